What follows belongs to an exercise in optimizing a design on an open flow for small area and a short achievable clock period; a production flow would make more cautious choices. Where RTL was checked, it was by simulation tests only, not by an equivalence proof against the original. The runs stand in the order in which they began. Some may have run side by side, so a run need not build on the results above it, and the first need not be the original design. Some runs may be left out. An edit can pass the tests and still lose a function that they never use. For runs 6 to 10, 14, 20 to 23, 29, 31 and 32, only the layout was checked, not whether the RTL still works. No driver is modelled on the clock port, so clocking that relies on it looks cheaper here than on a real chip.

## design/flow/config.mk

```make
export PLATFORM = sky130hd
export DESIGN_NAME = frame_rx
export DESIGN_NICKNAME = frame_rx
export VERILOG_FILES = /design/flow/design.v
export SDC_FILE = /design/flow/constraint.sdc
export NUM_CORES = 4
export LEC_CHECK = 0
export CAP_MARGIN = 20
export CORE_MARGIN = 2
export CORE_UTILIZATION = 40
export PLACE_DENSITY = 0.6
export SLEW_MARGIN = 20
```

## design/flow/run.sh

```bash
#!/bin/bash
# synth_recipe.tcl (not shown) runs the flow's synth.tcl, then flattens the netlist and writes it again
# the make line also repeats each setting of config.mk as NAME=value (left out here)
make -C /OpenROAD-flow-scripts/flow DESIGN_CONFIG=/design/flow/config.mk WORK_HOME=/design/flow/orfs CLKGATE_MAP_FILE= SYNTH_SCRIPT=/design/flow/synth_recipe.tcl finish
```

## design/flow/design.v

```verilog
module frame_rx (
    input  wire        clk,
    input  wire        rst,           
    input  wire        in_valid,
    input  wire [7:0]  in_byte,
    output reg         pl_valid,      
    output reg  [7:0]  pl_byte,
    output reg         fr_valid,      
    output reg  [2:0]  fr_status,
    output reg  [7:0]  fr_ver,
    output reg  [7:0]  fr_type,
    output reg  [7:0]  fr_seq,
    output reg  [15:0] fr_len
);
    localparam [16:0] RX_BUF_CAP = 17'd65802;
    localparam [7:0]  SYNC       = 8'hA5;
    localparam [2:0] ST_OK        = 3'd0;
    localparam [2:0] ST_TOO_SHORT = 3'd1;
    localparam [2:0] ST_TRUNCATED = 3'd2;
    localparam [2:0] ST_OVERFLOW  = 3'd3;
    localparam [2:0] ST_BAD_SYNC  = 3'd4;
    localparam [2:0] ST_BAD_LEN   = 3'd5;
    localparam [2:0] ST_BAD_CRC   = 3'd6;
    function [15:0] crc_step;
        input [15:0] acc_in;
        input [7:0]  b;
        reg   [15:0] acc;
        integer      k;
        begin
            acc = acc_in ^ {b, 8'h00};
            for (k = 0; k < 8; k = k + 1) begin
                if (acc[15])
                    acc = {acc[14:0], 1'b0} ^ 16'h1021;
                else
                    acc = {acc[14:0], 1'b0};
            end
            crc_step = acc;
        end
    endfunction
    reg [16:0] wcnt;       
    reg        ovf;        
    reg        first;      
    reg [7:0]  rem;        
    reg        zpend;      
    reg [16:0] dcnt;       
    reg [7:0]  d_sync, d_ver, d_type, d_seq, d_len_lo, d_len_hi;
    reg [7:0]  b1, b2;     
    reg [15:0] crc;        
    wire        is_term = in_valid && (in_byte == 8'h00);
    wire        is_data = in_valid && (in_byte != 8'h00);
    wire        store   = is_data && (wcnt != RX_BUF_CAP);
    wire        is_code = (rem == 8'd0);
    wire        dec_valid = store && (is_code ? (!first && zpend) : 1'b1);
    wire [7:0]  dec_byte  = is_code ? 8'h00 : in_byte;
    wire [15:0] len_field   = {d_len_hi, d_len_lo};
    wire [16:0] pay_idx     = dcnt - 17'd6;
    wire        dec_payload = dec_valid && (dcnt >= 17'd6) && (pay_idx < {1'b0, len_field});
    wire        short_fr  = (dcnt < 17'd8);
    wire        len_bad   = (dcnt != ({1'b0, len_field} + 17'd8));
    wire        crc_bad   = ({b1, b2} != crc);
    reg  [2:0]  verdict;
    always @(*) begin
        if (ovf)                 verdict = ST_OVERFLOW;
        else if (rem != 8'd0)    verdict = ST_TRUNCATED;
        else if (short_fr)       verdict = ST_TOO_SHORT;
        else if (d_sync != SYNC) verdict = ST_BAD_SYNC;
        else if (len_bad)        verdict = ST_BAD_LEN;
        else if (crc_bad)        verdict = ST_BAD_CRC;
        else                     verdict = ST_OK;
    end
    always @(posedge clk) begin
        if (rst) begin
            wcnt      <= 17'd0;
            ovf       <= 1'b0;
            first     <= 1'b1;
            rem       <= 8'd0;
            zpend     <= 1'b0;
            dcnt      <= 17'd0;
            d_sync    <= 8'd0;
            d_ver     <= 8'd0;
            d_type    <= 8'd0;
            d_seq     <= 8'd0;
            d_len_lo  <= 8'd0;
            d_len_hi  <= 8'd0;
            b1        <= 8'd0;
            b2        <= 8'd0;
            crc       <= 16'hFFFF;
            pl_valid  <= 1'b0;
            pl_byte   <= 8'd0;
            fr_valid  <= 1'b0;
            fr_status <= 3'd0;
            fr_ver    <= 8'd0;
            fr_type   <= 8'd0;
            fr_seq    <= 8'd0;
            fr_len    <= 16'd0;
        end else begin
            pl_valid <= 1'b0;
            fr_valid <= 1'b0;
            if (is_term) begin
                fr_valid  <= 1'b1;
                fr_status <= verdict;
                fr_ver    <= d_ver;
                fr_type   <= d_type;
                fr_seq    <= d_seq;
                fr_len    <= len_field;
                wcnt  <= 17'd0;
                ovf   <= 1'b0;
                first <= 1'b1;
                rem   <= 8'd0;
                zpend <= 1'b0;
                dcnt  <= 17'd0;
                crc   <= 16'hFFFF;
            end else if (is_data && !store) begin
                ovf <= 1'b1;
            end else if (store) begin
                wcnt  <= wcnt + 17'd1;
                first <= 1'b0;
                if (is_code) begin
                    rem   <= in_byte - 8'd1;
                    zpend <= (in_byte != 8'hFF);
                end else begin
                    rem   <= rem - 8'd1;
                end
                if (dec_valid) begin
                    dcnt <= dcnt + 17'd1;
                    case (dcnt)
                        17'd0: d_sync   <= dec_byte;
                        17'd1: d_ver    <= dec_byte;
                        17'd2: d_type   <= dec_byte;
                        17'd3: d_seq    <= dec_byte;
                        17'd4: d_len_lo <= dec_byte;
                        17'd5: d_len_hi <= dec_byte;
                        default: ;
                    endcase
                    b1 <= dec_byte;
                    b2 <= b1;
                    if (dcnt >= 17'd3)
                        crc <= crc_step(crc, b2);
                    if (dec_payload) begin
                        pl_valid <= 1'b1;
                        pl_byte  <= dec_byte;
                    end
                end
            end
        end
    end
endmodule
```

## design/flow/constraint.sdc

```tcl
create_clock -name core_clock -period 5.0 [get_ports {clk}]
set_input_delay 1.0000 -clock core_clock [delete_from_list [all_inputs] [get_ports {clk}]]
set_output_delay 1.0000 -clock core_clock [all_outputs]
set_load 0.01 [all_outputs]
```

==> impl_metrics.toml, run 1 <==
[logic_synthesis]
ys_dominant_reg_cell = "dfxtp_1"
postSynthCellCount = 1037
synth_area_leader_cell = "dfxtp_1"
ys_warn_count = 1
synth_edf_count = 0
async_reset_ff_frac = 0
netlist_top_cells_area = "dfxtp_1 40%, mux2i_1 8.3%, nand2_1 6.2%, xnor2_1 5.3%, nand2b_1 4.2%"
synth-seq-area-share = 0.401
synth.distinct_cells = 60
syn_nets = 1074
synth-seq-cells = 178
synth_top_area_frac = 0.401
synth.avg_cell_area_sq_um = 8.58
synthesis.area_sq_um = 8890

[clock_tree]
cts_tree = "done"
cts_sinks = 178
htree_levels = 4
ctsHoldBuffers = 0
cts_resized = 0
post-cts-setup-buffers = 0
clk_latency_ns = 0.43
cts.root.buffer_cell = "clkbuf_16"
cts-buffers-inserted = 17
clkTransAtPathRegs_ns = 0.07
max-clock-path-buffers = 2

[floorplanning]
die_h_um = 153
die_area_sq_um = 23400
fp-row-count = 54
die_w_um = 153
start_util = 0.407
io_pins = 64
coreArea_sq_um = 21800

[grt]
overflow = 0
grt_max_degree = 63
grt_util_all_layers = 0.176
antenna_found_initial = 0
grt_pass1_vias = 6603
grt_pass1_wl_um = 34000

[sta]
worstMarginPinSlew_ns = 0.955
fmax_ghz = 0.261
post-route-period-util = 0.767
setup_viol = 0
rsz0062_at_grt = "false"
slew_violations = 0
whs_ns = 0.448
finalHoldViolCount = 0
setup_tns_ns = 0
slew_headroom = 0.357
finalCriticalPeriod_ns = 3.83
finClkSkew_ns = 0.0182

[layout]
nets = 1094
utilization = 0.468
diodes = 0
mostFrequentLayoutCells = "178 x dfxtp_1, 146 x nand2_1, 74 x mux2i_1"
area_growth_pct = 14.9
drive_gt1_frac = 0.0514
final_common_cell = "dfxtp_1"

[worst_setup_path]
crit_type = "reg2reg"
worst_setup_path_end_kind = "flip-flop"
crit_arrival_ns = 4.18
reg2regPathDepth = 10
reg2reg_setup_slack_ns = 1.17
cp-start-kind = "flip-flop"
r2r-start = "dcnt[3]"
cp.required_ns = 5.34
reg2reg_to = "pl_byte[2]"
crit_fanout = 10

[routing]
vias = 7104
drtAntennaViolNets = 0
drt_iter0_drc = 326
drtPass1Iterations = 5
viasPerCell = 5.26
wl_per_cell_um = 15.4
drc = 0
drt-total-wl_um = 20800

[job]
drv_cap = 0

[hold_path]
hold_class = "reg2reg"
hold_depth = 2
hp-start = "first"
whs_endpoint = "first"

[placed_design]
gp_congestion = 0.868
dpl.hpwl_um = 14300
portBuffers = 63

[outcome]
status = "timing/DRC/antenna clean"
[layer usage]
| metal | wire, um | share of wire | global-route usage |
|---|---|---|---|
| met5 | 0 | 0 | 0 |
| met4 | 320 | 0.015 | 0.0503 |
| met3 | 772 | 0.037 | 0.0352 |
| met2 | 9400 | 0.45 | 0.268 |
| met1 | 10300 | 0.49 | 0.253 |
[worst max-delay path, stage by stage, from the launching register on]
cell,delay (ns)
dfxtp_1,0.40
or4_1,0.63
nor3_2,0.35
o21ai_0,0.26
nand2_1,0.15
ha_1,0.24
and4_1,0.22
a221o_1,0.33
o21ai_0,0.24
nand4b_1,0.58
mux2i_1,0.34
[state kept, by name, indices dropped and copies added (netlist names), 16 cells and up]
register / flops
crc: 16
dcnt: 17
fr_len: 16
wcnt: 17
[synthesized netlist by cell type, drive strengths merged (2+ instances only)]
| master | n |
|---|---|
| a21oi | 66 |
| a211oi | 12 |
| nand4b | 3 |
| xor2 | 42 |
| o2111ai | 2 |
| nor2 | 73 |
| clkbuf | 54 |
| mux2i | 74 |
| a31oi | 3 |
| o21a | 3 |
| a21o | 4 |
| nand4 | 20 |
| nand3 | 38 |
| o22ai | 2 |
| and3 | 8 |
| buf | 16 |
| nor4 | 21 |
| nand2b | 59 |
| nand2 | 146 |
| inv | 27 |
| and3b | 2 |
| or3 | 7 |
| and2 | 4 |
| or4 | 3 |
| nor3 | 28 |
| nor2b | 5 |
| dfxtp | 178 |
| and4 | 4 |
| xnor2 | 54 |
| and4b | 2 |
| ha | 26 |
| o31ai | 2 |
| nor4b | 2 |
| o21ai | 28 |
| or2 | 3 |
[kinds of logic (layout without fill, tap and decap cells)]
group,count (synthesis),count (layout),synth area share
fa+ha+maj,26,26,0.0366
xor+xnor,96,96,0.0946
compound gates,135,135,0.0932
flops,178,178,0.401
simple gates,431,431,0.242
mux,74,74,0.0833
buf+inv,97,130,0.0492
[worst max path at each step]
stage | start | to | depth (start not counted)
6_report | dcnt[3] | pl_byte[2] | 10
5_1_grt | dcnt[3] | pl_byte[2] | 12
4_1_cts | dcnt[3] | pl_byte[2] | 12
3_5_place_dp | dcnt[3] | pl_byte[4] | 12
3_3_place_gp | in_byte[5] | pl_byte[4] | 7
2_1_floorplan | dcnt[4] | pl_byte[0] | 14
[stage by stage]
stage | cells | setup WS [ns] | area [sq um]
final | 1350 | 1.17 | 10200
after CTS | 1350 | 1.14 | 10200
after global placement | 1318 | 1.27 | 9600
after global routing | 1350 | 0.749 | 10200
after floorplan | 1037 | 1.86 | 8890
after detailed placement | 1318 | 1.16 | 9600
[final cells by class]
type / count / area, sq um
multi-input cells: 762 / 4900
clock buffers: 18 / 429
clock inverters: 14 / 186
repair buffers: 71 / 688
inverters: 27 / 101
fillers: 2124 / 11600
flip-flops and latches: 178 / 3560
well taps: 280 / 350
Power of run 1 is not shown: the default activity estimate is doubtful for this run.
==> run 2, diff against run 1 <==
==> design/flow/design.v (replaced) <==
module frame_rx (
    input  wire        clk,
    input  wire        rst,           
    input  wire        in_valid,
    input  wire [7:0]  in_byte,
    output reg         pl_valid,      
    output wire [7:0]  pl_byte,
    output reg         fr_valid,      
    output reg  [2:0]  fr_status,
    output wire [7:0]  fr_ver,
    output wire [7:0]  fr_type,
    output wire [7:0]  fr_seq,
    output wire [15:0] fr_len
);
    localparam [7:0]  SYNC = 8'hA5;
    localparam [16:0] WCNT_CAP = 17'h1E23C;
    localparam [2:0] ST_OK        = 3'd0;
    localparam [2:0] ST_TOO_SHORT = 3'd1;
    localparam [2:0] ST_TRUNCATED = 3'd2;
    localparam [2:0] ST_OVERFLOW  = 3'd3;
    localparam [2:0] ST_BAD_SYNC  = 3'd4;
    localparam [2:0] ST_BAD_LEN   = 3'd5;
    localparam [2:0] ST_BAD_CRC   = 3'd6;
    function [15:0] crc_step;
        input [15:0] acc_in;
        input [7:0]  b;
        reg   [15:0] acc;
        integer      k;
        begin
            acc = acc_in ^ {b, 8'h00};
            for (k = 0; k < 8; k = k + 1) begin
                if (acc[15])
                    acc = {acc[14:0], 1'b0} ^ 16'h1021;
                else
                    acc = {acc[14:0], 1'b0};
            end
            crc_step = acc;
        end
    endfunction
    reg [16:0] wcnt;       
    reg        ovf;        
    reg [7:0]  rem;
    reg        zpend;      
    reg [3:0]  cnt;        
    reg [15:0] pl_left;    
    reg [1:0]  tail;       
    reg        sync_ok;    
    reg [7:0]  d_ver, d_type, d_seq, d_len_lo, d_len_hi;
    reg [7:0]  b1;         
    reg [15:0] crc;        
    reg        crc_ok;     
    wire        full    = (wcnt == WCNT_CAP);
    wire        in_nz   = |in_byte;
    wire        is_term = in_valid && !in_nz;
    wire        is_data = in_valid && in_nz;
    wire        store   = is_data && !full;
    wire        is_code = (rem[7:1] == 7'd0);
    wire        first   = is_code && !rem[0];
    wire        dec_valid = store && (is_code ? (!first && zpend) : 1'b1);
    wire [7:0]  dec_byte  = is_code ? 8'h00 : in_byte;
    wire        hdr_done  = (cnt >= 4'd6);
    wire        pl_zero   = (pl_left == 16'd0);
    wire        in_pl     = hdr_done && !pl_zero;
    assign pl_byte = b1;
    assign fr_ver  = d_ver;
    assign fr_type = d_type;
    assign fr_seq  = d_seq;
    assign fr_len  = {d_len_hi, d_len_lo};
    reg  [2:0]  verdict;
    always @(*) begin
        if (ovf)                          verdict = ST_OVERFLOW;
        else if (!is_code)                verdict = ST_TRUNCATED;
        else if (cnt != 4'd8)             verdict = ST_TOO_SHORT;
        else if (!sync_ok)                verdict = ST_BAD_SYNC;
        else if (!pl_zero || tail != 2'd2) verdict = ST_BAD_LEN;
        else if (!crc_ok)                 verdict = ST_BAD_CRC;
        else                              verdict = ST_OK;
    end
    always @(posedge clk) begin
        if (rst) begin
            wcnt     <= 17'd0;
            ovf      <= 1'b0;
            rem      <= 8'd0;
            cnt      <= 4'd0;
            pl_valid <= 1'b0;
            fr_valid <= 1'b0;
        end else begin
            pl_valid <= dec_valid && in_pl;
            fr_valid <= is_term;
            if (is_term) begin
                wcnt <= 17'd0;
                ovf  <= 1'b0;
                rem  <= 8'd0;
                cnt  <= 4'd0;
            end else begin
                if (is_data && full)
                    ovf <= 1'b1;
                if (store) begin
                    wcnt <= {wcnt[15:0], ~(wcnt[16] ^ wcnt[13])};
                    rem  <= is_code ? in_byte : rem - 8'd1;
                end
                if (dec_valid && cnt != 4'd8)
                    cnt <= cnt + 4'd1;
            end
        end
    end
    always @(posedge clk) begin
        fr_status <= verdict;
        if (store && is_code)
            zpend <= (in_byte != 8'hFF);
        if (in_valid) begin
            case (cnt)
                4'd0: sync_ok  <= (dec_byte == SYNC);
                4'd1: d_ver    <= dec_byte;
                4'd2: d_type   <= dec_byte;
                4'd3: d_seq    <= dec_byte;
                4'd4: d_len_lo <= dec_byte;
                4'd5: d_len_hi <= dec_byte;
                default: ;
            endcase
        end
        if (dec_valid) begin
            b1     <= dec_byte;
            crc_ok <= (crc == {dec_byte, b1});
            if (cnt < 4'd2)
                crc <= 16'hFFFF;
            else
                crc <= crc_step(crc, b1);
            if (cnt == 4'd5) begin
                pl_left <= {dec_byte, d_len_lo};
                tail    <= 2'd0;
            end else if (in_pl) begin
                pl_left <= pl_left - 16'd1;
            end else if (hdr_done && tail != 2'd3) begin
                tail <= tail + 2'd1;
            end
        end
    end
endmodule
==> impl_metrics.toml, run 2 <==
[routing]
drt-total-wl_um = 12000
drt_iter0_drc = 301
drtAntennaViolNets = 0
drtPass1Iterations = 4
drc = 0
viasPerCell = 5.20
vias = 3747
wl_per_cell_um = 16.7

[worst_setup_path]
crit_fanout = 26
cp-start-kind = "primary input"
max_stage_delay_ns = 0.70
cp.required_ns = 5.30
critPathBufInv = 2
crit_path_top_delay_cell = "nor4_1"
crit_type = "in2reg"
cp_top_family = "compound AO/OA/AOI/OAI gates"
worst_setup_path_end_kind = "flip-flop"
worstPathCellList = "clkdlybuf4s50_1, nor4_1, a21oi_1, o21a_1, nand2_1, inv_1, a41o_1"
r2r-start = "pl_left[0]"
crit_arrival_ns = 3.87
startpoint = "in_byte[6]"

[grt]
overflow = 0
antenna_found_initial = 0
grt_max_degree = 31
grt_pass1_wl_um = 19000
grt_util_all_layers = 0.176
grt_pass1_vias = 3593

[clock_tree]
max-clock-path-buffers = 2
cts.root.buffer_cell = "clkbuf_16"
clkTransAtPathRegs_ns = 0.05
cts-buffers-inserted = 17
cts_sinks = 120
ctsHoldBuffers = 0
post-cts-setup-buffers = 0
htree_levels = 4
cts_resized = 0
cts_tree = "done"
clk_latency_ns = 0.41

[logic_synthesis]
ys_dominant_reg_cell = "edfxtp_1"
netlist_top_cells_area = "edfxtp_1 48%, dfxtp_1 13%, xnor2_1 4.7%, nor2_1 4.4%, mux2i_1 3.6%"
synthTopCellsByCount = "85 x edfxtp_1, 63 x nor2_1, 35 x dfxtp_1"
synth_top_area_frac = 0.477
yosysMostFrequentCell = "edfxtp_1"
synth-seq-area-share = 0.608
async_reset_ff_frac = 0
synthesis.area_sq_um = 5350
synth.avg_cell_area_sq_um = 11.6
synth_area_leader_cell = "edfxtp_1"
synth_edf_count = 85
synth-seq-cells = 120
ys_warn_count = 1
synth.distinct_cells = 46
syn_nets = 479
postSynthCellCount = 460

[sta]
slew_headroom = 0.343
setup_viol = 0
fmax_ghz = 0.280
setup_tns_ns = 0
finalCriticalPeriod_ns = 3.57
worstMarginPinSlew_ns = 0.985
slew_violations = 0
rsz0062_at_grt = "false"
finalHoldViolCount = 0
post-route-period-util = 0.714
finClkSkew_ns = 0.00634

[floorplanning]
io_pins = 64
fp-row-count = 42
die_w_um = 120
coreArea_sq_um = 13100
start_util = 0.407
die_area_sq_um = 14300
die_h_um = 120

[job]
drv_cap = 0

[placed_design]
portBuffers = 63
gp_congestion = 0.876
dpl.hpwl_um = 8380

[layout]
top_regs = "wcnt: 17 flops, crc: 16 flops, pl_left: 16 flops"
largest_reg_flops = 17
drive_gt1_frac = 0.0662
mostFrequentLayoutCells = "85 x edfxtp_1, 63 x clkdlybuf4s50_1, 62 x nor2_1"
area_growth_pct = 24.9
largest_register = "wcnt"
final_common_cell = "edfxtp_1"
utilization = 0.509
diodes = 0
nets = 550

[outcome]
status = "timing/DRC/antenna clean"

[hold_path]
hold_class = "reg2reg"
hp-start = "rem[6]"
[run 2: metal layers]
metal  part of all wire  vias to the layer above  wire (um)  track usage
li1                   -                     1816          -            -
met1               0.45                     1793       5400        0.225
met2               0.47                      114       5700        0.276
met3              0.051                       24        617       0.0556
met4              0.026                        0        307       0.0757
met5                  0                        -          0            0
[run 2: worst paths after layout]
check	slack, ns	to	cells past startpoint
worst max-delay path	1.43	cnt[2]	7
worst min-delay path	0.47	rem[6]	2
worst max register to register	2.29	pl_left[13]	8
worst min register to register	0.47	rem[6]	2
[run 2: cell families after synthesis]
family / after synthesis / synth area share
simple gates: 167 / 0.157
flops: 120 / 0.608
compound gates: 68 / 0.0779
xor+xnor: 49 / 0.0802
buf+inv: 29 / 0.0222
mux: 19 / 0.0355
fa+ha+maj: 8 / 0.0187
[run 2: area by class of cell]
class | count | area (sq um)
timing repair buffer | 66 | 653
sequential | 120 | 3250
clock buffer | 18 | 429
clock inverter | 14 | 85.1
inverter | 15 | 56.3
tap | 176 | 220
multi-input combinational | 311 | 1980
fill | 1202 | 6460
[run 2: per-stage QoR]
stage | cell area [sq um] | instances | worst slack [ns] | hold WS (ns)
after detailed placement | 6160 | 688 | 1.02 | 0.467
after global placement | 6160 | 688 | 1.13 | 0.466
after floorplan | 5350 | 460 | 1.70 | 0.441
final | 6680 | 720 | 1.43 | 0.473
after CTS | 6680 | 720 | 1.45 | 0.475
after global routing | 6680 | 720 | 1.24 | 0.503
[run 2: worst min-delay path, delay by kind of cell (launching register included)]
family	cells	cell delay, ns
AOI/OAI and AO/OA	2	0.11
DFF	1	0.31
Power of run 2 is not shown: the default activity estimate is doubtful for this run.
==> run 3, diff against run 2 <==
--- a/design/flow/config.mk
+++ b/design/flow/config.mk
@@ -10,3 +10,4 @@
 export CORE_UTILIZATION = 40
 export PLACE_DENSITY = 0.6
+export SETUP_SLACK_MARGIN = 2.5
 export SLEW_MARGIN = 20
==> impl_metrics.toml, run 3 <==
[sta]
finClkSkew_ns = 0.0161
slew_headroom = 0.351
whs_ns = 0.492
post-route-period-util = 0.512
finalHoldViolCount = 0
setup_tns_ns = 0
finalCriticalPeriod_ns = 2.56
slew_violations = 0
setup_viol = 0
rsz0062_at_grt = "true"
worstMarginPinSlew_ns = 0.972
fmax_ghz = 0.391

[floorplanning]
die_w_um = 120
io_pins = 64
die_h_um = 120
start_util = 0.407
fp-row-count = 42
die_area_sq_um = 14300
coreArea_sq_um = 13100

[job]
drv_cap = 0

[worst_setup_path]
reg2reg_setup_slack_ns = 2.44
worstPathCellList = "inv_1, ha_2, or4b_4, or4_4, buf_4, nor4b_4, nand2_1, o31ai_4"
cp_top_family = "simple AND/OR/NAND/NOR gates"
crit_type = "reg2reg"
startpoint = "pl_left[0]"
worst_setup_path_end_kind = "flip-flop"
max_stage_delay_ns = 0.51
cp-start-kind = "flip-flop"
crit_arrival_ns = 2.87
cp.required_ns = 5.31
r2r-start = "pl_left[0]"
crit_path_top_delay_cell = "or4_4"
crit_fanout = 6
critPathBufInv = 2

[logic_synthesis]
postSynthCellCount = 460
synth.avg_cell_area_sq_um = 11.6
synthesis.area_sq_um = 5350
synth_area_leader_cell = "edfxtp_1"
synth-seq-cells = 120
synth-seq-area-share = 0.608
async_reset_ff_frac = 0
netlist_top_cells_area = "edfxtp_1 48%, dfxtp_1 13%, xnor2_1 4.7%, nor2_1 4.4%, mux2i_1 3.6%"
yosysMostFrequentCell = "edfxtp_1"
synth.distinct_cells = 46
synthTopCellsByCount = "85 x edfxtp_1, 63 x nor2_1, 35 x dfxtp_1"
synth_edf_count = 85
synth_top_area_frac = 0.477
syn_nets = 479
ys_dominant_reg_cell = "edfxtp_1"
ys_warn_count = 1

[grt]
overflow = 0
grt_util_all_layers = 0.189
grt_pass1_vias = 3840
grt_max_degree = 31
antenna_found_initial = 0
grt_pass1_wl_um = 20300

[routing]
top_layer = "met4"
viasPerCell = 5.27
wl_per_cell_um = 17.7
drt-total-wl_um = 12900
drtAntennaViolNets = 0
wl_met2_um = 6160
drc = 0
drt_iter0_drc = 278
wl_met3_um = 662
vias = 3849
drtPass1Iterations = 5
wl_met1_um = 5820

[layout]
diodes = 0
largest_reg_flops = 17
final_cells = 731
drive_gt1_frac = 0.119
fillers = 1158
top_regs = "wcnt: 17 flops, crc: 16 flops, pl_left: 16 flops"
largest_register = "wcnt"
area_growth_pct = 31.4
utilization = 0.535
mostFrequentLayoutCells = "85 x edfxtp_1, 61 x nor2_1, 54 x clkdlybuf4s50_1"
nets = 561
final_common_cell = "edfxtp_1"

[clock_tree]
cts.root.buffer_cell = "clkbuf_16"
max-clock-path-buffers = 2
cts_tree = "done"
clkTransAtPathRegs_ns = 0.05
ctsHoldBuffers = 0
cts_sinks = 120
cts-buffers-inserted = 17
clk_latency_ns = 0.42
htree_levels = 4

[placed_design]
portBuffers = 63
dp.cells = 687
dpl.hpwl_um = 8530
gp_congestion = 0.798

[hold_path]
hp-start = "rem[6]"
hold_class = "reg2reg"

[outcome]
status = "timing/DRC/antenna clean"
-- run 3: cell count changes in the layout (fill, tap and decap cells not counted), sizes merged --
cell,before,now
buf,3,12
bufinv,0,3
clkbuf,18,19
clkdlybuf4s15,0,2
clkdlybuf4s50,63,54
clkinv,8,7
clkinvlp,5,6
dlygate4sd2,0,6
inv,16,15
-- run 3: per-stage QoR --
step                setup slack (ns)  area (sq um)
finish                          2.44          7030
global route                    2.38          7030
detailed placement              1.52          6210
floorplan                       2.49          5420
CTS                             2.45          6960
global placement                1.59          6210
-- run 3: area by class of cell --
class / instances / area, sq um / area share
Sequential cell: 120 / 3250 / 0.463
Multi-Input combinational cell: 311 / 2120 / 0.302
Timing Repair Buffer: 76 / 762 / 0.108
Clock buffer: 17 / 425 / 0.0605
Tap cell: 176 / 220 / 0.0313
Clock inverter: 15 / 179 / 0.0255
Inverter: 15 / 60.1 / 0.00855
Timing Repair inverter: 1 / 7.51 / 0.00107
-- run 3: cells by family (layout without fill, tap and decap cells) --
| family | after synthesis | count (layout) | synth area share |
|---|---|---|---|
| DFF | 120 | 120 | 0.608 |
| buffers and inverters | 29 | 124 | 0.0222 |
| AOI/OAI and AO/OA | 68 | 68 | 0.0779 |
| muxes | 19 | 19 | 0.0355 |
| adders and majority gates | 8 | 8 | 0.0187 |
| and+or+nand+nor | 167 | 167 | 0.157 |
| xor gates and xnor gates | 49 | 49 | 0.0802 |
-- run 3: what timing repair did --
| action | CTS | global route |
|---|---|---|
| setup endpoints to repair | 88 | 30 |
| cloned | 1 | 1 |
| gates resized for setup | 20 | 11 |
| pin swaps | 3 | 2 |
| setup buffers | 9 | 1 |
-- run 3: worst paths after layout --
kind / cells after the start / to
min reg2reg: 2 / rem[6]
max reg2reg: 8 / fr_status[1]
max: 8 / fr_status[1]
min: 2 / rem[6]
-- run 3: routing by layer --
metal  vias up  track usage
li1       1831            -
met1      1880        0.243
met2       112        0.296
met3        26       0.0551
met4         0       0.0831
met5         -            0
-- run 3: tightest hold or removal path: cells and delay by family, from the launching register on --
family / cells / cell delay (ns)
flops: 1 / 0.32
compound gates: 2 / 0.12
Power of run 3 is not shown: the default activity estimate is doubtful for this run.
==> run 4, diff against run 3 <==
--- a/design/flow/config.mk
+++ b/design/flow/config.mk
@@ -10,4 +10,4 @@
 export CORE_UTILIZATION = 40
 export PLACE_DENSITY = 0.6
-export SETUP_SLACK_MARGIN = 2.5
+export SETUP_SLACK_MARGIN = 1.5
 export SLEW_MARGIN = 20
==> impl_metrics.toml, run 4 <==
[layout]
drive_gt1_frac = 0.0751
largest_register = "wcnt"
top_regs = "wcnt: 17 flops, crc: 16 flops, pl_left: 16 flops"
nets = 552
area_growth_pct = 25.7
mostFrequentLayoutCells = "85 x edfxtp_1, 63 x clkdlybuf4s50_1, 62 x nor2_1"
diodes = 0
largest_reg_flops = 17
design_area_sq_um = 6730
fillers = 1200
final_common_cell = "edfxtp_1"

[clock_tree]
cts-buffers-inserted = 17
cts_tree = "done"
max-clock-path-buffers = 2
cts_sinks = 120
cts.root.buffer_cell = "clkbuf_16"
htree_levels = 4
clkTransAtPathRegs_ns = 0.05
clk_latency_ns = 0.41

[logic_synthesis]
postSynthCellCount = 460
ys_dominant_reg_cell = "edfxtp_1"
synthesis.area_sq_um = 5350
synth.avg_cell_area_sq_um = 11.6
netlist_top_cells_area = "edfxtp_1 48%, dfxtp_1 13%, xnor2_1 4.7%, nor2_1 4.4%, mux2i_1 3.6%"
synth-seq-area-share = 0.608
async_reset_ff_frac = 0
synth.distinct_cells = 46
synth_top_area_frac = 0.477
synth_area_leader_cell = "edfxtp_1"
syn_nets = 479
synthTopCellsByCount = "85 x edfxtp_1, 63 x nor2_1, 35 x dfxtp_1"
synth_edf_count = 85
synth-seq-cells = 120
ys_warn_count = 1
yosysMostFrequentCell = "edfxtp_1"

[floorplanning]
coreArea_sq_um = 13100
start_util = 0.407
fp-row-count = 42
die_h_um = 120
die_area_sq_um = 14300
die_w_um = 120
io_pins = 64

[sta]
finClkSkew_ns = 0.00931
finalCriticalPeriod_ns = 3.30
finalHoldViolCount = 0
fmax_ghz = 0.303
setup_viol = 0
slew_violations = 0
post-route-period-util = 0.659
setup_slack_ns = 1.70
slew_headroom = 0.346
worstMarginPinSlew_ns = 0.974
rsz0062_at_grt = "false"
setup_tns_ns = 0

[placed_design]
gp_congestion = 0.876
portBuffers = 63
dpl.hpwl_um = 8380
dpl_cell_area_sq_um = 6160
pre_cts_ws_ns = 1.02

[worst_setup_path]
worst_setup_path_end_kind = "flip-flop"
crit_arrival_ns = 3.37
cp-start-kind = "primary input"
cp.required_ns = 5.07
max_stage_delay_ns = 0.53
crit_path_top_delay_cell = "clkdlybuf4s50_1"
cp_top_family = "buffers and inverters"
critPathBufInv = 2
crit_fanout = 13
crit_type = "in2reg"
reg2reg_setup_slack_ns = 2.28
worstPathCellList = "clkdlybuf4s50_1, nor4_2, a21oi_1, o21a_1, nand2_1, clkinvlp_4"

[grt]
overflow = 0
grt_pass1_vias = 3597
grt_max_degree = 31
grt_util_all_layers = 0.176
grt_pass1_wl_um = 19000
antenna_found_initial = 0

[routing]
drt_iter0_drc = 346
drtAntennaViolNets = 0
drc = 0
wl_per_cell_um = 17.0
drt-total-wl_um = 12300
drtPass1Iterations = 5
viasPerCell = 5.20
vias = 3755

[job]
drv_cap = 0

[outcome]
status = "timing/DRC/antenna clean"

[hold_path]
hold_class = "reg2reg"
## run 4: worst register-to-register path: cells and delay by family, from the launching register on
| kind | cells | cell delay [ns] |
|---|---|---|
| adders and majority gates | 1 | 0.17 |
| DFF | 1 | 0.41 |
| buffers and inverters | 2 | 0.35 |
| and+or+nand+nor | 4 | 1.48 |
| AOI/OAI and AO/OA | 1 | 0.06 |
## run 4: final cells by class
cell class              instances  area (sq um)  area share
clock buffers                  18           429      0.0638
flip-flops and latches        120          3250       0.484
clock inverters                14          85.1      0.0127
repair buffers                 67           673       0.100
repair inverters                1          7.51     0.00112
multi-input cells             311          2000       0.297
inverters                      15          60.1     0.00893
well taps                     176           220      0.0327
## run 4: logic make-up (layout without fill, tap and decap cells)
| family | Yosys count | in the layout | share of synthesized area |
|---|---|---|---|
| AOI/OAI and AO/OA | 68 | 68 | 0.0779 |
| xor gates and xnor gates | 49 | 49 | 0.0802 |
| adders and majority gates | 8 | 8 | 0.0187 |
| buffers and inverters | 29 | 115 | 0.0222 |
| DFF | 120 | 120 | 0.608 |
| muxes | 19 | 19 | 0.0355 |
| and+or+nand+nor | 167 | 167 | 0.157 |
## run 4: final timing paths
path / start / to / cells after the start
max reg2reg: pl_left[0] / pl_left[13] / 8
min: rem[6] / rem[6] / 2
min reg2reg: rem[6] / rem[6] / 2
max: in_byte[6] / crc[13] / 6
## run 4: layer usage
metal / global-route usage / up-vias / part of all wire
li1: - / 1815 / -
met1: 0.224 / 1824 / 0.45
met2: 0.278 / 100 / 0.49
met3: 0.0556 / 16 / 0.048
met4: 0.0757 / 0 / 0.018
met5: 0 / - / 0
## run 4: repair_timing
item | in CTS | in global routing
cloned | 0 | 1
setup buffers | 0 | 1
hold buffers | 0 | 0
endpoints found under the setup margin | 1 | 26
gates resized for setup | 1 | 3
## run 4: through the flow
step                      utilization  hold slack, ns  instances
after floorplan                     -           0.441        460
after global placement          0.469           0.466        688
after detailed placement        0.469           0.467        688
after CTS                       0.509           0.475        720
after global routing            0.512           0.503        722
final                           0.512           0.475        722
Power of run 4 is not shown: the default activity estimate is doubtful for this run.
==> run 5, diff against run 4 <==
--- a/design/flow/config.mk
+++ b/design/flow/config.mk
@@ -6,8 +6,9 @@
 export NUM_CORES = 4
 export LEC_CHECK = 0
+export ABC_CLOCK_PERIOD_IN_PS = 2000
 export CAP_MARGIN = 20
 export CORE_MARGIN = 2
 export CORE_UTILIZATION = 40
 export PLACE_DENSITY = 0.6
-export SETUP_SLACK_MARGIN = 1.5
+export SETUP_SLACK_MARGIN = 3.0
 export SLEW_MARGIN = 20
==> impl_metrics.toml, run 5 <==
[outcome]
status = "timing/DRC/antenna clean"

[logic_synthesis]
syn_nets = 479
synthesis.area_sq_um = 5350
synth-seq-cells = 120
async_reset_ff_frac = 0
synth.distinct_cells = 46
ys_dominant_reg_cell = "edfxtp_1"
synth-seq-area-share = 0.608
yosysMostFrequentCell = "edfxtp_1"
synth_area_leader_cell = "edfxtp_1"
postSynthCellCount = 460
synth.avg_cell_area_sq_um = 11.6
ys_warn_count = 1
synthTopCellsByCount = "85 x edfxtp_1, 63 x nor2_1, 35 x dfxtp_1"
synth_edf_count = 85
netlist_top_cells_area = "edfxtp_1 48%, dfxtp_1 13%, xnor2_1 4.7%, nor2_1 4.4%, mux2i_1 3.6%"
synth_top_area_frac = 0.477

[sta]
slew_violations = 0
post-route-period-util = 0.497
finClkSkew_ns = 0.0114
rsz0062_at_grt = "true"
setup_tns_ns = 0
finalHoldViolCount = 0
finalCriticalPeriod_ns = 2.49
slew_headroom = 0.606
fmax_ghz = 0.402
worstMarginPinSlew_ns = 0.588
setup_viol = 0

[worst_setup_path]
crit_fanout = 6
crit_arrival_ns = 2.63
cp.depth = 7
cp-start-kind = "flip-flop"
r2r-start = "pl_left[1]"
crit_type = "reg2reg"
reg2reg_setup_slack_ns = 2.51
max_stage_delay_ns = 0.51
reg2regPathDepth = 7
reg2reg_to = "pl_left[12]"
worstPathCellList = "inv_1, ha_4, or4b_4, or4_4, or3_1, xor2_1, a21oi_1"
endpoint = "pl_left[12]"
cp_top_family = "simple AND/OR/NAND/NOR gates"
startpoint = "pl_left[1]"
critPathBufInv = 1
cp.required_ns = 5.14
crit_path_top_delay_cell = "or4_4"
worst_setup_path_end_kind = "flip-flop"

[routing]
drt-total-wl_um = 13600
drt_iter0_drc = 251
drtAntennaViolNets = 0
vias = 3978
wl_met2_um = 6550
viasPerCell = 5.21
wl_met1_um = 6200
top_layer = "met4"
wl_per_cell_um = 17.7
drtPass1Iterations = 4
drc = 0
wl_met3_um = 536

[layout]
nets = 595
final_common_cell = "edfxtp_1"
largest_register = "wcnt"
area_growth_pct = 35.1
mostFrequentLayoutCells = "85 x edfxtp_1, 60 x nor2_1, 51 x buf_2"
top_regs = "wcnt: 17 flops, crc: 16 flops, pl_left: 16 flops"
drive_gt1_frac = 0.303
largest_reg_flops = 17
diodes = 0

[floorplanning]
coreArea_sq_um = 13100
die_area_sq_um = 14300
die_h_um = 120
die_w_um = 120
fp-row-count = 42
io_pins = 64
start_util = 0.407

[grt]
grt_pass1_vias = 3887
overflow = 0
grt_util_all_layers = 0.187
antenna_found_initial = 0
grt_max_degree = 31
grt_pass1_wl_um = 20400

[hold_path]
hold_class = "reg2reg"

[clock_tree]
cts_sinks = 120
max-clock-path-buffers = 2
cts.root.buffer_cell = "clkbuf_16"
clk_latency_ns = 0.42
htree_levels = 4
clkTransAtPathRegs_ns = 0.05
cts_tree = "done"
cts-buffers-inserted = 17

[placed_design]
gp_congestion = 0.795
portBuffers = 63
dpl.hpwl_um = 8580

[job]
drv_cap = 0
[run 5: worst reg2reg max path, delay by kind of cell (launching register included)]
family / cells / cell delay [ns]
AOI/OAI and AO/OA: 1 / 0.08
adders and majority gates: 1 / 0.14
buffers and inverters: 1 / 0.11
DFF: 1 / 0.38
and+or+nand+nor: 3 / 1.33
xor gates and xnor gates: 1 / 0.18
[run 5: routing by layer]
layer | global-route usage | vias up
li1 | - | 1905
met1 | 0.252 | 1974
met2 | 0.289 | 83
met3 | 0.0409 | 16
met4 | 0.0890 | 0
met5 | 0 | -
[run 5: worst min path at each step]
stage / from / end / slack, ns / cells after the start
floorplan: crc_ok / fr_status[1] / 0.44 / 1
global route: rem[6] / rem[6] / 0.55 / 2
detailed placement: rem[6] / rem[6] / 0.48 / 2
finish: rem[6] / rem[6] / 0.51 / 2
CTS: rem[1] / rem[1] / 0.52 / 2
global placement: rem[6] / rem[6] / 0.47 / 2
[run 5: area by class of cell]
type                    instances  area, sq um
flip-flops and latches        120         3260
inverters                      15         60.1
multi-input cells             311         2260
clock inverters                12          105
clock buffers                  19          433
well taps                     176          220
repair inverters                1         7.51
fillers                      1163         5910
repair buffers                110          880
[run 5: cells by family (layout without fill, tap and decap cells)]
kind of cell,count (synthesis),after routing,synth area share
AND/OR/NAND/NOR,167,167,0.157
flip-flops,120,120,0.608
AO/OA/AOI/OAI,68,68,0.0779
XOR/XNOR,49,49,0.0802
buffers and inverters,29,157,0.0222
multiplexers,19,19,0.0355
adder cells (fa/ha/maj),8,8,0.0187
[run 5: stage by stage]
stage | hold slack, ns | area, sq um | util | setup WS (ns) | std cells
finish | 0.514 | 7230 | 0.550 | 2.51 | 764
global route | 0.546 | 7230 | 0.550 | 2.39 | 764
CTS | 0.519 | 6870 | 0.523 | 2.52 | 744
detailed placement | 0.478 | 6250 | 0.476 | 1.51 | 688
global placement | 0.470 | 6250 | 0.476 | 1.59 | 688
floorplan | 0.441 | 5500 | - | 2.49 | 460
[run 5: repair_timing]
item / 4_1_cts / 5_1_grt
hold buffers: 0 / 0
cloned: 2 / 4
endpoints found under the setup margin: 201 / 84
pin swaps: 7 / 14
resized for setup: 270 / 44
setup buffers: 23 / 16
Power of run 5 is not shown: the default activity estimate is doubtful for this run.
==> run 6, diff against run 5 <==
--- a/design/flow/design.v
+++ b/design/flow/design.v
@@ -14,5 +14,5 @@
 );
     localparam [7:0]  SYNC = 8'hA5;
-    localparam [16:0] WCNT_CAP = 17'h1E23C;
+    localparam [16:0] WCNT_PRE = 17'h0F11E;
     localparam [2:0] ST_OK        = 3'd0;
     localparam [2:0] ST_TOO_SHORT = 3'd1;
@@ -39,4 +39,5 @@
     endfunction
     reg [16:0] wcnt;       
+    reg        full;       
     reg        ovf;        
     reg [7:0]  rem;
@@ -44,4 +45,5 @@
     reg [3:0]  cnt;        
     reg [15:0] pl_left;    
+    reg        pl_zero;    
     reg [1:0]  tail;       
     reg        sync_ok;    
@@ -50,5 +52,4 @@
     reg [15:0] crc;        
     reg        crc_ok;     
-    wire        full    = (wcnt == WCNT_CAP);
     wire        in_nz   = |in_byte;
     wire        is_term = in_valid && !in_nz;
@@ -60,5 +61,4 @@
     wire [7:0]  dec_byte  = is_code ? 8'h00 : in_byte;
     wire        hdr_done  = (cnt >= 4'd6);
-    wire        pl_zero   = (pl_left == 16'd0);
     wire        in_pl     = hdr_done && !pl_zero;
     assign pl_byte = b1;
@@ -80,4 +80,5 @@
         if (rst) begin
             wcnt     <= 17'd0;
+            full     <= 1'b0;
             ovf      <= 1'b0;
             rem      <= 8'd0;
@@ -90,4 +91,5 @@
             if (is_term) begin
                 wcnt <= 17'd0;
+                full <= 1'b0;
                 ovf  <= 1'b0;
                 rem  <= 8'd0;
@@ -98,4 +100,5 @@
                 if (store) begin
                     wcnt <= {wcnt[15:0], ~(wcnt[16] ^ wcnt[13])};
+                    full <= (wcnt == WCNT_PRE);
                     rem  <= is_code ? in_byte : rem - 8'd1;
                 end
@@ -129,7 +132,9 @@
             if (cnt == 4'd5) begin
                 pl_left <= {dec_byte, d_len_lo};
+                pl_zero <= (dec_byte == 8'd0) && (d_len_lo == 8'd0);
                 tail    <= 2'd0;
             end else if (in_pl) begin
                 pl_left <= pl_left - 16'd1;
+                pl_zero <= (pl_left == 16'd1);
             end else if (hdr_done && tail != 2'd3) begin
                 tail <= tail + 2'd1;
==> design/flow/flow/run.sh (new file) <==
#!/bin/bash
# Standard layout (standard.sh, standard synthesis unchanged), with
# the port buffers inserted as the smallest buffer cell instead of the
# default choice. Every tool's output goes to standard.log.
bash standard.sh "BUFFER_PORTS_ARGS=-buffer_cell sky130_fd_sc_hd__buf_1" finish > standard.log 2>&1
==> design/flow/standard.sh (new file) <==
#!/bin/bash
# synth_recipe.tcl (not shown) runs the flow's synth.tcl, then flattens the netlist and writes it again
# the make line also repeats each setting of config.mk as NAME=value (left out here)
make -C /OpenROAD-flow-scripts/flow DESIGN_CONFIG=/design/flow/config.mk WORK_HOME=/design/flow/orfs CLKGATE_MAP_FILE= SYNTH_SCRIPT=/design/flow/synth_recipe.tcl "${@:-finish}"
--- a/design/flow/config.mk
+++ b/design/flow/config.mk
@@ -6,9 +6,8 @@
 export NUM_CORES = 4
 export LEC_CHECK = 0
-export ABC_CLOCK_PERIOD_IN_PS = 2000
 export CAP_MARGIN = 20
 export CORE_MARGIN = 2
 export CORE_UTILIZATION = 40
 export PLACE_DENSITY = 0.6
-export SETUP_SLACK_MARGIN = 3.0
+export SETUP_SLACK_MARGIN = 2.5
 export SLEW_MARGIN = 20
removed: design/flow/run.sh
==> impl_metrics.toml, run 6 <==
[routing]
drtPass1Iterations = 5
drt_iter0_drc = 228
wl_per_cell_um = 17.2
drc = 0
drtAntennaViolNets = 0
viasPerCell = 5.21
drt-total-wl_um = 12700
vias = 3858

[clock_tree]
max-clock-path-buffers = 2
cts-buffers-inserted = 17
cts_tree = "done"
clkTransAtPathRegs_ns = 0.05
cts_sinks = 122
htree_levels = 4
ctsHoldBuffers = 0
cts.root.buffer_cell = "clkbuf_16"
clk_latency_ns = 0.43

[logic_synthesis]
synth_xor_area_frac = 0.0821
synth.distinct_cells = 63
synth_area_leader_cell = "edfxtp_1"
synth-compound-area-share = 0.0875
postSynthCellCount = 477
yosysMostFrequentCell = "edfxtp_1"
synthesis.area_sq_um = 5530
synthTopCellsByCount = "86 x edfxtp_1, 63 x nand2_1, 44 x nor2_1"
synthMuxAreaShare = 0.00362
ys_dominant_reg_cell = "edfxtp_1"
synth-seq-area-share = 0.597
ys_warn_count = 1
synth-seq-cells = 122
netlist_top_cells_area = "edfxtp_1 47%, dfxtp_1 13%, xnor2_1 6.3%, nand2_1 4.3%, a21oi_1 3.3%"
synth_edf_count = 86
syn_nets = 497
synth_comb_area_leader = "simple AND/OR/NAND/NOR gates"
synth.avg_cell_area_sq_um = 11.6
synth-simple-area-share = 0.183
synth_fa_ha_area_frac = 0.0204
synth_top_area_frac = 0.467
async_reset_ff_frac = 0

[grt]
grt_pass1_vias = 3615
antenna_found_initial = 0
grt_util_all_layers = 0.179
grt_util_met1 = 0.250
use_met2 = 0.261
grt.busiest_layer = "met2"
overflow = 0
use_met3 = 0.0595
grt_pass1_wl_um = 19400
grt_max_degree = 33

[layout]
largest_register = "wcnt"
top_regs = "wcnt: 17 flops, crc: 16 flops, pl_left: 16 flops"
area_growth_pct = 19.3
mostFrequentLayoutCells = "86 x edfxtp_1, 63 x buf_1, 62 x nand2_1"
utilization = 0.494
final_common_cell = "edfxtp_1"
drive_gt1_frac = 0.121
diodes = 0
nets = 571
largest_reg_flops = 17
final_cells = 740

[placed_design]
dp.cells = 702
portBuffers = 63
gp_congestion = 0.798
dpl.hpwl_um = 8430

[floorplanning]
die_area_sq_um = 14800
coreArea_sq_um = 13300
die_w_um = 122
die_h_um = 122
fp-row-count = 42
io_pins = 64
start_util = 0.414

[sta]
slew_violations = 0
finClkSkew_ns = 0.0102
worstMarginPinSlew_ns = 0.901
finalHoldViolCount = 0
slew_headroom = 0.398
whs_ns = 0.467
setup_viol = 0
setup_tns_ns = 0
fmax_ghz = 0.408
finalCriticalPeriod_ns = 2.45
rsz0062_at_grt = "true"
post-route-period-util = 0.490

[worst_setup_path]
cp-start-kind = "primary input"
crit_fanout = 17
worst_setup_path_end_kind = "flip-flop"
crit_arrival_ns = 2.58
crit_type = "in2reg"
cp.required_ns = 5.13

[hold_path]
hold_class = "reg2reg"

[outcome]
status = "timing/DRC/antenna clean"

[job]
drv_cap = 0
[run 6: cell types whose count changed after synthesis, moves of 5 or more]
cell      before  now
nand2_1       33   63
nor2_1        63   44
mux2i_1       19    2
xnor2_1       29   40
xor2_1        20   10
a21oi_1       28   37
or3_1          8    0
buf_4          0    5
clkbuf_1       9    4
o31ai_1        6    1
[run 6: logic make-up after synthesis]
| kind of cell | after synthesis |
|---|---|
| AND/OR/NAND/NOR | 191 |
| flip-flops | 122 |
| AO/OA/AOI/OAI | 75 |
| XOR/XNOR | 51 |
| buffers and inverters | 27 |
| adder cells (fa/ha/maj) | 9 |
| multiplexers | 2 |
[run 6: area by class of cell]
| class | count | area [sq um] |
|---|---|---|
| Tap cell | 176 | 220 |
| Timing Repair inverter | 1 | 7.51 |
| Multi-Input combinational cell | 329 | 2120 |
| Timing Repair Buffer | 67 | 292 |
| Fill cell | 1217 | 6750 |
| Inverter | 13 | 52.6 |
| Sequential cell | 122 | 3300 |
| Clock buffer | 17 | 425 |
| Clock inverter | 15 | 175 |
[run 6: critical path, stage by stage]
cell	delay (ns)
buf_1	0.29
nor2b_1	0.42
o21a_4	0.36
nand2_4	0.15
a21oi_4	0.16
buf_12	0.18
[run 6: routing by layer]
metal  share of wire  vias to the layer above  wire, um
met5               0                        -         0
met4           0.018                        0       226
met3           0.053                       17       667
met2            0.45                       86      5740
met1            0.48                     1888      6070
li1                -                     1867         -
[run 6: path summary, 6_finish.rpt]
path / from / end / slack, ns / cells past startpoint
max reg2reg: rem[3] / crc_ok / 2.73 / 5
min: wcnt[7] / wcnt[8] / 0.47 / 2
max: in_valid / pl_left[5] / 2.55 / 6
min reg2reg: wcnt[7] / wcnt[8] / 0.47 / 2
[run 6: per-stage QoR]
stage	cell area, sq um	worst slack [ns]
3_3_place_gp	5910	1.72
5_1_grt	6600	2.50
6_report	6600	2.55
2_1_floorplan	5550	2.26
4_1_cts	6580	2.52
3_5_place_dp	5910	1.67
[run 6: timing repair]
| item | CTS | global route |
|---|---|---|
| setup buffers | 4 | 0 |
| setup endpoints to repair | 42 | 58 |
| cloned | 1 | 1 |
| gates resized for setup | 2 | 2 |
Power of run 6 is not shown: the default activity estimate is doubtful for this run.
==> run 7, diff against run 6 <==
--- a/design/flow/design.v
+++ b/design/flow/design.v
@@ -58,5 +58,7 @@
     wire        is_code = (rem[7:1] == 7'd0);
     wire        first   = is_code && !rem[0];
-    wire        dec_valid = store && (is_code ? (!first && zpend) : 1'b1);
+    wire        dec_cond  = is_code ? (!first && zpend) : 1'b1;
+    wire        dec_valid = store && dec_cond;
+    wire        dec_wr    = in_valid && dec_cond;
     wire [7:0]  dec_byte  = is_code ? 8'h00 : in_byte;
     wire        hdr_done  = (cnt >= 4'd6);
@@ -110,5 +112,5 @@
     always @(posedge clk) begin
         fr_status <= verdict;
-        if (store && is_code)
+        if (in_valid && is_code)
             zpend <= (in_byte != 8'hFF);
         if (in_valid) begin
@@ -123,5 +125,5 @@
             endcase
         end
-        if (dec_valid) begin
+        if (dec_wr) begin
             b1     <= dec_byte;
             crc_ok <= (crc == {dec_byte, b1});
==> impl_metrics.toml, run 7 <==
[logic_synthesis]
postSynthCellCount = 483
synthesis.area_sq_um = 5450
synth_edf_count = 86
synth-seq-area-share = 0.606
synth-seq-cells = 122
synth.distinct_cells = 52
synthMuxAreaShare = 0.00367
synth_top_area_frac = 0.474
synth-simple-area-share = 0.181
synth-compound-area-share = 0.0877
ys_dominant_reg_cell = "edfxtp_1"
netlist_top_cells_area = "edfxtp_1 47%, dfxtp_1 13%, xnor2_1 5.8%, nand2_1 4.3%, nor2_1 3.5%"
syn_nets = 503
synth_fa_ha_area_frac = 0.0207
synth_area_leader_cell = "edfxtp_1"
yosysMostFrequentCell = "edfxtp_1"
async_reset_ff_frac = 0
synth_xor_area_frac = 0.0771
ys_warn_count = 1
synth.avg_cell_area_sq_um = 11.3
synthTopCellsByCount = "86 x edfxtp_1, 62 x nand2_1, 51 x nor2_1"
synth_comb_area_leader = "simple AND/OR/NAND/NOR gates"

[worst_setup_path]
crit_type = "in2reg"
crit_fanout = 24
cp_top_family = "compound AO/OA/AOI/OAI gates"
cp-start-kind = "primary input"
worst_setup_path_end_kind = "flip-flop"
worstPathCellList = "buf_1, or4_1, o21ai_4, a211oi_1, a211oi_1"
reg2reg_setup_slack_ns = 2.75
cpMostUsedCell = "a211oi_1"
crit_path_top_delay_cell = "or4_1"
critPathBufInv = 1
crit_arrival_ns = 2.73
max_stage_delay_ns = 0.67
cp.required_ns = 5.32

[routing]
drt-total-wl_um = 12500
drc = 0
drt_iter0_drc = 245
wl_per_cell_um = 16.9
drtAntennaViolNets = 0
viasPerCell = 5.23
vias = 3877
drtPass1Iterations = 4

[clock_tree]
cts-buffers-inserted = 17
max-clock-path-buffers = 2
cts_sinks = 122
post-cts-setup-buffers = 0
cts_tree = "done"
cts.root.buffer_cell = "clkbuf_16"
htree_levels = 4
clkTransAtPathRegs_ns = 0.06
clk_latency_ns = 0.42

[floorplanning]
die_area_sq_um = 14600
die_h_um = 121
coreArea_sq_um = 13300
die_w_um = 121
fp-row-count = 42
io_pins = 64
start_util = 0.410

[grt]
grt_pass1_vias = 3750
antenna_found_initial = 0
grt_max_degree = 32
overflow = 0
grt_util_all_layers = 0.178
grt_pass1_wl_um = 19500

[layout]
fillers = 1209
drive_gt1_frac = 0.0883
top_regs = "wcnt: 17 flops, crc: 16 flops, pl_left: 16 flops"
nets = 573
final_common_cell = "edfxtp_1"
diodes = 0
design_area_sq_um = 6490
largest_reg_flops = 17
area_growth_pct = 19.2
largest_register = "wcnt"
mostFrequentLayoutCells = "86 x edfxtp_1, 63 x buf_1, 61 x nand2_1"

[sta]
finClkSkew_ns = 0.00994
slew_headroom = 0.463
setup_tns_ns = 0
rsz0062_at_grt = "false"
post-route-period-util = 0.481
fmax_ghz = 0.416
finalCriticalPeriod_ns = 2.41
setup_viol = 0
slew_violations = 0
worstMarginPinSlew_ns = 0.803
finalHoldViolCount = 0

[placed_design]
portBuffers = 63
dpl.hpwl_um = 8300
dpl_cell_area_sq_um = 5840
gp_congestion = 0.793

[hold_path]
hold_class = "reg2reg"

[outcome]
status = "timing/DRC/antenna clean"

[job]
drv_cap = 0
[run 7: cell types whose count changed after synthesis, sizes merged, moves of 3 or more]
cell / delta
a22oi: -3
nor2: +6
or2: +3
xnor2: -4
[run 7: path summary, 6_finish.rpt]
kind	from	endpoint	cells after the start
setup / recovery	in_byte[5]	rem[1]	5
hold / removal	wcnt[6]	wcnt[7]	2
setup reg to reg	rem[3]	crc[15]	5
hold reg to reg	wcnt[6]	wcnt[7]	2
[run 7: area by class of cell]
cell class	count	area, sq um	share of cell area
multi-input combinational	334	2050	0.316
tap	176	220	0.0339
clock buffer	20	437	0.0672
clock inverter	12	174	0.0268
inverter	12	45.0	0.00694
timing repair buffer	66	267	0.0410
sequential	122	3300	0.509
[run 7: worst min-delay path, stage by stage (launching register included)]
cell and delay [ns]:
dfxtp_1 0.32, nand2_1 0.05, a21oi_1 0.05
[run 7: repair_timing]
item	4_1_cts	5_1_grt
endpoints found under the setup margin	32	43
resized for setup	4	4
hold buffers	0	0
gates cloned	0	0
[run 7: kinds of logic (layout without fill, tap and decap cells)]
logic type | count (synthesis) | in the layout
DFF | 122 | 122
xor gates and xnor gates | 48 | 48
muxes | 2 | 2
and+or+nand+nor | 197 | 197
buffers and inverters | 27 | 110
adders and majority gates | 9 | 9
AOI/OAI and AO/OA | 78 | 78
[run 7: per-stage QoR]
step / setup WS, ns / std cells / utilization / hold WS (ns)
floorplan: 2.62 / 483 / - / 0.436
global placement: 1.80 / 709 / 0.439 / 0.450
detailed placement: 1.73 / 709 / 0.439 / 0.458
CTS: 2.51 / 741 / 0.486 / 0.468
global route: 2.50 / 742 / 0.489 / 0.485
finish: 2.59 / 742 / 0.489 / 0.468
[run 7: layer usage]
metal,up-vias,global-route usage,routed length (um)
met5,-,0,0
met2,94,0.277,5990
met4,0,0.0654,172
met3,11,0.0557,719
li1,1885,-,-
met1,1887,0.233,5660
Power of run 7 is not shown: the default activity estimate is doubtful for this run.
==> run 8, diff against run 7 <==
--- a/design/flow/config.mk
+++ b/design/flow/config.mk
@@ -10,4 +10,4 @@
 export CORE_UTILIZATION = 40
 export PLACE_DENSITY = 0.6
-export SETUP_SLACK_MARGIN = 2.5
+export SETUP_SLACK_MARGIN = 3.0
 export SLEW_MARGIN = 20
==> impl_metrics.toml, run 8 <==
[routing]
viasPerCell = 5.39
top_layer = "met4"
wl_met3_um = 774
drtPass1Iterations = 5
wl_per_cell_um = 18.3
drc = 0
drt_iter0_drc = 368
wl_met2_um = 6790
wl_met1_um = 6620
drtAntennaViolNets = 0
vias = 4250
drt-total-wl_um = 14400

[logic_synthesis]
synth-compound-area-share = 0.0877
synthTopCellsByCount = "86 x edfxtp_1, 62 x nand2_1, 51 x nor2_1"
synth-seq-area-share = 0.606
yosysMostFrequentCell = "edfxtp_1"
postSynthCellCount = 483
async_reset_ff_frac = 0
synth.avg_cell_area_sq_um = 11.3
synth_fa_ha_area_frac = 0.0207
ys_warn_count = 1
ys_dominant_reg_cell = "edfxtp_1"
synth.distinct_cells = 52
netlist_top_cells_area = "edfxtp_1 47%, dfxtp_1 13%, xnor2_1 5.8%, nand2_1 4.3%, nor2_1 3.5%"
synthMuxAreaShare = 0.00367
synth_xor_area_frac = 0.0771
synth_edf_count = 86
synth_top_area_frac = 0.474
synth_comb_area_leader = "simple AND/OR/NAND/NOR gates"
synthesis.area_sq_um = 5450
synth-simple-area-share = 0.181
syn_nets = 503
synth-seq-cells = 122
synth_area_leader_cell = "edfxtp_1"

[sta]
finalCriticalPeriod_ns = 2.09
setup_viol = 0
slew_headroom = 0.401
setup_tns_ns = 0
post-route-period-util = 0.418
fmax_ghz = 0.478
slew_violations = 0
whs_ns = 0.464
rsz0062_at_grt = "true"
worstMarginPinSlew_ns = 0.891
finalHoldViolCount = 0
finClkSkew_ns = 0.00967

[clock_tree]
max-clock-path-buffers = 2
cts_sinks = 122
cts_tree = "done"
ctsHoldBuffers = 0
clk_latency_ns = 0.42
htree_levels = 4
cts-buffers-inserted = 17
cts.root.buffer_cell = "clkbuf_16"
clkTransAtPathRegs_ns = 0.05

[placed_design]
dp.cells = 707
dpl.hpwl_um = 8510
gp_congestion = 0.800
portBuffers = 63

[layout]
drive_gt1_frac = 0.250
diodes = 0
final_cells = 789
top_regs = "wcnt: 17 flops, crc: 16 flops, pl_left: 16 flops"
nets = 620
largest_register = "wcnt"
final_common_cell = "edfxtp_1"
area_growth_pct = 33.3
fillers = 1120
mostFrequentLayoutCells = "86 x edfxtp_1, 57 x nand2_1, 46 x nor2_1"
largest_reg_flops = 17

[floorplanning]
start_util = 0.410
die_w_um = 121
coreArea_sq_um = 13300
die_area_sq_um = 14600
die_h_um = 121
fp-row-count = 42
io_pins = 64

[worst_setup_path]
startpoint = "in_byte[7]"
r2r-start = "rem[1]"
cp-start-kind = "primary input"
crit_fanout = 6
reg2regPathDepth = 5
reg2reg_setup_slack_ns = 3.02
reg2reg_to = "b1[0]"
cp.required_ns = 5.35
crit_arrival_ns = 2.44
endpoint = "wcnt[5]"
crit_type = "in2reg"
worst_setup_path_end_kind = "flip-flop"

[grt]
grt_util_all_layers = 0.200
grt_pass1_wl_um = 21800
grt_pass1_vias = 4043
grt_max_degree = 27
overflow = 0
antenna_found_initial = 0

[hold_path]
hold_class = "reg2reg"

[job]
drv_cap = 0

[outcome]
status = "timing/DRC/antenna clean"
run 8: cell counts after synthesis:
Identical to the previous run, type by type.
run 8: cells by family (layout without fill, tap and decap cells):
group,after synthesis,in the layout
fa+ha+maj,9,9
compound gates,78,81
simple gates,197,200
xor+xnor,48,48
buf+inv,27,151
flops,122,122
mux,2,2
run 8: through the flow:
stage	utilization	worst slack [ns]	instance area, sq um
finish	0.547	2.91	7270
global route	0.547	2.87	7270
CTS	0.527	2.96	7010
detailed placement	0.441	1.75	5860
global placement	0.441	1.85	5860
floorplan	-	2.71	5510
run 8: per-layer routing:
metal / track usage / vias to the layer above
li1: - / 1991
met1: 0.269 / 2094
met5: 0 / -
met4: 0.0698 / 0
met3: 0.0542 / 20
met2: 0.312 / 145
run 8: how the worst min path moves through the flow:
stage | startpoint | endpoint | slack, ns | cells after the start
2_1_floorplan | crc_ok | fr_status[1] | 0.44 | 1
3_3_place_gp | wcnt[6] | wcnt[7] | 0.45 | 2
3_5_place_dp | wcnt[1] | wcnt[2] | 0.46 | 2
4_1_cts | wcnt[7] | wcnt[8] | 0.47 | 2
5_1_grt | wcnt[1] | wcnt[1] | 0.48 | 2
6_report | wcnt[1] | wcnt[1] | 0.46 | 2
run 8: cell type report:
class | count | area, sq um | share of cell area
clock buffer | 19 | 433 | 0.0596
clock inverter | 13 | 175 | 0.0241
inverter | 12 | 48.8 | 0.00671
multi-input combinational | 340 | 2340 | 0.322
sequential | 122 | 3300 | 0.455
tap | 176 | 220 | 0.0303
timing repair buffer | 105 | 733 | 0.101
timing repair inverter | 2 | 15.0 | 0.00207
run 8: worst max-delay path, stage by stage:
cell and delay, ns:
buf_8 0.10, or4_4 0.60, o21ai_4 0.22, buf_4 0.17, buf_16 0.12, nand2_1 0.07, a21oi_2 0.16
run 8: repair_timing:
action / CTS / global route
cloned: 8 / 2
resized for setup: 59 / 37
setup buffers: 28 / 12
setup endpoints to repair: 157 / 99
pin swaps: 14 / 10
Power of run 8 is not shown: the default activity estimate is doubtful for this run.
==> run 9, diff against run 8 <==
==> design/flow/flow/run.sh (replaced) <==
#!/bin/bash
# Standard layout (standard.sh, standard synthesis unchanged), with
# the port buffers inserted as the smallest buffer cell, and clock tree
# synthesis without dummy balancing loads. Every tool's output goes to
# standard.log.
bash standard.sh "BUFFER_PORTS_ARGS=-buffer_cell sky130_fd_sc_hd__buf_1" \
  "CTS_ARGS=-sink_clustering_enable -repair_clock_nets -dont_use_dummy_load -buf_list sky130_fd_sc_hd__clkbuf_8 -sink_clustering_size 30" \
  finish > standard.log 2>&1
==> impl_metrics.toml, run 9 <==
[outcome]
status = "timing/DRC/antenna clean"

[logic_synthesis]
yosysMostFrequentCell = "edfxtp_1"
synth.distinct_cells = 52
synth_fa_ha_area_frac = 0.0207
synth_comb_area_leader = "simple AND/OR/NAND/NOR gates"
synth_edf_count = 86
ys_dominant_reg_cell = "edfxtp_1"
ys_warn_count = 1
synth-simple-area-share = 0.181
synth_top_area_frac = 0.474
synth-compound-area-share = 0.0877
postSynthCellCount = 483
synth-seq-cells = 122
synthesis.area_sq_um = 5450
synth.avg_cell_area_sq_um = 11.3
synth-seq-area-share = 0.606
synthMuxAreaShare = 0.00367
async_reset_ff_frac = 0
syn_nets = 503
synth_area_leader_cell = "edfxtp_1"
synthTopCellsByCount = "86 x edfxtp_1, 62 x nand2_1, 51 x nor2_1"
netlist_top_cells_area = "edfxtp_1 47%, dfxtp_1 13%, xnor2_1 5.8%, nand2_1 4.3%, nor2_1 3.5%"
synth_xor_area_frac = 0.0771

[clock_tree]
cts_tree = "done"
max-clock-path-buffers = 2
clk_latency_ns = 0.45
ctsHoldBuffers = 0
htree_levels = 4
cts_sinks = 122
cts-buffers-inserted = 17
clkTransAtPathRegs_ns = 0.06
cts.root.buffer_cell = "clkbuf_8"

[job]
drv_cap = 0

[placed_design]
dpl.hpwl_um = 8510
dp.cells = 707
pre_cts_ws_ns = 1.75
portBuffers = 63
gp_congestion = 0.800

[layout]
largest_register = "wcnt"
fillers = 1194
area_growth_pct = 25.9
final_cells = 768
nets = 614
mostFrequentLayoutCells = "86 x edfxtp_1, 54 x nand2_1, 47 x nor2_1"
top_regs = "wcnt: 17 flops, crc: 16 flops, pl_left: 16 flops"
drive_gt1_frac = 0.243
seq_area_sq_um = 3300
final_common_cell = "edfxtp_1"
largest_reg_flops = 17
diodes = 0
multi_input_area_sq_um = 2310

[worst_setup_path]
critPathBufInv = 3
reg2reg_setup_slack_ns = 3.08
startpoint = "in_byte[7]"
r2r-start = "rem[1]"
cp-start-kind = "primary input"
reg2regPathDepth = 5
crit_arrival_ns = 2.42
worstPathCellList = "buf_8, or4_4, buf_12, o21ai_4, clkbuf_16, nand2_2, a21oi_1"
cp.depth = 7
reg2reg_to = "b1[6]"
worst_setup_path_end_kind = "flip-flop"
crit_path_top_delay_cell = "or4_4"
crit_fanout = 5
endpoint = "wcnt[11]"
cp_top_family = "simple AND/OR/NAND/NOR gates"
crit_type = "in2reg"
cp.required_ns = 5.37
max_stage_delay_ns = 0.61

[routing]
drt-total-wl_um = 13900
wl_per_cell_um = 18.0
drtAntennaViolNets = 0
viasPerCell = 5.38
vias = 4128
drt_iter0_drc = 322
drc = 0
drtPass1Iterations = 7

[sta]
slew_headroom = 0.455
worstMarginPinSlew_ns = 0.812
setup_viol = 0
setup_tns_ns = 0
post-route-period-util = 0.411
setup_slack_ns = 2.95
finClkSkew_ns = 0.0257
fmax_ghz = 0.487
slew_violations = 0
rsz0062_at_grt = "true"
finalHoldViolCount = 0
finalCriticalPeriod_ns = 2.05

[grt]
grt_max_degree = 27
overflow = 0
antenna_found_initial = 0
grt_pass1_vias = 3875
grt_util_all_layers = 0.194
grt_pass1_wl_um = 20900

[floorplanning]
start_util = 0.410
fp-row-count = 42
die_h_um = 121
die_area_sq_um = 14600
io_pins = 64
coreArea_sq_um = 13300
die_w_um = 121

[hold_path]
hold_depth = 2
hold_class = "reg2reg"
==> run 9: per-layer routing <==
metal,GRT usage,vias up,share of wire
li1,-,1956,-
met1,0.263,2005,0.46
met2,0.298,152,0.47
met3,0.0557,15,0.055
met4,0.0654,0,0.014
met5,0,-,0
==> run 9: worst min path at each step <==
stage                     startpoint            to  slack (ns)
after floorplan               crc_ok  fr_status[1]        0.44
after detailed placement     wcnt[1]       wcnt[2]        0.46
final                        wcnt[7]       wcnt[8]        0.47
after global placement       wcnt[6]       wcnt[7]        0.45
after CTS                    wcnt[7]       wcnt[8]        0.46
after global routing         wcnt[7]       wcnt[8]        0.49
==> run 9: final cells by class <==
class                           count  share of cell area
Sequential cell                   122               0.482
Multi-Input combinational cell    340               0.337
Timing Repair Buffer              100               0.107
Clock buffer                       17              0.0341
Tap cell                          176              0.0321
Inverter                           12             0.00711
Timing Repair inverter              1             0.00109
==> run 9: tightest hold or removal path, stage by stage (launching register included) <==
cell     delay [ns]
dfxtp_1        0.32
nand2_1        0.06
a21oi_1        0.05
==> run 9: kinds of logic (layout without fill, tap and decap cells) <==
logic type | Yosys count | after routing
AND/OR/NAND/NOR | 197 | 200
XOR/XNOR | 48 | 48
AO/OA/AOI/OAI | 78 | 81
buffers and inverters | 27 | 130
adder cells (fa/ha/maj) | 9 | 9
multiplexers | 2 | 2
flip-flops | 122 | 122
==> run 9: timing repair <==
action / CTS / global route
pin swaps: 7 / 18
endpoints found under the setup margin: 159 / 103
gates cloned: 7 / 2
resized for setup: 45 / 61
setup buffers: 24 / 11
endpoints found under the hold margin: 0 / 0
==> run 9: through the flow <==
stage / hold WS [ns] / util / instance area, sq um
2_1_floorplan: 0.436 / - / 5510
3_3_place_gp: 0.452 / 0.441 / 5860
3_5_place_dp: 0.459 / 0.441 / 5860
4_1_cts: 0.456 / 0.491 / 6530
5_1_grt: 0.491 / 0.516 / 6860
6_report: 0.468 / 0.516 / 6860
Power of run 9 is not shown: the default activity estimate is doubtful for this run.
==> run 10, diff against run 9 <==
==> design/flow/flow/run.sh (replaced) <==
#!/bin/bash
# Standard layout (standard.sh, standard synthesis unchanged), with
# the port buffers inserted as the smallest buffer cell instead of the
# default choice. Every tool's output goes to standard.log.
bash standard.sh "BUFFER_PORTS_ARGS=-buffer_cell sky130_fd_sc_hd__buf_1" finish > standard.log 2>&1
--- a/design/flow/config.mk
+++ b/design/flow/config.mk
@@ -9,4 +9,6 @@
 export CORE_MARGIN = 2
 export CORE_UTILIZATION = 40
+export CTS_BUF_LIST = sky130_fd_sc_hd__clkbuf_8
+export CTS_CLUSTER_SIZE = 30
 export PLACE_DENSITY = 0.6
 export SETUP_SLACK_MARGIN = 3.0
==> impl_metrics.toml, run 10 <==
[outcome]
status = "timing/DRC/antenna clean"

[hold_path]
hold_class = "reg2reg"

[clock_tree]
ctsHoldBuffers = 0
max-clock-path-buffers = 2
cts_sinks = 122
clk_latency_ns = 0.45
cts.root.buffer_cell = "clkbuf_8"
cts-buffers-inserted = 17
cts_tree = "done"
clkTransAtPathRegs_ns = 0.07
htree_levels = 4

[routing]
drc = 0
viasPerCell = 5.31
drt-total-wl_um = 14100
drtAntennaViolNets = 0
wl_per_cell_um = 17.9
drt_iter0_drc = 342
drtPass1Iterations = 5
vias = 4173

[placed_design]
dpl.hpwl_um = 8510
gp_congestion = 0.800
portBuffers = 63

[sta]
slew_violations = 0
post-route-period-util = 0.409
setup_tns_ns = 0
setup_viol = 0
whs_ns = 0.475
slew_headroom = 0.411
fmax_ghz = 0.489
finalCriticalPeriod_ns = 2.05
finClkSkew_ns = 0.0120
worstMarginPinSlew_ns = 0.877
rsz0062_at_grt = "true"
finalHoldViolCount = 0

[logic_synthesis]
yosysMostFrequentCell = "edfxtp_1"
async_reset_ff_frac = 0
syn_nets = 503
synthTopCellsByCount = "86 x edfxtp_1, 62 x nand2_1, 51 x nor2_1"
synth.avg_cell_area_sq_um = 11.3
synth_area_leader_cell = "edfxtp_1"
synth-seq-cells = 122
netlist_top_cells_area = "edfxtp_1 47%, dfxtp_1 13%, xnor2_1 5.8%, nand2_1 4.3%, nor2_1 3.5%"
postSynthCellCount = 483
synth_edf_count = 86
ys_dominant_reg_cell = "edfxtp_1"
synth-seq-area-share = 0.606
synthesis.area_sq_um = 5450
synth.distinct_cells = 52
ys_warn_count = 1
synth_top_area_frac = 0.474

[grt]
grt_util_all_layers = 0.199
grt_pass1_vias = 4018
overflow = 0
antenna_found_initial = 0
grt_pass1_wl_um = 21600
grt_max_degree = 27

[layout]
mostFrequentLayoutCells = "86 x edfxtp_1, 52 x nand2_1, 48 x nor2_1"
largest_reg_flops = 17
top_regs = "wcnt: 17 flops, crc: 16 flops, pl_left: 16 flops"
diodes = 0
largest_register = "wcnt"
drive_gt1_frac = 0.272
area_growth_pct = 29.2
nets = 617
final_common_cell = "edfxtp_1"

[worst_setup_path]
crit_type = "reg2out"
cp_top_family = "flip-flops"
cp-start-kind = "flip-flop"
critPathBufInv = 1
worstPathCellList = "buf_1"
crit_arrival_ns = 1.05
worst_setup_path_end_kind = "output pin"
crit_path_top_delay_cell = "edfxtp_1"
max_stage_delay_ns = 0.45
cp.required_ns = 4.00
crit_fanout = 3

[floorplanning]
io_pins = 64
die_h_um = 121
die_w_um = 121
fp-row-count = 42
coreArea_sq_um = 13300
start_util = 0.410
die_area_sq_um = 14600

[job]
drv_cap = 0
-- run 10: repair_timing --
item,in CTS,in global routing
setup buffers,28,11
cloned,7,1
endpoints found under the setup margin,160,107
resized for setup,42,67
pin swaps,10,22
-- run 10: logic make-up (layout without fill, tap and decap cells) --
logic type / after synthesis / in the layout / synth area share
buffers and inverters: 27 / 148 / 0.0234
multiplexers: 2 / 2 / 0.00367
adder cells (fa/ha/maj): 9 / 9 / 0.0207
XOR/XNOR: 48 / 48 / 0.0771
flip-flops: 122 / 122 / 0.606
AO/OA/AOI/OAI: 78 / 81 / 0.0877
AND/OR/NAND/NOR: 197 / 200 / 0.181
-- run 10: worst reg2reg max path, delay by kind of cell, from the launching register on --
family / cells / cell delay [ns]
flip-flops: 1 / 0.48
buffers and inverters: 1 / 0.18
XOR/XNOR: 1 / 0.17
AND/OR/NAND/NOR: 3 / 0.72
AO/OA/AOI/OAI: 1 / 0.08
-- run 10: layout make-up --
type	instances	area, sq um
Clock buffer	17	234
Clock inverter	15	183
Fill cell	1184	6250
Inverter	12	48.8
Multi-Input combinational cell	340	2330
Sequential cell	122	3300
Tap cell	176	220
Timing Repair Buffer	103	713
Timing Repair inverter	1	7.51
-- run 10: path summary, 6_finish.rpt --
kind | from | to | slack, ns | depth (start not counted)
worst max-delay path | d_len_lo[5] | fr_len[5] | 2.95 | 1
worst min-delay path | wcnt[9] | wcnt[9] | 0.48 | 2
worst max register to register | pl_left[6] | pl_left[11] | 3.11 | 6
worst min register to register | wcnt[9] | wcnt[9] | 0.48 | 2
-- run 10: layer usage --
layer  vias up  part of all wire  wire, um  GRT usage
met5         -                 0         0          0
met4         0             0.018       248     0.0828
met3        25             0.056       794     0.0557
met2       117              0.48      6720      0.309
met1      2050              0.45      6320      0.263
li1       1981                 -         -          -
-- run 10: metrics by stage --
| step | instances | utilization | area, sq um | worst slack [ns] |
|---|---|---|---|---|
| after floorplan | 483 | - | 5510 | 2.71 |
| after global placement | 707 | 0.441 | 5860 | 1.85 |
| after detailed placement | 707 | 0.441 | 5860 | 1.75 |
| after CTS | 774 | 0.506 | 6720 | 2.93 |
| after global routing | 786 | 0.530 | 7040 | 2.91 |
| final | 786 | 0.530 | 7040 | 2.95 |
Power of run 10 is not shown: the default activity estimate is doubtful for this run.
==> run 11, diff against run 10 <==
--- a/design/flow/design.v
+++ b/design/flow/design.v
@@ -14,5 +14,5 @@
 );
     localparam [7:0]  SYNC = 8'hA5;
-    localparam [16:0] WCNT_PRE = 17'h0F11E;
+    localparam [16:0] WCNT_PRE = 17'h0788F;
     localparam [2:0] ST_OK        = 3'd0;
     localparam [2:0] ST_TOO_SHORT = 3'd1;
@@ -38,9 +38,9 @@
         end
     endfunction
+    reg [7:0]  rem;
+    reg        zpend;      
     reg [16:0] wcnt;       
     reg        full;       
     reg        ovf;        
-    reg [7:0]  rem;
-    reg        zpend;      
     reg [3:0]  cnt;        
     reg [15:0] pl_left;    
@@ -52,16 +52,13 @@
     reg [15:0] crc;        
     reg        crc_ok;     
-    wire        in_nz   = |in_byte;
-    wire        is_term = in_valid && !in_nz;
-    wire        is_data = in_valid && in_nz;
-    wire        store   = is_data && !full;
-    wire        is_code = (rem[7:1] == 7'd0);
-    wire        first   = is_code && !rem[0];
-    wire        dec_cond  = is_code ? (!first && zpend) : 1'b1;
-    wire        dec_valid = store && dec_cond;
-    wire        dec_wr    = in_valid && dec_cond;
-    wire [7:0]  dec_byte  = is_code ? 8'h00 : in_byte;
-    wire        hdr_done  = (cnt >= 4'd6);
-    wire        in_pl     = hdr_done && !pl_zero;
+    wire        in_nz    = |in_byte;
+    wire        is_code  = (rem[7:1] == 7'd0);
+    wire        first    = is_code && !rem[0];
+    wire        take     = in_valid && (first || !full);
+    wire        dec_cond = is_code ? (!first && zpend) : 1'b1;
+    wire        dec_wr   = in_valid && dec_cond;
+    wire [7:0]  dec_byte = is_code ? 8'h00 : in_byte;
+    wire        hdr_done = (cnt >= 4'd6);
+    wire        in_pl    = hdr_done && !pl_zero;
     assign pl_byte = b1;
     assign fr_ver  = d_ver;
@@ -71,40 +68,28 @@
     reg  [2:0]  verdict;
     always @(*) begin
-        if (ovf)                          verdict = ST_OVERFLOW;
-        else if (!is_code)                verdict = ST_TRUNCATED;
-        else if (cnt != 4'd8)             verdict = ST_TOO_SHORT;
-        else if (!sync_ok)                verdict = ST_BAD_SYNC;
+        if (first)                         verdict = ST_TOO_SHORT;
+        else if (ovf)                      verdict = ST_OVERFLOW;
+        else if (!is_code)                 verdict = ST_TRUNCATED;
+        else if (cnt != 4'd8)              verdict = ST_TOO_SHORT;
+        else if (!sync_ok)                 verdict = ST_BAD_SYNC;
         else if (!pl_zero || tail != 2'd2) verdict = ST_BAD_LEN;
-        else if (!crc_ok)                 verdict = ST_BAD_CRC;
-        else                              verdict = ST_OK;
+        else if (!crc_ok)                  verdict = ST_BAD_CRC;
+        else                               verdict = ST_OK;
     end
     always @(posedge clk) begin
         if (rst) begin
-            wcnt     <= 17'd0;
-            full     <= 1'b0;
-            ovf      <= 1'b0;
             rem      <= 8'd0;
-            cnt      <= 4'd0;
             pl_valid <= 1'b0;
             fr_valid <= 1'b0;
         end else begin
-            pl_valid <= dec_valid && in_pl;
-            fr_valid <= is_term;
-            if (is_term) begin
-                wcnt <= 17'd0;
-                full <= 1'b0;
-                ovf  <= 1'b0;
-                rem  <= 8'd0;
-                cnt  <= 4'd0;
-            end else begin
-                if (is_data && full)
-                    ovf <= 1'b1;
-                if (store) begin
-                    wcnt <= {wcnt[15:0], ~(wcnt[16] ^ wcnt[13])};
-                    full <= (wcnt == WCNT_PRE);
-                    rem  <= is_code ? in_byte : rem - 8'd1;
-                end
-                if (dec_valid && cnt != 4'd8)
-                    cnt <= cnt + 4'd1;
+            pl_valid <= dec_wr && in_nz && !full && in_pl;
+            fr_valid <= in_valid && !in_nz;
+            if (in_valid) begin
+                if (is_code)
+                    rem <= in_byte;
+                else if (in_nz)
+                    rem <= rem - 8'd1;
+                else
+                    rem <= 8'd0;
             end
         end
@@ -112,6 +97,16 @@
     always @(posedge clk) begin
         fr_status <= verdict;
+        if (take) begin
+            wcnt <= first ? 17'd0 : {wcnt[15:0], ~(wcnt[16] ^ wcnt[13])};
+            full <= !first && (wcnt == WCNT_PRE);
+        end
+        if (in_valid)
+            ovf <= !first && (ovf || full);
         if (in_valid && is_code)
             zpend <= (in_byte != 8'hFF);
+        if (in_valid && first)
+            cnt <= 4'd0;
+        else if (dec_wr && cnt != 4'd8)
+            cnt <= cnt + 4'd1;
         if (in_valid) begin
             case (cnt)
==> design/flow/flow/run.sh (replaced) <==
#!/bin/bash
# Standard layout (standard.sh, standard synthesis unchanged), with
# the port buffers inserted as the smallest buffer cell, and clock tree
# synthesis without dummy balancing loads. Every tool's output goes to
# standard.log.
bash standard.sh "BUFFER_PORTS_ARGS=-buffer_cell sky130_fd_sc_hd__buf_1" \
  "CTS_ARGS=-sink_clustering_enable -repair_clock_nets -dont_use_dummy_load -buf_list sky130_fd_sc_hd__clkbuf_8 -sink_clustering_size 30" \
  finish > standard.log 2>&1
--- a/design/flow/config.mk
+++ b/design/flow/config.mk
@@ -9,6 +9,4 @@
 export CORE_MARGIN = 2
 export CORE_UTILIZATION = 40
-export CTS_BUF_LIST = sky130_fd_sc_hd__clkbuf_8
-export CTS_CLUSTER_SIZE = 30
 export PLACE_DENSITY = 0.6
 export SETUP_SLACK_MARGIN = 3.0
==> impl_metrics.toml, run 11 <==
[outcome]
status = "timing/DRC/antenna clean"

[sta]
fmax_ghz = 0.487
finClkSkew_ns = 0.0250
finalCriticalPeriod_ns = 2.05
slew_violations = 0
slew_headroom = 0.541
finalHoldViolCount = 0
setup_viol = 0
post-route-period-util = 0.411
rsz0062_at_grt = "true"
worstMarginPinSlew_ns = 0.688
setup_tns_ns = 0

[grt]
grt_util_met1 = 0.233
grt_util_all_layers = 0.178
grt_max_degree = 29
use_met3 = 0.0473
grt_pass1_wl_um = 19500
use_met2 = 0.283
grt.busiest_layer = "met2"
overflow = 0
grt_pass1_vias = 3690
antenna_found_initial = 0

[floorplanning]
die_w_um = 122
die_h_um = 122
coreArea_sq_um = 13300
io_pins = 64
die_area_sq_um = 14800
start_util = 0.414
fp-row-count = 42

[layout]
utilization = 0.504
top_regs = "wcnt: 17 flops, crc: 16 flops, pl_left: 16 flops"
mostFrequentLayoutCells = "105 x edfxtp_1, 42 x buf_1, 40 x nand2_1"
drive_gt1_frac = 0.218
final_common_cell = "edfxtp_1"
diodes = 0
design_area_sq_um = 6730
final_cells = 722
largest_register = "wcnt"
area_growth_pct = 21.6
largest_reg_flops = 17
nets = 568

[logic_synthesis]
async_reset_ff_frac = 0
ys_dominant_reg_cell = "edfxtp_1"
synth_edf_count = 105
synthesis.area_sq_um = 5530
synth_area_leader_cell = "edfxtp_1"
synth-seq-area-share = 0.632
synth-seq-cells = 122
synth_top_area_frac = 0.570
synthTopCellsByCount = "105 x edfxtp_1, 42 x nand2_1, 35 x xnor2_1"
postSynthCellCount = 444
netlist_top_cells_area = "edfxtp_1 57%, dfxtp_1 6.2%, xnor2_1 5.5%, nand2_1 2.9%, xor2_1 2.4%"
yosysMostFrequentCell = "edfxtp_1"
synth.distinct_cells = 54
syn_nets = 464
synth.avg_cell_area_sq_um = 12.5
ys_warn_count = 1

[worst_setup_path]
worst_setup_path_end_kind = "flip-flop"
crit_type = "in2reg"
cp-start-kind = "primary input"
crit_fanout = 7
cp.required_ns = 5.27
crit_arrival_ns = 2.32

[placed_design]
dp.cells = 670
dpl_cell_area_sq_um = 6020
dpl.hpwl_um = 8710
portBuffers = 63
gp_congestion = 0.842

[clock_tree]
cts-buffers-inserted = 17
max-clock-path-buffers = 2
cts.root.buffer_cell = "clkbuf_8"
ctsHoldBuffers = 0
htree_levels = 4
cts_tree = "done"
cts_sinks = 122
clkTransAtPathRegs_ns = 0.06
clk_latency_ns = 0.43

[routing]
viasPerCell = 5.35
drt_iter0_drc = 227
drc = 0
drtAntennaViolNets = 0
wl_per_cell_um = 17.8
drtPass1Iterations = 4
vias = 3862
drt-total-wl_um = 12800

[job]
drv_cap = 0

[hold_path]
hold_class = "reg2reg"
[run 11: area by class of cell]
class	instances	area [sq um]
Timing Repair inverter	1	7.51
Inverter	17	100
Timing Repair Buffer	98	574
Clock buffer	17	234
Sequential cell	122	3490
Tap cell	176	220
Fill cell	1221	6620
Multi-Input combinational cell	291	2100
[run 11: layer usage]
metal | vias up | share of wire
li1 | 1838 | -
met1 | 1918 | 0.45
met2 | 89 | 0.49
met3 | 17 | 0.038
met4 | 0 | 0.018
met5 | - | 0
[run 11: metrics by stage]
step           worst slack, ns  hold slack (ns)
3_5_place_dp              2.15            0.520
3_3_place_gp              2.20            0.503
2_1_floorplan             2.77            0.443
5_1_grt                   2.91            0.554
4_1_cts                   2.93            0.534
6_report                  2.95            0.529
[run 11: timing repair]
item | 4_1_cts | 5_1_grt
pin swaps | 3 | 5
endpoints found under the setup margin | 142 | 54
gates cloned | 1 | 0
setup buffers | 23 | 11
resized for setup | 21 | 38
[run 11: worst paths after layout]
kind | from | to | slack [ns] | depth (start not counted)
min reg2reg | cnt[1] | cnt[1] | 0.53 | 2
max reg2reg | rem[4] | crc[0] | 3.09 | 3
min | cnt[1] | cnt[1] | 0.53 | 2
max | in_byte[3] | rem[6] | 2.95 | 6
[run 11: cell families (layout without fill, tap and decap cells)]
| logic type | Yosys count | count (layout) | synth area share |
|---|---|---|---|
| simple gates | 173 | 173 | 0.175 |
| flops | 122 | 122 | 0.632 |
| compound gates | 58 | 58 | 0.0697 |
| xor+xnor | 50 | 50 | 0.0792 |
| buf+inv | 31 | 133 | 0.0222 |
| fa+ha+maj | 9 | 9 | 0.0204 |
| mux | 1 | 1 | 0.00181 |
[run 11: critical path, stage by stage]
cell and delay, ns:
buf_12 0.11, or4_4 0.53, nand4b_1 0.28, nand4b_1 0.17, buf_6 0.16, o22ai_2 0.08
Power of run 11 is not shown: the default activity estimate is doubtful for this run.
==> run 12, diff against run 11 <==
--- a/design/flow/flow/run.sh
+++ b/design/flow/flow/run.sh
@@ -5,4 +5,4 @@
 # standard.log.
 bash standard.sh "BUFFER_PORTS_ARGS=-buffer_cell sky130_fd_sc_hd__buf_1" \
-  "CTS_ARGS=-sink_clustering_enable -repair_clock_nets -dont_use_dummy_load -buf_list sky130_fd_sc_hd__clkbuf_8 -sink_clustering_size 30" \
+  "CTS_ARGS=-sink_clustering_enable -repair_clock_nets -dont_use_dummy_load -buf_list sky130_fd_sc_hd__clkbuf_4 -sink_clustering_size 30" \
   finish > standard.log 2>&1
==> impl_metrics.toml, run 12 <==
[logic_synthesis]
synthMuxAreaShare = 0.00181
synth.avg_cell_area_sq_um = 12.5
ys_dominant_reg_cell = "edfxtp_1"
synthTopCellsByCount = "105 x edfxtp_1, 42 x nand2_1, 35 x xnor2_1"
postSynthCellCount = 444
synth_edf_count = 105
synth_xor_area_frac = 0.0792
syn_nets = 464
async_reset_ff_frac = 0
synth-simple-area-share = 0.175
ys_warn_count = 1
synth_top_area_frac = 0.570
netlist_top_cells_area = "edfxtp_1 57%, dfxtp_1 6.2%, xnor2_1 5.5%, nand2_1 2.9%, xor2_1 2.4%"
synth-seq-area-share = 0.632
synth_fa_ha_area_frac = 0.0204
synth-compound-area-share = 0.0697
synth.distinct_cells = 54
yosysMostFrequentCell = "edfxtp_1"
synth_comb_area_leader = "simple AND/OR/NAND/NOR gates"
synth-seq-cells = 122
synthesis.area_sq_um = 5530
synth_area_leader_cell = "edfxtp_1"

[floorplanning]
fp-row-count = 42
die_h_um = 122
die_w_um = 122
die_area_sq_um = 14800
coreArea_sq_um = 13300
io_pins = 64
start_util = 0.414

[worst_setup_path]
crit_path_top_delay_cell = "edfxtp_1"
crit_arrival_ns = 1.14
critPathBufInv = 1
cp-start-kind = "flip-flop"
worst_setup_path_end_kind = "output pin"
worstPathCellList = "clkbuf_2"
max_stage_delay_ns = 0.46
crit_fanout = 2
cp.required_ns = 4.00
crit_type = "reg2out"
cp_top_family = "flip-flops"
reg2reg_setup_slack_ns = 3.11

[layout]
fillers = 1237
largest_register = "wcnt"
utilization = 0.493
nets = 567
drive_gt1_frac = 0.255
area_growth_pct = 18.9
mostFrequentLayoutCells = "105 x edfxtp_1, 41 x nand2_1, 35 x xnor2_1, 35 x clkbuf_2, 33 x buf_4"
top_regs = "wcnt: 17 flops, crc: 16 flops, pl_left: 16 flops"
diodes = 0
final_common_cell = "edfxtp_1"
largest_reg_flops = 17

[clock_tree]
htree_levels = 4
clkTransAtPathRegs_ns = 0.09
cts_tree = "done"
clk_latency_ns = 0.53
cts-buffers-inserted = 17
max-clock-path-buffers = 2
cts.root.buffer_cell = "clkbuf_4"
cts_sinks = 122

[hold_path]
hold_class = "reg2reg"

[grt]
overflow = 0
antenna_found_initial = 0
grt_util_met1 = 0.236
use_met3 = 0.0473
grt_pass1_wl_um = 19500
grt_max_degree = 29
grt_util_all_layers = 0.177
grt_pass1_vias = 3651
grt.busiest_layer = "met2"
use_met2 = 0.275

[routing]
drt_iter0_drc = 243
viasPerCell = 5.34
drtAntennaViolNets = 0
wl_per_cell_um = 17.5
drc = 0
drtPass1Iterations = 5
vias = 3847
drt-total-wl_um = 12700

[sta]
finalCriticalPeriod_ns = 2.14
slew_headroom = 0.604
post-route-period-util = 0.428
worstMarginPinSlew_ns = 0.592
finClkSkew_ns = 0.0407
setup_tns_ns = 0
rsz0062_at_grt = "true"
setup_viol = 0
finalHoldViolCount = 0
slew_violations = 0
fmax_ghz = 0.467

[placed_design]
portBuffers = 63
dpl.hpwl_um = 8710
gp_congestion = 0.842

[job]
drv_cap = 0

[outcome]
status = "timing/DRC/antenna clean"
==> run 12: cell counts after synthesis <==
Identical to the previous run, type by type.
==> run 12: worst paths after layout <==
check / start / depth (start not counted) / endpoint
worst max-delay path: b1[4] / 1 / pl_byte[4]
worst min register to register: ovf / 1 / fr_status[2]
worst min-delay path: ovf / 1 / fr_status[2]
worst max register to register: rem[5] / 4 / crc_ok
==> run 12: cell families after synthesis <==
kind of cell               count (synthesis)
muxes                                      1
DFF                                      122
adders and majority gates                  9
AOI/OAI and AO/OA                         58
and+or+nand+nor                          173
buffers and inverters                     31
xor gates and xnor gates                  50
==> run 12: routing by layer <==
metal | vias to the layer above | share of wire
met5 | - | 0
met4 | 0 | 0.021
met3 | 21 | 0.043
met2 | 102 | 0.48
met1 | 1881 | 0.45
li1 | 1843 | -
==> run 12: cell type report <==
class | count | area [sq um] | share of cell area
Clock buffer | 17 | 128 | 0.0194
Tap cell | 176 | 220 | 0.0335
Timing Repair inverter | 1 | 7.51 | 0.00114
Sequential cell | 122 | 3500 | 0.532
Inverter | 17 | 100 | 0.0152
Multi-Input combinational cell | 291 | 2030 | 0.309
Timing Repair Buffer | 97 | 592 | 0.0900
==> run 12: stage by stage <==
| stage | hold WS, ns | worst slack (ns) | instance area (sq um) | std cells |
|---|---|---|---|---|
| floorplan | 0.443 | 2.77 | 5660 | 444 |
| global placement | 0.503 | 2.20 | 6020 | 670 |
| detailed placement | 0.520 | 2.15 | 6020 | 670 |
| CTS | 0.541 | 2.81 | 6340 | 707 |
| global route | 0.558 | 2.79 | 6580 | 721 |
| finish | 0.522 | 2.86 | 6580 | 721 |
==> run 12: timing repair <==
action,4_1_cts,5_1_grt
cloned,1,0
setup buffers,19,14
hold buffers,0,0
resized for setup,20,55
setup endpoints to repair,166,130
pin swaps,2,5
Power of run 12 is not shown: the default activity estimate is doubtful for this run.
==> run 13, diff against run 12 <==
--- a/design/flow/flow/run.sh
+++ b/design/flow/flow/run.sh
@@ -5,4 +5,4 @@
 # standard.log.
 bash standard.sh "BUFFER_PORTS_ARGS=-buffer_cell sky130_fd_sc_hd__buf_1" \
-  "CTS_ARGS=-sink_clustering_enable -repair_clock_nets -dont_use_dummy_load -buf_list sky130_fd_sc_hd__clkbuf_4 -sink_clustering_size 30" \
+  "CTS_ARGS=-sink_clustering_enable -repair_clock_nets -dont_use_dummy_load -buf_list sky130_fd_sc_hd__clkbuf_8 -sink_clustering_size 30" \
   finish > standard.log 2>&1
--- a/design/flow/config.mk
+++ b/design/flow/config.mk
@@ -8,6 +8,6 @@
 export CAP_MARGIN = 20
 export CORE_MARGIN = 2
-export CORE_UTILIZATION = 40
-export PLACE_DENSITY = 0.6
+export CORE_UTILIZATION = 60
+export PLACE_DENSITY = 0.75
 export SETUP_SLACK_MARGIN = 3.0
 export SLEW_MARGIN = 20
==> impl_metrics.toml, run 13 <==
[outcome]
status = "timing/DRC/antenna clean"

[grt]
grt_util_all_layers = 0.261
grt_pass1_vias = 3870
antenna_found_initial = 0
overflow = 0
grt_pass1_wl_um = 19700
grt_max_degree = 29

[logic_synthesis]
synth-seq-cells = 122
synth_top_area_frac = 0.570
syn_nets = 464
synthesis.area_sq_um = 5530
ys_dominant_reg_cell = "edfxtp_1"
synth_area_leader_cell = "edfxtp_1"
netlist_top_cells_area = "edfxtp_1 57%, dfxtp_1 6.2%, xnor2_1 5.5%, nand2_1 2.9%, xor2_1 2.4%"
postSynthCellCount = 444
ys_warn_count = 1
synthTopCellsByCount = "105 x edfxtp_1, 42 x nand2_1, 35 x xnor2_1"
synth_edf_count = 105
synth-seq-area-share = 0.632
synth.distinct_cells = 54
async_reset_ff_frac = 0
yosysMostFrequentCell = "edfxtp_1"
synth.avg_cell_area_sq_um = 12.5

[layout]
diodes = 0
design_area_sq_um = 6610
mostFrequentLayoutCells = "105 x edfxtp_1, 44 x buf_1, 40 x nand2_1"
utilization = 0.725
area_growth_pct = 19.4
seq_area_sq_um = 3490
drive_gt1_frac = 0.193
fillers = 623
largest_register = "wcnt"
nets = 566
final_common_cell = "edfxtp_1"
top_regs = "wcnt: 17 flops, crc: 16 flops, pl_left: 16 flops"
multi_input_area_sq_um = 2040
largest_reg_flops = 17

[sta]
slew_headroom = 0.600
setup_tns_ns = 0
post-route-period-util = 0.414
finalCriticalPeriod_ns = 2.07
setup_viol = 0
finClkSkew_ns = 0.0217
worstMarginPinSlew_ns = 0.595
finalHoldViolCount = 0
fmax_ghz = 0.484
rsz0062_at_grt = "true"
slew_violations = 0

[placed_design]
dpl.hpwl_um = 8280
dpl_cell_area_sq_um = 5940
gp_congestion = 0.901
portBuffers = 63

[routing]
drtPass1Iterations = 6
drtAntennaViolNets = 0
vias = 3963
drc = 0
drt_iter0_drc = 403
wl_per_cell_um = 19.2
viasPerCell = 6.05
drt-total-wl_um = 12600

[worst_setup_path]
crit_type = "in2reg"
max_stage_delay_ns = 0.53
cp.required_ns = 5.29
cp-start-kind = "primary input"
crit_arrival_ns = 2.36
cpMostUsedCell = "nand4b_1"
worstPathCellList = "buf_8, or4_4, nand4b_1, nand4b_1, buf_4, o22ai_2"
r2r-start = "cnt[0]"
startpoint = "in_byte[1]"
worst_setup_path_end_kind = "flip-flop"
crit_path_top_delay_cell = "or4_4"
crit_fanout = 5

[hold_path]
hp-start = "ovf"
hold_class = "reg2reg"

[clock_tree]
clkTransAtPathRegs_ns = 0.07
max-clock-path-buffers = 2
htree_levels = 4
cts_tree = "done"
cts.root.buffer_cell = "clkbuf_8"
cts_sinks = 122
clk_latency_ns = 0.42
cts-buffers-inserted = 17
ctsHoldBuffers = 0

[floorplanning]
die_h_um = 100
die_area_sq_um = 10000
start_util = 0.607
io_pins = 64
coreArea_sq_um = 9110
fp-row-count = 35
die_w_um = 100

[job]
drv_cap = 0
==> run 13: cell counts after synthesis <==
Identical to the previous run, type by type.
==> run 13: through the flow <==
step / cells / hold slack, ns / worst slack, ns
2_1_floorplan: 444 / 0.443 / 2.77
3_3_place_gp: 605 / 0.501 / 2.24
3_5_place_dp: 605 / 0.518 / 2.19
4_1_cts: 646 / 0.525 / 2.98
5_1_grt: 655 / 0.552 / 2.89
6_report: 655 / 0.523 / 2.93
==> run 13: area by class of cell <==
| type | instances | share of cell area |
|---|---|---|
| inverters | 17 | 0.0155 |
| clock buffers | 17 | 0.0354 |
| flip-flops and latches | 122 | 0.529 |
| multi-input cells | 291 | 0.309 |
| repair inverters | 1 | 0.00114 |
| repair buffers | 96 | 0.0890 |
| well taps | 111 | 0.0210 |
==> run 13: routing by layer <==
metal  global-route usage  vias up  share of wire
met4               0.0980        0          0.020
met3               0.0564       36          0.074
met1                0.358     1912           0.42
li1                     -     1831              -
met5                    0        -              0
met2                0.413      184           0.49
==> run 13: logic make-up after synthesis <==
kind of cell,count (synthesis),synth area share
compound gates,58,0.0697
fa+ha+maj,9,0.0204
simple gates,173,0.175
mux,1,0.00181
xor+xnor,50,0.0792
flops,122,0.632
buf+inv,31,0.0222
==> run 13: critical path, delay by kind of cell <==
| family | cells | cell delay [ns] |
|---|---|---|
| and+or+nand+nor | 3 | 1.03 |
| AOI/OAI and AO/OA | 1 | 0.07 |
| buffers and inverters | 2 | 0.26 |
==> run 13: timing repair <==
action                     4_1_cts  5_1_grt
setup buffers                   23        9
pin swaps                        6        3
resized for setup               21       25
setup endpoints to repair      157       76
gates cloned                     1        0
hold endpoints to repair         0        0
==> run 13: worst paths after layout <==
kind / slack, ns / depth (start not counted) / endpoint
worst min register to register: 0.52 / 1 / fr_status[2]
worst max-delay path: 2.93 / 6 / rem[1]
worst min-delay path: 0.52 / 1 / fr_status[2]
worst max register to register: 2.99 / 6 / cnt[2]
Power of run 13 is not shown: the default activity estimate is doubtful for this run.
==> run 14, diff against run 13 <==
--- a/design/flow/design.v
+++ b/design/flow/design.v
@@ -15,4 +15,5 @@
     localparam [7:0]  SYNC = 8'hA5;
     localparam [16:0] WCNT_PRE = 17'h0788F;
+    localparam [3:0] CNT_OVF = 4'd15;
     localparam [2:0] ST_OK        = 3'd0;
     localparam [2:0] ST_TOO_SHORT = 3'd1;
@@ -42,6 +43,5 @@
     reg [16:0] wcnt;       
     reg        full;       
-    reg        ovf;        
-    reg [3:0]  cnt;        
+    reg [3:0]  cnt;
     reg [15:0] pl_left;    
     reg        pl_zero;    
@@ -59,5 +59,5 @@
     wire        dec_wr   = in_valid && dec_cond;
     wire [7:0]  dec_byte = is_code ? 8'h00 : in_byte;
-    wire        hdr_done = (cnt >= 4'd6);
+    wire        hdr_done = (cnt >= 4'd6);      
     wire        in_pl    = hdr_done && !pl_zero;
     assign pl_byte = b1;
@@ -69,5 +69,5 @@
     always @(*) begin
         if (first)                         verdict = ST_TOO_SHORT;
-        else if (ovf)                      verdict = ST_OVERFLOW;
+        else if (cnt == CNT_OVF)           verdict = ST_OVERFLOW;
         else if (!is_code)                 verdict = ST_TRUNCATED;
         else if (cnt != 4'd8)              verdict = ST_TOO_SHORT;
@@ -101,11 +101,11 @@
             full <= !first && (wcnt == WCNT_PRE);
         end
-        if (in_valid)
-            ovf <= !first && (ovf || full);
         if (in_valid && is_code)
             zpend <= (in_byte != 8'hFF);
         if (in_valid && first)
             cnt <= 4'd0;
-        else if (dec_wr && cnt != 4'd8)
+        else if (in_valid && full)
+            cnt <= CNT_OVF;
+        else if (dec_wr && !cnt[3])
             cnt <= cnt + 4'd1;
         if (in_valid) begin
--- a/design/flow/flow/run.sh
+++ b/design/flow/flow/run.sh
@@ -5,4 +5,4 @@
 # standard.log.
 bash standard.sh "BUFFER_PORTS_ARGS=-buffer_cell sky130_fd_sc_hd__buf_1" \
-  "CTS_ARGS=-sink_clustering_enable -repair_clock_nets -dont_use_dummy_load -buf_list sky130_fd_sc_hd__clkbuf_8 -sink_clustering_size 30" \
+  "CTS_ARGS=-sink_clustering_enable -repair_clock_nets -dont_use_dummy_load -buf_list sky130_fd_sc_hd__clkbuf_4 -sink_clustering_size 30" \
   finish > standard.log 2>&1
--- a/design/flow/config.mk
+++ b/design/flow/config.mk
@@ -8,6 +8,6 @@
 export CAP_MARGIN = 20
 export CORE_MARGIN = 2
-export CORE_UTILIZATION = 60
-export PLACE_DENSITY = 0.75
+export CORE_UTILIZATION = 40
+export PLACE_DENSITY = 0.6
 export SETUP_SLACK_MARGIN = 3.0
 export SLEW_MARGIN = 20
==> impl_metrics.toml, run 14 <==
[outcome]
status = "timing/DRC/antenna clean"

[floorplanning]
coreArea_sq_um = 13800
die_w_um = 122
io_pins = 64
die_area_sq_um = 14900
fp-row-count = 43
start_util = 0.406
die_h_um = 122

[routing]
drc = 0
drtAntennaViolNets = 0
drtPass1Iterations = 5
viasPerCell = 5.29
drt-total-wl_um = 13000
wl_per_cell_um = 17.3
vias = 3973
drt_iter0_drc = 376

[clock_tree]
cts-buffers-inserted = 17
clkTransAtPathRegs_ns = 0.11
clk_latency_ns = 0.52
max-clock-path-buffers = 2
cts_sinks = 121
cts.root.buffer_cell = "clkbuf_4"
htree_levels = 4
cts_tree = "done"

[grt]
grt_pass1_wl_um = 19300
grt_util_all_layers = 0.176
overflow = 0
grt_max_degree = 25
antenna_found_initial = 0
grt_pass1_vias = 3675

[logic_synthesis]
synthTopCellsByCount = "104 x edfxtp_1, 44 x nor2_1, 34 x xnor2_1"
synthesis.area_sq_um = 5590
synth_top_area_frac = 0.559
synth-seq-cells = 121
ys_warn_count = 1
ys_dominant_reg_cell = "edfxtp_1"
synth_area_leader_cell = "edfxtp_1"
synth.avg_cell_area_sq_um = 12.3
synth_edf_count = 104
synth-seq-area-share = 0.620
async_reset_ff_frac = 0
postSynthCellCount = 454
synth.distinct_cells = 54
yosysMostFrequentCell = "edfxtp_1"
syn_nets = 474
netlist_top_cells_area = "edfxtp_1 56%, dfxtp_1 6.1%, xnor2_1 5.3%, nor2_1 3.0%, xor2_1 2.4%"

[layout]
largest_reg_flops = 17
drive_gt1_frac = 0.311
mostFrequentLayoutCells = "104 x edfxtp_1, 46 x clkbuf_2, 45 x buf_4"
final_common_cell = "edfxtp_1"
nets = 592
top_regs = "wcnt: 17 flops, crc: 16 flops, pl_left: 16 flops"
area_growth_pct = 21.8
largest_register = "wcnt"

[placed_design]
gp_congestion = 0.823
portBuffers = 63
dpl.hpwl_um = 8250

[sta]
slew_headroom = 0.469
worstMarginPinSlew_ns = 0.790
finalCriticalPeriod_ns = 2.12
rsz0062_at_grt = "true"
slew_violations = 0
setup_tns_ns = 0
finalHoldViolCount = 0
post-route-period-util = 0.425
finClkSkew_ns = 0.0295
setup_viol = 0
fmax_ghz = 0.471

[worst_setup_path]
crit_path_top_delay_cell = "edfxtp_1"
max_stage_delay_ns = 0.45
worst_setup_path_end_kind = "output pin"
cp_top_family = "flip-flops"
cp.required_ns = 4.00
worstPathCellList = "clkbuf_2"
crit_type = "reg2out"
cp-start-kind = "flip-flop"
critPathBufInv = 1
crit_fanout = 2
crit_arrival_ns = 1.12

[hold_path]
hold_class = "reg2reg"

[job]
drv_cap = 0
==> run 14: final timing paths <==
path	start	to	slack, ns	depth (start not counted)
hold / removal	rem[0]	rem[0]	0.56	2
setup reg to reg	pl_left[7]	pl_left[11]	3.00	5
setup / recovery	b1[2]	pl_byte[2]	2.88	1
hold reg to reg	rem[0]	rem[0]	0.56	2
==> run 14: cell type report <==
cell class	count	area [sq um]
fill	1273	6970
sequential	121	3470
multi-input combinational	302	2130
timing repair buffer	114	773
tap	180	225
clock buffer	17	128
inverter	15	63.8
timing repair inverter	1	7.51
antenna	1	2.50
==> run 14: logic make-up (layout without fill, tap and decap cells) <==
logic type      Yosys count  count (layout)  synth area share
simple gates            177             179             0.178
flops                   121             121             0.620
compound gates           64              64            0.0750
xor+xnor                 49              49            0.0768
buf+inv                  33             147            0.0280
fa+ha+maj                 9               9            0.0202
mux                       1               1           0.00179
other cells               0               1                 0
==> run 14: worst min-delay path, stage by stage (launching register included) <==
cell and delay (ns):
dfxtp_2 0.37, nor2_1 0.10, a211oi_1 0.05
==> run 14: layer usage <==
| metal | global-route usage | vias to the layer above | share of wire |
|---|---|---|---|
| met3 | 0.0524 | 12 | 0.056 |
| met4 | 0.0532 | 0 | 0.011 |
| li1 | - | 1890 | - |
| met5 | 0 | - | 0 |
| met2 | 0.271 | 119 | 0.48 |
| met1 | 0.240 | 1952 | 0.45 |
==> run 14: what timing repair did <==
item,4_1_cts,5_1_grt
resized for setup,24,68
hold buffers,0,0
pin swaps,6,16
setup buffers,32,18
endpoints found under the setup margin,165,113
gates cloned,2,1
==> run 14: through the flow <==
step / utilization / instance area (sq um) / hold slack (ns) / worst slack [ns] / std cells
CTS: 0.471 / 6480 / 0.541 / 2.83 / 731
global route: 0.494 / 6800 / 0.595 / 2.79 / 750
detailed placement: 0.436 / 6010 / 0.523 / 2.13 / 680
global placement: 0.436 / 6010 / 0.520 / 2.16 / 680
finish: 0.494 / 6810 / 0.560 / 2.88 / 751
floorplan: - / 5670 / 0.495 / 2.87 / 454
Power of run 14 is not shown: the default activity estimate is doubtful for this run.
==> run 15, diff against run 14 <==
--- a/design/flow/design.v
+++ b/design/flow/design.v
@@ -15,5 +15,4 @@
     localparam [7:0]  SYNC = 8'hA5;
     localparam [16:0] WCNT_PRE = 17'h0788F;
-    localparam [3:0] CNT_OVF = 4'd15;
     localparam [2:0] ST_OK        = 3'd0;
     localparam [2:0] ST_TOO_SHORT = 3'd1;
@@ -43,5 +42,6 @@
     reg [16:0] wcnt;       
     reg        full;       
-    reg [3:0]  cnt;
+    reg        ovf;        
+    reg [3:0]  cnt;        
     reg [15:0] pl_left;    
     reg        pl_zero;    
@@ -59,5 +59,5 @@
     wire        dec_wr   = in_valid && dec_cond;
     wire [7:0]  dec_byte = is_code ? 8'h00 : in_byte;
-    wire        hdr_done = (cnt >= 4'd6);      
+    wire        hdr_done = (cnt >= 4'd6);
     wire        in_pl    = hdr_done && !pl_zero;
     assign pl_byte = b1;
@@ -69,5 +69,5 @@
     always @(*) begin
         if (first)                         verdict = ST_TOO_SHORT;
-        else if (cnt == CNT_OVF)           verdict = ST_OVERFLOW;
+        else if (ovf)                      verdict = ST_OVERFLOW;
         else if (!is_code)                 verdict = ST_TRUNCATED;
         else if (cnt != 4'd8)              verdict = ST_TOO_SHORT;
@@ -101,11 +101,11 @@
             full <= !first && (wcnt == WCNT_PRE);
         end
+        if (in_valid)
+            ovf <= !first && (ovf || full);
         if (in_valid && is_code)
             zpend <= (in_byte != 8'hFF);
         if (in_valid && first)
             cnt <= 4'd0;
-        else if (in_valid && full)
-            cnt <= CNT_OVF;
-        else if (dec_wr && !cnt[3])
+        else if (dec_wr && cnt != 4'd8)
             cnt <= cnt + 4'd1;
         if (in_valid) begin
--- a/design/flow/config.mk
+++ b/design/flow/config.mk
@@ -10,4 +10,4 @@
 export CORE_UTILIZATION = 40
 export PLACE_DENSITY = 0.6
-export SETUP_SLACK_MARGIN = 3.0
+export SETUP_SLACK_MARGIN = 3.3
 export SLEW_MARGIN = 20
==> impl_metrics.toml, run 15 <==
[floorplanning]
start_util = 0.414
die_w_um = 122
die_area_sq_um = 14800
die_h_um = 122
io_pins = 64
coreArea_sq_um = 13300
fp-row-count = 42

[grt]
overflow = 0
use_met3 = 0.0529
grt_pass1_wl_um = 21200
grt_util_met1 = 0.251
use_met2 = 0.302
grt_util_all_layers = 0.193
antenna_found_initial = 1
grt_max_degree = 23
grt.busiest_layer = "met2"
grt_pass1_vias = 3954

[job]
drv_cap = 0

[worst_setup_path]
critPathBufInv = 1
reg2reg_setup_slack_ns = 3.15
worstPathCellList = "clkbuf_2"
cp_top_family = "flip-flops"
crit_fanout = 2
crit_type = "reg2out"
worst_setup_path_end_kind = "output pin"
cp.required_ns = 4.00
cp-start-kind = "flip-flop"
crit_arrival_ns = 1.15
max_stage_delay_ns = 0.46
crit_path_top_delay_cell = "edfxtp_1"

[logic_synthesis]
synthesis.area_sq_um = 5530
ys_dominant_reg_cell = "edfxtp_1"
synth.avg_cell_area_sq_um = 12.5
synth_xor_area_frac = 0.0792
ys_warn_count = 1
synthTopCellsByCount = "105 x edfxtp_1, 42 x nand2_1, 35 x xnor2_1"
synth.distinct_cells = 54
synth-compound-area-share = 0.0697
synth-simple-area-share = 0.175
synth_edf_count = 105
synth_fa_ha_area_frac = 0.0204
synth-seq-cells = 122
synth-seq-area-share = 0.632
synthMuxAreaShare = 0.00181
synth_top_area_frac = 0.570
synth_comb_area_leader = "simple AND/OR/NAND/NOR gates"
async_reset_ff_frac = 0
yosysMostFrequentCell = "edfxtp_1"
synth_area_leader_cell = "edfxtp_1"
syn_nets = 464
netlist_top_cells_area = "edfxtp_1 57%, dfxtp_1 6.2%, xnor2_1 5.5%, nand2_1 2.9%, xor2_1 2.4%"
postSynthCellCount = 444

[routing]
drtAntennaViolNets = 0
drt-total-wl_um = 14400
drc = 0
wl_per_cell_um = 18.9
vias = 4152
viasPerCell = 5.45
drtPass1Iterations = 5
drt_iter0_drc = 344

[layout]
area_growth_pct = 34.7
largest_reg_flops = 17
drive_gt1_frac = 0.400
mostFrequentLayoutCells = "105 x edfxtp_1, 58 x buf_4, 39 x clkbuf_2"
nets = 607
largest_register = "wcnt"
fillers = 1124
top_regs = "wcnt: 17 flops, crc: 16 flops, pl_left: 16 flops"
final_common_cell = "edfxtp_1"

[clock_tree]
cts-buffers-inserted = 17
ctsHoldBuffers = 0
cts_tree = "done"
cts.root.buffer_cell = "clkbuf_4"
clkTransAtPathRegs_ns = 0.10
cts_sinks = 122
clk_latency_ns = 0.53
max-clock-path-buffers = 2
htree_levels = 4

[sta]
finalHoldViolCount = 0
setup_viol = 0
finalCriticalPeriod_ns = 2.15
fmax_ghz = 0.464
finClkSkew_ns = 0.0285
worstMarginPinSlew_ns = 0.864
rsz0062_at_grt = "true"
slew_headroom = 0.424
slew_violations = 0
post-route-period-util = 0.431
setup_tns_ns = 0

[placed_design]
portBuffers = 63
dpl.hpwl_um = 8770
gp_congestion = 0.842

[outcome]
status = "timing/DRC/antenna clean"

[hold_path]
hold_class = "reg2reg"
-- run 15: changes by cell type in the layout (fill, tap and decap cells not counted), moves of 8 or more --
| cell | delta |
|---|---|
| and2_1 | +8 |
| a21oi_1 | -8 |
| nand2b_1 | +9 |
| buf_4 | +13 |
| nor2b_1 | -14 |
| nor2_1 | -25 |
-- run 15: final cells by class --
class / instances / area [sq um] / share of cell area
repair buffers: 136 / 1050 / 0.141
repair inverters: 1 / 7.51 / 0.00101
inverters: 17 / 114 / 0.0153
diodes: 1 / 2.50 / 0.000336
well taps: 176 / 220 / 0.0295
multi-input cells: 292 / 2410 / 0.324
flip-flops and latches: 122 / 3520 / 0.472
clock buffers: 17 / 128 / 0.0171
-- run 15: cells by family after synthesis --
group	count (synthesis)
and+or+nand+nor	173
AOI/OAI and AO/OA	58
DFF	122
buffers and inverters	31
adders and majority gates	9
xor gates and xnor gates	50
muxes	1
-- run 15: layer usage --
| metal | vias to the layer above | wire [um] | share of wire |
|---|---|---|---|
| met5 | - | 0 | 0 |
| li1 | 1928 | - | - |
| met1 | 2045 | 6070 | 0.42 |
| met2 | 152 | 7080 | 0.49 |
| met3 | 27 | 922 | 0.064 |
| met4 | 0 | 317 | 0.022 |
-- run 15: what timing repair did --
action                                  in CTS  in global routing
endpoints found under the setup margin     264                170
pin swaps                                   13                 22
setup buffers                               41                 27
cloned                                       2                  5
resized for setup                           73                105
-- run 15: worst paths after layout --
check / to / startpoint / cells after the start
worst min-delay path: fr_status[2] / ovf / 1
worst max-delay path: pl_byte[5] / b1[5] / 1
worst max register to register: pl_zero / pl_left[4] / 4
worst min register to register: fr_status[2] / ovf / 1
-- run 15: metrics by stage --
stage	area (sq um)	instances	worst slack, ns	utilization	hold WS [ns]
finish	7450	762	2.85	0.558	0.528
global route	7450	762	2.78	0.558	0.558
CTS	6810	729	2.80	0.510	0.536
detailed placement	6060	669	2.15	0.454	0.507
global placement	6060	669	2.19	0.454	0.507
floorplan	5710	444	2.77	-	0.443
Power of run 15 is not shown: the default activity estimate is doubtful for this run.
==> run 16, diff against run 15 <==
--- a/design/flow/flow/run.sh
+++ b/design/flow/flow/run.sh
@@ -6,3 +6,3 @@
 bash standard.sh "BUFFER_PORTS_ARGS=-buffer_cell sky130_fd_sc_hd__buf_1" \
   "CTS_ARGS=-sink_clustering_enable -repair_clock_nets -dont_use_dummy_load -buf_list sky130_fd_sc_hd__clkbuf_4 -sink_clustering_size 30" \
-  finish > standard.log 2>&1
+  RECOVER_POWER=50 finish > standard.log 2>&1
--- a/design/flow/config.mk
+++ b/design/flow/config.mk
@@ -10,4 +10,4 @@
 export CORE_UTILIZATION = 40
 export PLACE_DENSITY = 0.6
-export SETUP_SLACK_MARGIN = 3.3
+export SETUP_SLACK_MARGIN = 3.0
 export SLEW_MARGIN = 20
==> impl_metrics.toml, run 16 <==
[worst_setup_path]
worst_setup_path_end_kind = "flip-flop"
cp.required_ns = 5.15
r2r-start = "rem[4]"
cp-start-kind = "primary input"
reg2reg_to = "d_len_hi[2]"
crit_type = "in2reg"
crit_arrival_ns = 3.40
reg2reg_setup_slack_ns = 2.46
crit_fanout = 22
reg2regPathDepth = 4

[floorplanning]
fp-row-count = 42
io_pins = 64
coreArea_sq_um = 13300
start_util = 0.414
die_w_um = 122
die_h_um = 122
die_area_sq_um = 14800

[logic_synthesis]
synth_area_leader_cell = "edfxtp_1"
synth-seq-area-share = 0.632
postSynthCellCount = 444
synth_edf_count = 105
synth.distinct_cells = 54
ys_dominant_reg_cell = "edfxtp_1"
yosysMostFrequentCell = "edfxtp_1"
synthesis.area_sq_um = 5530
synth_top_area_frac = 0.570
synthTopCellsByCount = "105 x edfxtp_1, 42 x nand2_1, 35 x xnor2_1"
syn_nets = 464
synth-seq-cells = 122
synth.avg_cell_area_sq_um = 12.5
async_reset_ff_frac = 0
netlist_top_cells_area = "edfxtp_1 57%, dfxtp_1 6.2%, xnor2_1 5.5%, nand2_1 2.9%, xor2_1 2.4%"
ys_warn_count = 1

[routing]
wl_met3_um = 559
vias = 3881
drt_iter0_drc = 252
drt-total-wl_um = 12600
wl_met1_um = 5700
drtPass1Iterations = 5
wl_per_cell_um = 17.5
viasPerCell = 5.38
drc = 0
drtAntennaViolNets = 0
wl_met2_um = 6130
top_layer = "met4"

[clock_tree]
cts_tree = "done"
cts_sinks = 122
cts.root.buffer_cell = "clkbuf_4"
ctsHoldBuffers = 0
clk_latency_ns = 0.53
htree_levels = 4
clkTransAtPathRegs_ns = 0.08
cts-buffers-inserted = 17
max-clock-path-buffers = 2

[layout]
diodes = 0
mostFrequentLayoutCells = "105 x edfxtp_1, 42 x nand2_1, 35 x xnor2_1, 35 x clkbuf_2, 26 x buf_4"
largest_register = "wcnt"
area_growth_pct = 16.7
design_area_sq_um = 6460
nets = 567
largest_reg_flops = 17
final_common_cell = "edfxtp_1"
drive_gt1_frac = 0.224
top_regs = "wcnt: 17 flops, crc: 16 flops, pl_left: 16 flops"

[hold_path]
hold_class = "reg2reg"
whs_endpoint = "fr_status[2]"
hold_depth = 1
hp-start = "ovf"

[grt]
grt_max_degree = 29
overflow = 0
grt_util_all_layers = 0.177
grt_pass1_wl_um = 19500
antenna_found_initial = 0
grt_pass1_vias = 3651

[job]
drv_cap = 0

[sta]
worstMarginPinSlew_ns = 1.23
rsz0062_at_grt = "true"
finClkSkew_ns = 0.0389
slew_headroom = 0.173
setup_tns_ns = 0
slew_violations = 0
setup_viol = 0
finalCriticalPeriod_ns = 3.25
post-route-period-util = 0.649
fmax_ghz = 0.308
finalHoldViolCount = 0

[placed_design]
dpl_cell_area_sq_um = 6020
dpl.hpwl_um = 8710
gp_congestion = 0.842
portBuffers = 63

[outcome]
status = "timing/DRC/antenna clean"
run 16: cell counts after synthesis:
Identical to the previous run, type by type.
run 16: area by class of cell:
type	count	area (sq um)
Timing Repair Buffer	97	556
Timing Repair inverter	1	7.51
Sequential cell	122	3500
Inverter	17	88.8
Multi-Input combinational cell	291	1960
Clock buffer	17	128
Tap cell	176	220
Fill cell	1256	6890
run 16: worst max-delay path by stage:
stage,startpoint,slack [ns],depth (start not counted),to
after CTS,b1[3],2.81,1,pl_byte[3]
after detailed placement,in_valid,2.15,4,pl_left[2]
final,in_valid,1.75,5,b1[1]
after floorplan,in_byte[1],2.77,4,rem[1]
after global routing,in_valid,1.57,5,crc_ok
after global placement,in_valid,2.20,4,pl_left[2]
run 16: cell families after synthesis:
kind of cell             Yosys count  synth area share
AO/OA/AOI/OAI                     58            0.0697
adder cells (fa/ha/maj)            9            0.0204
multiplexers                       1           0.00181
buffers and inverters             31            0.0222
AND/OR/NAND/NOR                  173             0.175
XOR/XNOR                          50            0.0792
flip-flops                       122             0.632
run 16: critical path: stages:
cell and delay [ns]:
clkbuf_1 0.33, clkinvlp_2 0.75, a31o_1 0.59, clkinvlp_4 0.13, clkbuf_1 0.59
run 16: what timing repair did:
| action | 4_1_cts | 5_1_grt |
|---|---|---|
| pin swaps | 2 | 5 |
| resized for setup | 20 | 55 |
| endpoints found under the setup margin | 166 | 130 |
| setup buffers | 19 | 14 |
| gates cloned | 1 | 0 |
run 16: stage by stage:
stage          worst slack [ns]  utilization  hold slack, ns  instances
3_3_place_gp               2.20        0.451           0.503        670
6_report                   1.75        0.484           0.523        721
3_5_place_dp               2.15        0.451           0.520        670
2_1_floorplan              2.77            -           0.443        444
4_1_cts                    2.81        0.475           0.541        707
5_1_grt                    1.57        0.484           0.558        721
run 16: layer usage:
| layer | vias up | global-route usage |
|---|---|---|
| li1 | 1843 | - |
| met1 | 1914 | 0.236 |
| met5 | - | 0 |
| met3 | 20 | 0.0473 |
| met4 | 0 | 0.0726 |
| met2 | 104 | 0.275 |
Power of run 16 is not shown: the default activity estimate is doubtful for this run.
==> run 17, diff against run 16 <==
--- a/design/flow/flow/run.sh
+++ b/design/flow/flow/run.sh
@@ -6,3 +6,3 @@
 bash standard.sh "BUFFER_PORTS_ARGS=-buffer_cell sky130_fd_sc_hd__buf_1" \
   "CTS_ARGS=-sink_clustering_enable -repair_clock_nets -dont_use_dummy_load -buf_list sky130_fd_sc_hd__clkbuf_4 -sink_clustering_size 30" \
-  RECOVER_POWER=50 finish > standard.log 2>&1
+  RECOVER_POWER=100 finish > standard.log 2>&1
==> impl_metrics.toml, run 17 <==
[outcome]
status = "finished with violations"
violations = "capacitance limit, slew limit"

[layout]
mostFrequentLayoutCells = "105 x edfxtp_1, 55 x clkbuf_1, 42 x nand2_1"
drive_gt1_frac = 0.127
nets = 567
area_growth_pct = 14.3
diodes = 0
largest_reg_flops = 17
top_regs = "wcnt: 17 flops, crc: 16 flops, pl_left: 16 flops"
largest_register = "wcnt"
final_cells = 721
utilization = 0.474
final_common_cell = "edfxtp_1"

[grt]
overflow = 0
grt_pass1_vias = 3651
grt_util_all_layers = 0.177
grt_max_degree = 29
antenna_found_initial = 0
grt_pass1_wl_um = 19500

[placed_design]
gp_congestion = 0.842
dp.cells = 670
dpl.hpwl_um = 8710
portBuffers = 63

[routing]
viasPerCell = 5.40
wl_per_cell_um = 17.6
drc = 0
drtAntennaViolNets = 0
drtPass1Iterations = 5
drt-total-wl_um = 12700
vias = 3897
drt_iter0_drc = 187

[worst_setup_path]
cp_top_family = "compound AO/OA/AOI/OAI gates"
r2r-start = "rem[4]"
crit_arrival_ns = 3.52
crit_type = "in2reg"
worstPathCellList = "clkbuf_1, clkinvlp_2, o21ai_1"
reg2reg_setup_slack_ns = 2.30
critPathBufInv = 2
cp.required_ns = 5.12
crit_fanout = 22
reg2reg_to = "wcnt[11]"
reg2regPathDepth = 3
worst_setup_path_end_kind = "flip-flop"
crit_path_top_delay_cell = "o21ai_1"
max_stage_delay_ns = 1.44
cp-start-kind = "primary input"

[logic_synthesis]
ys_dominant_reg_cell = "edfxtp_1"
synth.distinct_cells = 54
ys_warn_count = 1
synth_edf_count = 105
postSynthCellCount = 444
synth_top_area_frac = 0.570
yosysMostFrequentCell = "edfxtp_1"
syn_nets = 464
synth-seq-area-share = 0.632
synth.avg_cell_area_sq_um = 12.5
synthTopCellsByCount = "105 x edfxtp_1, 42 x nand2_1, 35 x xnor2_1"
synthesis.area_sq_um = 5530
synth-seq-cells = 122
synth_area_leader_cell = "edfxtp_1"
netlist_top_cells_area = "edfxtp_1 57%, dfxtp_1 6.2%, xnor2_1 5.5%, nand2_1 2.9%, xor2_1 2.4%"
async_reset_ff_frac = 0

[floorplanning]
die_w_um = 122
coreArea_sq_um = 13300
start_util = 0.414
die_area_sq_um = 14800
die_h_um = 122
fp-row-count = 42
io_pins = 64

[clock_tree]
htree_levels = 4
cts_sinks = 122
cts.root.buffer_cell = "clkbuf_4"
cts_tree = "done"
clkTransAtPathRegs_ns = 0.08
cts-buffers-inserted = 17
clk_latency_ns = 0.53
ctsHoldBuffers = 0
max-clock-path-buffers = 2

[sta]
post-route-period-util = 0.680
fmax_ghz = 0.294
rsz0062_at_grt = "true"
slew_headroom = -0.0445
finalHoldViolCount = 0
finClkSkew_ns = 0.0407
finalCriticalPeriod_ns = 3.40
worstMarginPinSlew_ns = 1.56
slew_violations = 19
setup_tns_ns = 0
setup_viol = 0

[hold_path]
hp-start = "ovf"
hold_depth = 1
hold_class = "reg2reg"
whs_endpoint = "fr_status[2]"

[job]
drv_cap = 1
## run 17: changes by cell type in the layout (fill, tap and decap cells not counted), moves of 2 or more
cell	delta
buf_6	-2
buf_2	-9
buf_4	-4
dfxtp_1	+2
clkbuf_2	-32
clkbuf_1	+47
dfxtp_2	-2
## run 17: through the flow
stage          hold slack [ns]  instance area [sq um]  setup WS [ns]
5_1_grt                  0.558                   6320           1.40
2_1_floorplan            0.443                   5660           2.77
6_report                 0.522                   6320           1.60
4_1_cts                  0.541                   6340           2.81
3_5_place_dp             0.520                   6020           2.15
3_3_place_gp             0.503                   6020           2.20
## run 17: worst max path at each step
stage / startpoint / cells past startpoint / end
2_1_floorplan: in_byte[1] / 4 / rem[1]
3_3_place_gp: in_valid / 4 / pl_left[2]
3_5_place_dp: in_valid / 4 / pl_left[2]
4_1_cts: b1[3] / 1 / pl_byte[3]
5_1_grt: in_valid / 3 / wcnt[11]
6_report: in_valid / 3 / wcnt[11]
## run 17: cell families (layout without fill, tap and decap cells)
kind of cell / count (synthesis) / after routing / synth area share
buffers and inverters: 31 / 132 / 0.0222
AO/OA/AOI/OAI: 58 / 58 / 0.0697
multiplexers: 1 / 1 / 0.00181
adder cells (fa/ha/maj): 9 / 9 / 0.0204
XOR/XNOR: 50 / 50 / 0.0792
AND/OR/NAND/NOR: 173 / 173 / 0.175
flip-flops: 122 / 122 / 0.632
## run 17: cell type report
cell class / count / area (sq um)
Multi-Input combinational cell: 291 / 1910
Timing Repair Buffer: 97 / 474
Inverter: 17 / 88.8
Tap cell: 176 / 220
Sequential cell: 122 / 3490
Timing Repair inverter: 1 / 5.00
Fill cell: 1290 / 7020
Clock buffer: 17 / 128
## run 17: routing by layer
metal  GRT usage  vias to the layer above  share of wire
li1            -                     1841              -
met4      0.0726                        0          0.023
met2       0.275                      120           0.48
met5           0                        -              0
met3      0.0473                       21          0.055
met1       0.236                     1915           0.44
## run 17: worst register-to-register path, delay by kind of cell, from the launching register on
family	cells	cell delay (ns)
flops	1	0.36
simple gates	2	1.05
compound gates	1	0.90
## run 17: repair_timing
item	4_1_cts	5_1_grt
setup endpoints to repair	166	130
setup buffers	19	14
pin swaps	2	5
cloned	1	0
gates resized for setup	20	55
hold endpoints to repair	0	0
Power of run 17 is not shown: the default activity estimate is doubtful for this run.
==> run 18, diff against run 17 <==
--- a/design/flow/design.v
+++ b/design/flow/design.v
@@ -38,4 +38,6 @@
         end
     endfunction
+    reg        first;      
+    reg        is_code;    
     reg [7:0]  rem;
     reg        zpend;      
@@ -52,7 +54,11 @@
     reg [15:0] crc;        
     reg        crc_ok;     
-    wire        in_nz    = |in_byte;
-    wire        is_code  = (rem[7:1] == 7'd0);
-    wire        first    = is_code && !rem[0];
+    wire        in_hz;       
+    wire        in_sync;     
+    wire        in_eq_crc;   
+    frx_zero7 u_zero7 (.b(in_byte[7:1]), .z(in_hz));
+    frx_sync  u_sync  (.b(in_byte), .s(in_sync));
+    frx_eq8   u_eq8   (.a(in_byte), .b(crc[15:8]), .eq(in_eq_crc));
+    wire        in_nz    = !in_hz || in_byte[0];
     wire        take     = in_valid && (first || !full);
     wire        dec_cond = is_code ? (!first && zpend) : 1'b1;
@@ -79,5 +85,6 @@
     always @(posedge clk) begin
         if (rst) begin
-            rem      <= 8'd0;
+            first    <= 1'b1;
+            is_code  <= 1'b1;
             pl_valid <= 1'b0;
             fr_valid <= 1'b0;
@@ -86,10 +93,6 @@
             fr_valid <= in_valid && !in_nz;
             if (in_valid) begin
-                if (is_code)
-                    rem <= in_byte;
-                else if (in_nz)
-                    rem <= rem - 8'd1;
-                else
-                    rem <= 8'd0;
+                first   <= !in_nz;
+                is_code <= !in_nz || (is_code ? in_hz : (rem == 8'd2));
             end
         end
@@ -97,4 +100,6 @@
     always @(posedge clk) begin
         fr_status <= verdict;
+        if (in_valid)
+            rem <= is_code ? in_byte : rem - 8'd1;
         if (take) begin
             wcnt <= first ? 17'd0 : {wcnt[15:0], ~(wcnt[16] ^ wcnt[13])};
@@ -111,5 +116,5 @@
         if (in_valid) begin
             case (cnt)
-                4'd0: sync_ok  <= (dec_byte == SYNC);
+                4'd0: sync_ok  <= !is_code && in_sync;
                 4'd1: d_ver    <= dec_byte;
                 4'd2: d_type   <= dec_byte;
@@ -122,5 +127,5 @@
         if (dec_wr) begin
             b1     <= dec_byte;
-            crc_ok <= (crc == {dec_byte, b1});
+            crc_ok <= (is_code ? (crc[15:8] == 8'd0) : in_eq_crc) && (crc[7:0] == b1);
             if (cnt < 4'd2)
                 crc <= 16'hFFFF;
@@ -129,5 +134,5 @@
             if (cnt == 4'd5) begin
                 pl_left <= {dec_byte, d_len_lo};
-                pl_zero <= (dec_byte == 8'd0) && (d_len_lo == 8'd0);
+                pl_zero <= (is_code || !in_nz) && (d_len_lo == 8'd0);
                 tail    <= 2'd0;
             end else if (in_pl) begin
@@ -140,2 +145,21 @@
     end
 endmodule
+module frx_zero7 (
+    input  wire [6:0] b,
+    output wire       z
+);
+    assign z = (b == 7'd0);
+endmodule
+module frx_sync (
+    input  wire [7:0] b,
+    output wire       s
+);
+    assign s = (b == 8'hA5);
+endmodule
+module frx_eq8 (
+    input  wire [7:0] a,
+    input  wire [7:0] b,
+    output wire       eq
+);
+    assign eq = (a == b);
+endmodule
==> design/flow/flow/run.sh (replaced) <==
#!/bin/bash
# Standard layout (standard.sh, standard synthesis unchanged) with:
#  - the port buffers inserted as the smallest buffer cell;
#  - a one-level clock tree built by flow/manual_cts.tcl before clock tree
#    synthesis (the clock port drives four buffers, each driving a quarter of
#    the registers).
# Every tool's output goes to standard.log.
here=$(pwd)
bash standard.sh "BUFFER_PORTS_ARGS=-buffer_cell sky130_fd_sc_hd__buf_1" \
  "PRE_CTS_TCL=$here/flow/manual_cts.tcl" \
  finish > standard.log 2>&1
==> design/flow/flow/manual_cts.tcl (new file) <==
# Clock tree, sourced before ORFS's clock tree synthesis (PRE_CTS_TCL).
# The clock port drives four clock buffers; each drives the clock pins of a
# quarter of the registers, split by their placed position (two halves by x,
# each split in two by y), and sits at their centroid. Every register's clock
# passes through exactly one buffer, so all arrive together. TritonCTS then
# finds no unbuffered clock net and leaves the tree as it is.
set cts_buf sky130_fd_sc_hd__clkbuf_16
if { [info exists ::env(MANUAL_CTS_BUF)] } { set cts_buf $::env(MANUAL_CTS_BUF) }
set block [ord::get_db_block]
set clknet [[$block findBTerm clk] getNet]
set sinks {}
foreach it [$clknet getITerms] {
  set inst [$it getInst]
  set loc [$inst getLocation]
  lappend sinks [list [lindex $loc 0] [lindex $loc 1] "[$inst getName]/[[$it getMTerm] getName]"]
}
puts "manual_cts: [llength $sinks] clock sinks, buffer $cts_buf"
set xs [lsort -integer -index 0 $sinks]
set half [expr {[llength $xs] / 2}]
set groups {}
foreach g [list [lrange $xs 0 [expr {$half - 1}]] [lrange $xs $half end]] {
  set ys [lsort -integer -index 1 $g]
  set h [expr {[llength $ys] / 2}]
  lappend groups [lrange $ys 0 [expr {$h - 1}]]
  lappend groups [lrange $ys $h end]
}
set dbu [$block getDbUnitsPerMicron]
set k 0
foreach g $groups {
  set sx 0
  set sy 0
  set pins {}
  foreach s $g {
    incr sx [lindex $s 0]
    incr sy [lindex $s 1]
    lappend pins [sta::find_pin [lindex $s 2]]
  }
  set cx [expr {double($sx) / [llength $g] / $dbu}]
  set cy [expr {double($sy) / [llength $g] / $dbu}]
  insert_buffer -buffer_cell $cts_buf -net [$clknet getName] -load_pins $pins \
    -location [list $cx $cy] -buffer_name clkbuf_m$k -net_name clknet_m$k
  puts "manual_cts: clkbuf_m$k drives [llength $g] sinks at ($cx, $cy)"
  incr k
}
foreach n [$block getNets] {
  if { [string match clknet_m* [$n getName]] } { $n setSigType CLOCK }
}
$clknet setSigType CLOCK
detailed_placement
set_propagated_clock [all_clocks]
--- a/design/flow/config.mk
+++ b/design/flow/config.mk
@@ -10,4 +10,6 @@
 export CORE_UTILIZATION = 40
 export PLACE_DENSITY = 0.6
-export SETUP_SLACK_MARGIN = 3.0
+export SETUP_SLACK_MARGIN = 3.2
 export SLEW_MARGIN = 20
+export SYNTH_HIERARCHICAL = 1
+export SYNTH_MINIMUM_KEEP_SIZE = 0
==> impl_metrics.toml, run 18 <==
[outcome]
status = "timing/DRC/antenna clean"

[logic_synthesis]
synth.avg_cell_area_sq_um = 12.7
synth_area_leader_cell = "edfxtp_1"
ys_dominant_reg_cell = "edfxtp_1"
async_reset_ff_frac = 0
synthTopCellsByCount = "113 x edfxtp_1, 52 x nand2_1, 41 x xnor2_1"
synth_top_area_frac = 0.607
synth-seq-area-share = 0.647
ys_warn_count = 7
yosysMostFrequentCell = "edfxtp_1"
synthesis.area_sq_um = 5590
postSynthCellCount = 439
synth.distinct_cells = 47
syn_nets = 460
netlist_top_cells_area = "edfxtp_1 61%, xnor2_1 6.4%, dfxtp_1 3.9%, nand2_1 3.5%, xor2_1 3.1%"
synth_edf_count = 113
synth-seq-cells = 124

[floorplanning]
fp-row-count = 43
coreArea_sq_um = 13800
die_area_sq_um = 14900
die_h_um = 122
die_w_um = 122
start_util = 0.406
io_pins = 64

[sta]
fmax_ghz = 0.463
whs_ns = 0.520
slew_headroom = 0.608
slew_violations = 0
setup_viol = 0
finalHoldViolCount = 0
post-route-period-util = 0.432
finClkSkew_ns = 0.00949
setup_tns_ns = 0
finalCriticalPeriod_ns = 2.16
worstMarginPinSlew_ns = 0.589
rsz0062_at_grt = "true"

[clock_tree]
ctsHoldBuffers = 0
clkTransAtPathRegs_ns = 0.12
clk_latency_ns = 0.17

[hold_path]
hold_class = "reg2reg"
whs_endpoint = "fr_status[0]"
hold_depth = 2
hp-start = "ovf"

[layout]
final_cells = 719
mostFrequentLayoutCells = "113 x edfxtp_1, 51 x buf_1, 48 x nand2_1"
top_regs = "wcnt: 17 flops, crc: 16 flops, pl_left: 16 flops"
area_growth_pct = 23.0
fillers = 1248
drive_gt1_frac = 0.224
diodes = 0
final_common_cell = "edfxtp_1"
nets = 562
largest_register = "wcnt"
largest_reg_flops = 17

[worst_setup_path]
cp.required_ns = 5.05
crit_fanout = 3
reg2regPathDepth = 5
worst_setup_path_end_kind = "flip-flop"
cp-start-kind = "primary input"
r2r-start = "pl_left[5]"
reg2reg_setup_slack_ns = 3.17
reg2reg_to = "pl_left[10]"
crit_type = "in2reg"
crit_arrival_ns = 2.21

[routing]
drtAntennaViolNets = 0
vias = 3665
top_layer = "met4"
drc = 0
viasPerCell = 5.10
wl_met1_um = 5460
wl_per_cell_um = 16.8
drt-total-wl_um = 12100
drt_iter0_drc = 252
drtPass1Iterations = 4
wl_met3_um = 552
wl_met2_um = 5890

[placed_design]
dpl.hpwl_um = 7830
dp.cells = 671
portBuffers = 63
gp_congestion = 0.813

[grt]
grt_max_degree = 35
grt_pass1_vias = 3495
antenna_found_initial = 0
overflow = 0
grt_pass1_wl_um = 18800
grt_util_all_layers = 0.160

[job]
drv_cap = 0
-- run 18: cell count changes after synthesis, sizes merged, moves of 5 or more --
cell	change
nand2	+10
xnor2	+6
xor2	+5
nand3	-11
dfxtp	-6
edfxtp	+8
a21oi	-6
and2	-13
nor4	-5
o22ai	-8
nor2	+8
o21ai	+9
nor2b	+24
-- run 18: area by class of cell, clock buffers not listed --
class,count,area [sq um],share of cell area
Inverter,16,60.1,0.00874
Multi-Input combinational cell,288,2150,0.312
Sequential cell,124,3620,0.526
Tap cell,180,225,0.0328
Timing Repair Buffer,107,726,0.106
-- run 18: worst max-delay path by stage --
stage	slack [ns]	endpoint	start	cells past startpoint
2_1_floorplan	2.73	pl_left[0]	in_valid	2
3_3_place_gp	2.04	pl_left[9]	in_valid	4
3_5_place_dp	1.96	pl_left[3]	in_valid	4
4_1_cts	2.79	pl_zero	in_byte[5]	7
5_1_grt	2.76	pl_zero	in_byte[5]	7
6_report	2.84	pl_zero	in_byte[5]	7
-- run 18: modules after synthesis (local to each module, per instance) --
| module | copies in the design | cells inside | area (sq um) | flops+latches |
|---|---|---|---|---|
| frx_zero7 | 1 | 2 | 20.0 | 0 |
| frx_sync | 1 | 3 | 26.3 | 0 |
| frx_eq8 | 1 | 11 | 86.3 | 0 |
| frame_rx | 1 | 423 | 5460 | 124 |
-- run 18: logic make-up (layout without fill, tap and decap cells) --
group,Yosys count,after routing,share of synthesized area
mux,1,1,0.00179
fa+ha+maj,10,10,0.0224
compound gates,43,44,0.0452
buf+inv,30,127,0.0210
flops,124,124,0.647
simple gates,170,172,0.167
xor+xnor,61,61,0.0956
-- run 18: worst max-delay path: stages --
cell       delay, ns
buf_8           0.10
or4_4           0.53
nor4_4          0.15
inv_2           0.09
nor2_4          0.13
o2111ai_1       0.12
nand2_1         0.09
-- run 18: stage by stage --
stage	utilization	setup slack, ns	cell area (sq um)
2_1_floorplan	-	2.73	5670
3_3_place_gp	0.441	2.04	6070
3_5_place_dp	0.441	1.96	6070
4_1_cts	0.480	2.79	6620
5_1_grt	0.499	2.76	6870
6_report	0.499	2.84	6870
-- run 18: repair_timing --
item | CTS | global route
pin swaps | 10 | 8
endpoints found under the hold margin | 0 | 0
cloned | 4 | 0
gates resized for setup | 60 | 32
endpoints found under the setup margin | 181 | 76
setup buffers | 22 | 18
-- run 18: routing by layer --
metal / GRT usage / up-vias
met3: 0.0103 / 14
met4: 0.0266 / 0
met2: 0.267 / 89
met5: 0 / -
li1: - / 1756
met1: 0.234 / 1806
Power of run 18 is not shown: the default activity estimate is doubtful for this run.
==> run 19, diff against run 18 <==
--- a/design/flow/config.mk
+++ b/design/flow/config.mk
@@ -12,4 +12,2 @@
 export SETUP_SLACK_MARGIN = 3.2
 export SLEW_MARGIN = 20
-export SYNTH_HIERARCHICAL = 1
-export SYNTH_MINIMUM_KEEP_SIZE = 0
==> impl_metrics.toml, run 19 <==
[logic_synthesis]
synth-seq-cells = 124
synth_comb_area_leader = "simple AND/OR/NAND/NOR gates"
synthMuxAreaShare = 0.00363
synthTopCellsByCount = "113 x edfxtp_1, 47 x xnor2_1, 42 x nand2_1"
synth-simple-area-share = 0.159
netlist_top_cells_area = "edfxtp_1 62%, xnor2_1 7.5%, dfxtp_1 4.0%, nand2_1 2.9%, nor2b_1 2.8%"
synth-seq-area-share = 0.656
synth_fa_ha_area_frac = 0.0227
synth.distinct_cells = 43
postSynthCellCount = 431
synth.avg_cell_area_sq_um = 12.8
synth_edf_count = 113
yosysMostFrequentCell = "edfxtp_1"
ys_dominant_reg_cell = "edfxtp_1"
synthesis.area_sq_um = 5510
syn_nets = 452
synth-compound-area-share = 0.0413
ys_warn_count = 1
async_reset_ff_frac = 0
synth_top_area_frac = 0.616
synth_xor_area_frac = 0.0986
synth_area_leader_cell = "edfxtp_1"

[sta]
finClkSkew_ns = 0.00692
slew_headroom = 0.626
finalHoldViolCount = 0
worstMarginPinSlew_ns = 0.561
slew_violations = 0
setup_tns_ns = 0
setup_viol = 0
finalCriticalPeriod_ns = 1.94
whs_ns = 0.541
rsz0062_at_grt = "true"
fmax_ghz = 0.516
post-route-period-util = 0.387
setup_slack_ns = 3.06

[routing]
drc = 0
drtAntennaViolNets = 0
wl_per_cell_um = 16.7
drt_iter0_drc = 272
viasPerCell = 5.08
vias = 3529
drtPass1Iterations = 6
drt-total-wl_um = 11600

[floorplanning]
die_w_um = 121
die_area_sq_um = 14700
start_util = 0.413
io_pins = 64
coreArea_sq_um = 13300
fp-row-count = 42
die_h_um = 121

[layout]
diodes = 0
largest_reg_flops = 17
nets = 542
drive_gt1_frac = 0.210
final_common_cell = "edfxtp_1"
design_area_sq_um = 6680
largest_register = "wcnt"
fillers = 1196
area_growth_pct = 21.3
top_regs = "wcnt: 17 flops, crc: 16 flops, pl_left: 16 flops"
mostFrequentLayoutCells = "113 x edfxtp_1, 51 x buf_1, 39 x xnor2_1, 39 x nand2_1, 32 x nor2_1"

[hold_path]
hold_class = "reg2reg"
hold_depth = 2

[worst_setup_path]
cp_top_family = "simple AND/OR/NAND/NOR gates"
crit_path_top_delay_cell = "nor4_2"
crit_type = "in2reg"
cp-start-kind = "primary input"
critPathBufInv = 2
worstPathCellList = "buf_8, buf_12, xnor2_2, nand4_1, nor4_2, a31oi_1, nor3_2"
max_stage_delay_ns = 0.23
crit_fanout = 2
cp.required_ns = 5.01
reg2regPathDepth = 5
cp.depth = 7
worst_setup_path_end_kind = "flip-flop"
crit_arrival_ns = 1.95

[placed_design]
dpl.hpwl_um = 7780
gp_congestion = 0.778
pre_cts_ws_ns = 2.29
dpl_cell_area_sq_um = 6010
portBuffers = 63

[grt]
grt_util_all_layers = 0.154
grt_pass1_vias = 3374
grt_max_degree = 32
overflow = 0
grt_pass1_wl_um = 18100
antenna_found_initial = 0

[clock_tree]
clk_latency_ns = 0.17
clkTransAtPathRegs_ns = 0.11

[outcome]
status = "timing/DRC/antenna clean"

[job]
drv_cap = 0
-- run 19: cell type report, clock buffers not listed --
type / instances / area (sq um) / share of cell area
inverters: 14 / 62.6 / 0.00936
multi-input cells: 280 / 2080 / 0.311
flip-flops and latches: 124 / 3620 / 0.542
well taps: 176 / 220 / 0.0329
repair buffers: 97 / 599 / 0.0897
-- run 19: worst paths after layout --
kind / from / end / slack, ns
max: in_byte[1] / crc_ok / 3.06
min: ovf / fr_status[0] / 0.54
max reg2reg: pl_left[8] / pl_left[15] / 3.16
min reg2reg: ovf / fr_status[0] / 0.54
-- run 19: logic make-up (layout without fill, tap and decap cells) --
family	Yosys count	in the layout
compound gates	40	40
simple gates	166	166
flops	124	124
buf+inv	27	115
mux	2	2
fa+ha+maj	10	10
xor+xnor	62	62
-- run 19: per-layer routing --
layer  track usage  up-vias  wire [um]
met5             0        -          0
li1              -     1694          -
met3       0.00658       10        450
met4        0.0208        0        163
met1         0.225     1753       5190
met2         0.262       72       5790
-- run 19: tightest hold or removal path, delay by kind of cell, from the launching register on --
family	cells	cell delay, ns
simple gates	2	0.12
flops	1	0.40
-- run 19: stage by stage --
step,cells,utilization
2_1_floorplan,431,-
3_3_place_gp,659,0.451
3_5_place_dp,659,0.451
4_1_cts,682,0.480
5_1_grt,695,0.501
6_report,695,0.501
-- run 19: what timing repair did --
action / in CTS / in global routing
setup buffers: 19 / 13
hold buffers: 0 / 0
gates resized for setup: 44 / 35
endpoints found under the setup margin: 191 / 79
pin swaps: 7 / 13
Power of run 19 is not shown: the default activity estimate is doubtful for this run.
==> run 20, diff against run 19 <==
--- a/design/flow/design.v
+++ b/design/flow/design.v
@@ -54,11 +54,6 @@
     reg [15:0] crc;        
     reg        crc_ok;     
-    wire        in_hz;       
-    wire        in_sync;     
-    wire        in_eq_crc;   
-    frx_zero7 u_zero7 (.b(in_byte[7:1]), .z(in_hz));
-    frx_sync  u_sync  (.b(in_byte), .s(in_sync));
-    frx_eq8   u_eq8   (.a(in_byte), .b(crc[15:8]), .eq(in_eq_crc));
-    wire        in_nz    = !in_hz || in_byte[0];
+    wire        in_hz     = (in_byte[7:1] == 7'd0);
+    wire        in_nz     = !in_hz || in_byte[0];
     wire        take     = in_valid && (first || !full);
     wire        dec_cond = is_code ? (!first && zpend) : 1'b1;
@@ -116,5 +111,5 @@
         if (in_valid) begin
             case (cnt)
-                4'd0: sync_ok  <= !is_code && in_sync;
+                4'd0: sync_ok  <= !is_code && (in_byte == SYNC);
                 4'd1: d_ver    <= dec_byte;
                 4'd2: d_type   <= dec_byte;
@@ -127,5 +122,6 @@
         if (dec_wr) begin
             b1     <= dec_byte;
-            crc_ok <= (is_code ? (crc[15:8] == 8'd0) : in_eq_crc) && (crc[7:0] == b1);
+            crc_ok <= (is_code ? (crc[15:8] == 8'd0) : (in_byte == crc[15:8])) &&
+                      (crc[7:0] == b1);
             if (cnt < 4'd2)
                 crc <= 16'hFFFF;
@@ -134,5 +130,5 @@
             if (cnt == 4'd5) begin
                 pl_left <= {dec_byte, d_len_lo};
-                pl_zero <= (is_code || !in_nz) && (d_len_lo == 8'd0);
+                pl_zero <= is_code && (d_len_lo == 8'd0);
                 tail    <= 2'd0;
             end else if (in_pl) begin
@@ -145,21 +141,2 @@
     end
 endmodule
-module frx_zero7 (
-    input  wire [6:0] b,
-    output wire       z
-);
-    assign z = (b == 7'd0);
-endmodule
-module frx_sync (
-    input  wire [7:0] b,
-    output wire       s
-);
-    assign s = (b == 8'hA5);
-endmodule
-module frx_eq8 (
-    input  wire [7:0] a,
-    input  wire [7:0] b,
-    output wire       eq
-);
-    assign eq = (a == b);
-endmodule
==> impl_metrics.toml, run 20 <==
[logic_synthesis]
synth_top_area_frac = 0.613
synth.avg_cell_area_sq_um = 12.9
async_reset_ff_frac = 0
synth-seq-cells = 124
synthesis.area_sq_um = 5530
netlist_top_cells_area = "edfxtp_1 61%, xnor2_1 7.3%, dfxtp_1 4.0%, nor2_1 2.8%, nor2b_1 2.6%"
synth_area_leader_cell = "edfxtp_1"
ys_warn_count = 1
synthTopCellsByCount = "113 x edfxtp_1, 46 x xnor2_1, 42 x nor2_1"
synth-seq-area-share = 0.653
synth.distinct_cells = 45
synth_edf_count = 113
postSynthCellCount = 430
ys_dominant_reg_cell = "edfxtp_1"
syn_nets = 451
yosysMostFrequentCell = "edfxtp_1"

[routing]
drc = 0
viasPerCell = 4.98
vias = 3530
drt_iter0_drc = 236
wl_per_cell_um = 16.8
drtPass1Iterations = 5
drt-total-wl_um = 11900
drtAntennaViolNets = 0

[layout]
diodes = 0
mostFrequentLayoutCells = "113 x edfxtp_1, 56 x buf_1, 45 x xnor2_1"
utilization = 0.504
largest_reg_flops = 17
area_growth_pct = 22.2
drive_gt1_frac = 0.201
top_regs = "wcnt: 17 flops, crc: 16 flops, pl_left: 16 flops"
largest_register = "wcnt"
final_common_cell = "edfxtp_1"
nets = 556
final_cells = 709

[sta]
slew_headroom = 0.425
fmax_ghz = 0.434
rsz0062_at_grt = "true"
finClkSkew_ns = 0.00725
setup_viol = 0
slew_violations = 0
post-route-period-util = 0.461
setup_slack_ns = 2.69
finalHoldViolCount = 0
setup_tns_ns = 0
worstMarginPinSlew_ns = 0.862
finalCriticalPeriod_ns = 2.31

[worst_setup_path]
crit_arrival_ns = 2.44
worst_setup_path_end_kind = "flip-flop"
cp.required_ns = 5.13
crit_fanout = 3
crit_type = "in2reg"
cp-start-kind = "primary input"

[clock_tree]
clk_latency_ns = 0.17
clkTransAtPathRegs_ns = 0.12

[placed_design]
portBuffers = 63
pre_cts_ws_ns = 2.24
dpl.hpwl_um = 7690
gp_congestion = 0.820
dp.cells = 657

[grt]
antenna_found_initial = 0
overflow = 0
grt_util_all_layers = 0.161
grt_max_degree = 33
grt_pass1_wl_um = 18800
grt_pass1_vias = 3553

[hold_path]
hold_class = "reg2reg"

[floorplanning]
die_w_um = 122
die_area_sq_um = 14800
io_pins = 64
coreArea_sq_um = 13400
start_util = 0.413
fp-row-count = 42
die_h_um = 122

[job]
drv_cap = 0

[outcome]
status = "timing/DRC/antenna clean"
-- run 20: critical path, stage by stage --
cell and delay, ns:
buf_8 0.09, or4_4 0.53, or4_4 0.43, nand2b_4 0.17, a21oi_2 0.12, or2_1 0.09
-- run 20: area by class of cell, clock buffers not listed --
class	instances	area [sq um]
fill	1193	6640
sequential	124	3610
multi-input combinational	279	2010
timing repair buffer	111	747
tap	176	220
inverter	14	56.3
timing repair inverter	1	7.51
-- run 20: timing repair --
action | 4_1_cts | 5_1_grt
cloned | 5 | 0
hold buffers | 0 | 0
setup buffers | 32 | 11
setup endpoints to repair | 186 | 141
resized for setup | 45 | 18
pin swaps | 11 | 7
-- run 20: path summary, 6_finish.rpt --
kind         slack (ns)            to  cells after the start       start
max                2.69         first                      6  in_byte[3]
min                0.52  fr_status[0]                      2         ovf
max reg2reg        2.96        cnt[1]                      7       first
min reg2reg        0.52  fr_status[0]                      2         ovf
-- run 20: stage by stage --
stage	hold WS (ns)	cell area, sq um
finish	0.519	6760
global route	0.560	6760
CTS	0.522	6610
detailed placement	0.493	6010
global placement	0.482	6010
floorplan	0.464	5630
-- run 20: kinds of logic after synthesis --
family / share of synthesized area
compound gates: 0.0409
fa+ha+maj: 0.0226
simple gates: 0.158
mux: 0.00565
flops: 0.653
xor+xnor: 0.0981
buf+inv: 0.0217
-- run 20: layer usage --
metal / share of wire / GRT usage / vias up
met2: 0.50 / 0.277 / 60
li1: - / - / 1726
met4: 0.012 / 0.0280 / 0
met5: 0 / 0 / -
met1: 0.45 / 0.225 / 1733
met3: 0.039 / 0.0164 / 11
Power of run 20 is not shown: the default activity estimate is doubtful for this run.
==> run 21, diff against run 20 <==
--- a/design/flow/design.v
+++ b/design/flow/design.v
@@ -54,6 +54,17 @@
     reg [15:0] crc;        
     reg        crc_ok;     
-    wire        in_hz     = (in_byte[7:1] == 7'd0);
-    wire        in_nz     = !in_hz || in_byte[0];
+    wire        in_z_hi, in_z_lo, in_z_31;
+    frx_nor4 u_z_hi (.a(in_byte[7:4]), .y(in_z_hi));
+    frx_nor4 u_z_lo (.a(in_byte[3:0]), .y(in_z_lo));
+    frx_nor3 u_z_31 (.a(in_byte[3:1]), .y(in_z_31));
+    wire        in_hz     = in_z_hi && in_z_31;    
+    wire        in_nz     = !(in_z_hi && in_z_lo);
+    wire [7:0]  in_xnor_crc;                       
+    genvar gi;
+    generate
+        for (gi = 0; gi < 8; gi = gi + 1) begin : g_eq
+            frx_xnor2 u_x (.a(in_byte[gi]), .b(crc[8+gi]), .y(in_xnor_crc[gi]));
+        end
+    endgenerate
     wire        take     = in_valid && (first || !full);
     wire        dec_cond = is_code ? (!first && zpend) : 1'b1;
@@ -122,5 +133,5 @@
         if (dec_wr) begin
             b1     <= dec_byte;
-            crc_ok <= (is_code ? (crc[15:8] == 8'd0) : (in_byte == crc[15:8])) &&
+            crc_ok <= (is_code ? (crc[15:8] == 8'd0) : (&in_xnor_crc)) &&
                       (crc[7:0] == b1);
             if (cnt < 4'd2)
@@ -141,2 +152,21 @@
     end
 endmodule
+module frx_nor4 (
+    input  wire [3:0] a,
+    output wire       y
+);
+    assign y = ~|a;
+endmodule
+module frx_nor3 (
+    input  wire [2:0] a,
+    output wire       y
+);
+    assign y = ~|a;
+endmodule
+module frx_xnor2 (
+    input  wire a,
+    input  wire b,
+    output wire y
+);
+    assign y = a ~^ b;
+endmodule
--- a/design/flow/config.mk
+++ b/design/flow/config.mk
@@ -12,2 +12,4 @@
 export SETUP_SLACK_MARGIN = 3.2
 export SLEW_MARGIN = 20
+export SYNTH_HIERARCHICAL = 1
+export SYNTH_MINIMUM_KEEP_SIZE = 0
==> impl_metrics.toml, run 21 <==
[grt]
grt_pass1_vias = 3537
overflow = 0
grt_util_all_layers = 0.166
grt_pass1_wl_um = 19300
antenna_found_initial = 0
grt_max_degree = 35

[sta]
finClkSkew_ns = 0.0161
rsz0062_at_grt = "true"
fmax_ghz = 0.521
post-route-period-util = 0.384
slew_violations = 0
slew_headroom = 0.643
finalCriticalPeriod_ns = 1.92
setup_tns_ns = 0
finalHoldViolCount = 0
worstMarginPinSlew_ns = 0.533
setup_viol = 0

[clock_tree]
clkTransAtPathRegs_ns = 0.12
ctsHoldBuffers = 0
clk_latency_ns = 0.18

[worst_setup_path]
crit_type = "in2reg"
crit_fanout = 5
crit_arrival_ns = 1.83
cp.required_ns = 4.91
cp-start-kind = "primary input"
worst_setup_path_end_kind = "flip-flop"

[routing]
drtPass1Iterations = 4
vias = 3664
viasPerCell = 5.06
drtAntennaViolNets = 0
wl_per_cell_um = 17.3
drc = 0
drt-total-wl_um = 12600
drt_iter0_drc = 238

[layout]
diodes = 0
nets = 567
design_area_sq_um = 7160
largest_register = "wcnt"
largest_reg_flops = 17
mostFrequentLayoutCells = "113 x edfxtp_1, 50 x nand2_1, 50 x buf_1"
area_growth_pct = 28.9
top_regs = "wcnt: 17 flops, crc: 16 flops, pl_left: 16 flops"
final_common_cell = "edfxtp_1"
drive_gt1_frac = 0.243
final_cells = 724

[logic_synthesis]
synth.distinct_cells = 43
netlist_top_cells_area = "edfxtp_1 61%, xnor2_1 7.3%, dfxtp_1 4.0%, nand2_1 3.7%, xor2_1 2.7%"
synth-seq-cells = 124
synth_area_leader_cell = "edfxtp_1"
async_reset_ff_frac = 0
synthTopCellsByCount = "113 x edfxtp_1, 54 x nand2_1, 46 x xnor2_1"
synthesis.area_sq_um = 5550
yosysMostFrequentCell = "edfxtp_1"
postSynthCellCount = 431
synth_top_area_frac = 0.611
ys_dominant_reg_cell = "edfxtp_1"
synth_edf_count = 113
ys_warn_count = 7
synth-seq-area-share = 0.651
syn_nets = 452
synth.avg_cell_area_sq_um = 12.9

[floorplanning]
die_h_um = 122
die_area_sq_um = 14800
io_pins = 64
die_w_um = 122
start_util = 0.405
coreArea_sq_um = 13700
fp-row-count = 43

[placed_design]
dp.cells = 665
gp_congestion = 0.758
dpl_cell_area_sq_um = 6020
dpl.hpwl_um = 7780
portBuffers = 63

[hold_path]
hold_class = "reg2reg"

[job]
drv_cap = 0

[outcome]
status = "timing/DRC/antenna clean"
[run 21: changes by cell type after synthesis, moves of 3 or more]
cell	change
a21oi_1	-8
o21ai_0	+7
nor2_1	-17
or4_1	-4
nor4_2	+3
nand2_1	+17
clkbuf_1	-3
and3_1	+5
[run 21: per-layer routing]
layer / up-vias / part of all wire / track usage
met5: - / 0 / 0
met4: 0 / 0.015 / 0.0244
met3: 9 / 0.045 / 0.00890
met2: 80 / 0.49 / 0.283
met1: 1814 / 0.45 / 0.241
li1: 1761 / - / -
[run 21: cell type report, clock buffers not listed]
type,count,area (sq um)
Fill cell,1159,6560
Inverter,14,52.6
Multi-Input combinational cell,284,2140
Sequential cell,124,3620
Tap cell,180,225
Timing Repair Buffer,118,1020
[run 21: final timing paths]
path         depth (start not counted)      endpoint  slack, ns       start
max                                  7      wcnt[13]       3.08    in_valid
min                                  2  fr_status[0]       0.57         ovf
min reg2reg                          2  fr_status[0]       0.57         ovf
max reg2reg                          5   pl_left[10]       3.22  pl_left[5]
[run 21: metrics by stage]
step / hold slack [ns] / util / worst slack [ns]
global route: 0.603 / 0.522 / 3.06
floorplan: 0.464 / - / 2.60
detailed placement: 0.511 / 0.439 / 1.97
finish: 0.567 / 0.522 / 3.08
global placement: 0.507 / 0.439 / 2.03
CTS: 0.554 / 0.506 / 3.09
[run 21: worst max-delay path, stage by stage]
cell,delay [ns]
buf_12,0.09
buf_12,0.10
buf_8,0.08
a21boi_4,0.21
buf_12,0.14
buf_12,0.10
buf_16,0.10
[run 21: Yosys stat by module (local to each module, per instance)]
module	cells inside	cell area (sq um)	copies in the design	flip-flops and latches
frx_xnor2	1	8.76	8	0
frx_nor3	1	10.0	1	0
frx_nor4	1	12.5	2	0
frame_rx	420	5450	1	124
[run 21: repair_timing]
| action | 4_1_cts | 5_1_grt |
|---|---|---|
| gates resized for setup | 84 | 24 |
| setup endpoints to repair | 178 | 96 |
| setup buffers | 30 | 16 |
| cloned | 9 | 0 |
| hold endpoints to repair | 0 | 0 |
| pin swaps | 10 | 8 |
[run 21: cells by family (layout without fill, tap and decap cells)]
family	after synthesis	in the layout	share of synthesized area
and+or+nand+nor	168	170	0.166
DFF	124	124	0.651
xor gates and xnor gates	63	63	0.0994
AOI/OAI and AO/OA	38	39	0.0397
buffers and inverters	26	136	0.0180
adders and majority gates	10	10	0.0225
muxes	2	2	0.00361
Power of run 21 is not shown: the default activity estimate is doubtful for this run.
==> run 22, diff against run 21 <==
--- a/design/flow/config.mk
+++ b/design/flow/config.mk
@@ -10,5 +10,5 @@
 export CORE_UTILIZATION = 40
 export PLACE_DENSITY = 0.6
-export SETUP_SLACK_MARGIN = 3.2
+export SETUP_SLACK_MARGIN = 3.05
 export SLEW_MARGIN = 20
 export SYNTH_HIERARCHICAL = 1
==> impl_metrics.toml, run 22 <==
[grt]
overflow = 0
grt_util_all_layers = 0.157
grt_max_degree = 35
grt_pass1_vias = 3398
grt_pass1_wl_um = 18400
antenna_found_initial = 0

[sta]
slew_violations = 0
worstMarginPinSlew_ns = 0.575
finClkSkew_ns = 0.0125
fmax_ghz = 0.497
finalHoldViolCount = 0
setup_viol = 0
finalCriticalPeriod_ns = 2.01
slew_headroom = 0.615
setup_tns_ns = 0
rsz0062_at_grt = "true"
post-route-period-util = 0.403

[layout]
nets = 526
final_common_cell = "edfxtp_1"
largest_register = "wcnt"
mostFrequentLayoutCells = "113 x edfxtp_1, 60 x buf_1, 53 x nand2_1"
area_growth_pct = 15.5
largest_reg_flops = 17
top_regs = "wcnt: 17 flops, crc: 16 flops, pl_left: 16 flops"
fillers = 1256
drive_gt1_frac = 0.113
diodes = 0

[worst_setup_path]
r2r-start = "cnt[1]"
endpoint = "crc_ok"
reg2regPathDepth = 8
crit_arrival_ns = 2.03
max_stage_delay_ns = 0.35
cp.required_ns = 5.02
cp.depth = 6
worstPathCellList = "buf_1, xnor2_1, nand4_1, nor3_1, a31oi_1, nor3_1"
cpMostUsedCell = "nor3_1"
reg2reg_setup_slack_ns = 3.17
cp_top_family = "simple AND/OR/NAND/NOR gates"
startpoint = "in_byte[2]"
critPathBufInv = 1
crit_type = "in2reg"
cp-start-kind = "primary input"
crit_path_top_delay_cell = "buf_1"
crit_fanout = 6
reg2reg_to = "pl_zero"
worst_setup_path_end_kind = "flip-flop"

[logic_synthesis]
synth.avg_cell_area_sq_um = 12.9
ys_dominant_reg_cell = "edfxtp_1"
synth-seq-cells = 124
ys_warn_count = 7
synth-seq-area-share = 0.651
synthesis.area_sq_um = 5550
synthTopCellsByCount = "113 x edfxtp_1, 54 x nand2_1, 46 x xnor2_1"
synth.distinct_cells = 43
async_reset_ff_frac = 0
synth_edf_count = 113
yosysMostFrequentCell = "edfxtp_1"
postSynthCellCount = 431
netlist_top_cells_area = "edfxtp_1 61%, xnor2_1 7.3%, dfxtp_1 4.0%, nand2_1 3.7%, xor2_1 2.7%"
synth_area_leader_cell = "edfxtp_1"
synth_top_area_frac = 0.611
syn_nets = 452

[placed_design]
gp_congestion = 0.767
portBuffers = 63
dpl.hpwl_um = 7790

[hold_path]
hold_class = "reg2reg"
hold_depth = 2

[floorplanning]
coreArea_sq_um = 13700
start_util = 0.405
die_w_um = 122
die_area_sq_um = 14800
io_pins = 64
die_h_um = 122
fp-row-count = 43

[routing]
wl_per_cell_um = 17.2
vias = 3463
drc = 0
viasPerCell = 5.07
drt-total-wl_um = 11800
drt_iter0_drc = 282
drtPass1Iterations = 4
drtAntennaViolNets = 0

[clock_tree]
clkTransAtPathRegs_ns = 0.12
ctsHoldBuffers = 0
clk_latency_ns = 0.18

[job]
drv_cap = 0

[outcome]
status = "timing/DRC/antenna clean"
-- run 22: cell counts after synthesis --
No cell type changed its count.
-- run 22: logic make-up after synthesis --
group	count (synthesis)	share of synthesized area
flops	124	0.651
mux	2	0.00361
simple gates	168	0.166
fa+ha+maj	10	0.0225
xor+xnor	63	0.0994
buf+inv	26	0.0180
compound gates	38	0.0397
-- run 22: tightest hold or removal path, stage by stage (launching register included) --
cell	delay (ns)
edfxtp_1	0.39
nor2_1	0.06
nand2_1	0.06
-- run 22: how the worst min path moves through the flow --
stage	from	to	slack (ns)
global route	pl_zero	pl_valid	0.58
finish	ovf	fr_status[0]	0.54
CTS	ovf	fr_status[0]	0.55
detailed placement	pl_zero	pl_valid	0.50
global placement	ovf	fr_status[0]	0.50
floorplan	ovf	fr_status[0]	0.46
-- run 22: repair_timing --
action / 4_1_cts / 5_1_grt
endpoints found under the setup margin: 157 / 36
resized for setup: 25 / 10
pin swaps: 1 / 0
setup buffers: 6 / 3
gates cloned: 5 / 0
-- run 22: metal layers --
layer	vias up	track usage	wire length, um
met4	0	0.0251	204
li1	1682	-	-
met5	-	0	0
met1	1719	0.234	5550
met2	51	0.262	5650
met3	11	0.00702	345
-- run 22: per-module statistics from Yosys, one instance, submodules excluded --
module     times used  flip-flops and latches  area (sq um)
frx_xnor2           8                       0          8.76
frx_nor4            2                       0          12.5
frx_nor3            1                       0          10.0
frame_rx            1                     124          5450
-- run 22: area by class of cell, clock buffers not listed --
class	instances	area, sq um	share of cell area
tap	180	225	0.0351
inverter	14	52.6	0.00819
multi-input combinational	284	1980	0.309
sequential	124	3610	0.564
timing repair buffer	77	438	0.0683
-- run 22: metrics by stage --
step	hold slack, ns	utilization	setup slack (ns)	std cells	area (sq um)
global route	0.582	0.467	2.98	683	6410
global placement	0.503	0.439	2.02	665	6020
detailed placement	0.504	0.439	1.96	665	6020
finish	0.539	0.467	2.99	683	6410
floorplan	0.464	-	2.60	431	5600
CTS	0.548	0.463	3.05	680	6360
Power of run 22 is not shown: the default activity estimate is doubtful for this run.
==> run 23, diff against run 22 <==
--- a/design/flow/config.mk
+++ b/design/flow/config.mk
@@ -10,5 +10,5 @@
 export CORE_UTILIZATION = 40
 export PLACE_DENSITY = 0.6
-export SETUP_SLACK_MARGIN = 3.05
+export SETUP_SLACK_MARGIN = 2.9
 export SLEW_MARGIN = 20
 export SYNTH_HIERARCHICAL = 1
==> impl_metrics.toml, run 23 <==
[outcome]
status = "timing/DRC/antenna clean"

[routing]
drtAntennaViolNets = 0
vias = 3395
drc = 0
drtPass1Iterations = 4
drt_iter0_drc = 246
viasPerCell = 5.01
drt-total-wl_um = 11300
wl_per_cell_um = 16.6

[grt]
grt_max_degree = 35
antenna_found_initial = 0
overflow = 0
grt_pass1_vias = 3452
grt_pass1_wl_um = 18200
grt_util_all_layers = 0.154

[layout]
area_growth_pct = 12.8
design_area_sq_um = 6260
fillers = 1287
diodes = 0
largest_reg_flops = 17
drive_gt1_frac = 0.0884
nets = 521
final_common_cell = "edfxtp_1"
largest_register = "wcnt"
top_regs = "wcnt: 17 flops, crc: 16 flops, pl_left: 16 flops"
mostFrequentLayoutCells = "113 x edfxtp_1, 61 x buf_1, 54 x nand2_1"

[floorplanning]
start_util = 0.405
die_area_sq_um = 14800
fp-row-count = 43
io_pins = 64
die_w_um = 122
coreArea_sq_um = 13700
die_h_um = 122

[logic_synthesis]
synth.avg_cell_area_sq_um = 12.9
synth_edf_count = 113
yosysMostFrequentCell = "edfxtp_1"
synth.distinct_cells = 43
synth_top_area_frac = 0.611
synth_xor_area_frac = 0.0994
synth-compound-area-share = 0.0397
synthTopCellsByCount = "113 x edfxtp_1, 54 x nand2_1, 46 x xnor2_1"
syn_nets = 452
synthesis.area_sq_um = 5550
netlist_top_cells_area = "edfxtp_1 61%, xnor2_1 7.3%, dfxtp_1 4.0%, nand2_1 3.7%, xor2_1 2.7%"
postSynthCellCount = 431
synth_area_leader_cell = "edfxtp_1"
async_reset_ff_frac = 0
synthMuxAreaShare = 0.00361
synth_comb_area_leader = "simple AND/OR/NAND/NOR gates"
synth-simple-area-share = 0.166
ys_dominant_reg_cell = "edfxtp_1"
synth-seq-cells = 124
ys_warn_count = 7
synth-seq-area-share = 0.651
synth_fa_ha_area_frac = 0.0225

[placed_design]
gp_congestion = 0.799
dpl.hpwl_um = 7880
dpl_cell_area_sq_um = 6020
portBuffers = 63

[worst_setup_path]
crit_arrival_ns = 1.92
crit_path_top_delay_cell = "and2_4"
max_stage_delay_ns = 0.32
cp-start-kind = "primary input"
worstPathCellList = "buf_1, buf_6, a21boi_4, and2_4"
worst_setup_path_end_kind = "flip-flop"
cp.required_ns = 4.87
crit_fanout = 28
crit_type = "in2reg"

[sta]
finalCriticalPeriod_ns = 2.05
fmax_ghz = 0.488
slew_violations = 0
rsz0062_at_grt = "true"
finClkSkew_ns = 0.0101
slew_headroom = 0.619
setup_tns_ns = 0
finalHoldViolCount = 0
post-route-period-util = 0.409
setup_viol = 0
worstMarginPinSlew_ns = 0.567

[clock_tree]
clkTransAtPathRegs_ns = 0.11
clk_latency_ns = 0.18

[hold_path]
hold_class = "reg2reg"

[job]
drv_cap = 0
## run 23: cell counts after synthesis
No cell type changed its count.
## run 23: worst paths after layout
kind / slack, ns / cells past startpoint / startpoint / to
min reg2reg: 0.54 / 2 / ovf / fr_status[0]
max: 2.95 / 4 / in_valid / pl_left[5]
max reg2reg: 3.01 / 6 / cnt[1] / pl_left[5]
min: 0.54 / 2 / ovf / fr_status[0]
## run 23: layout make-up, clock buffers not listed
type / instances / area [sq um] / share of cell area
well taps: 180 / 225 / 0.0360
repair buffers: 74 / 350 / 0.0559
multi-input cells: 282 / 1920 / 0.307
inverters: 14 / 52.6 / 0.00839
flip-flops and latches: 124 / 3610 / 0.577
## run 23: metrics by stage
stage | cells | setup slack [ns] | hold slack, ns | utilization
after floorplan | 431 | 2.60 | 0.464 | -
after global placement | 665 | 2.01 | 0.500 | 0.439
after detailed placement | 665 | 1.97 | 0.514 | 0.439
after CTS | 672 | 2.91 | 0.542 | 0.451
after global routing | 678 | 2.88 | 0.578 | 0.457
final | 678 | 2.95 | 0.543 | 0.457
## run 23: layer usage
layer / GRT usage / routed length [um] / up-vias
met5: 0 / 0 / -
met4: 0.0259 / 229 / 0
met3: 0.0108 / 442 / 12
met2: 0.261 / 5470 / 60
met1: 0.222 / 5110 / 1665
li1: - / - / 1658
## run 23: kinds of logic after synthesis
logic type	after synthesis
buffers and inverters	26
DFF	124
adders and majority gates	10
xor gates and xnor gates	63
AOI/OAI and AO/OA	38
muxes	2
and+or+nand+nor	168
## run 23: critical path: cells and delay by family
family | cells | cell delay, ns
AO/OA/AOI/OAI | 1 | 0.26
AND/OR/NAND/NOR | 1 | 0.32
buffers and inverters | 2 | 0.32
## run 23: modules after synthesis, one instance, submodules excluded
module	area, sq um	times used
frx_nor4	12.5	2
frx_xnor2	8.76	8
frx_nor3	10.0	1
frame_rx	5450	1
## run 23: what timing repair did
| item | 4_1_cts | 5_1_grt |
|---|---|---|
| hold buffers | 0 | 0 |
| setup buffers | 2 | 6 |
| gates cloned | 1 | 0 |
| pin swaps | 0 | 0 |
| setup endpoints to repair | 105 | 58 |
| hold endpoints to repair | 0 | 0 |
| gates resized for setup | 9 | 5 |
Power of run 23 is not shown: the default activity estimate is doubtful for this run.
==> run 24, diff against run 23 <==
--- a/design/flow/design.v
+++ b/design/flow/design.v
@@ -120,15 +120,13 @@
         else if (dec_wr && cnt != 4'd8)
             cnt <= cnt + 4'd1;
-        if (in_valid) begin
-            case (cnt)
-                4'd0: sync_ok  <= !is_code && (in_byte == SYNC);
-                4'd1: d_ver    <= dec_byte;
-                4'd2: d_type   <= dec_byte;
-                4'd3: d_seq    <= dec_byte;
-                4'd4: d_len_lo <= dec_byte;
-                4'd5: d_len_hi <= dec_byte;
-                default: ;
-            endcase
-        end
+        case (cnt)
+            4'd0: sync_ok  <= !is_code && (in_byte == SYNC);
+            4'd1: d_ver    <= dec_byte;
+            4'd2: d_type   <= dec_byte;
+            4'd3: d_seq    <= dec_byte;
+            4'd4: d_len_lo <= dec_byte;
+            4'd5: d_len_hi <= dec_byte;
+            default: ;
+        endcase
         if (dec_wr) begin
             b1     <= dec_byte;
--- a/design/flow/config.mk
+++ b/design/flow/config.mk
@@ -10,6 +10,4 @@
 export CORE_UTILIZATION = 40
 export PLACE_DENSITY = 0.6
-export SETUP_SLACK_MARGIN = 2.9
+export SETUP_SLACK_MARGIN = 3.2
 export SLEW_MARGIN = 20
-export SYNTH_HIERARCHICAL = 1
-export SYNTH_MINIMUM_KEEP_SIZE = 0
==> impl_metrics.toml, run 24 <==
[logic_synthesis]
ys_warn_count = 1
synth_area_leader_cell = "edfxtp_1"
synth_fa_ha_area_frac = 0.0227
synth-seq-area-share = 0.655
synth.avg_cell_area_sq_um = 13.1
synthesis.area_sq_um = 5520
netlist_top_cells_area = "edfxtp_1 61%, xnor2_1 5.2%, xor2_1 4.3%, dfxtp_1 4.0%, nor2b_1 2.6%"
synth-seq-cells = 124
synthMuxAreaShare = 0.00567
yosysMostFrequentCell = "edfxtp_1"
synth_edf_count = 113
synth_xor_area_frac = 0.0952
synth-compound-area-share = 0.0499
synth.distinct_cells = 51
synth_comb_area_leader = "simple AND/OR/NAND/NOR gates"
synthTopCellsByCount = "113 x edfxtp_1, 38 x nand2_1, 33 x xnor2_1"
ys_dominant_reg_cell = "edfxtp_1"
synth-simple-area-share = 0.156
synth_top_area_frac = 0.615
postSynthCellCount = 423
async_reset_ff_frac = 0
syn_nets = 444

[grt]
grt_pass1_vias = 3474
overflow = 0
grt_max_degree = 32
antenna_found_initial = 0
grt_pass1_wl_um = 18700
grt_util_all_layers = 0.160

[clock_tree]
clkTransAtPathRegs_ns = 0.12
clk_latency_ns = 0.18

[layout]
seq_area_sq_um = 3620
largest_reg_flops = 17
fillers = 1191
final_common_cell = "edfxtp_1"
mostFrequentLayoutCells = "113 x edfxtp_1, 51 x buf_1, 37 x nand2_1"
diodes = 0
multi_input_area_sq_um = 2040
nets = 552
area_growth_pct = 23.9
drive_gt1_frac = 0.202
largest_register = "wcnt"
top_regs = "wcnt: 17 flops, crc: 16 flops, pl_left: 16 flops"

[sta]
finClkSkew_ns = 0.0123
slew_violations = 0
rsz0062_at_grt = "true"
finalCriticalPeriod_ns = 2.22
setup_tns_ns = 0
slew_headroom = 0.494
fmax_ghz = 0.450
post-route-period-util = 0.444
setup_viol = 0
finalHoldViolCount = 0
worstMarginPinSlew_ns = 0.759

[routing]
drtAntennaViolNets = 0
drt-total-wl_um = 12000
drt_iter0_drc = 269
vias = 3574
drtPass1Iterations = 4
viasPerCell = 5.07
drc = 0
wl_per_cell_um = 17.0

[worst_setup_path]
worst_setup_path_end_kind = "flip-flop"
max_stage_delay_ns = 0.53
cp.required_ns = 5.13
cp_top_family = "simple AND/OR/NAND/NOR gates"
crit_arrival_ns = 2.35
crit_fanout = 3
startpoint = "in_byte[4]"
crit_path_top_delay_cell = "or4_4"
cp-start-kind = "primary input"
worstPathCellList = "buf_8, or4_4, or4_4, o21ai_2, a211o_1"
critPathBufInv = 1
crit_type = "in2reg"
r2r-start = "is_code"
cpMostUsedCell = "or4_4"

[floorplanning]
die_w_um = 121
die_h_um = 121
start_util = 0.414
die_area_sq_um = 14800
coreArea_sq_um = 13300
io_pins = 64
fp-row-count = 42

[hold_path]
hold_class = "reg2reg"
hp-start = "ovf"

[job]
drv_cap = 0

[placed_design]
dpl.hpwl_um = 7850
gp_congestion = 0.821
portBuffers = 63

[outcome]
status = "timing/DRC/antenna clean"
==> run 24: changes by cell type after synthesis, moves of 6 or more <==
cell,before,now
nand2_1,54,38
nor2_1,25,31
o21ai_0,19,1
o21ai_1,1,19
xnor2_1,46,33
xor2_1,17,27
==> run 24: logic make-up (layout without fill, tap and decap cells) <==
family / Yosys count / in the layout
AND/OR/NAND/NOR: 157 / 157
AO/OA/AOI/OAI: 45 / 45
buffers and inverters: 24 / 130
multiplexers: 3 / 3
flip-flops: 124 / 124
adder cells (fa/ha/maj): 10 / 10
XOR/XNOR: 60 / 60
==> run 24: final timing paths <==
| check | slack (ns) | to | cells after the start |
|---|---|---|---|
| worst min-delay path | 0.54 | fr_status[0] | 2 |
| worst min register to register | 0.54 | fr_status[0] | 2 |
| worst max register to register | 3.02 | crc[4] | 5 |
| worst max-delay path | 2.78 | is_code | 5 |
==> run 24: what timing repair did <==
item | CTS | global route
setup endpoints to repair | 147 | 83
gates cloned | 4 | 0
setup buffers | 24 | 21
pin swaps | 6 | 9
hold endpoints to repair | 0 | 0
hold buffers | 0 | 0
resized for setup | 55 | 22
==> run 24: per-stage QoR <==
stage / std cells / worst slack, ns / instance area [sq um] / utilization / hold WS (ns)
2_1_floorplan: 423 / 2.76 / 5580 / - / 0.475
3_3_place_gp: 652 / 2.44 / 5990 / 0.448 / 0.503
5_1_grt: 705 / 2.77 / 6840 / 0.512 / 0.588
6_report: 705 / 2.78 / 6840 / 0.512 / 0.543
4_1_cts: 684 / 2.80 / 6590 / 0.494 / 0.543
3_5_place_dp: 652 / 2.42 / 5990 / 0.448 / 0.499
==> run 24: area by class of cell, clock buffers not listed <==
type	count	area share
Sequential cell	124	0.529
Inverter	13	0.00805
Multi-Input combinational cell	275	0.298
Tap cell	176	0.0322
Timing Repair inverter	2	0.00220
Timing Repair Buffer	111	0.116
==> run 24: worst register-to-register path, cell delays in order, from the launching register on <==
cell and delay, ns:
dfxtp_2 0.85, nand2b_1 0.30, nand2_8 0.16, buf_4 0.17, clkinvlp_4 0.11, buf_12 0.15
==> run 24: per-layer routing <==
| metal | vias to the layer above | wire length, um | track usage |
|---|---|---|---|
| met5 | - | 0 | 0 |
| met4 | 0 | 179 | 0.0287 |
| met3 | 9 | 398 | 0.00893 |
| met2 | 52 | 5880 | 0.263 |
| met1 | 1777 | 5520 | 0.239 |
| li1 | 1736 | - | - |
Power of run 24 is not shown: the default activity estimate is doubtful for this run.
==> run 25, diff against run 24 <==
--- a/design/flow/config.mk
+++ b/design/flow/config.mk
@@ -10,4 +10,6 @@
 export CORE_UTILIZATION = 40
 export PLACE_DENSITY = 0.6
-export SETUP_SLACK_MARGIN = 3.2
+export SETUP_SLACK_MARGIN = 2.9
 export SLEW_MARGIN = 20
+export SYNTH_HIERARCHICAL = 1
+export SYNTH_MINIMUM_KEEP_SIZE = 0
==> impl_metrics.toml, run 25 <==
[outcome]
status = "timing/DRC/antenna clean"

[sta]
setup_tns_ns = 0
post-route-period-util = 0.398
finClkSkew_ns = 0.0152
rsz0062_at_grt = "true"
setup_viol = 0
finalHoldViolCount = 0
slew_headroom = 0.461
slew_violations = 0
finalCriticalPeriod_ns = 1.99
worstMarginPinSlew_ns = 0.808
fmax_ghz = 0.503

[logic_synthesis]
synth_edf_count = 113
synth-simple-area-share = 0.157
netlist_top_cells_area = "edfxtp_1 61%, xnor2_1 6.8%, dfxtp_1 4.0%, xor2_1 2.8%, nor2b_1 2.8%"
yosysMostFrequentCell = "edfxtp_1"
synthTopCellsByCount = "113 x edfxtp_1, 43 x xnor2_1, 39 x nand2_1"
synth_top_area_frac = 0.613
synth-seq-area-share = 0.653
synth.avg_cell_area_sq_um = 13.2
synth-seq-cells = 124
synthesis.area_sq_um = 5530
synth-compound-area-share = 0.0534
synth_area_leader_cell = "edfxtp_1"
synth_fa_ha_area_frac = 0.0226
synth_comb_area_leader = "simple AND/OR/NAND/NOR gates"
synthMuxAreaShare = 0.00181
postSynthCellCount = 419
ys_dominant_reg_cell = "edfxtp_1"
ys_warn_count = 7
async_reset_ff_frac = 0
synth.distinct_cells = 53
syn_nets = 440
synth_xor_area_frac = 0.0965

[layout]
diodes = 0
area_growth_pct = 12.0
largest_register = "wcnt"
final_common_cell = "edfxtp_1"
nets = 506
final_cells = 659
design_area_sq_um = 6200
drive_gt1_frac = 0.104
fillers = 1241
largest_reg_flops = 17
mostFrequentLayoutCells = "113 x edfxtp_1, 57 x buf_1, 43 x xnor2_1"
top_regs = "wcnt: 17 flops, crc: 16 flops, pl_left: 16 flops"

[routing]
wl_per_cell_um = 17.6
drt_iter0_drc = 226
vias = 3419
drtAntennaViolNets = 0
viasPerCell = 5.19
drtPass1Iterations = 4
drc = 0
drt-total-wl_um = 11600

[clock_tree]
clkTransAtPathRegs_ns = 0.12
ctsHoldBuffers = 0
clk_latency_ns = 0.18

[floorplanning]
die_h_um = 122
start_util = 0.413
coreArea_sq_um = 13400
die_area_sq_um = 14800
die_w_um = 122
io_pins = 64
fp-row-count = 42

[grt]
antenna_found_initial = 0
grt_util_all_layers = 0.156
grt_pass1_vias = 3410
grt_max_degree = 32
grt_util_met1 = 0.233
use_met2 = 0.264
grt_pass1_wl_um = 18500
use_met3 = 0.00749
overflow = 0
grt.busiest_layer = "met2"

[worst_setup_path]
endpoint = "crc_ok"
worst_setup_path_end_kind = "flip-flop"
cp-start-kind = "primary input"
r2r-start = "first"
crit_path_top_delay_cell = "buf_1"
startpoint = "in_byte[7]"
reg2reg_to = "cnt[1]"
crit_type = "in2reg"
max_stage_delay_ns = 0.25
crit_fanout = 5
worstPathCellList = "buf_1, xnor2_1, nand4_1, nor3_1, a31oi_1, nor3_1"
crit_arrival_ns = 1.98
reg2regPathDepth = 4
cpMostUsedCell = "nor3_1"
cp.required_ns = 4.99
reg2reg_setup_slack_ns = 3.06

[placed_design]
portBuffers = 63
dpl_cell_area_sq_um = 5980
gp_congestion = 0.792
dp.cells = 649
dpl.hpwl_um = 8080

[job]
drv_cap = 0

[hold_path]
hp-start = "ovf"
hold_class = "reg2reg"
[run 25: cell types whose count changed after synthesis, sizes merged, moves of 3 or more]
cell,before,now
a21oi,9,12
buf,0,3
clkbuf,11,7
nor2,32,24
nor4,8,12
nor4b,0,3
or4,5,2
xnor2,33,43
xor2,27,18
[run 25: what timing repair did]
| action | in CTS | in global routing |
|---|---|---|
| setup buffers | 5 | 0 |
| gates cloned | 1 | 0 |
| endpoints found under the setup margin | 101 | 54 |
| resized for setup | 12 | 9 |
[run 25: critical path, delay by kind of cell]
family	cells	cell delay [ns]
simple gates	3	0.49
buf+inv	1	0.25
xor+xnor	1	0.16
compound gates	1	0.08
[run 25: modules after synthesis (local to each module, per instance)]
module | cells inside | cell area [sq um] | times used
frx_xnor2 | 1 | 8.76 | 8
frx_nor4 | 1 | 12.5 | 2
frx_nor3 | 1 | 10.0 | 1
frame_rx | 408 | 5430 | 1
[run 25: how the worst min path moves through the flow]
stage,end,slack (ns),cells after the start
3_3_place_gp,fr_status[0],0.50,2
3_5_place_dp,fr_status[0],0.51,2
5_1_grt,fr_status[0],0.60,2
2_1_floorplan,fr_status[0],0.47,2
4_1_cts,fr_status[0],0.54,2
6_report,fr_status[0],0.53,2
[run 25: final cells by class, clock buffers not listed]
cell class | instances | area [sq um] | area share
Inverter | 13 | 58.8 | 0.00949
Multi-Input combinational cell | 272 | 1880 | 0.303
Timing Repair Buffer | 69 | 314 | 0.0507
Tap cell | 176 | 220 | 0.0355
Sequential cell | 124 | 3620 | 0.584
Timing Repair inverter | 1 | 7.51 | 0.00121
[run 25: metrics by stage]
step / hold WS (ns) / utilization / setup slack, ns
floorplan: 0.469 / - / 3.00
global placement: 0.499 / 0.446 / 2.31
detailed placement: 0.508 / 0.446 / 2.22
CTS: 0.537 / 0.461 / 2.91
global route: 0.599 / 0.462 / 2.88
finish: 0.534 / 0.462 / 3.01
[run 25: cells by family (layout without fill, tap and decap cells)]
group,Yosys count,after routing
AND/OR/NAND/NOR,150,150
buffers and inverters,23,87
multiplexers,1,1
AO/OA/AOI/OAI,50,50
flip-flops,124,124
adder cells (fa/ha/maj),10,10
XOR/XNOR,61,61
[run 25: metal layers]
metal | share of wire | wire (um) | vias to the layer above
li1 | - | - | 1646
met1 | 0.47 | 5490 | 1716
met2 | 0.49 | 5760 | 50
met3 | 0.020 | 236 | 7
met4 | 0.013 | 146 | 0
met5 | 0 | 0 | -
Power of run 25 is not shown: the default activity estimate is doubtful for this run.
==> run 26, diff against run 25 <==
--- a/design/flow/config.mk
+++ b/design/flow/config.mk
@@ -10,5 +10,5 @@
 export CORE_UTILIZATION = 40
 export PLACE_DENSITY = 0.6
-export SETUP_SLACK_MARGIN = 2.9
+export SETUP_SLACK_MARGIN = 3.1
 export SLEW_MARGIN = 20
 export SYNTH_HIERARCHICAL = 1
==> impl_metrics.toml, run 26 <==
[worst_setup_path]
reg2regPathDepth = 3
cp-start-kind = "primary input"
reg2reg_setup_slack_ns = 3.17
crit_fanout = 6
worst_setup_path_end_kind = "flip-flop"
r2r-start = "pl_left[3]"
reg2reg_to = "pl_left[7]"
endpoint = "crc_ok"
crit_type = "in2reg"
startpoint = "in_byte[6]"
cp.required_ns = 5.00
crit_arrival_ns = 1.89

[sta]
slew_headroom = 0.608
fmax_ghz = 0.529
finalHoldViolCount = 0
finalCriticalPeriod_ns = 1.89
setup_viol = 0
finClkSkew_ns = 0.00777
slew_violations = 0
post-route-period-util = 0.378
setup_tns_ns = 0
rsz0062_at_grt = "true"
worstMarginPinSlew_ns = 0.583

[logic_synthesis]
syn_nets = 440
synth_area_leader_cell = "edfxtp_1"
synth.distinct_cells = 53
synth_top_area_frac = 0.613
netlist_top_cells_area = "edfxtp_1 61%, xnor2_1 6.8%, dfxtp_1 4.0%, xor2_1 2.8%, nor2b_1 2.8%"
postSynthCellCount = 419
synthTopCellsByCount = "113 x edfxtp_1, 43 x xnor2_1, 39 x nand2_1"
yosysMostFrequentCell = "edfxtp_1"
ys_dominant_reg_cell = "edfxtp_1"
ys_warn_count = 7
synth-seq-area-share = 0.653
synth.avg_cell_area_sq_um = 13.2
synth_edf_count = 113
synthesis.area_sq_um = 5530
async_reset_ff_frac = 0
synth-seq-cells = 124

[grt]
antenna_found_initial = 0
grt_pass1_wl_um = 18200
use_met2 = 0.256
grt_util_all_layers = 0.155
grt_pass1_vias = 3340
grt_max_degree = 32
grt.busiest_layer = "met2"
overflow = 0
grt_util_met1 = 0.233
use_met3 = 0.0103

[clock_tree]
ctsHoldBuffers = 0
clkTransAtPathRegs_ns = 0.11
clk_latency_ns = 0.17

[floorplanning]
die_w_um = 122
start_util = 0.413
die_area_sq_um = 14800
coreArea_sq_um = 13400
die_h_um = 122
io_pins = 64
fp-row-count = 42

[layout]
diodes = 0
area_growth_pct = 15.8
final_common_cell = "edfxtp_1"
largest_register = "wcnt"
utilization = 0.478
nets = 520
mostFrequentLayoutCells = "113 x edfxtp_1, 54 x buf_1, 39 x nand2_1, 39 x xnor2_1, 24 x nor2_1"
largest_reg_flops = 17
drive_gt1_frac = 0.149
top_regs = "wcnt: 17 flops, crc: 16 flops, pl_left: 16 flops"

[job]
drv_cap = 0

[routing]
drtPass1Iterations = 4
drc = 0
drt_iter0_drc = 301
wl_per_cell_um = 17.4
vias = 3418
drt-total-wl_um = 11700
drtAntennaViolNets = 0
viasPerCell = 5.08

[placed_design]
gp_congestion = 0.765
dpl.hpwl_um = 8000
portBuffers = 63

[hold_path]
hp-start = "ovf"
hold_class = "reg2reg"

[outcome]
status = "timing/DRC/antenna clean"
run 26: worst min path at each step:
stage                         endpoint  depth (start not counted)  slack, ns
after floorplan           fr_status[0]                          2       0.47
after detailed placement  fr_status[0]                          2       0.50
final                     fr_status[0]                          2       0.53
after global placement    fr_status[0]                          2       0.50
after global routing      fr_status[1]                          1       0.60
after CTS                 fr_status[0]                          2       0.53
run 26: kinds of logic (layout without fill, tap and decap cells):
kind of cell	Yosys count	after routing	share of synthesized area
AOI/OAI and AO/OA	50	50	0.0534
xor gates and xnor gates	61	61	0.0965
buffers and inverters	23	101	0.0158
DFF	124	124	0.653
and+or+nand+nor	150	150	0.157
adders and majority gates	10	10	0.0226
muxes	1	1	0.00181
run 26: layer usage:
metal  wire length, um  share of wire  vias up
met1              5630           0.48     1689
met2              5660           0.48       49
li1                  -              -     1672
met5                 0              0        -
met4               116         0.0099        0
met3               310          0.026        8
run 26: critical path: stages:
cell and delay, ns:
buf_2 0.17, xnor2_1 0.13, nand4_1 0.12, nor3_2 0.17, a31oi_1 0.07, nor3_1 0.23
run 26: stage by stage:
step / cells / hold slack (ns) / setup WS [ns] / cell area, sq um
finish: 673 / 0.528 / 3.11 / 6410
global route: 673 / 0.599 / 3.07 / 6410
CTS: 659 / 0.533 / 3.10 / 6210
detailed placement: 649 / 0.504 / 2.28 / 5990
global placement: 649 / 0.498 / 2.33 / 5990
floorplan: 419 / 0.469 / 3.09 / 5590
run 26: layout make-up, clock buffers not listed:
| type | count | area [sq um] |
|---|---|---|
| fill | 1224 | 6990 |
| inverter | 13 | 58.8 |
| multi-input combinational | 272 | 1960 |
| sequential | 124 | 3620 |
| tap | 176 | 220 |
| timing repair buffer | 83 | 447 |
| timing repair inverter | 1 | 7.51 |
run 26: Yosys stat by module, one instance, submodules excluded:
module / cells / area [sq um] / copies in the design
frx_nor3: 1 / 10.0 / 1
frx_nor4: 1 / 12.5 / 2
frame_rx: 408 / 5430 / 1
frx_xnor2: 1 / 8.76 / 8
run 26: repair_timing:
item	CTS	global route
gates resized for setup	25	18
cloned	1	0
setup endpoints to repair	144	69
pin swaps	0	4
hold endpoints to repair	0	0
setup buffers	5	14
Power of run 26 is not shown: the default activity estimate is doubtful for this run.
==> run 27, diff against run 26 <==
--- a/design/flow/config.mk
+++ b/design/flow/config.mk
@@ -10,5 +10,5 @@
 export CORE_UTILIZATION = 40
 export PLACE_DENSITY = 0.6
-export SETUP_SLACK_MARGIN = 3.1
+export SETUP_SLACK_MARGIN = 3.2
 export SLEW_MARGIN = 20
 export SYNTH_HIERARCHICAL = 1
==> impl_metrics.toml, run 27 <==
[floorplanning]
coreArea_sq_um = 13400
start_util = 0.413
fp-row-count = 42
die_w_um = 122
io_pins = 64
die_area_sq_um = 14800
die_h_um = 122

[outcome]
status = "timing/DRC/antenna clean"

[layout]
final_cells = 717
top_regs = "wcnt: 17 flops, crc: 16 flops, pl_left: 16 flops"
final_common_cell = "edfxtp_1"
diodes = 0
nets = 564
largest_register = "wcnt"
drive_gt1_frac = 0.253
area_growth_pct = 27.3
largest_reg_flops = 17
mostFrequentLayoutCells = "113 x edfxtp_1, 51 x buf_4, 49 x buf_1"

[worst_setup_path]
reg2regPathDepth = 3
max_stage_delay_ns = 0.15
cp-start-kind = "primary input"
r2r-start = "pl_left[0]"
crit_path_top_delay_cell = "a21oi_4"
worst_setup_path_end_kind = "flip-flop"
cp.required_ns = 4.91
cp_top_family = "buffers and inverters"
reg2reg_setup_slack_ns = 3.20
crit_type = "in2reg"
critPathBufInv = 5
worstPathCellList = "buf_12, buf_8, buf_6, o21ai_4, a21oi_4, buf_12, clkbuf_16"
reg2reg_to = "pl_left[7]"
cpMostUsedCell = "buf_12"
crit_arrival_ns = 1.77
crit_fanout = 4

[sta]
slew_violations = 0
slew_headroom = 0.605
fmax_ghz = 0.538
setup_viol = 0
finClkSkew_ns = 0.00848
finalHoldViolCount = 0
post-route-period-util = 0.372
worstMarginPinSlew_ns = 0.587
setup_tns_ns = 0
finalCriticalPeriod_ns = 1.86
rsz0062_at_grt = "true"

[grt]
overflow = 0
grt_util_all_layers = 0.165
grt_max_degree = 32
grt_pass1_wl_um = 19300
grt_pass1_vias = 3536
antenna_found_initial = 0

[logic_synthesis]
synth-seq-cells = 124
syn_nets = 440
synth_area_leader_cell = "edfxtp_1"
synth.avg_cell_area_sq_um = 13.2
netlist_top_cells_area = "edfxtp_1 61%, xnor2_1 6.8%, dfxtp_1 4.0%, xor2_1 2.8%, nor2b_1 2.8%"
ys_dominant_reg_cell = "edfxtp_1"
yosysMostFrequentCell = "edfxtp_1"
synth-seq-area-share = 0.653
synthTopCellsByCount = "113 x edfxtp_1, 43 x xnor2_1, 39 x nand2_1"
synth.distinct_cells = 53
synth_edf_count = 113
synth_top_area_frac = 0.613
postSynthCellCount = 419
async_reset_ff_frac = 0
synthesis.area_sq_um = 5530
ys_warn_count = 7

[placed_design]
dp.cells = 649
dpl.hpwl_um = 8000
gp_congestion = 0.765
portBuffers = 63

[hold_path]
hold_depth = 2
hp-start = "ovf"
whs_endpoint = "fr_status[0]"
hold_class = "reg2reg"

[routing]
drt_iter0_drc = 274
wl_per_cell_um = 17.7
drtPass1Iterations = 4
drt-total-wl_um = 12700
drc = 0
drtAntennaViolNets = 0
vias = 3632
viasPerCell = 5.07

[clock_tree]
ctsHoldBuffers = 0
clk_latency_ns = 0.17
clkTransAtPathRegs_ns = 0.12

[job]
drv_cap = 0
[run 27: cell counts after synthesis]
Identical to the previous run, type by type.
[run 27: how the worst max path moves through the flow]
stage                     startpoint           to  slack [ns]  cells past startpoint
final                       in_valid  pl_left[15]        3.14                      7
after global routing      pl_left[0]  pl_left[14]        3.12                      6
after CTS                   in_valid   pl_left[6]        3.15                      6
after detailed placement    in_valid   pl_left[8]        2.28                      4
after global placement      in_valid   pl_left[6]        2.33                      4
after floorplan             in_valid   pl_left[0]        3.09                      3
[run 27: layer usage]
layer / wire, um / global-route usage
met5: 0 / 0
met2: 6300 / 0.278
met4: 132 / 0.0165
met3: 425 / 0.00983
met1: 5830 / 0.245
[run 27: cells by family (layout without fill, tap and decap cells)]
family          Yosys count  count (layout)  synth area share
simple gates            150             150             0.157
compound gates           50              50            0.0534
flops                   124             124             0.653
xor+xnor                 61              61            0.0965
buf+inv                  23             145            0.0158
mux                       1               1           0.00181
fa+ha+maj                10              10            0.0226
[run 27: layout make-up, clock buffers not listed]
class	count	area, sq um
well taps	176	220
multi-input cells	272	2040
flip-flops and latches	124	3620
fillers	1174	6360
inverters	13	63.8
repair inverters	1	7.51
repair buffers	127	991
[run 27: per-stage QoR]
step,worst slack [ns],utilization,instance area (sq um),hold slack [ns]
after floorplan,3.09,-,5590,0.469
after global placement,2.33,0.447,5990,0.498
after detailed placement,2.28,0.447,5990,0.504
after CTS,3.15,0.498,6670,0.533
after global routing,3.12,0.526,7040,0.599
final,3.14,0.526,7040,0.529
[run 27: what timing repair did]
action / 4_1_cts / 5_1_grt
gates cloned: 4 / 1
setup endpoints to repair: 156 / 98
pin swaps: 7 / 14
setup buffers: 33 / 26
gates resized for setup: 64 / 33
[run 27: Yosys stat by module, one instance, submodules excluded]
module	copies in the design	cell area, sq um	flip-flops and latches	cells inside
frame_rx	1	5430	124	408
frx_nor3	1	10.0	0	1
frx_nor4	2	12.5	0	1
frx_xnor2	8	8.76	0	1
[run 27: tightest hold or removal path: cells and delay by family, from the launching register on]
family          cells  cell delay (ns)
simple gates        1             0.06
flops               1             0.39
compound gates      1             0.06
Power of run 27 is not shown: the default activity estimate is doubtful for this run.
==> run 28, diff against run 27 <==
--- a/design/flow/design.v
+++ b/design/flow/design.v
@@ -67,4 +67,8 @@
         end
     endgenerate
+    wire        in_ne_lo, in_ne_hi, in_eq_crc;     
+    frx_nand4 u_ne_lo (.a(in_xnor_crc[3:0]), .y(in_ne_lo));
+    frx_nand4 u_ne_hi (.a(in_xnor_crc[7:4]), .y(in_ne_hi));
+    frx_nor2  u_eq    (.a(in_ne_lo), .b(in_ne_hi), .y(in_eq_crc));
     wire        take     = in_valid && (first || !full);
     wire        dec_cond = is_code ? (!first && zpend) : 1'b1;
@@ -131,5 +135,5 @@
         if (dec_wr) begin
             b1     <= dec_byte;
-            crc_ok <= (is_code ? (crc[15:8] == 8'd0) : (&in_xnor_crc)) &&
+            crc_ok <= (is_code ? (crc[15:8] == 8'd0) : in_eq_crc) &&
                       (crc[7:0] == b1);
             if (cnt < 4'd2)
@@ -169,2 +173,15 @@
     assign y = a ~^ b;
 endmodule
+module frx_nand4 (
+    input  wire [3:0] a,
+    output wire       y
+);
+    assign y = ~&a;
+endmodule
+module frx_nor2 (
+    input  wire a,
+    input  wire b,
+    output wire y
+);
+    assign y = ~(a | b);
+endmodule
--- a/design/flow/config.mk
+++ b/design/flow/config.mk
@@ -10,5 +10,5 @@
 export CORE_UTILIZATION = 40
 export PLACE_DENSITY = 0.6
-export SETUP_SLACK_MARGIN = 3.2
+export SETUP_SLACK_MARGIN = 3.1
 export SLEW_MARGIN = 20
 export SYNTH_HIERARCHICAL = 1
==> impl_metrics.toml, run 28 <==
[sta]
slew_headroom = 0.652
slew_violations = 0
whs_ns = 0.528
worstMarginPinSlew_ns = 0.517
finalCriticalPeriod_ns = 1.85
fmax_ghz = 0.541
post-route-period-util = 0.369
setup_viol = 0
setup_tns_ns = 0
finalHoldViolCount = 0
rsz0062_at_grt = "true"
finClkSkew_ns = 0.0118

[layout]
multi_input_area_sq_um = 1950
diodes = 0
top_regs = "wcnt: 17 flops, crc: 16 flops, pl_left: 16 flops"
largest_register = "wcnt"
drive_gt1_frac = 0.144
fillers = 1187
seq_area_sq_um = 3620
final_common_cell = "edfxtp_1"
mostFrequentLayoutCells = "113 x edfxtp_1, 54 x buf_1, 43 x xnor2_1"
nets = 522
largest_reg_flops = 17
area_growth_pct = 16.5

[floorplanning]
io_pins = 64
fp-row-count = 42
die_h_um = 122
coreArea_sq_um = 13400
die_area_sq_um = 14800
die_w_um = 122
start_util = 0.413

[routing]
vias = 3479
viasPerCell = 5.15
drc = 0
drtAntennaViolNets = 0
drt-total-wl_um = 11700
wl_per_cell_um = 17.3
drtPass1Iterations = 5
drt_iter0_drc = 214

[worst_setup_path]
crit_arrival_ns = 1.75
cp-start-kind = "primary input"
worst_setup_path_end_kind = "flip-flop"
cp.required_ns = 4.91
crit_type = "in2reg"
crit_fanout = 8

[logic_synthesis]
postSynthCellCount = 420
synth_area_leader_cell = "edfxtp_1"
synth-seq-area-share = 0.653
syn_nets = 441
async_reset_ff_frac = 0
synth.distinct_cells = 51
synth-seq-cells = 124
synth_top_area_frac = 0.613
yosysMostFrequentCell = "edfxtp_1"
synthTopCellsByCount = "113 x edfxtp_1, 43 x xnor2_1, 39 x nand2_1"
synth.avg_cell_area_sq_um = 13.2
synth_edf_count = 113
synthesis.area_sq_um = 5540
ys_dominant_reg_cell = "edfxtp_1"
netlist_top_cells_area = "edfxtp_1 61%, xnor2_1 6.8%, dfxtp_1 4.0%, xor2_1 2.8%, nor2b_1 2.8%"
ys_warn_count = 7

[hold_path]
hold_class = "reg2reg"

[clock_tree]
clk_latency_ns = 0.18
clkTransAtPathRegs_ns = 0.11
ctsHoldBuffers = 0

[placed_design]
portBuffers = 63
dpl.hpwl_um = 7970
gp_congestion = 0.799

[grt]
overflow = 0
antenna_found_initial = 0
grt_pass1_vias = 3381
grt_max_degree = 32
grt_pass1_wl_um = 18200
grt_util_all_layers = 0.154

[job]
drv_cap = 0

[outcome]
status = "timing/DRC/antenna clean"
-- run 28: Yosys stat by module (local to each module, per instance) --
module     copies in the design  area (sq um)  cells  flops+latches
frx_nor2                      1          3.75      1              0
frx_nor3                      1          10.0      1              0
frx_xnor2                     8          8.76      1              0
frame_rx                      1          5420    406            124
frx_nor4                      2          12.5      1              0
frx_nand4                     2          6.26      1              0
-- run 28: kinds of logic after synthesis --
kind of cell             Yosys count  share of synthesized area
AND/OR/NAND/NOR                  151                      0.158
flip-flops                       124                      0.653
XOR/XNOR                          61                     0.0965
AO/OA/AOI/OAI                     50                     0.0531
buffers and inverters             23                     0.0156
adder cells (fa/ha/maj)           10                     0.0226
multiplexers                       1                    0.00181
-- run 28: per-layer routing --
layer	up-vias	wire, um	GRT usage
met1	1727	5570	0.227
met3	4	420	0.0112
met5	-	0	0
met2	64	5630	0.265
met4	0	62	0.00647
li1	1684	-	-
-- run 28: area by class of cell, clock buffers not listed --
type / instances / area share
sequential: 124 / 0.562
multi-input combinational: 273 / 0.303
timing repair buffer: 84 / 0.0757
tap: 176 / 0.0342
inverter: 13 / 0.00893
timing repair inverter: 1 / 0.00116
-- run 28: metrics by stage --
stage                     cell area [sq um]   util  setup slack (ns)  cells
final                                  6450  0.481              3.15    675
after floorplan                        5590      -              3.09    420
after global routing                   6450  0.481              3.08    675
after global placement                 6000  0.448              2.33    650
after CTS                              6230  0.465              3.10    659
after detailed placement               6000  0.448              2.25    650
-- run 28: worst paths after layout --
check             start           end  slack, ns  cells after the start
min reg2reg         ovf  fr_status[0]       0.53                      2
max reg2reg  pl_left[0]    pl_left[7]       3.20                      3
min                 ovf  fr_status[0]       0.53                      2
max            in_valid    pl_left[2]       3.15                      5
-- run 28: worst max-delay path: stages --
cell and delay, ns:
buf_12 0.09, buf_8 0.11, o21ai_4 0.07, a21oi_4 0.26, clkbuf_16 0.22
-- run 28: what timing repair did --
action                     CTS  global route
pin swaps                    0             1
setup endpoints to repair  136            62
gates resized for setup     29            15
cloned                       1             2
setup buffers                4            14
Power of run 28 is not shown: the default activity estimate is doubtful for this run.
==> run 29, diff against run 28 <==
--- a/design/flow/design.v
+++ b/design/flow/design.v
@@ -15,4 +15,5 @@
     localparam [7:0]  SYNC = 8'hA5;
     localparam [16:0] WCNT_PRE = 17'h0788F;
+    localparam [3:0] CNT_OVF = 4'd15;
     localparam [2:0] ST_OK        = 3'd0;
     localparam [2:0] ST_TOO_SHORT = 3'd1;
@@ -44,6 +45,5 @@
     reg [16:0] wcnt;       
     reg        full;       
-    reg        ovf;        
-    reg [3:0]  cnt;        
+    reg [3:0]  cnt;
     reg [15:0] pl_left;    
     reg        pl_zero;    
@@ -75,5 +75,5 @@
     wire        dec_wr   = in_valid && dec_cond;
     wire [7:0]  dec_byte = is_code ? 8'h00 : in_byte;
-    wire        hdr_done = (cnt >= 4'd6);
+    wire        hdr_done = (cnt >= 4'd6);      
     wire        in_pl    = hdr_done && !pl_zero;
     assign pl_byte = b1;
@@ -85,5 +85,5 @@
     always @(*) begin
         if (first)                         verdict = ST_TOO_SHORT;
-        else if (ovf)                      verdict = ST_OVERFLOW;
+        else if (cnt == CNT_OVF)           verdict = ST_OVERFLOW;
         else if (!is_code)                 verdict = ST_TRUNCATED;
         else if (cnt != 4'd8)              verdict = ST_TOO_SHORT;
@@ -116,11 +116,11 @@
             full <= !first && (wcnt == WCNT_PRE);
         end
-        if (in_valid)
-            ovf <= !first && (ovf || full);
         if (in_valid && is_code)
             zpend <= (in_byte != 8'hFF);
         if (in_valid && first)
             cnt <= 4'd0;
-        else if (dec_wr && cnt != 4'd8)
+        else if (in_valid && full)
+            cnt <= CNT_OVF;
+        else if (dec_wr && !cnt[3])
             cnt <= cnt + 4'd1;
         case (cnt)
==> impl_metrics.toml, run 29 <==
[placed_design]
gp_congestion = 0.801
dpl.hpwl_um = 8100
portBuffers = 63

[floorplanning]
die_h_um = 121
fp-row-count = 42
io_pins = 64
coreArea_sq_um = 13300
die_w_um = 121
die_area_sq_um = 14700
start_util = 0.413

[worst_setup_path]
worst_setup_path_end_kind = "flip-flop"
cp-start-kind = "primary input"
cp.required_ns = 5.05
crit_type = "in2reg"
reg2reg_setup_slack_ns = 3.18
reg2reg_to = "pl_zero"
crit_fanout = 8
crit_arrival_ns = 1.92
r2r-start = "pl_left[0]"
startpoint = "in_byte[5]"
endpoint = "sync_ok"
reg2regPathDepth = 4

[routing]
drc = 0
vias = 3480
drt_iter0_drc = 243
viasPerCell = 5.16
drtAntennaViolNets = 0
drtPass1Iterations = 4
drt-total-wl_um = 12000
wl_per_cell_um = 17.8

[logic_synthesis]
synth-seq-cells = 123
netlist_top_cells_area = "edfxtp_1 61%, xnor2_1 6.8%, dfxtp_1 4.0%, nand2_1 2.7%, nor2b_1 2.7%"
synthTopCellsByCount = "112 x edfxtp_1, 43 x xnor2_1, 40 x nand2_1"
ys_warn_count = 7
syn_nets = 443
async_reset_ff_frac = 0
yosysMostFrequentCell = "edfxtp_1"
synth_area_leader_cell = "edfxtp_1"
ys_dominant_reg_cell = "edfxtp_1"
synth_top_area_frac = 0.610
synth-seq-area-share = 0.650
synth.avg_cell_area_sq_um = 13.1
synth_edf_count = 112
synth.distinct_cells = 47
synthesis.area_sq_um = 5510
postSynthCellCount = 422

[outcome]
status = "timing/DRC/antenna clean"

[clock_tree]
clk_latency_ns = 0.17
ctsHoldBuffers = 0
clkTransAtPathRegs_ns = 0.12

[layout]
mostFrequentLayoutCells = "112 x edfxtp_1, 57 x buf_1, 43 x xnor2_1"
fillers = 1180
largest_reg_flops = 17
area_growth_pct = 16.3
top_regs = "wcnt: 17 flops, crc: 16 flops, pl_left: 16 flops"
drive_gt1_frac = 0.136
nets = 522
utilization = 0.480
diodes = 0
largest_register = "wcnt"
final_common_cell = "edfxtp_1"

[sta]
worstMarginPinSlew_ns = 0.504
finClkSkew_ns = 0.0157
slew_violations = 0
rsz0062_at_grt = "true"
finalHoldViolCount = 0
setup_viol = 0
post-route-period-util = 0.373
finalCriticalPeriod_ns = 1.87
fmax_ghz = 0.536
slew_headroom = 0.663
setup_tns_ns = 0

[grt]
antenna_found_initial = 0
grt_util_all_layers = 0.162
grt_pass1_vias = 3491
grt_max_degree = 32
overflow = 0
grt_pass1_wl_um = 18900

[job]
drv_cap = 0

[hold_path]
hold_class = "reg2reg"
hp-start = "cnt[0]"
hold_depth = 2
## run 29: per-module statistics from Yosys (local to each module, per instance)
module / cells inside / area, sq um
frx_xnor2: 1 / 8.76
frx_nand4: 1 / 6.26
frx_nor2: 1 / 3.75
frx_nor4: 1 / 12.5
frame_rx: 408 / 5390
frx_nor3: 1 / 10.0
## run 29: layer usage
metal / wire, um / part of all wire / track usage / vias up
met3: 542 / 0.045 / 0.0197 / 7
li1: - / - / - / 1675
met5: 0 / 0 / 0 / -
met2: 5740 / 0.48 / 0.270 / 77
met4: 136 / 0.011 / 0.0180 / 0
met1: 5630 / 0.47 / 0.235 / 1721
## run 29: layout make-up, clock buffers not listed
| type | count | area [sq um] | share of cell area |
|---|---|---|---|
| Sequential cell | 123 | 3590 | 0.560 |
| Multi-Input combinational cell | 273 | 1960 | 0.306 |
| Timing Repair Buffer | 83 | 460 | 0.0718 |
| Tap cell | 176 | 220 | 0.0344 |
| Inverter | 14 | 60.1 | 0.00937 |
| Timing Repair inverter | 2 | 15.0 | 0.00234 |
## run 29: per-stage QoR
| step | instances | hold WS, ns | setup WS [ns] | area, sq um |
|---|---|---|---|---|
| 2_1_floorplan | 422 | 0.526 | 3.09 | 5570 |
| 3_3_place_gp | 650 | 0.546 | 2.54 | 5970 |
| 3_5_place_dp | 650 | 0.557 | 2.45 | 5970 |
| 4_1_cts | 661 | 0.573 | 3.02 | 6210 |
| 5_1_grt | 675 | 0.615 | 3.02 | 6410 |
| 6_report | 675 | 0.578 | 3.13 | 6410 |
## run 29: timing repair
item                                    in CTS  in global routing
setup buffers                                5                 14
cloned                                       2                  0
endpoints found under the setup margin     135                 45
resized for setup                           18                 18
pin swaps                                    0                  2
## run 29: how the worst min path moves through the flow
stage | endpoint
after detailed placement | wcnt[10]
after CTS | cnt[3]
final | cnt[3]
after global placement | wcnt[16]
after floorplan | cnt[3]
after global routing | wcnt[5]
## run 29: logic make-up (layout without fill, tap and decap cells)
group	count (synthesis)	after routing	synth area share
AND/OR/NAND/NOR	153	153	0.161
flip-flops	123	123	0.650
XOR/XNOR	60	60	0.0954
AO/OA/AOI/OAI	49	49	0.0509
buffers and inverters	26	103	0.0184
adder cells (fa/ha/maj)	10	10	0.0227
multiplexers	1	1	0.00182
## run 29: critical path, stage by stage
cell	delay, ns
buf_1	0.27
nor2b_2	0.42
and3_1	0.22
Power of run 29 is not shown: the default activity estimate is doubtful for this run.
==> run 30, diff against run 29 <==
--- a/design/flow/design.v
+++ b/design/flow/design.v
@@ -15,5 +15,4 @@
     localparam [7:0]  SYNC = 8'hA5;
     localparam [16:0] WCNT_PRE = 17'h0788F;
-    localparam [3:0] CNT_OVF = 4'd15;
     localparam [2:0] ST_OK        = 3'd0;
     localparam [2:0] ST_TOO_SHORT = 3'd1;
@@ -45,5 +44,6 @@
     reg [16:0] wcnt;       
     reg        full;       
-    reg [3:0]  cnt;
+    reg        ovf;        
+    reg [3:0]  cnt;        
     reg [15:0] pl_left;    
     reg        pl_zero;    
@@ -75,5 +75,5 @@
     wire        dec_wr   = in_valid && dec_cond;
     wire [7:0]  dec_byte = is_code ? 8'h00 : in_byte;
-    wire        hdr_done = (cnt >= 4'd6);      
+    wire        hdr_done = (cnt >= 4'd6);
     wire        in_pl    = hdr_done && !pl_zero;
     assign pl_byte = b1;
@@ -85,5 +85,5 @@
     always @(*) begin
         if (first)                         verdict = ST_TOO_SHORT;
-        else if (cnt == CNT_OVF)           verdict = ST_OVERFLOW;
+        else if (ovf)                      verdict = ST_OVERFLOW;
         else if (!is_code)                 verdict = ST_TRUNCATED;
         else if (cnt != 4'd8)              verdict = ST_TOO_SHORT;
@@ -116,11 +116,11 @@
             full <= !first && (wcnt == WCNT_PRE);
         end
+        if (in_valid)
+            ovf <= !first && (ovf || full);
         if (in_valid && is_code)
             zpend <= (in_byte != 8'hFF);
         if (in_valid && first)
             cnt <= 4'd0;
-        else if (in_valid && full)
-            cnt <= CNT_OVF;
-        else if (dec_wr && !cnt[3])
+        else if (dec_wr && cnt != 4'd8)
             cnt <= cnt + 4'd1;
         case (cnt)
--- a/design/flow/config.mk
+++ b/design/flow/config.mk
@@ -10,5 +10,5 @@
 export CORE_UTILIZATION = 40
 export PLACE_DENSITY = 0.6
-export SETUP_SLACK_MARGIN = 3.1
+export SETUP_SLACK_MARGIN = 3.0
 export SLEW_MARGIN = 20
 export SYNTH_HIERARCHICAL = 1
==> impl_metrics.toml, run 30 <==
[layout]
area_growth_pct = 12.3
nets = 509
mostFrequentLayoutCells = "113 x edfxtp_1, 59 x buf_1, 43 x xnor2_1"
drive_gt1_frac = 0.103
largest_register = "wcnt"
final_common_cell = "edfxtp_1"
fillers = 1217
largest_reg_flops = 17
multi_input_area_sq_um = 1890
seq_area_sq_um = 3620
diodes = 0
top_regs = "wcnt: 17 flops, crc: 16 flops, pl_left: 16 flops"
final_cells = 662

[logic_synthesis]
synthesis.area_sq_um = 5540
async_reset_ff_frac = 0
postSynthCellCount = 420
synth.distinct_cells = 51
synthTopCellsByCount = "113 x edfxtp_1, 43 x xnor2_1, 39 x nand2_1"
syn_nets = 441
synth_area_leader_cell = "edfxtp_1"
synth-seq-cells = 124
netlist_top_cells_area = "edfxtp_1 61%, xnor2_1 6.8%, dfxtp_1 4.0%, xor2_1 2.8%, nor2b_1 2.8%"
yosysMostFrequentCell = "edfxtp_1"
synth-seq-area-share = 0.653
synth.avg_cell_area_sq_um = 13.2
ys_dominant_reg_cell = "edfxtp_1"
synth_edf_count = 113
ys_warn_count = 7
synth_top_area_frac = 0.613

[placed_design]
dp.cells = 650
gp_congestion = 0.793
portBuffers = 63
dpl.hpwl_um = 8040
pre_cts_ws_ns = 2.23

[routing]
drtAntennaViolNets = 0
drc = 0
wl_per_cell_um = 17.4
drt_iter0_drc = 245
vias = 3406
viasPerCell = 5.15
drtPass1Iterations = 6
drt-total-wl_um = 11500

[outcome]
status = "timing/DRC/antenna clean"

[sta]
worstMarginPinSlew_ns = 0.563
post-route-period-util = 0.399
setup_tns_ns = 0
slew_headroom = 0.621
rsz0062_at_grt = "true"
finalCriticalPeriod_ns = 2.00
finClkSkew_ns = 0.0134
slew_violations = 0
setup_slack_ns = 3.00
fmax_ghz = 0.501
setup_viol = 0
finalHoldViolCount = 0

[floorplanning]
die_h_um = 122
start_util = 0.413
die_area_sq_um = 14800
io_pins = 64
fp-row-count = 42
coreArea_sq_um = 13400
die_w_um = 122

[worst_setup_path]
startpoint = "in_byte[5]"
crit_type = "in2reg"
reg2reg_to = "tail[0]"
crit_fanout = 8
crit_arrival_ns = 2.00
reg2regPathDepth = 6
cp.required_ns = 5.00
cp-start-kind = "primary input"
worstPathCellList = "buf_1, nor2b_2, nand2_1, nor4_1"
cp.depth = 4
reg2reg_setup_slack_ns = 3.17
cp_top_family = "simple AND/OR/NAND/NOR gates"
critPathBufInv = 1
max_stage_delay_ns = 0.45
worst_setup_path_end_kind = "flip-flop"
r2r-start = "cnt[0]"
endpoint = "sync_ok"
crit_path_top_delay_cell = "nor2b_2"

[grt]
grt_pass1_wl_um = 18200
antenna_found_initial = 0
grt_max_degree = 32
grt_util_all_layers = 0.152
overflow = 0
grt_pass1_vias = 3358

[clock_tree]
ctsHoldBuffers = 0
clk_latency_ns = 0.18
clkTransAtPathRegs_ns = 0.12

[job]
drv_cap = 0

[hold_path]
hold_class = "reg2reg"
run 30: metrics by stage:
step | util | hold WS [ns] | cell area [sq um]
after floorplan | - | 0.469 | 5560
after global routing | 0.464 | 0.560 | 6220
after detailed placement | 0.446 | 0.501 | 5980
after CTS | 0.462 | 0.531 | 6190
final | 0.464 | 0.528 | 6220
after global placement | 0.446 | 0.496 | 5980
run 30: repair_timing:
action	CTS	global route
gates resized for setup	14	6
gates cloned	1	0
setup buffers	5	2
setup endpoints to repair	132	53
run 30: metal layers:
layer | global-route usage | wire length (um) | vias up | part of all wire
met1 | 0.227 | 5520 | 1702 | 0.48
met2 | 0.259 | 5580 | 50 | 0.48
li1 | - | - | 1649 | -
met3 | 0.00983 | 346 | 5 | 0.030
met5 | 0 | 0 | - | 0
met4 | 0.00790 | 73 | 0 | 0.0063
run 30: worst register-to-register path: cells and delay by family, from the launching register on:
kind	cells	cell delay, ns
buffers and inverters	1	0.13
AOI/OAI and AO/OA	2	0.37
and+or+nand+nor	2	0.50
adders and majority gates	1	0.18
DFF	1	0.35
run 30: cell type report, clock buffers not listed:
type	count	share of cell area
Timing Repair inverter	1	0.00121
Inverter	13	0.00885
Tap cell	176	0.0354
Timing Repair Buffer	71	0.0525
Sequential cell	124	0.582
Multi-Input combinational cell	273	0.304
run 30: cells by family after synthesis:
logic type,share of synthesized area
AND/OR/NAND/NOR,0.158
flip-flops,0.653
XOR/XNOR,0.0965
AO/OA/AOI/OAI,0.0531
buffers and inverters,0.0156
adder cells (fa/ha/maj),0.0226
multiplexers,0.00181
run 30: worst min-delay path by stage:
stage / from / end / cells past startpoint / slack (ns)
after global routing: ovf / fr_status[0] / 2 / 0.56
after CTS: ovf / fr_status[0] / 2 / 0.53
after floorplan: ovf / fr_status[0] / 2 / 0.47
after global placement: ovf / fr_status[0] / 2 / 0.50
after detailed placement: ovf / fr_status[0] / 2 / 0.50
final: ovf / fr_status[0] / 2 / 0.53
run 30: modules after synthesis (local to each module, per instance):
module / times used / flops+latches / cells / area (sq um)
frame_rx: 1 / 124 / 406 / 5420
frx_nor4: 2 / 0 / 1 / 12.5
frx_nor3: 1 / 0 / 1 / 10.0
frx_xnor2: 8 / 0 / 1 / 8.76
frx_nand4: 2 / 0 / 1 / 6.26
frx_nor2: 1 / 0 / 1 / 3.75
Power of run 30 is not shown: the default activity estimate is doubtful for this run.
==> run 31, diff against run 30 <==
--- a/design/flow/design.v
+++ b/design/flow/design.v
@@ -71,10 +71,18 @@
     frx_nand4 u_ne_hi (.a(in_xnor_crc[7:4]), .y(in_ne_hi));
     frx_nor2  u_eq    (.a(in_ne_lo), .b(in_ne_hi), .y(in_eq_crc));
-    wire        take     = in_valid && (first || !full);
+    wire        take;
+    frx_and2 u_take (.a(in_valid), .b(first || !full), .y(take));
     wire        dec_cond = is_code ? (!first && zpend) : 1'b1;
-    wire        dec_wr   = in_valid && dec_cond;
+    wire        dec_wr;
+    frx_and2 u_dec_wr (.a(in_valid), .b(dec_cond), .y(dec_wr));
     wire [7:0]  dec_byte = is_code ? 8'h00 : in_byte;
     wire        hdr_done = (cnt >= 4'd6);
     wire        in_pl    = hdr_done && !pl_zero;
+    wire        pl_load  = (cnt == 4'd5);
+    wire        pl_en, tail_en;
+    frx_and2 u_pl_en (.a(in_valid), .b(dec_cond && (pl_load || in_pl)), .y(pl_en));
+    frx_and2 u_tail_en (.a(in_valid),
+                        .b(dec_cond && (pl_load || (hdr_done && !in_pl && tail != 2'd3))),
+                        .y(tail_en));
     assign pl_byte = b1;
     assign fr_ver  = d_ver;
@@ -141,15 +149,16 @@
             else
                 crc <= crc_step(crc, b1);
-            if (cnt == 4'd5) begin
+        end
+        if (pl_en) begin
+            if (pl_load) begin
                 pl_left <= {dec_byte, d_len_lo};
                 pl_zero <= is_code && (d_len_lo == 8'd0);
-                tail    <= 2'd0;
-            end else if (in_pl) begin
+            end else begin
                 pl_left <= pl_left - 16'd1;
                 pl_zero <= (pl_left == 16'd1);
-            end else if (hdr_done && tail != 2'd3) begin
-                tail <= tail + 2'd1;
             end
         end
+        if (tail_en)
+            tail <= pl_load ? 2'd0 : tail + 2'd1;
     end
 endmodule
@@ -186,2 +195,9 @@
     assign y = ~(a | b);
 endmodule
+module frx_and2 (
+    input  wire a,
+    input  wire b,
+    output wire y
+);
+    assign y = a & b;
+endmodule
--- a/design/flow/config.mk
+++ b/design/flow/config.mk
@@ -10,5 +10,5 @@
 export CORE_UTILIZATION = 40
 export PLACE_DENSITY = 0.6
-export SETUP_SLACK_MARGIN = 3.0
+export SETUP_SLACK_MARGIN = 3.1
 export SLEW_MARGIN = 20
 export SYNTH_HIERARCHICAL = 1
==> impl_metrics.toml, run 31 <==
[logic_synthesis]
synth-simple-area-share = 0.171
yosysMostFrequentCell = "edfxtp_1"
async_reset_ff_frac = 0
synth-compound-area-share = 0.0428
synth_edf_count = 113
synth.distinct_cells = 45
synth_area_leader_cell = "edfxtp_1"
synth_fa_ha_area_frac = 0.0225
ys_dominant_reg_cell = "edfxtp_1"
syn_nets = 449
synthTopCellsByCount = "113 x edfxtp_1, 44 x nand2_1, 44 x xnor2_1"
synth-seq-cells = 124
netlist_top_cells_area = "edfxtp_1 61%, xnor2_1 6.9%, dfxtp_1 4.0%, nand2_1 3.0%, nor2b_1 2.8%"
synthesis.area_sq_um = 5560
synth-seq-area-share = 0.650
synth.avg_cell_area_sq_um = 13.0
synth_top_area_frac = 0.610
ys_warn_count = 7
synth_comb_area_leader = "simple AND/OR/NAND/NOR gates"
synth_xor_area_frac = 0.0961
postSynthCellCount = 428
synthMuxAreaShare = 0.00180

[clock_tree]
clk_latency_ns = 0.18
ctsHoldBuffers = 0
clkTransAtPathRegs_ns = 0.12

[worst_setup_path]
cp-start-kind = "primary input"
worst_setup_path_end_kind = "flip-flop"
max_stage_delay_ns = 0.30
crit_fanout = 17
crit_path_top_delay_cell = "buf_2"
crit_type = "in2reg"
cp.required_ns = 4.88
crit_arrival_ns = 1.74
worstPathCellList = "buf_2, and2_4, buf_4"

[routing]
vias = 3477
viasPerCell = 5.06
drtPass1Iterations = 6
wl_per_cell_um = 17.1
drtAntennaViolNets = 0
drt-total-wl_um = 11700
drt_iter0_drc = 264
drc = 0

[job]
drv_cap = 0

[sta]
slew_violations = 0
setup_tns_ns = 0
fmax_ghz = 0.536
finalHoldViolCount = 0
whs_ns = 0.531
post-route-period-util = 0.373
rsz0062_at_grt = "true"
finalCriticalPeriod_ns = 1.87
finClkSkew_ns = 0.0129
slew_headroom = 0.672
setup_viol = 0
worstMarginPinSlew_ns = 0.491

[layout]
area_growth_pct = 16.0
largest_reg_flops = 17
diodes = 0
design_area_sq_um = 6450
largest_register = "wcnt"
mostFrequentLayoutCells = "113 x edfxtp_1, 54 x buf_1, 44 x nand2_1"
final_common_cell = "edfxtp_1"
utilization = 0.470
top_regs = "wcnt: 17 flops, crc: 16 flops, pl_left: 16 flops"
drive_gt1_frac = 0.146
nets = 530

[floorplanning]
io_pins = 64
die_w_um = 122
die_h_um = 122
die_area_sq_um = 14900
fp-row-count = 43
start_util = 0.405
coreArea_sq_um = 13700

[placed_design]
portBuffers = 63
dpl_cell_area_sq_um = 5990
gp_congestion = 0.803
dpl.hpwl_um = 7720

[grt]
grt_pass1_wl_um = 17900
grt_util_all_layers = 0.152
grt_pass1_vias = 3311
antenna_found_initial = 0
overflow = 0
grt_max_degree = 35

[outcome]
status = "timing/DRC/antenna clean"

[hold_path]
hold_class = "reg2reg"
-- run 31: metrics by stage --
| stage | worst slack [ns] | cells |
|---|---|---|
| 2_1_floorplan | 3.14 | 428 |
| 3_3_place_gp | 2.41 | 662 |
| 3_5_place_dp | 2.36 | 662 |
| 4_1_cts | 2.84 | 671 |
| 5_1_grt | 3.04 | 687 |
| 6_report | 3.13 | 687 |
-- run 31: final timing paths --
kind | from | cells past startpoint | endpoint | slack, ns
setup / recovery | in_valid | 3 | crc[9] | 3.13
hold / removal | ovf | 2 | fr_status[0] | 0.53
setup reg to reg | pl_left[0] | 6 | pl_left[14] | 3.18
hold reg to reg | ovf | 2 | fr_status[0] | 0.53
-- run 31: area by class of cell, clock buffers not listed --
cell class / count / area (sq um)
fillers: 1266 / 7270
flip-flops and latches: 124 / 3620
multi-input cells: 282 / 1980
repair buffers: 83 / 458
well taps: 180 / 225
inverters: 13 / 52.6
repair inverters: 1 / 7.51
-- run 31: cells by family after synthesis --
kind of cell	count (synthesis)
AND/OR/NAND/NOR	167
flip-flops	124
XOR/XNOR	61
AO/OA/AOI/OAI	42
buffers and inverters	23
adder cells (fa/ha/maj)	10
multiplexers	1
-- run 31: Yosys stat by module (local to each module, per instance) --
module | flip-flops and latches | cells | area (sq um) | times used
frx_nand4 | 0 | 1 | 6.26 | 2
frx_xnor2 | 0 | 1 | 8.76 | 8
frx_nor4 | 0 | 1 | 12.5 | 2
frx_nor2 | 0 | 1 | 3.75 | 1
frx_nor3 | 0 | 1 | 10.0 | 1
frame_rx | 124 | 410 | 5410 | 1
frx_and2 | 0 | 1 | 6.26 | 4
-- run 31: repair_timing --
item / CTS / global route
endpoints found under the setup margin: 140 / 87
setup buffers: 3 / 16
cloned: 2 / 0
resized for setup: 28 / 28
pin swaps: 1 / 11
-- run 31: worst max-delay path: cells and delay by family --
kind | cells | cell delay (ns)
simple gates | 1 | 0.23
buf+inv | 2 | 0.51
-- run 31: per-layer routing --
metal,vias to the layer above,global-route usage,wire (um)
li1,1697,-,-
met1,1697,0.217,5330
met2,73,0.264,5810
met3,10,0.00796,397
met4,0,0.0194,178
met5,-,0,0
Power of run 31 is not shown: the default activity estimate is doubtful for this run.
==> run 32, diff against run 31 <==
--- a/design/flow/config.mk
+++ b/design/flow/config.mk
@@ -8,6 +8,6 @@
 export CAP_MARGIN = 20
 export CORE_MARGIN = 2
-export CORE_UTILIZATION = 40
-export PLACE_DENSITY = 0.6
+export CORE_UTILIZATION = 55
+export PLACE_DENSITY = 0.7
 export SETUP_SLACK_MARGIN = 3.1
 export SLEW_MARGIN = 20
==> impl_metrics.toml, run 32 <==
[grt]
antenna_found_initial = 0
grt_max_degree = 35
overflow = 0
grt_util_all_layers = 0.194
grt_pass1_wl_um = 17300
grt_pass1_vias = 3200

[worst_setup_path]
crit_arrival_ns = 1.92
reg2reg_to = "pl_left[7]"
reg2reg_setup_slack_ns = 3.16
crit_fanout = 6
cp.required_ns = 5.00
crit_path_top_delay_cell = "nor3_2"
worstPathCellList = "buf_4, xnor2_1, nand4_1, nor2_1, nor2b_1, a31oi_1, nor3_2"
startpoint = "in_byte[6]"
cp-start-kind = "primary input"
worst_setup_path_end_kind = "flip-flop"
cp_top_family = "simple AND/OR/NAND/NOR gates"
crit_type = "in2reg"
r2r-start = "pl_left[3]"
reg2regPathDepth = 3
cp.depth = 7
max_stage_delay_ns = 0.21
critPathBufInv = 1

[sta]
rsz0062_at_grt = "true"
setup_tns_ns = 0
setup_viol = 0
finalCriticalPeriod_ns = 1.92
worstMarginPinSlew_ns = 0.649
slew_headroom = 0.566
finalHoldViolCount = 0
slew_violations = 0
finClkSkew_ns = 0.0130
fmax_ghz = 0.520
post-route-period-util = 0.385

[logic_synthesis]
synth-seq-cells = 124
syn_nets = 449
postSynthCellCount = 428
synth-simple-area-share = 0.171
async_reset_ff_frac = 0
synth_fa_ha_area_frac = 0.0225
synth_top_area_frac = 0.610
synth_area_leader_cell = "edfxtp_1"
synth.distinct_cells = 45
synth-seq-area-share = 0.650
synthTopCellsByCount = "113 x edfxtp_1, 44 x nand2_1, 44 x xnor2_1"
ys_dominant_reg_cell = "edfxtp_1"
synth_edf_count = 113
ys_warn_count = 7
synth_xor_area_frac = 0.0961
synth.avg_cell_area_sq_um = 13.0
synth-compound-area-share = 0.0428
synthesis.area_sq_um = 5560
synth_comb_area_leader = "simple AND/OR/NAND/NOR gates"
yosysMostFrequentCell = "edfxtp_1"
synthMuxAreaShare = 0.00180
netlist_top_cells_area = "edfxtp_1 61%, xnor2_1 6.9%, dfxtp_1 4.0%, nand2_1 3.0%, nor2b_1 2.8%"

[floorplanning]
die_w_um = 105
io_pins = 64
die_area_sq_um = 10900
die_h_um = 105
fp-row-count = 36
start_util = 0.569
coreArea_sq_um = 9770

[routing]
drt-total-wl_um = 10900
drt_iter0_drc = 183
wl_per_cell_um = 17.2
drtPass1Iterations = 4
drtAntennaViolNets = 0
vias = 3431
viasPerCell = 5.41
drc = 0

[clock_tree]
clkTransAtPathRegs_ns = 0.12
ctsHoldBuffers = 0
clk_latency_ns = 0.17

[placed_design]
dpl.hpwl_um = 7320
dp.cells = 615
gp_congestion = 0.788
portBuffers = 63

[layout]
mostFrequentLayoutCells = "113 x edfxtp_1, 55 x buf_1, 44 x nand2_1"
largest_reg_flops = 17
final_common_cell = "edfxtp_1"
fillers = 768
top_regs = "wcnt: 17 flops, crc: 16 flops, pl_left: 16 flops"
drive_gt1_frac = 0.136
final_cells = 634
largest_register = "wcnt"
area_growth_pct = 14.4
nets = 524
diodes = 0

[hold_path]
hold_depth = 2
whs_endpoint = "fr_status[0]"
hold_class = "reg2reg"
hp-start = "ovf"

[outcome]
status = "timing/DRC/antenna clean"

[job]
drv_cap = 0
## run 32: timing repair
item	4_1_cts	5_1_grt
cloned	2	1
endpoints found under the setup margin	140	60
setup buffers	5	7
gates resized for setup	42	15
pin swaps	11	4
## run 32: cell families (layout without fill, tap and decap cells)
logic type,count (synthesis),count (layout)
multiplexers,1,1
AND/OR/NAND/NOR,167,169
buffers and inverters,23,94
adder cells (fa/ha/maj),10,10
flip-flops,124,124
AO/OA/AOI/OAI,42,42
XOR/XNOR,61,61
## run 32: worst max path at each step
stage | slack, ns | to
floorplan | 3.14 | full
global placement | 2.61 | wcnt[12]
detailed placement | 2.52 | wcnt[0]
CTS | 2.96 | pl_left[1]
global route | 3.04 | crc_ok
finish | 3.08 | crc_ok
## run 32: tightest hold or removal path, cell delays in order (launching register included)
cell and delay, ns:
edfxtp_1 0.39, nor2_1 0.06, nand2_1 0.08
## run 32: stage by stage
stage | hold WS [ns] | util | worst slack (ns) | instance area (sq um)
after global routing | 0.606 | 0.651 | 3.04 | 6360
after floorplan | 0.464 | - | 3.14 | 5560
final | 0.556 | 0.651 | 3.08 | 6360
after detailed placement | 0.526 | 0.607 | 2.52 | 5940
after CTS | 0.556 | 0.637 | 2.96 | 6220
after global placement | 0.525 | 0.607 | 2.61 | 5940
## run 32: layout make-up, clock buffers not listed
type / count / area [sq um] / share of cell area
timing repair buffer: 76 / 433 / 0.0681
timing repair inverter: 1 / 7.51 / 0.00118
multi-input combinational: 283 / 1980 / 0.311
inverter: 13 / 52.6 / 0.00826
sequential: 124 / 3620 / 0.570
tap: 133 / 166 / 0.0262
## run 32: layer usage
| metal | wire length [um] | part of all wire | GRT usage | vias to the layer above |
|---|---|---|---|---|
| li1 | - | - | - | 1680 |
| met3 | 548 | 0.050 | 0.0106 | 15 |
| met4 | 214 | 0.020 | 0.0396 | 0 |
| met5 | 0 | 0 | 0 | - |
| met2 | 5080 | 0.46 | 0.305 | 101 |
| met1 | 5090 | 0.47 | 0.303 | 1635 |
## run 32: modules after synthesis, one instance, submodules excluded, a selection
module / times used / flops+latches / cells inside
frx_nor2: 1 / 0 / 1
frx_xnor2: 8 / 0 / 1
frx_and2: 4 / 0 / 1
frame_rx: 1 / 124 / 410
frx_nor4: 2 / 0 / 1
frx_nand4: 2 / 0 / 1
Power of run 32 is not shown: the default activity estimate is doubtful for this run.
==> run 33, diff against run 32 <==
--- a/design/flow/design.v
+++ b/design/flow/design.v
@@ -71,18 +71,10 @@
     frx_nand4 u_ne_hi (.a(in_xnor_crc[7:4]), .y(in_ne_hi));
     frx_nor2  u_eq    (.a(in_ne_lo), .b(in_ne_hi), .y(in_eq_crc));
-    wire        take;
-    frx_and2 u_take (.a(in_valid), .b(first || !full), .y(take));
+    wire        take     = in_valid && (first || !full);
     wire        dec_cond = is_code ? (!first && zpend) : 1'b1;
-    wire        dec_wr;
-    frx_and2 u_dec_wr (.a(in_valid), .b(dec_cond), .y(dec_wr));
+    wire        dec_wr   = in_valid && dec_cond;
     wire [7:0]  dec_byte = is_code ? 8'h00 : in_byte;
     wire        hdr_done = (cnt >= 4'd6);
     wire        in_pl    = hdr_done && !pl_zero;
-    wire        pl_load  = (cnt == 4'd5);
-    wire        pl_en, tail_en;
-    frx_and2 u_pl_en (.a(in_valid), .b(dec_cond && (pl_load || in_pl)), .y(pl_en));
-    frx_and2 u_tail_en (.a(in_valid),
-                        .b(dec_cond && (pl_load || (hdr_done && !in_pl && tail != 2'd3))),
-                        .y(tail_en));
     assign pl_byte = b1;
     assign fr_ver  = d_ver;
@@ -149,16 +141,15 @@
             else
                 crc <= crc_step(crc, b1);
-        end
-        if (pl_en) begin
-            if (pl_load) begin
+            if (cnt == 4'd5) begin
                 pl_left <= {dec_byte, d_len_lo};
                 pl_zero <= is_code && (d_len_lo == 8'd0);
-            end else begin
+                tail    <= 2'd0;
+            end else if (in_pl) begin
                 pl_left <= pl_left - 16'd1;
                 pl_zero <= (pl_left == 16'd1);
+            end else if (hdr_done && tail != 2'd3) begin
+                tail <= tail + 2'd1;
             end
         end
-        if (tail_en)
-            tail <= pl_load ? 2'd0 : tail + 2'd1;
     end
 endmodule
@@ -195,9 +186,2 @@
     assign y = ~(a | b);
 endmodule
-module frx_and2 (
-    input  wire a,
-    input  wire b,
-    output wire y
-);
-    assign y = a & b;
-endmodule
==> impl_metrics.toml, run 33 <==
[routing]
drtAntennaViolNets = 0
wl_per_cell_um = 18.1
vias = 3452
drt-total-wl_um = 11300
drt_iter0_drc = 207
viasPerCell = 5.52
drtPass1Iterations = 4
drc = 0

[logic_synthesis]
synth_comb_area_leader = "simple AND/OR/NAND/NOR gates"
syn_nets = 441
synth-seq-area-share = 0.653
synthMuxAreaShare = 0.00181
synth_top_area_frac = 0.613
async_reset_ff_frac = 0
synth-seq-cells = 124
synth_fa_ha_area_frac = 0.0226
synth.avg_cell_area_sq_um = 13.2
synth-compound-area-share = 0.0531
netlist_top_cells_area = "edfxtp_1 61%, xnor2_1 6.8%, dfxtp_1 4.0%, xor2_1 2.8%, nor2b_1 2.8%"
synth_area_leader_cell = "edfxtp_1"
synth-simple-area-share = 0.158
ys_warn_count = 7
synthTopCellsByCount = "113 x edfxtp_1, 43 x xnor2_1, 39 x nand2_1"
synth.distinct_cells = 51
synthesis.area_sq_um = 5540
synth_edf_count = 113
yosysMostFrequentCell = "edfxtp_1"
postSynthCellCount = 420
ys_dominant_reg_cell = "edfxtp_1"
synth_xor_area_frac = 0.0965

[placed_design]
gp_congestion = 0.791
dp.cells = 607
dpl.hpwl_um = 7740
portBuffers = 63

[worst_setup_path]
worst_setup_path_end_kind = "flip-flop"
crit_fanout = 17
startpoint = "in_valid"
reg2regPathDepth = 4
r2r-start = "pl_left[0]"
worstPathCellList = "clkbuf_2, buf_12, o21ai_4, a21oi_4, buf_12"
endpoint = "pl_left[6]"
crit_arrival_ns = 1.75
max_stage_delay_ns = 0.17
cpMostUsedCell = "buf_12"
reg2reg_setup_slack_ns = 3.19
cp-start-kind = "primary input"
cp.required_ns = 4.89
crit_type = "in2reg"
crit_path_top_delay_cell = "buf_12"
reg2reg_to = "pl_left[15]"

[layout]
mostFrequentLayoutCells = "113 x edfxtp_1, 54 x buf_1, 43 x xnor2_1"
nets = 515
largest_register = "wcnt"
final_common_cell = "edfxtp_1"
area_growth_pct = 14.1
final_cells = 625
diodes = 0
drive_gt1_frac = 0.130
top_regs = "wcnt: 17 flops, crc: 16 flops, pl_left: 16 flops"
utilization = 0.646
largest_reg_flops = 17

[floorplanning]
die_w_um = 104
coreArea_sq_um = 9770
die_area_sq_um = 10900
start_util = 0.566
io_pins = 64
die_h_um = 104
fp-row-count = 36

[hold_path]
hold_class = "reg2reg"

[outcome]
status = "timing/DRC/antenna clean"

[clock_tree]
clk_latency_ns = 0.17
ctsHoldBuffers = 0
clkTransAtPathRegs_ns = 0.11

[sta]
whs_ns = 0.580
slew_headroom = 0.656
rsz0062_at_grt = "true"
finClkSkew_ns = 0.00815
slew_violations = 0
worstMarginPinSlew_ns = 0.511
post-route-period-util = 0.371
setup_tns_ns = 0
fmax_ghz = 0.539
finalHoldViolCount = 0
finalCriticalPeriod_ns = 1.86
setup_viol = 0

[grt]
antenna_found_initial = 0
grt.busiest_layer = "met2"
grt_pass1_vias = 3338
overflow = 0
grt_util_all_layers = 0.204
grt_util_met1 = 0.296
use_met2 = 0.349
grt_max_degree = 32
grt_pass1_wl_um = 18000
use_met3 = 0.0144

[job]
drv_cap = 0
-- run 33: cell types whose count changed after synthesis, sizes merged, moves of 3 or more --
cell and delta:
and2 -5, nand2 -5, a21oi +4, nor2 -4
nand3 -3
-- run 33: how the worst min path moves through the flow --
| stage | cells past startpoint | end | slack [ns] | start |
|---|---|---|---|---|
| floorplan | 2 | fr_status[0] | 0.47 | ovf |
| global placement | 1 | wcnt[11] | 0.54 | wcnt[10] |
| detailed placement | 2 | fr_status[0] | 0.55 | ovf |
| CTS | 2 | fr_status[0] | 0.57 | ovf |
| global route | 1 | wcnt[8] | 0.62 | wcnt[7] |
| finish | 2 | fr_status[0] | 0.58 | ovf |
-- run 33: cell families (layout without fill, tap and decap cells) --
group | after synthesis | in the layout
adders and majority gates | 10 | 10
buffers and inverters | 23 | 95
xor gates and xnor gates | 61 | 61
and+or+nand+nor | 151 | 151
AOI/OAI and AO/OA | 50 | 50
DFF | 124 | 124
muxes | 1 | 1
-- run 33: Yosys stat by module, one instance, submodules excluded --
module	flip-flops and latches	cells	copies in the design	cell area, sq um
frx_nand4	0	1	2	6.26
frame_rx	124	406	1	5420
frx_nor4	0	1	2	12.5
frx_nor2	0	1	1	3.75
frx_nor3	0	1	1	10.0
frx_xnor2	0	1	8	8.76
-- run 33: stage by stage --
step / instance area, sq um / setup WS (ns)
floorplan: 5590 / 3.09
global placement: 5940 / 2.58
detailed placement: 5940 / 2.45
CTS: 6170 / 3.09
global route: 6320 / 3.07
finish: 6320 / 3.14
-- run 33: per-layer routing --
metal	vias up	wire [um]	share of wire
li1	1661	-	-
met1	1695	5050	0.45
met2	86	5640	0.50
met3	10	493	0.044
met4	0	114	0.010
met5	-	0	0
-- run 33: cell type report, clock buffers not listed --
type | instances | area [sq um]
Timing Repair Buffer | 77 | 433
Fill cell | 769 | 3460
Sequential cell | 124 | 3620
Timing Repair inverter | 1 | 7.51
Tap cell | 133 | 166
Inverter | 13 | 57.6
Multi-Input combinational cell | 273 | 1930
-- run 33: timing repair --
action                     CTS  global route
setup buffers                6             6
setup endpoints to repair  140            82
hold endpoints to repair     0             0
resized for setup           19            16
gates cloned                 1             1
-- run 33: critical path: cells and delay by family --
kind                   cells  cell delay (ns)
buffers and inverters      3             0.47
AO/OA/AOI/OAI              2             0.26
Power of run 33 is not shown: the default activity estimate is doubtful for this run.
==> run 34, diff against run 33 <==
--- a/design/flow/config.mk
+++ b/design/flow/config.mk
@@ -10,5 +10,5 @@
 export CORE_UTILIZATION = 55
 export PLACE_DENSITY = 0.7
-export SETUP_SLACK_MARGIN = 3.1
+export SETUP_SLACK_MARGIN = 3.15
 export SLEW_MARGIN = 20
 export SYNTH_HIERARCHICAL = 1
==> impl_metrics.toml, run 34 <==
[grt]
grt_util_all_layers = 0.207
overflow = 0
grt_max_degree = 32
grt_pass1_vias = 3385
grt_pass1_wl_um = 18300
antenna_found_initial = 0

[layout]
mostFrequentLayoutCells = "113 x edfxtp_1, 54 x buf_1, 38 x nand2_1"
largest_register = "wcnt"
final_common_cell = "edfxtp_1"
top_regs = "wcnt: 17 flops, crc: 16 flops, pl_left: 16 flops"
largest_reg_flops = 17
final_cells = 650
area_growth_pct = 20.6
seq_area_sq_um = 3630
design_area_sq_um = 6680
multi_input_area_sq_um = 2060
diodes = 0
drive_gt1_frac = 0.203
nets = 540
fillers = 719

[placed_design]
dpl_cell_area_sq_um = 5940
dp.cells = 607
dpl.hpwl_um = 7740
portBuffers = 63
pre_cts_ws_ns = 2.45
gp_congestion = 0.791

[floorplanning]
coreArea_sq_um = 9770
io_pins = 64
fp-row-count = 36
die_w_um = 104
die_h_um = 104
start_util = 0.566
die_area_sq_um = 10900

[worst_setup_path]
max_stage_delay_ns = 0.25
crit_fanout = 8
crit_path_top_delay_cell = "a21oi_4"
critPathBufInv = 3
worstPathCellList = "buf_8, buf_6, o21ai_4, a21oi_4, clkbuf_16"
worst_setup_path_end_kind = "flip-flop"
cp_top_family = "buffers and inverters"
crit_arrival_ns = 1.74
crit_type = "in2reg"
cp-start-kind = "primary input"
cp.required_ns = 4.90

[logic_synthesis]
synthesis.area_sq_um = 5540
synth-seq-cells = 124
synth-seq-area-share = 0.653
synth.avg_cell_area_sq_um = 13.2
synth_area_leader_cell = "edfxtp_1"
ys_dominant_reg_cell = "edfxtp_1"
synth_edf_count = 113
yosysMostFrequentCell = "edfxtp_1"
async_reset_ff_frac = 0
postSynthCellCount = 420
synthTopCellsByCount = "113 x edfxtp_1, 43 x xnor2_1, 39 x nand2_1"
netlist_top_cells_area = "edfxtp_1 61%, xnor2_1 6.8%, dfxtp_1 4.0%, xor2_1 2.8%, nor2b_1 2.8%"
synth.distinct_cells = 51
synth_top_area_frac = 0.613
syn_nets = 441
ys_warn_count = 7

[hold_path]
hold_class = "reg2reg"

[routing]
drtAntennaViolNets = 0
drt_iter0_drc = 227
viasPerCell = 5.50
drc = 0
drtPass1Iterations = 4
vias = 3576
drt-total-wl_um = 11800
wl_per_cell_um = 18.2

[sta]
post-route-period-util = 0.367
setup_tns_ns = 0
fmax_ghz = 0.545
setup_slack_ns = 3.16
worstMarginPinSlew_ns = 0.507
slew_violations = 0
rsz0062_at_grt = "true"
slew_headroom = 0.659
setup_viol = 0
finalCriticalPeriod_ns = 1.84
finClkSkew_ns = 0.00691
finalHoldViolCount = 0

[clock_tree]
ctsHoldBuffers = 0
clk_latency_ns = 0.17
clkTransAtPathRegs_ns = 0.11

[outcome]
status = "timing/DRC/antenna clean"

[job]
drv_cap = 0
[run 34: per-module statistics from Yosys (local to each module, per instance)]
module / times used / cells
frame_rx: 1 / 406
frx_nand4: 2 / 1
frx_nor2: 1 / 1
frx_nor3: 1 / 1
frx_nor4: 2 / 1
frx_xnor2: 8 / 1
[run 34: area by class of cell, clock buffers not listed]
type,count,share of cell area
flip-flops and latches,124,0.543
repair inverters,1,0.00112
repair buffers,102,0.0984
inverters,13,0.00937
well taps,133,0.0249
multi-input cells,273,0.308
[run 34: cell families (layout without fill, tap and decap cells)]
kind of cell	Yosys count	after routing	share of synthesized area
simple gates	151	151	0.158
flops	124	124	0.653
xor+xnor	61	61	0.0965
compound gates	50	50	0.0531
buf+inv	23	120	0.0156
fa+ha+maj	10	10	0.0226
mux	1	1	0.00181
[run 34: what timing repair did]
item,in CTS,in global routing
pin swaps,0,15
setup buffers,10,25
setup endpoints to repair,141,56
gates resized for setup,28,48
cloned,2,2
[run 34: per-stage QoR]
| step | hold WS (ns) | util |
|---|---|---|
| after CTS | 0.571 | 0.637 |
| after global routing | 0.616 | 0.683 |
| after floorplan | 0.469 | - |
| final | 0.583 | 0.683 |
| after global placement | 0.543 | 0.608 |
| after detailed placement | 0.548 | 0.608 |
[run 34: path summary, 6_finish.rpt]
| kind | from | endpoint | slack, ns | cells after the start |
|---|---|---|---|---|
| min reg2reg | ovf | fr_status[0] | 0.58 | 2 |
| min | ovf | fr_status[0] | 0.58 | 2 |
| max | in_valid | pl_left[8] | 3.16 | 5 |
| max reg2reg | pl_left[0] | pl_left[6] | 3.18 | 7 |
[run 34: layer usage]
layer	vias up	part of all wire	track usage
met5	-	0	0
met2	91	0.50	0.354
met1	1751	0.43	0.303
li1	1717	-	-
met3	17	0.048	0.0144
met4	0	0.016	0.0251
[run 34: tightest hold or removal path, stage by stage (launching register included)]
cell and delay, ns:
edfxtp_1 0.40, nor2_1 0.06, o21ai_0 0.09
Power of run 34 is not shown: the default activity estimate is doubtful for this run.
==> run 35, diff against run 34 <==
--- a/design/flow/config.mk
+++ b/design/flow/config.mk
@@ -8,7 +8,7 @@
 export CAP_MARGIN = 20
 export CORE_MARGIN = 2
-export CORE_UTILIZATION = 55
-export PLACE_DENSITY = 0.7
-export SETUP_SLACK_MARGIN = 3.15
+export CORE_UTILIZATION = 65
+export PLACE_DENSITY = 0.8
+export SETUP_SLACK_MARGIN = 3.1
 export SLEW_MARGIN = 20
 export SYNTH_HIERARCHICAL = 1
==> impl_metrics.toml, run 35 <==
[outcome]
status = "timing/DRC/antenna clean"

[logic_synthesis]
postSynthCellCount = 420
async_reset_ff_frac = 0
synth-seq-area-share = 0.653
synth_area_leader_cell = "edfxtp_1"
syn_nets = 441
synth-seq-cells = 124
synth.avg_cell_area_sq_um = 13.2
netlist_top_cells_area = "edfxtp_1 61%, xnor2_1 6.8%, dfxtp_1 4.0%, xor2_1 2.8%, nor2b_1 2.8%"
yosysMostFrequentCell = "edfxtp_1"
synth.distinct_cells = 51
synth_top_area_frac = 0.613
synthesis.area_sq_um = 5540
ys_dominant_reg_cell = "edfxtp_1"
ys_warn_count = 7
synthTopCellsByCount = "113 x edfxtp_1, 43 x xnor2_1, 39 x nand2_1"
synth_edf_count = 113

[hold_path]
hp-start = "ovf"
hold_class = "reg2reg"
hold_depth = 2
whs_endpoint = "fr_status[0]"

[worst_setup_path]
crit_arrival_ns = 1.88
r2r-start = "pl_left[6]"
reg2reg_setup_slack_ns = 3.19
crit_fanout = 7
crit_type = "in2reg"
worstPathCellList = "buf_1, nor2b_2, nor2_1, a31oi_1"
reg2reg_to = "pl_left[13]"
cp-start-kind = "primary input"
worst_setup_path_end_kind = "flip-flop"
cp.required_ns = 5.03
max_stage_delay_ns = 0.43
reg2regPathDepth = 4
crit_path_top_delay_cell = "nor2b_2"

[layout]
largest_reg_flops = 17
nets = 514
mostFrequentLayoutCells = "113 x edfxtp_1, 56 x buf_1, 43 x xnor2_1"
fillers = 553
final_common_cell = "edfxtp_1"
largest_register = "wcnt"
top_regs = "wcnt: 17 flops, crc: 16 flops, pl_left: 16 flops"
drive_gt1_frac = 0.120
area_growth_pct = 12.7
seq_area_sq_um = 3620
multi_input_area_sq_um = 1920
diodes = 0

[routing]
top_layer = "met4"
wl_met3_um = 717
drtPass1Iterations = 5
drtAntennaViolNets = 0
drc = 0
wl_met1_um = 4650
vias = 3543
viasPerCell = 5.94
drt_iter0_drc = 261
drt-total-wl_um = 11500
wl_met2_um = 5980
wl_per_cell_um = 19.2

[floorplanning]
io_pins = 64
coreArea_sq_um = 8220
die_h_um = 96.3
start_util = 0.674
die_area_sq_um = 9270
fp-row-count = 33
die_w_um = 96.3

[sta]
finClkSkew_ns = 0.0154
finalHoldViolCount = 0
rsz0062_at_grt = "true"
slew_headroom = 0.661
fmax_ghz = 0.539
post-route-period-util = 0.371
worstMarginPinSlew_ns = 0.505
slew_violations = 0
setup_tns_ns = 0
setup_viol = 0
finalCriticalPeriod_ns = 1.85

[grt]
grt_max_degree = 32
grt_pass1_wl_um = 17900
antenna_found_initial = 0
overflow = 0
grt_util_all_layers = 0.252
grt_pass1_vias = 3422

[placed_design]
portBuffers = 63
gp_congestion = 0.862
dpl.hpwl_um = 7700

[clock_tree]
clkTransAtPathRegs_ns = 0.12
ctsHoldBuffers = 0
clk_latency_ns = 0.18

[job]
drv_cap = 0
run 35: worst max-delay path: cells and delay by family:
| kind | cells | cell delay, ns |
|---|---|---|
| compound gates | 1 | 0.15 |
| buf+inv | 1 | 0.23 |
| simple gates | 2 | 0.50 |
run 35: logic make-up after synthesis:
family | after synthesis | synth area share
buffers and inverters | 23 | 0.0156
multiplexers | 1 | 0.00181
AO/OA/AOI/OAI | 50 | 0.0531
AND/OR/NAND/NOR | 151 | 0.158
XOR/XNOR | 61 | 0.0965
flip-flops | 124 | 0.653
adder cells (fa/ha/maj) | 10 | 0.0226
run 35: worst max path at each step:
stage                           from          end  slack (ns)  cells past startpoint
final                     in_byte[7]  pl_left[15]        3.15                      4
after global routing      in_byte[7]       crc_ok        3.04                      6
after floorplan             in_valid   pl_left[0]        3.09                      3
after detailed placement      cnt[1]      pl_zero        2.43                      5
after global placement    in_byte[5]      sync_ok        2.59                      4
after CTS                     cnt[1]      pl_zero        3.11                      5
run 35: timing repair:
action | 4_1_cts | 5_1_grt
setup buffers | 5 | 6
setup endpoints to repair | 134 | 58
cloned | 1 | 1
resized for setup | 25 | 4
run 35: routing by layer:
layer  vias up  global-route usage
li1       1662                   -
met1      1734               0.362
met2       139               0.435
met3         8              0.0219
met4         0              0.0317
met5         -                   0
run 35: Yosys stat by module, one instance, submodules excluded:
module | area, sq um | copies in the design | cells | flip-flops and latches
frx_nand4 | 6.26 | 2 | 1 | 0
frx_nor2 | 3.75 | 1 | 1 | 0
frx_xnor2 | 8.76 | 8 | 1 | 0
frx_nor4 | 12.5 | 2 | 1 | 0
frx_nor3 | 10.0 | 1 | 1 | 0
frame_rx | 5420 | 1 | 406 | 124
run 35: metrics by stage:
step / hold slack [ns] / cell area (sq um) / setup slack, ns / std cells / util
final: 0.535 / 6240 / 3.15 / 596 / 0.759
after global routing: 0.577 / 6240 / 3.04 / 596 / 0.759
after CTS: 0.540 / 6140 / 3.11 / 589 / 0.748
after detailed placement: 0.514 / 5910 / 2.43 / 579 / 0.719
after global placement: 0.520 / 5910 / 2.59 / 579 / 0.719
after floorplan: 0.469 / 5590 / 3.09 / 420 / -
run 35: area by class of cell, clock buffers not listed:
cell class / instances / share of cell area
Timing Repair inverter: 1 / 0.00120
Timing Repair Buffer: 76 / 0.0650
Multi-Input combinational cell: 273 / 0.307
Tap cell: 105 / 0.0211
Sequential cell: 124 / 0.580
Inverter: 13 / 0.00923
Power of run 35 is not shown: the default activity estimate is doubtful for this run.
==> run 36, diff against run 35 <==
--- a/design/flow/config.mk
+++ b/design/flow/config.mk
@@ -8,8 +8,9 @@
 export CAP_MARGIN = 20
 export CORE_MARGIN = 2
-export CORE_UTILIZATION = 65
-export PLACE_DENSITY = 0.8
+export CORE_UTILIZATION = 55
+export PLACE_DENSITY = 0.7
 export SETUP_SLACK_MARGIN = 3.1
 export SLEW_MARGIN = 20
 export SYNTH_HIERARCHICAL = 1
 export SYNTH_MINIMUM_KEEP_SIZE = 0
+export TNS_END_PERCENT = 30
==> impl_metrics.toml, run 36 <==
[outcome]
status = "timing/DRC/antenna clean"

[grt]
grt_pass1_vias = 3337
grt_pass1_wl_um = 18000
grt_max_degree = 32
overflow = 0
antenna_found_initial = 0
grt_util_all_layers = 0.204

[sta]
worstMarginPinSlew_ns = 0.541
slew_headroom = 0.638
setup_viol = 0
fmax_ghz = 0.528
post-route-period-util = 0.379
finClkSkew_ns = 0.0101
slew_violations = 0
finalHoldViolCount = 0
setup_tns_ns = 0
rsz0062_at_grt = "true"
whs_ns = 0.576
finalCriticalPeriod_ns = 1.89

[logic_synthesis]
synth_edf_count = 113
ys_warn_count = 7
syn_nets = 441
async_reset_ff_frac = 0
synthTopCellsByCount = "113 x edfxtp_1, 43 x xnor2_1, 39 x nand2_1"
netlist_top_cells_area = "edfxtp_1 61%, xnor2_1 6.8%, dfxtp_1 4.0%, xor2_1 2.8%, nor2b_1 2.8%"
synthesis.area_sq_um = 5540
postSynthCellCount = 420
synth_top_area_frac = 0.613
synth.distinct_cells = 51
synth.avg_cell_area_sq_um = 13.2
yosysMostFrequentCell = "edfxtp_1"
synth-seq-area-share = 0.653
synth_area_leader_cell = "edfxtp_1"
ys_dominant_reg_cell = "edfxtp_1"
synth-seq-cells = 124

[layout]
diodes = 0
seq_area_sq_um = 3620
mostFrequentLayoutCells = "113 x edfxtp_1, 54 x buf_1, 43 x xnor2_1"
drive_gt1_frac = 0.135
largest_register = "wcnt"
multi_input_area_sq_um = 1920
top_regs = "wcnt: 17 flops, crc: 16 flops, pl_left: 16 flops"
final_common_cell = "edfxtp_1"
area_growth_pct = 14.6
fillers = 765
nets = 518
largest_reg_flops = 17

[worst_setup_path]
worst_setup_path_end_kind = "flip-flop"
crit_path_top_delay_cell = "nor4_2"
reg2reg_setup_slack_ns = 3.18
cp-start-kind = "primary input"
critPathBufInv = 1
cp_top_family = "simple AND/OR/NAND/NOR gates"
crit_fanout = 5
worstPathCellList = "clkbuf_2, nor4_2, a21oi_1, o21ai_0, a31o_2"
cp.required_ns = 5.11
max_stage_delay_ns = 0.46
crit_arrival_ns = 2.01
crit_type = "in2reg"

[job]
drv_cap = 0

[routing]
drtPass1Iterations = 5
viasPerCell = 5.50
vias = 3451
drtAntennaViolNets = 0
drc = 0
wl_per_cell_um = 17.9
drt_iter0_drc = 208
drt-total-wl_um = 11300

[floorplanning]
die_w_um = 104
coreArea_sq_um = 9770
fp-row-count = 36
die_h_um = 104
io_pins = 64
start_util = 0.566
die_area_sq_um = 10900

[clock_tree]
clkTransAtPathRegs_ns = 0.11
clk_latency_ns = 0.17

[placed_design]
gp_congestion = 0.791
dpl.hpwl_um = 7740
portBuffers = 63

[hold_path]
hold_class = "reg2reg"
-- run 36: cell counts after synthesis --
Identical to the previous run, type by type.
-- run 36: area by class of cell, clock buffers not listed --
cell class,instances,area share
tap,133,0.0262
timing repair inverter,1,0.00118
timing repair buffer,80,0.0738
multi-input combinational,273,0.303
sequential,124,0.571
inverter,13,0.00907
-- run 36: cell families after synthesis --
group,after synthesis,share of synthesized area
DFF,124,0.653
AOI/OAI and AO/OA,50,0.0531
muxes,1,0.00181
xor gates and xnor gates,61,0.0965
adders and majority gates,10,0.0226
and+or+nand+nor,151,0.158
buffers and inverters,23,0.0156
-- run 36: path summary, 6_finish.rpt --
| check | from | endpoint | cells past startpoint |
|---|---|---|---|
| max | in_byte[5] | is_code | 5 |
| min | ovf | fr_status[0] | 2 |
| max reg2reg | pl_left[0] | pl_left[7] | 3 |
| min reg2reg | ovf | fr_status[0] | 2 |
-- run 36: layer usage --
layer / share of wire / vias to the layer above / GRT usage
met5: 0 / - / 0
met4: 0.013 / 0 / 0.0251
met3: 0.046 / 12 / 0.0144
met2: 0.50 / 87 / 0.351
met1: 0.44 / 1685 / 0.295
li1: - / 1667 / -
-- run 36: worst min-delay path, cell delays in order, from the launching register on --
cell	delay, ns
edfxtp_1	0.39
nor2_1	0.06
o21ai_0	0.09
-- run 36: repair_timing --
action,in CTS,in global routing
gates resized for setup,11,23
setup buffers,6,9
hold buffers,0,0
gates cloned,1,1
endpoints found under the setup margin,140,99
pin swaps,0,1
-- run 36: per-module statistics from Yosys (local to each module, per instance) --
module	cells	flops+latches	cell area, sq um
frx_nor3	1	0	10.0
frx_nor2	1	0	3.75
frx_nor4	1	0	12.5
frx_nand4	1	0	6.26
frame_rx	406	124	5420
frx_xnor2	1	0	8.76
-- run 36: metrics by stage --
stage                     area [sq um]  utilization  instances  worst slack [ns]
after floorplan                   5590            -        420              3.09
after global placement            5940        0.608        607              2.58
after detailed placement          5940        0.608        607              2.45
after CTS                         6150        0.629        618              2.92
after global routing              6340        0.649        628              3.05
final                             6340        0.649        628              3.11
Power of run 36 is not shown: the default activity estimate is doubtful for this run.
==> run 37, diff against run 36 <==
--- a/design/flow/config.mk
+++ b/design/flow/config.mk
@@ -14,3 +14,3 @@
 export SYNTH_HIERARCHICAL = 1
 export SYNTH_MINIMUM_KEEP_SIZE = 0
-export TNS_END_PERCENT = 30
+export TNS_END_PERCENT = 60
==> impl_metrics.toml, run 37 <==
[outcome]
status = "timing/DRC/antenna clean"

[logic_synthesis]
synth_top_area_frac = 0.613
synth_fa_ha_area_frac = 0.0226
ys_warn_count = 7
async_reset_ff_frac = 0
yosysMostFrequentCell = "edfxtp_1"
synth_area_leader_cell = "edfxtp_1"
synth_xor_area_frac = 0.0965
synthMuxAreaShare = 0.00181
synth-seq-area-share = 0.653
synth-simple-area-share = 0.158
synth_edf_count = 113
synthesis.area_sq_um = 5540
netlist_top_cells_area = "edfxtp_1 61%, xnor2_1 6.8%, dfxtp_1 4.0%, xor2_1 2.8%, nor2b_1 2.8%"
postSynthCellCount = 420
synthTopCellsByCount = "113 x edfxtp_1, 43 x xnor2_1, 39 x nand2_1"
synth.distinct_cells = 51
synth.avg_cell_area_sq_um = 13.2
synth-seq-cells = 124
syn_nets = 441
ys_dominant_reg_cell = "edfxtp_1"
synth-compound-area-share = 0.0531
synth_comb_area_leader = "simple AND/OR/NAND/NOR gates"

[routing]
drtAntennaViolNets = 0
viasPerCell = 5.52
drt-total-wl_um = 11300
drc = 0
drt_iter0_drc = 199
drtPass1Iterations = 5
vias = 3447
wl_per_cell_um = 18.1

[placed_design]
portBuffers = 63
dpl.hpwl_um = 7740
gp_congestion = 0.791
pre_cts_ws_ns = 2.45

[layout]
drive_gt1_frac = 0.130
nets = 515
area_growth_pct = 14.2
diodes = 0
mostFrequentLayoutCells = "113 x edfxtp_1, 54 x buf_1, 43 x xnor2_1"
final_common_cell = "edfxtp_1"
largest_register = "wcnt"
top_regs = "wcnt: 17 flops, crc: 16 flops, pl_left: 16 flops"
largest_reg_flops = 17

[sta]
worstMarginPinSlew_ns = 0.534
setup_slack_ns = 3.15
fmax_ghz = 0.540
finalHoldViolCount = 0
finalCriticalPeriod_ns = 1.85
whs_ns = 0.578
setup_tns_ns = 0
slew_violations = 0
rsz0062_at_grt = "true"
setup_viol = 0
post-route-period-util = 0.370
slew_headroom = 0.643
finClkSkew_ns = 0.00901

[worst_setup_path]
worstPathCellList = "clkbuf_2, buf_12, o21ai_4, a21oi_4, buf_12"
critPathBufInv = 3
crit_type = "in2reg"
cp.required_ns = 4.89
max_stage_delay_ns = 0.17
cp_top_family = "buffers and inverters"
crit_fanout = 17
cpMostUsedCell = "buf_12"
worst_setup_path_end_kind = "flip-flop"
crit_arrival_ns = 1.74
crit_path_top_delay_cell = "buf_12"
r2r-start = "pl_left[0]"
startpoint = "in_valid"
cp-start-kind = "primary input"

[clock_tree]
ctsHoldBuffers = 0
clk_latency_ns = 0.17
clkTransAtPathRegs_ns = 0.11

[floorplanning]
fp-row-count = 36
die_h_um = 104
coreArea_sq_um = 9770
die_area_sq_um = 10900
die_w_um = 104
io_pins = 64
start_util = 0.566

[grt]
use_met3 = 0.0144
grt_max_degree = 32
overflow = 0
grt_util_all_layers = 0.204
grt_pass1_vias = 3338
use_met2 = 0.349
grt.busiest_layer = "met2"
grt_pass1_wl_um = 18000
grt_util_met1 = 0.296
antenna_found_initial = 0

[job]
drv_cap = 0

[hold_path]
hp-start = "ovf"
hold_class = "reg2reg"
## run 37: cell counts after synthesis
No cell type changed its count.
## run 37: area by class of cell, clock buffers not listed
| cell class | instances | area [sq um] |
|---|---|---|
| multi-input cells | 273 | 1940 |
| repair buffers | 77 | 433 |
| flip-flops and latches | 124 | 3620 |
| inverters | 13 | 57.6 |
| well taps | 133 | 166 |
| fillers | 768 | 3450 |
| repair inverters | 1 | 7.51 |
## run 37: worst paths after layout
check,to,slack [ns],depth (start not counted)
hold reg to reg,fr_status[0],0.58,2
hold / removal,fr_status[0],0.58,2
setup / recovery,pl_left[5],3.15,5
setup reg to reg,pl_left[7],3.18,3
## run 37: cells by family after synthesis
group,Yosys count
AO/OA/AOI/OAI,50
XOR/XNOR,61
adder cells (fa/ha/maj),10
buffers and inverters,23
flip-flops,124
multiplexers,1
AND/OR/NAND/NOR,151
## run 37: metal layers
layer	part of all wire	vias to the layer above
met5	0	-
met1	0.45	1677
met4	0.014	0
met2	0.50	96
li1	-	1660
met3	0.041	14
## run 37: per-stage QoR
step,util,cells,instance area [sq um]
2_1_floorplan,-,420,5590
3_3_place_gp,0.608,607,5940
3_5_place_dp,0.608,607,5940
4_1_cts,0.630,618,6160
5_1_grt,0.647,625,6320
6_report,0.647,625,6320
## run 37: Yosys stat by module (local to each module, per instance)
module	cells inside	flip-flops and latches	copies in the design	cell area, sq um
frame_rx	406	124	1	5420
frx_nor4	1	0	2	12.5
frx_nor3	1	0	1	10.0
frx_nand4	1	0	2	6.26
frx_xnor2	1	0	8	8.76
frx_nor2	1	0	1	3.75
## run 37: tightest hold or removal path: cells and delay by family (launching register included)
family,cells,cell delay (ns)
AOI/OAI and AO/OA,1,0.09
DFF,1,0.39
and+or+nand+nor,1,0.06
## run 37: timing repair
| item | 4_1_cts | 5_1_grt |
|---|---|---|
| setup endpoints to repair | 140 | 93 |
| setup buffers | 6 | 6 |
| gates resized for setup | 14 | 22 |
| cloned | 1 | 1 |
| pin swaps | 0 | 1 |
Power of run 37 is not shown: the default activity estimate is doubtful for this run.

afterwards: timing with drivers on the ports:
In the flow no input, the clock included, has a driving cell. The finished layouts below were timed again as built, in two steps.
Step 1 assumes that a clkbuf_16 drives the clock port and a buf_2 every other input.
Step 2 adds t to the input delays and takes it off the output delays; t is the mean of the earliest and latest rising clock arrival at the registers after step 1. Input paths then give back, and output paths get back, about the clock's delay inside the block.
Slacks: ideal ports / drivers / drivers and shift; pairs: ideal ports / drivers.
run | t (ns) | slack for setup (ns) | latest minus earliest clock arrival (ns) | worst register clock-pin slew, ns | worst slew at a driven data input, ns
run 1 | 0.469 | 1.166 / 1.166 / 1.131 | 0.018 / 0.018 | 0.08 / 0.08 | 0.03
run 2 | 0.447 | 1.432 / 1.448 / 1.001 | 0.006 / 0.007 | 0.06 / 0.06 | 0.07
run 3 | 0.452 | 2.441 / 2.441 / 2.073 | 0.017 / 0.016 | 0.06 / 0.06 | 0.06
run 4 | 0.444 | 1.703 / 1.718 / 1.274 | 0.009 / 0.010 | 0.06 / 0.06 | 0.07
run 5 | 0.451 | 2.514 / 2.514 / 2.478 | 0.011 / 0.012 | 0.06 / 0.06 | 0.07
run 6 | 0.462 | 2.548 / 2.548 / 2.086 | 0.010 / 0.010 | 0.06 / 0.06 | 0.05
run 7 | 0.450 | 2.594 / 2.613 / 2.163 | 0.010 / 0.010 | 0.06 / 0.06 | 0.04
run 8 | 0.457 | 2.908 / 2.898 / 2.441 | 0.010 / 0.010 | 0.06 / 0.06 | 0.07
run 9 | 0.470 | 2.945 / 2.932 / 2.462 | 0.029 / 0.028 | 0.07 / 0.07 | 0.08
run 10 | 0.477 | 2.954 / 2.919 / 2.480 | 0.012 / 0.012 | 0.07 / 0.07 | 0.06
run 11 | 0.458 | 2.946 / 2.924 / 2.467 | 0.026 / 0.025 | 0.07 / 0.07 | 0.08
run 12 | 0.546 | 2.860 / 2.823 / 2.445 | 0.040 / 0.041 | 0.10 / 0.10 | 0.03
run 13 | 0.443 | 2.932 / 2.926 / 2.483 | 0.022 / 0.022 | 0.07 / 0.07 | 0.06
run 14 | 0.540 | 2.875 / 2.839 / 2.484 | 0.038 / 0.038 | 0.11 / 0.11 | 0.04
run 15 | 0.551 | 2.845 / 2.809 / 2.429 | 0.036 / 0.036 | 0.10 / 0.10 | 0.06
run 16 | 0.543 | 1.753 / 1.767 / 1.223 | 0.039 / 0.039 | 0.10 / 0.10 | 0.03
run 17 | 0.547 | 1.602 / 1.615 / 1.068 | 0.041 / 0.040 | 0.10 / 0.10 | 0.03
run 18 | 0.255 | 2.838 / 2.886 / 2.631 | 0.012 / 0.012 | 0.12 / 0.12 | 0.05
run 19 | 0.257 | 3.064 / 3.102 / 2.855 | 0.009 / 0.009 | 0.11 / 0.11 | 0.07
run 20 | 0.249 | 2.694 / 2.734 / 2.485 | 0.011 / 0.011 | 0.12 / 0.12 | 0.05
run 21 | 0.257 | 3.079 / 3.105 / 2.848 | 0.017 / 0.017 | 0.12 / 0.12 | 0.07
run 22 | 0.261 | 2.987 / 3.046 / 2.785 | 0.014 / 0.014 | 0.12 / 0.12 | 0.04
run 23 | 0.255 | 2.953 / 3.010 / 2.758 | 0.013 / 0.013 | 0.12 / 0.12 | 0.03
run 24 | 0.259 | 2.778 / 2.825 / 2.566 | 0.014 / 0.014 | 0.12 / 0.12 | 0.06
run 25 | 0.254 | 3.010 / 3.060 / 2.815 | 0.016 / 0.016 | 0.12 / 0.12 | 0.03
run 26 | 0.253 | 3.109 / 3.089 / 2.905 | 0.009 / 0.009 | 0.11 / 0.11 | 0.04
run 27 | 0.252 | 3.141 / 3.130 / 2.910 | 0.009 / 0.009 | 0.12 / 0.12 | 0.06
run 28 | 0.252 | 3.153 / 3.079 / 2.919 | 0.012 / 0.012 | 0.12 / 0.12 | 0.06
run 29 | 0.251 | 3.134 / 3.096 / 2.942 | 0.016 / 0.015 | 0.12 / 0.12 | 0.03
run 30 | 0.257 | 3.005 / 3.069 / 2.812 | 0.014 / 0.014 | 0.12 / 0.12 | 0.03
run 31 | 0.256 | 3.135 / 3.064 / 2.944 | 0.014 / 0.014 | 0.12 / 0.12 | 0.06
run 32 | 0.249 | 3.076 / 3.095 / 2.885 | 0.013 / 0.013 | 0.12 / 0.12 | 0.06
run 33 | 0.251 | 3.144 / 3.080 / 2.951 | 0.010 / 0.011 | 0.11 / 0.11 | 0.04
run 34 | 0.251 | 3.164 / 3.091 / 2.940 | 0.009 / 0.009 | 0.11 / 0.11 | 0.06
run 35 | 0.251 | 3.146 / 3.080 / 2.951 | 0.016 / 0.016 | 0.12 / 0.12 | 0.03
run 36 | 0.251 | 3.107 / 3.078 / 2.917 | 0.012 / 0.012 | 0.11 / 0.11 | 0.04
run 37 | 0.250 | 3.148 / 3.081 / 2.954 | 0.011 / 0.012 | 0.11 / 0.11 | 0.04
The setup slack of run 17, which loses most, moves by +0.013 ns with the drivers and by -0.534 ns with both steps.
